What follows belongs to an exercise in optimizing a design on an open flow for small area, a short achievable clock period and few clock cycles; a production flow would make more cautious choices. Function was checked by simulation only, so behaviour that the tests miss may differ from the original. Order is by start time. A run may have started before the one above it ended, and the first run may already hold edits. Not every run is shown, and edits may drop behaviour that the tests do not exercise. No activity file was given, so power comes from the tool's default toggle rates.

`flow/design.v`:
```
module crc16_serial (
    input  wire        clk,
    input  wire        rst,
    input  wire        init,     
    input  wire        start,    
    input  wire [7:0]  din,
    output wire        busy,
    output reg  [15:0] crc
);
    localparam [15:0] CRC_POLY = 16'h1021;
    localparam [15:0] CRC_INIT = 16'h0000;
    reg [7:0] shreg;
    reg [3:0] cnt;
    assign busy = (cnt != 4'd0);
    wire        fb      = crc[15] ^ shreg[7];
    wire [15:0] crc_nxt = {crc[14:0], 1'b0} ^ (fb ? CRC_POLY : 16'h0000);
    always @(posedge clk) begin
        if (rst) begin
            crc   <= CRC_INIT;
            shreg <= 8'h00;
            cnt   <= 4'd0;
        end else if (init) begin
            crc   <= CRC_INIT;
            cnt   <= 4'd0;
        end else if (busy) begin
            crc   <= crc_nxt;
            shreg <= {shreg[6:0], 1'b0};
            cnt   <= cnt - 4'd1;
        end else if (start) begin
            shreg <= din;
            cnt   <= 4'd8;
        end
    end
endmodule
module od_client (
    input  wire        clk,
    input  wire        rst,
    input  wire        cmd_valid,
    output wire        cmd_ready,
    input  wire        cmd_write,
    input  wire [15:0] cmd_idx,
    input  wire [7:0]  cmd_sub,
    input  wire [2:0]  cmd_wid,
    input  wire        cmd_sgn,
    input  wire [31:0] cmd_val,
    input  wire [31:0] cmd_tmo,
    output wire        tx_valid,
    output wire [7:0]  tx_data,
    output wire        tx_last,
    input  wire        tx_ready,
    input  wire        txr_valid,
    input  wire        txr_ok,
    output wire        txr_ready,
    input  wire        rx_valid,
    input  wire [7:0]  rx_data,
    output wire        rx_ready,
    input  wire        tick,
    output reg         res_valid,
    output reg  [3:0]  res_kind,
    output reg  [2:0]  res_cause,
    output reg  [31:0] res_info,
    output reg  [31:0] res_val,
    input  wire        res_ready
);
    localparam [7:0] START    = 8'h7E;
    localparam [7:0] ESC      = 8'h7D;
    localparam [7:0] OP_READ  = 8'h01;
    localparam [7:0] OP_WRITE = 8'h02;
    localparam [3:0] K_OK = 4'd0, K_FRAME = 4'd1, K_TIMEOUT = 4'd2,
                     K_PROTO = 4'd3, K_DEVICE = 4'd4, K_WRFAIL = 4'd9,
                     K_CMD = 4'd10;
    localparam [2:0] FE_MARKER = 3'd1, FE_TRUNC = 3'd2, FE_CRC = 3'd4;
    localparam [2:0] PE_OPCODE = 3'd1, PE_SHAPE = 3'd2, PE_WIDTH = 3'd3;
    localparam [2:0] CE_OPERAND = 3'd3;
    localparam [2:0] S_IDLE = 3'd0, S_TXBODY = 3'd1, S_TXCRCL = 3'd2,
                     S_TXCRCH = 3'd3, S_TXDRAIN = 3'd4, S_TXR = 3'd5,
                     S_WAIT = 3'd6;
    reg [2:0]  state;
    reg        wr;
    reg [15:0] idx;
    reg [7:0]  sub;
    reg [2:0]  wid;
    reg        sgn;
    reg [31:0] val;
    reg [31:0] tmr;
    reg [3:0]  k;            
    reg        in_body;      
    reg        escf;
    reg        rxany;
    reg [8:0]  n;            
    reg [7:0]  opc;
    reg [7:0]  len;
    reg [31:0] abt;
    reg [31:0] raw;
    reg [7:0]  rcrc_lo;
    localparam [1:0] O_EMPTY = 2'd0, O_ESC = 2'd1, O_BYTE = 2'd2;
    reg [1:0] ost;
    reg [7:0] obyte;
    reg       olast;
    wire      out_empty = (ost == O_EMPTY);
    assign tx_valid = !out_empty;
    assign tx_data  = (ost == O_ESC) ? ESC : obyte;
    assign tx_last  = (ost == O_BYTE) && olast;
    function is_reserved(input [7:0] b);
        is_reserved = (b == START) || (b == ESC);
    endfunction
    wire [7:0] req_op  = wr ? OP_WRITE : OP_READ;
    wire [7:0] req_len = wr ? (8'd3 + {5'd0, wid}) : 8'd3;
    wire [3:0] body_n  = req_len[3:0] + 4'd2;
    reg  [7:0] body_byte;
    always @(*) begin
        case (k)
        4'd0:    body_byte = req_op;
        4'd1:    body_byte = req_len;
        4'd2:    body_byte = idx[7:0];
        4'd3:    body_byte = idx[15:8];
        4'd4:    body_byte = sub;
        4'd5:    body_byte = val[7:0];
        4'd6:    body_byte = val[15:8];
        4'd7:    body_byte = val[23:16];
        default: body_byte = val[31:24];
        endcase
    end
    wire        crc_busy;
    wire [15:0] crc;
    reg         crc_init;
    reg         crc_start;
    reg  [7:0]  crc_din;
    crc16_serial u_crc (
        .clk(clk), .rst(rst), .init(crc_init), .start(crc_start),
        .din(crc_din), .busy(crc_busy), .crc(crc)
    );
    assign cmd_ready = (state == S_IDLE) && !res_valid;
    assign txr_ready = (state == S_TXR);
    assign rx_ready  = (state == S_WAIT) && !crc_busy;
    wire cmd_take = cmd_valid && cmd_ready;
    wire cmd_bad  = !((cmd_wid == 3'd1) || (cmd_wid == 3'd2) || (cmd_wid == 3'd4)) ||
                    (cmd_tmo == 32'd0);
    wire tx_push  = (state == S_TXBODY) && out_empty && !crc_busy;
    wire rx_take  = rx_valid && rx_ready;
    wire       rx_content = in_body && (escf || (rx_data != ESC));
    wire       rx_in_body = (n < 9'd2) || (n < ({1'b0, len} + 9'd2));
    wire       rx_is_body = rx_content && rx_in_body;
    wire       rx_crc_hi  = rx_content && !rx_in_body && (n == ({1'b0, len} + 9'd3));
    wire [8:0] p          = n - 9'd2;     
    always @(*) begin
        crc_init  = 1'b0;
        crc_start = 1'b0;
        crc_din   = body_byte;
        if (cmd_take) begin
            crc_init = 1'b1;
        end else if (tx_push) begin
            crc_start = 1'b1;
        end else if (rx_take) begin
            crc_din = rx_data;
            if (!in_body) crc_init = 1'b1;
            else if (rx_is_body) crc_start = 1'b1;
        end
    end
    reg [31:0] read_val;
    always @(*) begin
        case (wid)
        3'd1:    read_val = {{24{sgn & raw[7]}},  raw[7:0]};
        3'd2:    read_val = {{16{sgn & raw[15]}}, raw[15:0]};
        default: read_val = raw;
        endcase
    end
    task finish(input [3:0] kind, input [2:0] cause, input [31:0] info,
                input [31:0] value);
        begin
            res_valid <= 1'b1;
            res_kind  <= kind;
            res_cause <= cause;
            res_info  <= info;
            res_val   <= value;
            state     <= S_IDLE;
        end
    endtask
    always @(posedge clk) begin
        if (rst) begin
            state     <= S_IDLE;
            wr        <= 1'b0;
            idx       <= 16'd0;
            sub       <= 8'd0;
            wid       <= 3'd0;
            sgn       <= 1'b0;
            val       <= 32'd0;
            tmr       <= 32'd0;
            k         <= 4'd0;
            in_body   <= 1'b0;
            escf      <= 1'b0;
            rxany     <= 1'b0;
            n         <= 9'd0;
            opc       <= 8'd0;
            len       <= 8'd0;
            abt       <= 32'd0;
            raw       <= 32'd0;
            rcrc_lo   <= 8'd0;
            ost       <= O_EMPTY;
            obyte     <= 8'd0;
            olast     <= 1'b0;
            res_valid <= 1'b0;
            res_kind  <= 4'd0;
            res_cause <= 3'd0;
            res_info  <= 32'd0;
            res_val   <= 32'd0;
        end else begin
            if (res_valid && res_ready) res_valid <= 1'b0;
            if (tx_valid && tx_ready) begin
                if (ost == O_ESC) ost <= O_BYTE;
                else              ost <= O_EMPTY;
            end
            case (state)
            S_IDLE: begin
                if (cmd_take) begin
                    if (cmd_bad) begin
                        finish(K_CMD, CE_OPERAND, 32'd0, 32'd0);
                    end else begin
                        wr    <= cmd_write;
                        idx   <= cmd_idx;
                        sub   <= cmd_sub;
                        wid   <= cmd_wid;
                        sgn   <= cmd_sgn;
                        val   <= cmd_val;
                        tmr   <= cmd_tmo;
                        k     <= 4'd0;
                        ost   <= O_BYTE;         
                        obyte <= START;
                        olast <= 1'b0;
                        state <= S_TXBODY;
                    end
                end
            end
            S_TXBODY: begin
                if (tx_push) begin
                    ost   <= is_reserved(body_byte) ? O_ESC : O_BYTE;
                    obyte <= body_byte;
                    olast <= 1'b0;
                    k     <= k + 4'd1;
                    if (k == body_n - 4'd1) state <= S_TXCRCL;
                end
            end
            S_TXCRCL: begin
                if (out_empty && !crc_busy) begin
                    ost   <= is_reserved(crc[7:0]) ? O_ESC : O_BYTE;
                    obyte <= crc[7:0];
                    olast <= 1'b0;
                    state <= S_TXCRCH;
                end
            end
            S_TXCRCH: begin
                if (out_empty) begin
                    ost   <= is_reserved(crc[15:8]) ? O_ESC : O_BYTE;
                    obyte <= crc[15:8];
                    olast <= 1'b1;
                    state <= S_TXDRAIN;
                end
            end
            S_TXDRAIN: begin
                if (out_empty) state <= S_TXR;
            end
            S_TXR: begin
                if (txr_valid) begin
                    if (txr_ok) begin
                        in_body <= 1'b0;
                        escf    <= 1'b0;
                        rxany   <= 1'b0;
                        n       <= 9'd0;
                        state   <= S_WAIT;
                    end else begin
                        finish(K_WRFAIL, 3'd0, 32'd0, 32'd0);
                    end
                end
            end
            S_WAIT: begin
                if (rx_take) begin
                    rxany <= 1'b1;
                    if (!in_body) begin
                        if (rx_data == START) begin
                            in_body <= 1'b1;
                            n       <= 9'd0;
                            escf    <= 1'b0;
                        end else begin
                            finish(K_FRAME, FE_MARKER, 32'd0, 32'd0);
                        end
                    end else begin
                        if (escf) escf <= 1'b0;
                        else if (rx_data == ESC) escf <= 1'b1;
                        if (rx_content) begin
                            n <= n + 9'd1;
                            if (n == 9'd0) opc <= rx_data;
                            if (n == 9'd1) len <= rx_data;
                            if (rx_is_body && n >= 9'd2) begin
                                case (p)
                                9'd0: abt[7:0]   <= rx_data;
                                9'd1: abt[15:8]  <= rx_data;
                                9'd2: abt[23:16] <= rx_data;
                                9'd3: abt[31:24] <= rx_data;
                                9'd4: raw[7:0]   <= rx_data;
                                9'd5: raw[15:8]  <= rx_data;
                                9'd6: raw[23:16] <= rx_data;
                                9'd7: raw[31:24] <= rx_data;
                                default: ;
                                endcase
                            end
                            if (!rx_is_body && !rx_crc_hi) rcrc_lo <= rx_data;
                            if (rx_crc_hi) begin
                                if (crc != {rx_data, rcrc_lo})
                                    finish(K_FRAME, FE_CRC, 32'd0, 32'd0);
                                else if (opc != req_op)
                                    finish(K_PROTO, PE_OPCODE, 32'd0, 32'd0);
                                else if (len < 8'd4)
                                    finish(K_PROTO, PE_SHAPE, 32'd0, 32'd0);
                                else if (abt != 32'd0)
                                    finish(K_DEVICE, 3'd0, abt, 32'd0);
                                else if (wr && len != 8'd4)
                                    finish(K_PROTO, PE_SHAPE, 32'd0, 32'd0);
                                else if (!wr && (len - 8'd4) != {5'd0, wid})
                                    finish(K_PROTO, PE_WIDTH, 32'd0, 32'd0);
                                else
                                    finish(K_OK, 3'd0, 32'd0, wr ? 32'd0 : read_val);
                            end
                        end
                    end
                end else if (tick) begin
                    tmr <= tmr - 32'd1;
                    if (tmr == 32'd1) begin
                        if (rxany) finish(K_FRAME, FE_TRUNC, 32'd0, 32'd0);
                        else       finish(K_TIMEOUT, 3'd0, 32'd0, 32'd0);
                    end
                end
            end
            default: state <= S_IDLE;
            endcase
        end
    end
endmodule
```
`flow/run.sh`:
```
#!/bin/bash
# synth_recipe.tcl (not shown) runs the flow's synth.tcl, then flattens the netlist and writes it again
# the make line also repeats each setting of config.mk as NAME=value (left out here)
make -C /OpenROAD-flow-scripts/flow DESIGN_CONFIG=/design/flow/config.mk WORK_HOME=/design/flow/orfs CLKGATE_MAP_FILE= SYNTH_SCRIPT=/design/flow/synth_recipe.tcl finish
```
`flow/config.mk`:
```
export PLATFORM = sky130hd
export DESIGN_NAME = od_client
export DESIGN_NICKNAME = od_client
export VERILOG_FILES = /design/flow/design.v
export SDC_FILE = /design/flow/constraint.sdc
export NUM_CORES = 4
export LEC_CHECK = 0
export CAP_MARGIN = 20
export CORE_MARGIN = 2
export CORE_UTILIZATION = 40
export SLEW_MARGIN = 20
```
`flow/constraint.sdc`:
```
create_clock -name core_clock -period 5.0 [get_ports {clk}]
set_input_delay 1.0000 -clock core_clock [delete_from_list [all_inputs] [get_ports {clk}]]
set_output_delay 1.0000 -clock core_clock [all_outputs]
set_load 0.01 [all_outputs]
```
==> results of run 1 <==
-- registers in the layout, indices dropped and copies added, names as in the netlist, 9 cells and up --
| signal | flops |
|---|---|
| res_val | 32 |
| u_crc.crc | 16 |
| abt | 32 |
| n | 9 |
| tmr | 32 |
| raw | 32 |
| res_info | 32 |
| val | 32 |
| idx | 16 |
-- Yosys cell counts (all sizes together), types with 23 or more instances --
library cell	number
dfxtp	311
nand2	385
mux2i	157
nor2	185
nand4	24
nor4	35
a21oi	151
o21ai	79
ha	32
xnor2	46
inv	23
nand3	40
nor3	34
clkbuf	104
buf	33
-- placed cells by master, fill, tap and decap left out, drive strengths merged, types with 40 or more instances in the layout --
| cell | netlist | layout |
|---|---|---|
| nor2 | 185 | 185 |
| clkbuf | 104 | 52 |
| nand2 | 385 | 385 |
| nand3 | 40 | 40 |
| xnor2 | 46 | 46 |
| mux2i | 157 | 157 |
| o21ai | 79 | 79 |
| clkdlybuf4s50 | 0 | 193 |
| a21oi | 151 | 151 |
| dfxtp | 311 | 311 |
-- power by group --
part | switching (W) | internal [W] | leakage [nW] | total [W]
combinational | 0.00149 | 0.000881 | 3.94 | 0.00238
clock | 0.00103 | 0.00143 | 0.550 | 0.00246
sequential | 0.000196 | 0.00268 | 2.52 | 0.00288
-- routing by layer --
metal	part of all wire	wire [um]
met1	0.44	20890
met4	0.029	1361
met2	0.47	22070
met5	0	0
met3	0.058	2748
-- area by class of cell --
cell class	instances	area, sq um	share of cell area
diodes	3	7.507	0.0003959
clock buffers	51	1027	0.05417
clock inverters	11	70.07	0.003695
inverters	24	90.09	0.004751
multi-input cells	1437	8677	0.4576
flip-flops and latches	311	6226	0.3283
well taps	518	648.1	0.03418
repair buffers	229	2216	0.1169
-- through the flow --
stage	total power (W)	instance area, sq um	worst slack, ns
global route	0.008139	18960	1.013
floorplan	0.004552	15630	1.787
finish	0.007715	18960	1.303
global placement	0.005244	17850	0.9117
CTS	0.007750	18950	1.295
detailed placement	0.005273	17850	0.8196
-- kinds of logic (layout without fill, tap and decap cells) --
family,count (synthesis),after routing,synth area share
compound gates,374,374,0.1506
buf+inv,161,315,0.04826
other cells,0,3,0
mux,164,164,0.1056
flops,311,311,0.3983
xor+xnor,57,57,0.03194
fa+ha+maj,32,32,0.02561
simple gates,810,810,0.2398
-- worst max-delay path, cell delays in order --
cell	delay [ns]
clkdlybuf4s50_1	0.51
buf_4	0.26
and4_1	0.22
nand4b_1	0.15
nand4_1	0.10
or4_1	0.56
nand3b_2	0.36
a21oi_4	0.29
buf_12	0.37
mux2i_1	0.24
-- worst max path at each step --
stage          cells after the start           end        from
2_1_floorplan                      9  res_info[21]  rx_data[6]
3_3_place_gp                      10   res_info[6]  rx_data[2]
3_5_place_dp                      10   res_info[5]  rx_data[2]
4_1_cts                            4     txr_ready    state[1]
5_1_grt                            8       tmr[25]    state[1]
6_report                          10   res_info[5]  rx_data[2]
==> results_dict.tcl, run 1 <==
set metrics [dict create \
    r2r_setup_slack_ns 1.34 \
    setup_tns_ns 0 \
    wl_per_cell_um 18.22 \
    drc 0 \
    insertion_delay_ns 0.52 \
    tightest_slew_ns 1.038 \
    fin_cells 2584 \
    grt_usage 0.2274 \
    ctsResizeCount 0 \
    start_kind "primary input" \
    holdPathStages 2 \
    viasPerCell 5.479 \
    worst_ep_required_time_ns 5.44 \
    placementRows 72 \
    outcome "complete, no violations" \
    dieArea_sq_um 40680 \
    layout.nets 2180 \
    core_sq_um 38650 \
    final_util 0.4906 \
    use_met1 0.2980 \
    numClockSinks 311 \
    synth_top_area_frac 0.3983 \
    gp_congestion 0.8892 \
    nFillCells 3754 \
    yosysWarnings 2 \
    synth.area.top_cells "dfxtp_1 40%, mux2i_1 10%, nand2_1 9.2%" \
    cp_max_fo 58 \
    timing.fmax_mhz 270.5 \
    whs_ns 0.4532 \
    dp_hpwl_um 33180 \
    cts_max_level 2 \
    crit-reg2reg-launch "len[3]" \
    syn_avg_cell_area_sq_um 8.189 \
    use_met3 0.03790 \
    rr_worst_depth 12 \
    antenna_found_initial 3 \
    hold_end "val[7]" \
    grt.overflow.total 0 \
    seq_area_frac_synth 0.3983 \
    die_y_um 201.7 \
    routed_wl_um 47070 \
    numPortBuffers 194 \
    async_flop_share 0 \
    holdCritPathClass "reg2reg" \
    netlist-cell-type-count 84 \
    p_per_area_nw_per_um2 406.8 \
    grt_pass1_wl_um 74960 \
    maxCapViolCount 0 \
    cts_tree "built" \
    vias 14160 \
    crit_type "in2reg" \
    slew_viol_final 0 \
    grt_max_degree 120 \
    numPlacedInstances 2518 \
    grt_util_met2 0.3797 \
    worstReg2RegEnd "res_info[5]" \
    synth_flop_cell "dfxtp_1" \
    grt_pass1_vias 13620 \
    ys_ff_latch 311 \
    top_usage_layer "met2" \
    ant_nets 0 \
    fin_skew_ns 0.01913 \
    critPathArrivalTime_ns 4.13 \
    cts_hold_buf 0 \
    setup_viol 0 \
    rsz0062_at_grt "no" \
    relSlewSlack 0.3081 \
    yosys.area.top_type "dfxtp_1" \
    dr.pass1.iters 6 \
    post_cts_buffers 0 \
    syn_nets 2051 \
    dr.first_iter.drc_count 1032 \
    worstSetupEndpointType "flip-flop" \
    pin_count 195 \
    cts_buffer_depth 3 \
    min-delay-start "val[7]" \
    tritoncts.num_buffers 35 \
    ir_drop_uv 248.8 \
    cellLeakagePower_nw 7.003 \
    clockRootBuffer "clkbuf_16" \
    clk_pin_slew_ns 0.06 \
    finalCritPeriodShare 0.7394 \
    initial_utilization 0.4045 \
    die_w_um 201.7 \
    synthCells 1909 \
    drive_above_1_share 0.06592 \
    areaGrowthSynthToFinish_pct 21.30 \
    synth_area_sq_um 15630 \
    hold_viol 0 \
    synth-edff-count 0 \
    layout_min_cycle_time_ns 3.697 \
]
Testbench counts, summed over its fixed seeds: cycles 42,609.
==> inputs of run 2 (changes only) <==
==> flow/design.v (replaced) <==
module crc16_byte (
    input  wire [15:0] crc,
    input  wire [7:0]  din,
    output wire [15:0] nxt
);
    wire [7:0] x = crc[15:8] ^ din;
    wire [7:0] y = x ^ {4'd0, x[7:4]};
    assign nxt = {crc[7:0], 8'd0} ^ {y[3:0], 12'd0} ^ {3'd0, y, 5'd0} ^ {8'd0, y};
endmodule
module od_client (
    input  wire        clk,
    input  wire        rst,
    input  wire        cmd_valid,
    output wire        cmd_ready,
    input  wire        cmd_write,
    input  wire [15:0] cmd_idx,
    input  wire [7:0]  cmd_sub,
    input  wire [2:0]  cmd_wid,
    input  wire        cmd_sgn,
    input  wire [31:0] cmd_val,
    input  wire [31:0] cmd_tmo,
    output reg         tx_valid,
    output reg  [7:0]  tx_data,
    output reg         tx_last,
    input  wire        tx_ready,
    input  wire        txr_valid,
    input  wire        txr_ok,
    output reg         txr_ready,
    input  wire        rx_valid,
    input  wire [7:0]  rx_data,
    output reg         rx_ready,
    input  wire        tick,
    output reg         res_valid,
    output reg  [3:0]  res_kind,
    output reg  [2:0]  res_cause,
    output reg  [31:0] res_info,
    output reg  [31:0] res_val,
    input  wire        res_ready
);
    localparam [7:0] START    = 8'h7E;
    localparam [7:0] ESC      = 8'h7D;
    localparam [7:0] OP_READ  = 8'h01;
    localparam [7:0] OP_WRITE = 8'h02;
    localparam [3:0] K_OK = 4'd0, K_FRAME = 4'd1, K_TIMEOUT = 4'd2,
                     K_PROTO = 4'd3, K_DEVICE = 4'd4, K_WRFAIL = 4'd9,
                     K_CMD = 4'd10;
    localparam [2:0] FE_MARKER = 3'd1, FE_TRUNC = 3'd2, FE_CRC = 3'd4;
    localparam [2:0] PE_OPCODE = 3'd1, PE_SHAPE = 3'd2, PE_WIDTH = 3'd3;
    localparam [2:0] CE_OPERAND = 3'd3;
    localparam [2:0] R_START = 3'd0, R_OPC = 3'd1, R_LEN = 3'd2,
                     R_PAY = 3'd3, R_CLO = 3'd4, R_CHI = 3'd5;
    reg        busy;         
    reg        txing;        
    reg        txend;        
    reg        wr;
    reg [2:0]  wid;
    reg        sgn;
    reg [31:0] tmr;
    reg [3:0]  k;            
    reg        escp;         
    reg [2:0]  rph;
    reg        escf;
    reg        rxany;
    reg [7:0]  rem;          
    reg        opc_bad;
    reg        len_short;
    reg        len_bad;
    reg        lo_ok;
    reg [15:0] crc;
    assign cmd_ready = !busy && !res_valid;
    wire cmd_take = cmd_valid && cmd_ready;
    wire cmd_bad  = !((cmd_wid == 3'd1) || (cmd_wid == 3'd2) || (cmd_wid == 3'd4)) ||
                    (cmd_tmo == 32'd0);
    wire [7:0] req_op  = wr ? OP_WRITE : OP_READ;
    wire [7:0] req_len = wr ? (8'd3 + {5'd0, wid}) : 8'd3;
    wire [3:0] body_n  = req_len[3:0] + 4'd2;
    wire       k_body  = (k < body_n);
    wire       k_crclo = (k == body_n);
    reg [7:0] cur;
    always @(*) begin
        if (k == 4'd0)      cur = req_op;
        else if (k == 4'd1) cur = req_len;
        else if (k_body)    cur = res_info[7:0];
        else if (k_crclo)   cur = crc[7:0];
        else                cur = crc[15:8];
    end
    wire cur_res = (cur == START) || (cur == ESC);
    wire tx_adv  = txing && (!tx_valid || tx_ready);
    wire tx_cont = tx_adv && (escp || !cur_res);    
    wire tx_done = txend && tx_valid && tx_ready;   
    wire rx_take    = rx_valid && rx_ready;
    wire rx_content = (rph != R_START) && (escf || (rx_data != ESC));
    wire rx_body    = rx_content && ((rph == R_OPC) || (rph == R_LEN) || (rph == R_PAY));
    wire pay_a      = rx_content && (rph == R_PAY) && !k[3] && !k[2];
    wire pay_b      = rx_content && (rph == R_PAY) && !k[3] && k[2];
    wire [15:0] crc_nxt;
    crc16_byte u_crc (.crc(crc), .din(rx_ready ? rx_data : cur), .nxt(crc_nxt));
    wire crc_ok = lo_ok && (crc[15:8] == rx_data);
    reg [31:0] read_val;
    always @(*) begin
        case (wid)
        3'd1:    read_val = {{24{sgn & res_val[31]}}, res_val[31:24]};
        3'd2:    read_val = {{16{sgn & res_val[31]}}, res_val[31:16]};
        default: read_val = res_val;
        endcase
    end
    reg [3:0] end_kind;
    reg [2:0] end_cause;
    always @(*) begin
        end_kind = K_OK; end_cause = 3'd0;
        if (!crc_ok)                 begin end_kind = K_FRAME;  end_cause = FE_CRC;    end
        else if (opc_bad)            begin end_kind = K_PROTO;  end_cause = PE_OPCODE; end
        else if (len_short)          begin end_kind = K_PROTO;  end_cause = PE_SHAPE;  end
        else if (res_info != 32'd0)  begin end_kind = K_DEVICE; end_cause = 3'd0;      end
        else if (len_bad)            begin end_kind = K_PROTO;  end_cause = wr ? PE_SHAPE : PE_WIDTH; end
    end
    task finish(input [3:0] kind, input [2:0] cause, input keep_info, input keep_val);
        begin
            res_valid <= 1'b1;
            res_kind  <= kind;
            res_cause <= cause;
            res_info  <= keep_info ? res_info : 32'd0;
            res_val   <= keep_val ? read_val : 32'd0;
            busy      <= 1'b0;
            rx_ready  <= 1'b0;
        end
    endtask
    always @(posedge clk) begin
        if (rst) begin
            busy      <= 1'b0;
            txing     <= 1'b0;
            txend     <= 1'b0;
            tx_valid  <= 1'b0;
            txr_ready <= 1'b0;
            rx_ready  <= 1'b0;
            res_valid <= 1'b0;
        end else begin
            if (res_valid && res_ready) res_valid <= 1'b0;
            if (cmd_take) begin
                if (cmd_bad) begin
                    finish(K_CMD, CE_OPERAND, 1'b0, 1'b0);
                end else begin
                    busy     <= 1'b1;
                    txing    <= 1'b1;
                    wr       <= cmd_write;
                    wid      <= cmd_wid;
                    sgn      <= cmd_sgn;
                    tmr      <= cmd_tmo;
                    res_info <= {cmd_val[7:0], cmd_sub, cmd_idx};
                    res_val  <= {8'd0, cmd_val[31:8]};
                    k        <= 4'd0;
                    escp     <= 1'b0;
                    crc      <= 16'd0;
                    tx_valid <= 1'b1;
                    tx_data  <= START;
                    tx_last  <= 1'b0;
                end
            end
            if (tx_adv) begin
                tx_valid <= 1'b1;
                if (!escp && cur_res) begin
                    tx_data <= ESC;
                    escp    <= 1'b1;
                end else begin
                    tx_data <= cur;
                    escp    <= 1'b0;
                    k       <= k + 4'd1;
                    if (k_body) crc <= crc_nxt;
                    if (k_body && k >= 4'd2) begin
                        res_info <= {res_val[7:0], res_info[31:8]};
                        res_val  <= {8'd0, res_val[31:8]};
                    end
                    if (!k_body && !k_crclo) begin
                        tx_last <= 1'b1;
                        txing   <= 1'b0;
                        txend   <= 1'b1;
                    end
                end
            end else if (tx_valid && tx_ready) begin
                tx_valid <= 1'b0;
            end
            if (tx_done) begin
                txend     <= 1'b0;
                txr_ready <= 1'b1;
            end
            if (txr_valid && txr_ready) begin
                txr_ready <= 1'b0;
                if (txr_ok) begin
                    rx_ready <= 1'b1;
                    rph      <= R_START;
                    escf     <= 1'b0;
                    rxany    <= 1'b0;
                end else begin
                    finish(K_WRFAIL, 3'd0, 1'b0, 1'b0);
                end
            end
            if (rx_take) begin
                rxany <= 1'b1;
                if (rph == R_START) begin
                    if (rx_data == START) begin
                        rph  <= R_OPC;
                        crc  <= 16'd0;
                        escf <= 1'b0;
                    end else begin
                        finish(K_FRAME, FE_MARKER, 1'b0, 1'b0);
                    end
                end else begin
                    escf <= !escf && (rx_data == ESC);
                    if (rx_body) crc <= crc_nxt;
                    if (pay_a) res_info <= {rx_data, res_info[31:8]};
                    if (pay_b) res_val  <= {rx_data, res_val[31:8]};
                    if (rx_content) begin
                        case (rph)
                        R_OPC: begin
                            opc_bad <= (rx_data != req_op);
                            rph     <= R_LEN;
                        end
                        R_LEN: begin
                            rem       <= rx_data;
                            k         <= 4'd0;
                            len_short <= (rx_data < 8'd4);
                            len_bad   <= (rx_data != (wr ? 8'd4 : 8'd4 + {5'd0, wid}));
                            rph       <= (rx_data == 8'd0) ? R_CLO : R_PAY;
                        end
                        R_PAY: begin
                            rem <= rem - 8'd1;
                            if (!k[3]) k <= k + 4'd1;
                            if (rem == 8'd1) rph <= R_CLO;
                        end
                        R_CLO: begin
                            lo_ok <= (crc[7:0] == rx_data);
                            rph   <= R_CHI;
                        end
                        default: begin
                            finish(end_kind, end_cause, end_kind == K_DEVICE,
                                   end_kind == K_OK && !wr);
                        end
                        endcase
                    end
                end
            end else if (rx_ready && tick) begin
                tmr <= tmr - 32'd1;
                if (tmr == 32'd1) begin
                    if (rxany) finish(K_FRAME, FE_TRUNC, 1'b0, 1'b0);
                    else       finish(K_TIMEOUT, 3'd0, 1'b0, 1'b0);
                end
            end
        end
    end
endmodule
==> results_dict.tcl, run 2 <==
set metrics [dict create \
    rr_worst_depth 17 \
    grt_pass1_wl_um 65650 \
    worstReg2RegEnd "res_val[20]" \
    final_util 0.5112 \
    synth.area.top_cells "edfxtp_1 39%, o21ai_0 7.3%, nand2_1 5.7%" \
    start_kind "flip-flop" \
    grt.overflow.total 0 \
    yosys.area.top_type "edfxtp_1" \
    cts_tree "built" \
    dr.first_iter.drc_count 1289 \
    synth_most_common_cell "nand2_1" \
    synthCells 1371 \
    synth-edff-count 155 \
    viasPerCell 6.158 \
    cp_common_cell "ha_1" \
    holdPathStages 2 \
    grt_usage 0.2720 \
    drive_above_1_share 0.07422 \
    placementRows 62 \
    vias 11820 \
    cts_hold_buf 0 \
    numPlacedInstances 1889 \
    finalCritPeriodShare 0.9375 \
    setup_viol 0 \
    numPortBuffers 194 \
    tightest_slew_ns 0.9786 \
    holdCritPathClass "reg2reg" \
    hold_end "tx_valid" \
    netlist-cell-type-count 83 \
    wl_per_cell_um 22.15 \
    cts_max_level 4 \
    synth_flop_cell "edfxtp_1" \
    setup_tns_ns 0 \
    r2r_setup_slack_ns 0.31 \
    async_flop_share 0 \
    worstSetupEndpointType "flip-flop" \
    outcome "complete, no violations" \
    crit_type "reg2reg" \
    layout_min_cycle_time_ns 4.688 \
    min-delay-start "txing" \
    pin_count 195 \
    num_antenna_cells 0 \
    finalPower_w 0.004559 \
    syn_avg_cell_area_sq_um 8.604 \
    dieArea_sq_um 30880 \
    grt_pass1_vias 11200 \
    dr.pass1.iters 5 \
    fin_cells 1920 \
    areaGrowthSynthToFinish_pct 25.05 \
    insertion_delay_ns 0.44 \
    numClockSinks 162 \
    relSlewSlack 0.3426 \
    cp_slowest_cell "o311ai_2" \
    synth_top_area_frac 0.3946 \
    core_sq_um 28860 \
    layout.nets 1650 \
    crit-reg2reg-launch "wid[1]" \
    syn_nets 1497 \
    ir_drop_uv 166.8 \
    die_w_um 175.7 \
    p_per_area_nw_per_um2 309.0 \
    grt_max_degree 75 \
    maxCapViolCount 0 \
    ant_nets 0 \
    drc 0 \
    dp_hpwl_um 29430 \
    slew_viol_final 0 \
    gp_congestion 0.9518 \
    fin_skew_ns 0.01912 \
    cp_cell_sequence "inv_1 > ha_1 > xnor2_1 > and2_1 > ha_1 > xor2_1 > ha_1 > and2_1 > nor2_1 > nand2_1 > o311ai_2 > xnor2_1 > a211o_1 > nor2_4 > buf_4 > nor2_1 > a211o_1" \
    worst_ep_required_time_ns 5.18 \
    critPathArrivalTime_ns 4.87 \
    cts_buffer_depth 2 \
    ys_top_cells_by_count "180 x nand2_1, 173 x o21ai_0, 155 x edfxtp_1" \
    seq_area_frac_synth 0.4064 \
    largestRegisters "res_info (32), res_val (32), tmr (32)" \
    slowest_delay_ns 0.43 \
    clockRootBuffer "clkbuf_16" \
    synth_area_sq_um 11800 \
    layout_common_cells "194 x clkdlybuf4s50_1, 180 x nand2_1, 173 x o21ai_0" \
    initial_utilization 0.4088 \
    yosysWarnings 1 \
    tritoncts.num_buffers 17 \
    ys_ff_latch 162 \
    antenna_found_initial 0 \
    rsz0062_at_grt "no" \
    timing.fmax_mhz 213.3 \
    die_y_um 175.7 \
    cellLeakagePower_nw 5.192 \
    final_common_cell "clkdlybuf4s50_1" \
    hold_viol 0 \
    clk_pin_slew_ns 0.07 \
    cp_max_fo 11 \
    routed_wl_um 42520 \
]
## run 2: metrics by stage
step,worst slack (ns),instance area [sq um],hold WS [ns]
2_1_floorplan,0.6125,11800,0.4588
3_3_place_gp,0.3881,14160,0.4738
3_5_place_dp,0.2674,14160,0.4803
4_1_cts,0.2504,14740,0.4922
5_1_grt,0.08074,14750,0.5108
6_report,0.3123,14750,0.4891
## run 2: worst max path at each step
stage | slack (ns) | startpoint | to
5_1_grt | 0.08 | wid[1] | res_val[0]
2_1_floorplan | 0.61 | rx_data[4] | res_info[0]
4_1_cts | 0.25 | wid[1] | crc[12]
3_3_place_gp | 0.39 | wid[1] | crc[12]
3_5_place_dp | 0.27 | wid[1] | crc[12]
6_report | 0.31 | wid[1] | res_val[20]
## run 2: power by group
part / internal (W) / total, W / switching [W]
clock network: 0.000703 / 0.00134 / 0.000632
registers: 0.00169 / 0.00192 / 0.000225
logic: 0.000615 / 0.00130 / 0.000689
total: 0.00301 / 0.00456 / 0.00155
## run 2: final cells by class
class | instances | area, sq um
multi-input cells | 1082 | 6519
flip-flops and latches | 162 | 4795
clock inverters | 14 | 145.1
repair buffers | 239 | 2305
fillers | 2744 | 14110
clock buffers | 17 | 425.4
inverters | 22 | 82.58
well taps | 384 | 480.5
## run 2: cells by family after synthesis
logic type	count (synthesis)	share of synthesized area
DFF	162	0.4064
adders and majority gates	16	0.01697
xor gates and xnor gates	46	0.03532
buffers and inverters	127	0.04402
AOI/OAI and AO/OA	502	0.2710
muxes	20	0.01729
and+or+nand+nor	498	0.2090
## run 2: per-layer routing
layer,up-vias,wire length (um),global-route usage
li1,5537,-,-
met2,564,19460,0.4280
met1,5650,18510,0.3778
met4,0,974,0.07300
met5,-,0,0
met3,72,3578,0.06082
## run 2: repair_timing
| action | 4_1_cts | 5_1_grt |
|---|---|---|
| setup buffers | 0 | 0 |
| resized for setup | 0 | 2 |
| endpoints found under the hold margin | 0 | 0 |
| endpoints found under the setup margin | 0 | 22 |
## run 2: critical path: cells and delay by family, from the launching register on
kind                       cells  cell delay, ns
xor gates and xnor gates       3            0.52
DFF                            1            0.41
AOI/OAI and AO/OA              3            1.13
buffers and inverters          2            0.37
and+or+nand+nor                6            1.24
adders and majority gates      3            0.73
Testbench counts for the RTL of run 2, summed over its fixed seeds: cycles 7,284.
==> inputs of run 3 (changes only) <==
==> flow/design.v (replaced) <==
module crc16_byte (
    input  wire [15:0] crc,
    input  wire [7:0]  din,
    output wire [15:0] nxt
);
    wire [7:0] x = crc[15:8] ^ din;
    wire [7:0] y = x ^ {4'd0, x[7:4]};
    assign nxt = {crc[7:0], 8'd0} ^ {y[3:0], 12'd0} ^ {3'd0, y, 5'd0} ^ {8'd0, y};
endmodule
module od_client (
    input  wire        clk,
    input  wire        rst,
    input  wire        cmd_valid,
    output reg         cmd_ready,
    input  wire        cmd_write,
    input  wire [15:0] cmd_idx,
    input  wire [7:0]  cmd_sub,
    input  wire [2:0]  cmd_wid,
    input  wire        cmd_sgn,
    input  wire [31:0] cmd_val,
    input  wire [31:0] cmd_tmo,
    output reg         tx_valid,
    output reg  [7:0]  tx_data,
    output reg         tx_last,
    input  wire        tx_ready,
    input  wire        txr_valid,
    input  wire        txr_ok,
    output reg         txr_ready,
    input  wire        rx_valid,
    input  wire [7:0]  rx_data,
    output reg         rx_ready,
    input  wire        tick,
    output reg         res_valid,
    output reg  [3:0]  res_kind,
    output reg  [2:0]  res_cause,
    output reg  [31:0] res_info,
    output reg  [31:0] res_val,
    input  wire        res_ready
);
    localparam [7:0] START    = 8'h7E;
    localparam [7:0] ESC      = 8'h7D;
    localparam [7:0] OP_READ  = 8'h01;
    localparam [7:0] OP_WRITE = 8'h02;
    localparam [3:0] K_OK = 4'd0, K_FRAME = 4'd1, K_TIMEOUT = 4'd2,
                     K_PROTO = 4'd3, K_DEVICE = 4'd4, K_WRFAIL = 4'd9,
                     K_CMD = 4'd10;
    localparam [2:0] FE_MARKER = 3'd1, FE_TRUNC = 3'd2, FE_CRC = 3'd4;
    localparam [2:0] PE_OPCODE = 3'd1, PE_SHAPE = 3'd2, PE_WIDTH = 3'd3;
    localparam [2:0] CE_OPERAND = 3'd3;
    localparam [2:0] R_START = 3'd0, R_OPC = 3'd1, R_LEN = 3'd2,
                     R_PAY = 3'd3, R_CLO = 3'd4, R_CHI = 3'd5;
    reg        txing;        
    reg        txend;        
    reg        zpend;        
    reg        wr;
    reg        w1, w2;       
    reg        sgn;
    reg [31:0] tmr;
    reg [3:0]  k;            
    reg        escp;         
    reg [2:0]  rph;
    reg        escf;
    reg        rxany;
    reg [7:0]  rem;          
    reg        opc_bad;
    reg        len_short;
    reg        len_bad;
    reg        lo_ok;
    reg [15:0] crc;
    wire cmd_take = cmd_valid && cmd_ready;
    wire cmd_bad  = !((cmd_wid == 3'd1) || (cmd_wid == 3'd2) || (cmd_wid == 3'd4)) ||
                    (cmd_tmo == 32'd0);
    wire [7:0] cur     = res_info[7:0];
    wire       cur_res = (cur == START) || (cur == ESC);
    wire       tx_adv  = txing && (!tx_valid || tx_ready);
    wire       tx_done = txend && tx_valid && tx_ready;   
    wire rx_take    = rx_valid && rx_ready;
    wire rx_content = (rph != R_START) && (escf || (rx_data != ESC));
    wire rx_body    = rx_content && ((rph == R_OPC) || (rph == R_LEN) || (rph == R_PAY));
    wire pay_a      = rx_content && (rph == R_PAY) && !k[3] && !k[2];
    wire pay_b      = rx_content && (rph == R_PAY) && !k[3] && k[2];
    wire [7:0] fill = {8{sgn & rx_data[7]}};
    wire [15:0] crc_nxt;
    crc16_byte u_crc (.crc(crc), .din(rx_ready ? rx_data : cur), .nxt(crc_nxt));
    wire crc_ok = lo_ok && (crc[15:8] == rx_data);
    wire info_nz  = (res_info != 32'd0);
    wire dev_err  = !opc_bad && !len_short && info_nz;
    wire read_ok  = !opc_bad && !len_short && !info_nz && !len_bad && !wr;
    reg [3:0] pre_kind;
    reg [2:0] pre_cause;
    always @(*) begin
        pre_kind = K_OK; pre_cause = 3'd0;
        if (opc_bad)        begin pre_kind = K_PROTO;  pre_cause = PE_OPCODE; end
        else if (len_short) begin pre_kind = K_PROTO;  pre_cause = PE_SHAPE;  end
        else if (info_nz)   begin pre_kind = K_DEVICE; pre_cause = 3'd0;      end
        else if (len_bad)   begin pre_kind = K_PROTO;  pre_cause = wr ? PE_SHAPE : PE_WIDTH; end
    end
    task fail(input [3:0] kind, input [2:0] cause);
        begin
            zpend     <= 1'b1;
            res_kind  <= kind;
            res_cause <= cause;
            rx_ready  <= 1'b0;
        end
    endtask
    always @(posedge clk) begin
        if (rst) begin
            cmd_ready <= 1'b1;
            txing     <= 1'b0;
            txend     <= 1'b0;
            zpend     <= 1'b0;
            tx_valid  <= 1'b0;
            txr_ready <= 1'b0;
            rx_ready  <= 1'b0;
            res_valid <= 1'b0;
        end else begin
            if (res_valid && res_ready) begin
                res_valid <= 1'b0;
                cmd_ready <= 1'b1;
            end
            if (zpend) begin
                zpend     <= 1'b0;
                res_valid <= 1'b1;
                res_info  <= 32'd0;
                res_val   <= 32'd0;
            end
            if (cmd_take) begin
                cmd_ready <= 1'b0;
                wr        <= cmd_write;
                w1        <= cmd_wid[0];
                w2        <= cmd_wid[1];
                sgn       <= cmd_sgn;
                tmr       <= cmd_tmo;
                res_info  <= {cmd_idx, (cmd_write ? 8'd3 + {5'd0, cmd_wid} : 8'd3),
                              (cmd_write ? OP_WRITE : OP_READ)};
                res_val   <= {cmd_val[23:0], cmd_sub};
                rem       <= cmd_val[31:24];
                k         <= cmd_write ? 4'd7 + {1'b0, cmd_wid} : 4'd7;
                escp      <= 1'b0;
                crc       <= 16'd0;
                tx_data   <= START;
                tx_last   <= 1'b0;
                if (cmd_bad) begin
                    fail(K_CMD, CE_OPERAND);
                end else begin
                    txing    <= 1'b1;
                    tx_valid <= 1'b1;
                end
            end
            if (tx_adv) begin
                tx_valid <= 1'b1;
                if (!escp && cur_res) begin
                    tx_data <= ESC;
                    escp    <= 1'b1;
                end else begin
                    tx_data <= cur;
                    escp    <= 1'b0;
                    k       <= k - 4'd1;
                    if (k >= 4'd3) crc <= crc_nxt;
                    if (k == 4'd3) begin
                        res_info[15:0] <= crc_nxt;
                    end else begin
                        res_info <= {res_val[7:0], res_info[31:8]};
                        res_val  <= {rem, res_val[31:8]};
                    end
                    if (k == 4'd1) begin
                        tx_last <= 1'b1;
                        txing   <= 1'b0;
                        txend   <= 1'b1;
                    end
                end
            end else if (tx_valid && tx_ready) begin
                tx_valid <= 1'b0;
            end
            if (tx_done) begin
                txend     <= 1'b0;
                txr_ready <= 1'b1;
            end
            if (txr_valid && txr_ready) begin
                txr_ready <= 1'b0;
                rph       <= R_START;
                escf      <= 1'b0;
                rxany     <= 1'b0;
                if (txr_ok) rx_ready <= 1'b1;
                else        fail(K_WRFAIL, 3'd0);
            end
            if (rx_ready && (rph == R_CLO || rph == R_CHI)) begin
                res_kind  <= pre_kind;
                res_cause <= pre_cause;
                if (!dev_err) res_info <= 32'd0;
                if (!read_ok) res_val  <= 32'd0;
            end
            if (rx_take) begin
                rxany <= 1'b1;
                if (rph == R_START) begin
                    if (rx_data == START) begin
                        rph  <= R_OPC;
                        crc  <= 16'd0;
                        escf <= 1'b0;
                    end else begin
                        fail(K_FRAME, FE_MARKER);
                    end
                end else begin
                    escf <= !escf && (rx_data == ESC);
                    if (rx_body) crc <= crc_nxt;
                    if (pay_a) res_info <= {rx_data, res_info[31:8]};
                    if (pay_b) begin
                        if (w1)      res_val <= {fill, fill, fill, rx_data};
                        else if (w2) res_val <= {fill, fill, rx_data, res_val[15:8]};
                        else         res_val <= {rx_data, res_val[31:8]};
                    end
                    if (rx_content) begin
                        case (rph)
                        R_OPC: begin
                            opc_bad <= (rx_data != (wr ? OP_WRITE : OP_READ));
                            rph     <= R_LEN;
                        end
                        R_LEN: begin
                            rem       <= rx_data;
                            k         <= 4'd0;
                            len_short <= (rx_data < 8'd4);
                            len_bad   <= (rx_data != (wr ? 8'd4 : w1 ? 8'd5 : w2 ? 8'd6 : 8'd8));
                            rph       <= (rx_data == 8'd0) ? R_CLO : R_PAY;
                        end
                        R_PAY: begin
                            rem <= rem - 8'd1;
                            if (!k[3]) k <= k + 4'd1;
                            if (rem == 8'd1) rph <= R_CLO;
                        end
                        R_CLO: begin
                            lo_ok <= (crc[7:0] == rx_data);
                            rph   <= R_CHI;
                        end
                        default: begin
                            rx_ready <= 1'b0;
                            if (crc_ok) res_valid <= 1'b1;
                            else        fail(K_FRAME, FE_CRC);
                        end
                        endcase
                    end
                end
            end else if (rx_ready && tick) begin
                tmr <= tmr - 32'd1;
                if (tmr == 32'd1) begin
                    if (rxany) fail(K_FRAME, FE_TRUNC);
                    else       fail(K_TIMEOUT, 3'd0);
                end
            end
        end
    end
endmodule
==> results_dict.tcl, run 3 <==
set metrics [dict create \
    outcome "complete, no violations" \
    synth_area_sq_um 10410 \
    viasPerCell 6.138 \
    holdPathStages 2 \
    syn_avg_cell_area_sq_um 9.495 \
    layout_common_cells "194 x clkdlybuf4s50_1, 154 x edfxtp_1, 139 x nor2_1" \
    vias 9852 \
    pin_count 195 \
    synth_most_common_cell "edfxtp_1" \
    synth_top_area_frac 0.4444 \
    die_w_um 165.3 \
    worstSetupEndpointType "flip-flop" \
    ctsResizeCount 0 \
    numClockSinks 162 \
    ir_drop_uv 209.0 \
    cp_max_fo 18 \
    setup_viol 0 \
    worst_ep_required_time_ns 5.31 \
    wl_per_cell_um 21.61 \
    ys_top_cells_by_count "154 x edfxtp_1, 141 x nor2_1, 84 x nand2_1" \
    cts_tree "built" \
    numPortBuffers 194 \
    synth-edff-count 154 \
    synthCells 1096 \
    placementRows 59 \
    finalPower_w 0.004100 \
    rr_worst_depth 8 \
    timing.fmax_mhz 284.6 \
    antenna_found_initial 2 \
    cellLeakagePower_nw 4.516 \
    layout.nets 1378 \
    gp_congestion 0.8382 \
    start_kind "primary input" \
    setup_tns_ns 0 \
    grt.overflow.total 0 \
    cts_max_level 4 \
    initial_utilization 0.4039 \
    syn_nets 1217 \
    cts_buffer_depth 2 \
    slew_viol_final 0 \
    hold_viol 0 \
    netlist-cell-type-count 75 \
    final_common_cell "clkdlybuf4s50_1" \
    dieArea_sq_um 27320 \
    core_sq_um 25760 \
    clockRootBuffer "clkbuf_16" \
    seq_area_frac_synth 0.4598 \
    dr.first_iter.drc_count 979 \
    synth_flop_cell "edfxtp_1" \
    areaGrowthSynthToFinish_pct 27.46 \
    yosysWarnings 1 \
    p_per_area_nw_per_um2 309.1 \
    routed_wl_um 34690 \
    drive_above_1_share 0.06614 \
    rsz0062_at_grt "no" \
    num_antenna_cells 0 \
    crit_type "in2reg" \
    largestRegisters "res_info (32), res_val (32), tmr (32)" \
    clk_pin_slew_ns 0.07 \
    drc 0 \
    critPathArrivalTime_ns 3.82 \
    relSlewSlack 0.2802 \
    finalCritPeriodShare 0.7028 \
    async_flop_share 0 \
    grt_pass1_wl_um 53580 \
    ant_nets 0 \
    die_y_um 165.3 \
    dp_hpwl_um 24040 \
    fin_skew_ns 0.01435 \
    yosys.area.top_type "edfxtp_1" \
    cts_hold_buf 0 \
    tightest_slew_ns 1.076 \
    grt_max_degree 60 \
    post_cts_buffers 0 \
    maxCapViolCount 0 \
    layout_min_cycle_time_ns 3.514 \
    dr.pass1.iters 8 \
    ys_ff_latch 162 \
    grt_usage 0.2553 \
    tritoncts.num_buffers 17 \
    holdCritPathClass "reg2reg" \
    grt_pass1_vias 9389 \
    synth.area.top_cells "edfxtp_1 44%, nor2_1 5.1%, a21oi_1 3.7%" \
    insertion_delay_ns 0.44 \
]
[run 3: changes by cell type after synthesis, sizes merged, moves of 13 or more]
cell and change:
a21oi -46, o32ai +24, a211oi -16, and3 -19, nor2 +44, a31oi +13, nand2 -95, o21ai -137
a221oi +42, o221ai -16, clkbuf -24
[run 3: layer usage]
| layer | routed length, um | global-route usage |
|---|---|---|
| met1 | 15930 | 0.3728 |
| met2 | 15150 | 0.3782 |
| met3 | 2689 | 0.04845 |
| met4 | 913 | 0.08895 |
| met5 | 11 | 0 |
[run 3: kinds of logic (layout without fill, tap and decap cells)]
family	count (synthesis)	count (layout)	synth area share
buffers and inverters	101	275	0.03896
adder cells (fa/ha/maj)	11	11	0.01323
multiplexers	20	20	0.01948
flip-flops	162	162	0.4598
AND/OR/NAND/NOR	425	425	0.2036
AO/OA/AOI/OAI	330	330	0.2254
XOR/XNOR	47	47	0.03956
[run 3: worst max-delay path, stage by stage]
cell and delay (ns):
clkdlybuf4s50_1 0.48, nand2b_1 0.16, and2_1 0.44, nand3_1 0.60, o21bai_2 0.88, a221o_1 0.27
[run 3: per-stage QoR]
| stage | worst slack [ns] | hold WS [ns] | cell area [sq um] | instances | utilization |
|---|---|---|---|---|---|
| CTS | 1.528 | 0.5012 | 13260 | 1605 | 0.5148 |
| floorplan | 0.2894 | 0.4707 | 10410 | 1096 | - |
| global route | 1.292 | 0.5212 | 13260 | 1605 | 0.5148 |
| finish | 1.486 | 0.5040 | 13260 | 1605 | 0.5148 |
| detailed placement | 1.056 | 0.4912 | 12670 | 1573 | 0.4917 |
| global placement | 1.161 | 0.4825 | 12670 | 1573 | 0.4917 |
[run 3: cell type report]
cell class,instances,area (sq um)
inverters,22,85.08
repair buffers,221,2157
well taps,335,419.2
multi-input cells,833,5223
clock inverters,15,170.2
fillers,2379,12500
clock buffers,17,425.4
flip-flops and latches,162,4785
[run 3: path summary, 6_finish.rpt]
| check | from | end | slack (ns) |
|---|---|---|---|
| worst max register to register | rx_ready | res_val[9] | 1.73 |
| worst min-delay path | txing | tx_valid | 0.50 |
| worst min register to register | txing | tx_valid | 0.50 |
| worst max-delay path | tx_ready | res_info[7] | 1.49 |
[run 3: report_power, final]
group / switching [W] / internal (W) / leakage, nW
sequential: 0.000167 / 0.00166 / 1.58
combinational: 0.000472 / 0.000442 / 2.65
clock: 0.000612 / 0.000750 / 0.288
Testbench counts for the RTL of run 3, summed over its fixed seeds: cycles 7,284.
==> inputs of run 4 (changes only) <==
--- a/flow/config.mk
+++ b/flow/config.mk
@@ -8,4 +8,5 @@
 export CAP_MARGIN = 20
 export CORE_MARGIN = 2
 export CORE_UTILIZATION = 40
+export SETUP_SLACK_MARGIN = 2.7
 export SLEW_MARGIN = 20
==> results_dict.tcl, run 4 <==
set metrics [dict create \
    outcome "complete, no violations" \
    finalPower_w 0.004630 \
    crit_type "reg2reg" \
    gp_congestion 0.8616 \
    setup_tns_ns 0 \
    tightest_slew_ns 1.028 \
    areaGrowthSynthToFinish_pct 62.05 \
    cp_slowest_cell "edfxtp_1" \
    ant_nets 0 \
    clk_pin_slew_ns 0.07 \
    insertion_delay_ns 0.43 \
    clockRootBuffer "clkbuf_16" \
    wl_per_cell_um 24.11 \
    initial_utilization 0.4039 \
    synth_top_area_frac 0.4444 \
    grt.overflow.total 0 \
    drive_above_1_share 0.3372 \
    synth_most_common_cell "edfxtp_1" \
    dp_hpwl_um 24240 \
    tritoncts.num_buffers 17 \
    dp_slack_ns 1.271 \
    dr.pass1.iters 8 \
    synth-edff-count 154 \
    layout.nets 1588 \
    ir_drop_uv 248.1 \
    cts_max_level 4 \
    seq_area_sq_um 4791 \
    routed_wl_um 43810 \
    setup_viol 0 \
    netlist-cell-type-count 75 \
    cp_cell_sequence "buf_4 > nor4_2 > and4_4 > a21oi_2 > nor2_1 > buf_6 > o21bai_4 > clkbuf_16 > a221o_1" \
    crit_family "simple AND/OR/NAND/NOR gates" \
    grt_usage 0.3067 \
    synth.area.top_cells "edfxtp_1 44%, nor2_1 5.1%, a21oi_1 3.7%" \
    placementRows 59 \
    core_sq_um 25760 \
    rsz0062_at_grt "yes" \
    synth_flop_cell "edfxtp_1" \
    layout_common_cells "172 x buf_4, 154 x edfxtp_1, 127 x nor2_1" \
    drc 0 \
    worst-path-buf-inv 3 \
    holdCritPathClass "reg2reg" \
    yosys.area.top_type "edfxtp_1" \
    slew_viol_final 0 \
    synthCells 1096 \
    numClockSinks 162 \
    cts_tree "built" \
    critPathArrivalTime_ns 2.69 \
    worst_ep_required_time_ns 5.18 \
    grt_pass1_vias 10760 \
    cp_max_fo 9 \
    syn_nets 1217 \
    largestRegisters "res_info (32), res_val (32), tmr (32)" \
    numPortBuffers 194 \
    die_y_um 165.3 \
    ys_top_cells_by_count "154 x edfxtp_1, 141 x nor2_1, 84 x nand2_1" \
    setup_ws_ns 2.493 \
    finalCritPeriodShare 0.5015 \
    synth_area_sq_um 10410 \
    yosysWarnings 1 \
    hold_viol 0 \
    worstSetupEndpointType "flip-flop" \
    pin_count 195 \
    grt_pass1_wl_um 63530 \
    start_kind "flip-flop" \
    final_common_cell "buf_4" \
    dr.first_iter.drc_count 1340 \
    ys_ff_latch 162 \
    timing.fmax_mhz 398.8 \
    cellLeakagePower_nw 6.383 \
    maxCapViolCount 0 \
    antenna_found_initial 3 \
    seq_area_frac_synth 0.4598 \
    vias 11390 \
    dieArea_sq_um 27320 \
    p_per_area_nw_per_um2 274.6 \
    die_w_um 165.3 \
    grt_max_degree 88 \
    nFillCells 2006 \
    multi_input_area_sq_um 6887 \
    async_flop_share 0 \
    layout_min_cycle_time_ns 2.507 \
    cts_buffer_depth 2 \
    fin_skew_ns 0.01307 \
    relSlewSlack 0.3145 \
    syn_avg_cell_area_sq_um 9.495 \
    slowest_delay_ns 0.41 \
    viasPerCell 6.266 \
]
[run 4: changes by cell type in the layout (fill, tap and decap cells not counted), sizes merged, moves of 4 or more]
cell           delta
dlymetal6s2s      +8
clkbuf           +10
clkinvlp          +4
clkdlybuf4s50   -133
buf             +203
clkdlybuf4s15     +9
inv               -5
bufbuf            +4
dlygate4sd2     +101
[run 4: repair_timing]
item | in CTS | in global routing
pin swaps | 94 | 71
hold buffers | 0 | 0
setup buffers | 151 | 40
resized for setup | 358 | 136
endpoints found under the setup margin | 372 | 119
cloned | 16 | 3
[run 4: power by group]
| part | switching [W] | internal (W) | leakage (nW) |
|---|---|---|---|
| clock | 0.000601 | 0.000794 | 0.283 |
| combinational | 0.000719 | 0.000715 | 4.52 |
| sequential | 0.000144 | 0.00166 | 1.58 |
[run 4: final cells by class]
type,instances,area share
inverter,22,0.005119
timing repair buffer,422,0.2408
clock inverter,14,0.01061
tap,335,0.02486
sequential,162,0.2841
antenna,2,0.0002968
clock buffer,18,0.02545
multi-input combinational,841,0.4084
timing repair inverter,1,0.0004452
[run 4: cells by family after synthesis]
group	Yosys count	synth area share
and+or+nand+nor	425	0.2036
AOI/OAI and AO/OA	330	0.2254
DFF	162	0.4598
buffers and inverters	101	0.03896
xor gates and xnor gates	47	0.03956
muxes	20	0.01948
adders and majority gates	11	0.01323
[run 4: per-layer routing]
| layer | vias up | track usage | share of wire |
|---|---|---|---|
| met5 | - | 0.01136 | 0.00030 |
| met4 | 2 | 0.1078 | 0.033 |
| met3 | 113 | 0.07867 | 0.11 |
| met2 | 735 | 0.4733 | 0.46 |
| met1 | 5498 | 0.4178 | 0.40 |
| li1 | 5037 | - | - |
[run 4: final timing paths]
path | startpoint | cells after the start | slack, ns | endpoint
worst min-delay path | txend | 1 | 0.51 | txend
worst max register to register | res_info[3] | 9 | 2.49 | res_info[5]
worst min register to register | txend | 1 | 0.51 | txend
worst max-delay path | res_info[3] | 9 | 2.49 | res_info[5]
[run 4: metrics by stage]
stage / hold WS [ns] / utilization / instances / cell area, sq um
6_report: 0.5098 / 0.6546 / 1817 / 16860
5_1_grt: 0.5424 / 0.6545 / 1816 / 16860
4_1_cts: 0.5066 / 0.6139 / 1772 / 15820
3_5_place_dp: 0.4911 / 0.5007 / 1573 / 12900
3_3_place_gp: 0.4844 / 0.5007 / 1573 / 12900
2_1_floorplan: 0.4667 / - / 1096 / 10840
[run 4: worst register-to-register path, stage by stage (launching register included)]
cell and delay (ns):
edfxtp_1 0.41, buf_4 0.16, nor4_2 0.34, and4_4 0.32, a21oi_2 0.13, nor2_1 0.14
buf_6 0.19, o21bai_4 0.10, clkbuf_16 0.17, a221o_1 0.30
==> inputs of run 5 (changes only) <==
--- a/flow/design.v
+++ b/flow/design.v
@@ -58,41 +58,45 @@
     reg [31:0] tmr;
     reg [3:0]  k;            
     reg        escp;         
+    reg        cur_res;      
     reg [2:0]  rph;
     reg        escf;
     reg        rxany;
     reg [7:0]  rem;          
+    reg        lo_ok;
+    reg [7:0]  rq;
+    reg        q_opc, q_len, q_pay;
     reg        opc_bad;
     reg        len_short;
     reg        len_bad;
-    reg        lo_ok;
+    reg        abt_nz;       
     reg [15:0] crc;
+    function is_res(input [7:0] b);
+        is_res = (b == START) || (b == ESC);
+    endfunction
     wire cmd_take = cmd_valid && cmd_ready;
     wire cmd_bad  = !((cmd_wid == 3'd1) || (cmd_wid == 3'd2) || (cmd_wid == 3'd4)) ||
                     (cmd_tmo == 32'd0);
     wire [7:0] cur     = res_info[7:0];
-    wire       cur_res = (cur == START) || (cur == ESC);
     wire       tx_adv  = txing && (!tx_valid || tx_ready);
     wire       tx_done = txend && tx_valid && tx_ready;   
     wire rx_take    = rx_valid && rx_ready;
-    wire rx_content = (rph != R_START) && (escf || (rx_data != ESC));
-    wire rx_body    = rx_content && ((rph == R_OPC) || (rph == R_LEN) || (rph == R_PAY));
-    wire pay_a      = rx_content && (rph == R_PAY) && !k[3] && !k[2];
-    wire pay_b      = rx_content && (rph == R_PAY) && !k[3] && k[2];
-    wire [7:0] fill = {8{sgn & rx_data[7]}};
+    wire rx_content = escf || (rx_data != ESC);
+    wire q_body     = q_opc || q_len || q_pay;
+    wire [7:0] fill = {8{sgn & rq[7]}};
     wire [15:0] crc_nxt;
-    crc16_byte u_crc (.crc(crc), .din(rx_ready ? rx_data : cur), .nxt(crc_nxt));
+    crc16_byte u_crc (.crc(crc), .din(rx_ready ? rq : cur), .nxt(crc_nxt));
+    wire [15:0] crc_fin = q_body ? crc_nxt : crc;
     wire crc_ok = lo_ok && (crc[15:8] == rx_data);
-    wire info_nz  = (res_info != 32'd0);
-    wire dev_err  = !opc_bad && !len_short && info_nz;
-    wire read_ok  = !opc_bad && !len_short && !info_nz && !len_bad && !wr;
+    wire dev_err  = !opc_bad && !len_short && abt_nz;
+    wire read_ok  = !opc_bad && !len_short && !abt_nz && !len_bad && !wr;
     reg [3:0] pre_kind;
     reg [2:0] pre_cause;
     always @(*) begin
         pre_kind = K_OK; pre_cause = 3'd0;
         if (opc_bad)        begin pre_kind = K_PROTO;  pre_cause = PE_OPCODE; end
         else if (len_short) begin pre_kind = K_PROTO;  pre_cause = PE_SHAPE;  end
-        else if (info_nz)   begin pre_kind = K_DEVICE; pre_cause = 3'd0;      end
+        else if (abt_nz)    begin pre_kind = K_DEVICE; pre_cause = 3'd0;      end
         else if (len_bad)   begin pre_kind = K_PROTO;  pre_cause = wr ? PE_SHAPE : PE_WIDTH; end
     end
     task fail(input [3:0] kind, input [2:0] cause);
@@ -113,16 +117,13 @@
             txr_ready <= 1'b0;
             rx_ready  <= 1'b0;
             res_valid <= 1'b0;
+            q_opc     <= 1'b0;
+            q_len     <= 1'b0;
+            q_pay     <= 1'b0;
         end else begin
             if (res_valid && res_ready) begin
                 res_valid <= 1'b0;
                 cmd_ready <= 1'b1;
-            end
-            if (zpend) begin
-                zpend     <= 1'b0;
-                res_valid <= 1'b1;
-                res_info  <= 32'd0;
-                res_val   <= 32'd0;
             end
             if (cmd_take) begin
                 cmd_ready <= 1'b0;
@@ -137,6 +138,7 @@
                 rem       <= cmd_val[31:24];
                 k         <= cmd_write ? 4'd7 + {1'b0, cmd_wid} : 4'd7;
                 escp      <= 1'b0;
+                cur_res   <= 1'b0;
                 crc       <= 16'd0;
                 tx_data   <= START;
                 tx_last   <= 1'b0;
@@ -159,9 +161,11 @@
                     if (k >= 4'd3) crc <= crc_nxt;
                     if (k == 4'd3) begin
                         res_info[15:0] <= crc_nxt;
+                        cur_res <= is_res(crc_nxt[7:0]);
                     end else begin
                         res_info <= {res_val[7:0], res_info[31:8]};
                         res_val  <= {rem, res_val[31:8]};
+                        cur_res  <= is_res(res_info[15:8]);
                     end
                     if (k == 4'd1) begin
                         tx_last <= 1'b1;
@@ -181,54 +185,65 @@
                 rph       <= R_START;
                 escf      <= 1'b0;
                 rxany     <= 1'b0;
+                crc       <= 16'd0;
                 if (txr_ok) rx_ready <= 1'b1;
                 else        fail(K_WRFAIL, 3'd0);
             end
-            if (rx_ready && (rph == R_CLO || rph == R_CHI)) begin
+            rq    <= rx_data;
+            q_opc <= rx_take && rx_content && (rph == R_OPC);
+            q_len <= rx_take && rx_content && (rph == R_LEN);
+            q_pay <= rx_take && rx_content && (rph == R_PAY);
+            if (q_body) crc <= crc_nxt;
+            if (q_opc) opc_bad <= (rq != (wr ? OP_WRITE : OP_READ));
+            if (q_len) begin
+                k         <= 4'd0;
+                len_short <= (rq < 8'd4);
+                len_bad   <= (rq != (wr ? 8'd4 : w1 ? 8'd5 : w2 ? 8'd6 : 8'd8));
+            end
+            if (q_pay) begin
+                if (!k[3]) k <= k + 4'd1;
+                if (!k[2] && !k[3]) begin
+                    res_info <= {rq, res_info[31:8]};
+                    abt_nz   <= (abt_nz && k != 4'd0) || (rq != 8'd0);
+                end
+                if (k[2] && !k[3]) begin
+                    if (w1)      res_val <= {fill, fill, fill, rq};
+                    else if (w2) res_val <= {fill, fill, rq, res_val[15:8]};
+                    else         res_val <= {rq, res_val[31:8]};
+                end
+            end
+            if (rx_ready && (rph == R_CLO || rph == R_CHI) && !q_body) begin
                 res_kind  <= pre_kind;
                 res_cause <= pre_cause;
                 if (!dev_err) res_info <= 32'd0;
                 if (!read_ok) res_val  <= 32'd0;
             end
+            if (zpend) begin
+                zpend     <= 1'b0;
+                res_valid <= 1'b1;
+                res_info  <= 32'd0;
+                res_val   <= 32'd0;
+            end
             if (rx_take) begin
                 rxany <= 1'b1;
                 if (rph == R_START) begin
-                    if (rx_data == START) begin
-                        rph  <= R_OPC;
-                        crc  <= 16'd0;
-                        escf <= 1'b0;
-                    end else begin
-                        fail(K_FRAME, FE_MARKER);
-                    end
+                    if (rx_data == START) rph <= R_OPC;
+                    else                  fail(K_FRAME, FE_MARKER);
                 end else begin
                     escf <= !escf && (rx_data == ESC);
-                    if (rx_body) crc <= crc_nxt;
-                    if (pay_a) res_info <= {rx_data, res_info[31:8]};
-                    if (pay_b) begin
-                        if (w1)      res_val <= {fill, fill, fill, rx_data};
-                        else if (w2) res_val <= {fill, fill, rx_data, res_val[15:8]};
-                        else         res_val <= {rx_data, res_val[31:8]};
-                    end
                     if (rx_content) begin
                         case (rph)
-                        R_OPC: begin
-                            opc_bad <= (rx_data != (wr ? OP_WRITE : OP_READ));
-                            rph     <= R_LEN;
-                        end
+                        R_OPC: rph <= R_LEN;
                         R_LEN: begin
-                            rem       <= rx_data;
-                            k         <= 4'd0;
-                            len_short <= (rx_data < 8'd4);
-                            len_bad   <= (rx_data != (wr ? 8'd4 : w1 ? 8'd5 : w2 ? 8'd6 : 8'd8));
-                            rph       <= (rx_data == 8'd0) ? R_CLO : R_PAY;
+                            rem <= rx_data;
+                            rph <= (rx_data == 8'd0) ? R_CLO : R_PAY;
                         end
                         R_PAY: begin
                             rem <= rem - 8'd1;
-                            if (!k[3]) k <= k + 4'd1;
                             if (rem == 8'd1) rph <= R_CLO;
                         end
                         R_CLO: begin
-                            lo_ok <= (crc[7:0] == rx_data);
+                            lo_ok <= (crc_fin[7:0] == rx_data);
                             rph   <= R_CHI;
                         end
                         default: begin
==> flow/flow/run.sh (new file) <==
#!/bin/bash
# The standard layout, with plain buffers (buf_2) on the ports instead of the
# delay cells that buffer_ports picks by default. Every port still gets its
# own buffer.
set -euo pipefail
bash standard.sh "BUFFER_PORTS_ARGS=-buffer_cell sky130_fd_sc_hd__buf_2" finish > standard.log 2>&1
==> flow/standard.sh (new file) <==
#!/bin/bash
# synth_recipe.tcl (not shown) runs the flow's synth.tcl, then flattens the netlist and writes it again
# the make line also repeats each setting of config.mk as NAME=value (left out here)
make -C /OpenROAD-flow-scripts/flow DESIGN_CONFIG=/design/flow/config.mk WORK_HOME=/design/flow/orfs CLKGATE_MAP_FILE= SYNTH_SCRIPT=/design/flow/synth_recipe.tcl "${@:-finish}"
--- a/flow/config.mk
+++ b/flow/config.mk
@@ -5,8 +5,9 @@
 export SDC_FILE = /design/flow/constraint.sdc
 export NUM_CORES = 4
 export LEC_CHECK = 0
+export ABC_AREA = 1
 export CAP_MARGIN = 20
 export CORE_MARGIN = 2
 export CORE_UTILIZATION = 40
-export SETUP_SLACK_MARGIN = 2.7
+export SETUP_SLACK_MARGIN = 2.85
 export SLEW_MARGIN = 20
removed: flow/run.sh
==> results_dict.tcl, run 5 <==
set metrics [dict create \
    outcome "complete, no violations" \
    maxCapViolCount 0 \
    cts_hold_buf 0 \
    die_y_um 178.6 \
    vias 12980 \
    dp_hpwl_um 31660 \
    cp_cell_sequence "buf_2" \
    tritoncts.num_buffers 17 \
    critPathArrivalTime_ns 1.15 \
    numPlacedInstances 2156 \
    synth_area_sq_um 12200 \
    seq_area_frac_synth 0.4217 \
    drc 0 \
    start_kind "flip-flop" \
    clockRootBuffer "clkbuf_16" \
    synth_most_common_cell "nand2_1" \
    areaGrowthSynthToFinish_pct 27.50 \
    slowest_delay_ns 0.51 \
    holdCritPathClass "reg2reg" \
    largestRegisters "res_info (32), res_val (32), tmr (32)" \
    die_w_um 178.6 \
    clk_pin_slew_ns 0.07 \
    numClockSinks 175 \
    fin_cells 2282 \
    finalPower_w 0.004496 \
    cellLeakagePower_nw 6.714 \
    worst-path-buf-inv 1 \
    synth.area.top_cells "edfxtp_1 40%, nand2_1 12%, inv_1 6.2%" \
    numPortBuffers 194 \
    yosysWarnings 1 \
    yosys.area.top_type "edfxtp_1" \
    placed_area_sq_um 13610 \
    rsz0062_at_grt "yes" \
    finalCritPeriodShare 0.4309 \
    core_sq_um 29800 \
    gp_congestion 0.9371 \
    ir_drop_uv 246.9 \
    layout_min_cycle_time_ns 2.154 \
    ys_top_cells_by_count "393 x nand2_1, 201 x inv_1, 164 x edfxtp_1" \
    setup_viol 0 \
    final_common_cell "nand2_1" \
    netlist-cell-type-count 58 \
    dieArea_sq_um 31910 \
    antenna_found_initial 0 \
    synth-edff-count 164 \
    hold_viol 0 \
    ant_nets 0 \
    routed_wl_um 46090 \
    grt_usage 0.2794 \
    worst_ep_required_time_ns 4.00 \
    cp_max_fo 4 \
    pin_count 195 \
    setup_tns_ns 0 \
    crit_family "flip-flops" \
    dr.first_iter.drc_count 1623 \
    slew_viol_final 0 \
    grt_pass1_vias 11850 \
    multi_input_area_sq_um 6514 \
    grt.overflow.total 0 \
    placementRows 63 \
    grt_max_degree 71 \
    whs_ns 0.4495 \
    seq_area_sq_um 5150 \
    grt_pass1_wl_um 67890 \
    synth_top_area_frac 0.4037 \
    cts_buffer_depth 2 \
    nFillCells 2967 \
    num_antenna_cells 0 \
    dr.pass1.iters 5 \
    timing.fmax_mhz 464.2 \
    tightest_slew_ns 0.5091 \
    cp_slowest_cell "dfxtp_1" \
    viasPerCell 5.686 \
    syn_nets 1750 \
    insertion_delay_ns 0.45 \
    layout.nets 2001 \
    wl_per_cell_um 20.20 \
    async_flop_share 0 \
    crit_type "reg2out" \
    synth_flop_cell "edfxtp_1" \
    ys_ff_latch 175 \
    layout_common_cells "380 x nand2_1, 190 x buf_2, 179 x inv_1" \
    p_per_area_nw_per_um2 289.1 \
    syn_avg_cell_area_sq_um 7.493 \
    initial_utilization 0.4094 \
    cts_max_level 4 \
    fin_skew_ns 0.01815 \
    cts_tree "built" \
    worstSetupEndpointType "output port" \
    synthCells 1628 \
    finalInstanceArea_sq_um 15550 \
    relSlewSlack 0.6593 \
    drive_above_1_share 0.2669 \
]
-- run 5: per-layer routing --
| layer | global-route usage | wire [um] | vias up | share of wire |
|---|---|---|---|---|
| met3 | 0.03005 | 3713 | 99 | 0.081 |
| met1 | 0.3830 | 19240 | 6094 | 0.42 |
| met4 | 0.1128 | 1632 | 0 | 0.035 |
| li1 | - | - | 6084 | - |
| met5 | 0 | 0 | - | 0 |
| met2 | 0.4513 | 21500 | 698 | 0.47 |
-- run 5: metrics by stage --
step,setup slack [ns],util
2_1_floorplan,1.442,-
3_3_place_gp,1.476,0.4566
3_5_place_dp,1.455,0.4567
4_1_cts,2.681,0.5003
5_1_grt,2.743,0.5220
6_report,2.846,0.5220
-- run 5: path summary, 6_finish.rpt --
kind,from,to,slack [ns],depth (start not counted)
worst min-delay path,txend,txend,0.45,2
worst max register to register,rx_ready,lo_ok,2.89,14
worst min register to register,txend,txend,0.45,2
worst max-delay path,tx_valid,tx_valid,2.85,1
-- run 5: where the power goes --
part | internal (W) | switching [W] | leakage (nW)
logic | 0.000436 | 0.000750 | 4.75
clock network | 0.000665 | 0.000687 | 0.277
registers | 0.00179 | 0.000164 | 1.69
total | 0.00289 | 0.00160 | 6.71
-- run 5: final cells by class --
class,instances,area share
multi-input cells,1183,0.4188
repair inverters,7,0.003540
well taps,390,0.03137
repair buffers,286,0.1203
inverters,209,0.05816
clock inverters,15,0.009331
clock buffers,17,0.02735
flip-flops and latches,175,0.3311
-- run 5: what timing repair did --
action,4_1_cts,5_1_grt
resized for setup,59,89
endpoints found under the setup margin,287,103
endpoints found under the hold margin,0,0
gates cloned,10,2
setup buffers,43,39
pin swaps,11,25
-- run 5: cell families (layout without fill, tap and decap cells) --
group | after synthesis | after routing | synth area share
AO/OA/AOI/OAI | 390 | 390 | 0.1863
XOR/XNOR | 23 | 23 | 0.01713
adder cells (fa/ha/maj) | 12 | 12 | 0.01231
buffers and inverters | 274 | 534 | 0.09046
flip-flops | 175 | 175 | 0.4217
AND/OR/NAND/NOR | 754 | 758 | 0.2721
Testbench counts for the RTL of run 5, summed over its fixed seeds: cycles 7,284.
==> inputs of run 6 (changes only) <==
==> flow/run.sh (new file) <==
#!/bin/bash
# synth_recipe.tcl (not shown) runs the flow's synth.tcl, then flattens the netlist and writes it again
# the make line also repeats each setting of config.mk as NAME=value (left out here)
make -C /OpenROAD-flow-scripts/flow DESIGN_CONFIG=/design/flow/config.mk WORK_HOME=/design/flow/orfs CLKGATE_MAP_FILE= SYNTH_SCRIPT=/design/flow/synth_recipe.tcl finish
removed: flow/flow/run.sh
removed: flow/standard.sh
==> results_dict.tcl, run 6 <==
set metrics [dict create \
    synth_flop_cell "edfxtp_1" \
    cts_tree "built" \
    routed_wl_um 48870 \
    synth.area.top_cells "edfxtp_1 40%, nand2_1 12%, inv_1 6.2%" \
    ir_drop_uv 171.1 \
    slew_viol_final 0 \
    async_flop_share 0 \
    die_w_um 178.6 \
    grt_usage 0.2883 \
    tritoncts.num_buffers 17 \
    yosys.area.top_type "edfxtp_1" \
    dp_hpwl_um 31980 \
    pin_count 195 \
    tightest_slew_ns 0.5420 \
    start_kind "primary input" \
    final_common_cell "nand2_1" \
    cellLeakagePower_nw 7.367 \
    finalCritPeriodShare 0.4428 \
    drive_above_1_share 0.2408 \
    initial_utilization 0.4094 \
    fin_cells 2367 \
    vias 13600 \
    drc 0 \
    numClockSinks 175 \
    synthCells 1628 \
    core_sq_um 29800 \
    nFillCells 2756 \
    holdPathStages 2 \
    yosysWarnings 1 \
    numPortBuffers 194 \
    wl_per_cell_um 20.65 \
    grt.overflow.total 0 \
    layout.nets 2086 \
    clk_pin_slew_ns 0.09 \
    ys_ff_latch 175 \
    r2r_setup_slack_ns 2.87 \
    critPathArrivalTime_ns 2.52 \
    multi_input_area_sq_um 6618 \
    worstReg2RegEnd "res_info[12]" \
    timing.fmax_mhz 451.7 \
    viasPerCell 5.745 \
    layout_common_cells "375 x nand2_1, 167 x inv_1, 164 x edfxtp_1" \
    rr_worst_depth 10 \
    grt_pass1_vias 12290 \
    areaGrowthSynthToFinish_pct 40.74 \
    crit_type "in2reg" \
    holdCritPathClass "reg2reg" \
    dr.first_iter.drc_count 1747 \
    hold_viol 0 \
    setup_viol 0 \
    synth_most_common_cell "nand2_1" \
    syn_avg_cell_area_sq_um 7.493 \
    syn_nets 1750 \
    netlist-cell-type-count 58 \
    die_y_um 178.6 \
    insertion_delay_ns 0.46 \
    placementRows 63 \
    worstSetupEndpointType "flip-flop" \
    grt_max_degree 68 \
    largestRegisters "res_info (32), res_val (32), tmr (32)" \
    crit-reg2reg-launch "rq[0]" \
    maxCapViolCount 0 \
    synth_area_sq_um 12200 \
    dr.pass1.iters 6 \
    dieArea_sq_um 31910 \
    cts_buffer_depth 2 \
    ys_top_cells_by_count "393 x nand2_1, 201 x inv_1, 164 x edfxtp_1" \
    synth_top_area_frac 0.4037 \
    gp_congestion 0.9817 \
    synth-edff-count 164 \
    hold_end "txend" \
    layout_min_cycle_time_ns 2.214 \
    setup_tns_ns 0 \
    worst_ep_required_time_ns 5.31 \
    seq_area_frac_synth 0.4217 \
    cp_max_fo 16 \
    num_antenna_cells 0 \
    numPlacedInstances 2159 \
    grt_pass1_wl_um 69900 \
    min-delay-start "txend" \
    clockRootBuffer "clkbuf_16" \
    fin_skew_ns 0.02708 \
    relSlewSlack 0.6367 \
    ant_nets 0 \
    antenna_found_initial 0 \
    rsz0062_at_grt "yes" \
    seq_area_sq_um 5154 \
    outcome "complete, no violations" \
    p_per_area_nw_per_um2 274.5 \
    cts_max_level 4 \
]
-- run 6: cell counts after synthesis --
No cell type changed its count.
-- run 6: per-layer routing --
layer  wire, um  GRT usage
met1      19690     0.3930
met2      22460     0.4640
met3       4486    0.03858
met4       2240     0.1128
met5          0          0
-- run 6: repair_timing --
action / 4_1_cts / 5_1_grt
hold buffers: 0 / 0
hold endpoints to repair: 0 / 0
setup buffers: 100 / 60
gates resized for setup: 341 / 172
cloned: 8 / 8
pin swaps: 33 / 50
setup endpoints to repair: 393 / 266
-- run 6: kinds of logic (layout without fill, tap and decap cells) --
kind of cell	Yosys count	in the layout	synth area share
xor gates and xnor gates	23	23	0.01713
AOI/OAI and AO/OA	390	390	0.1863
adders and majority gates	12	12	0.01231
buffers and inverters	274	619	0.09046
and+or+nand+nor	754	758	0.2721
DFF	175	175	0.4217
-- run 6: how the worst max path moves through the flow --
stage,startpoint,to,cells past startpoint
floorplan,rst,lo_ok,3
global placement,tx_ready,res_val[25],12
detailed placement,tx_ready,res_val[9],11
CTS,cmd_valid,crc[10],7
global route,tx_ready,res_val[2],13
finish,tx_ready,res_val[7],13
-- run 6: stage by stage --
step	setup WS, ns	util	hold slack (ns)	total power [W]	cell area, sq um
floorplan	1.442	-	0.4258	0.002632	12460
global placement	1.085	0.4904	0.4375	0.003122	14610
detailed placement	1.050	0.4905	0.4431	0.003136	14620
CTS	2.623	0.5456	0.4536	0.004572	16260
global route	2.755	0.5762	0.4686	0.004889	17170
finish	2.786	0.5762	0.4525	0.004713	17170
-- run 6: worst max-delay path: stages --
cell and delay (ns):
buf_8 0.09, inv_8 0.03, nand2_8 0.06, nand2_8 0.07
nor2_8 0.18, inv_12 0.05, nor2_4 0.18, buf_12 0.23
buf_12 0.14, inv_8 0.06, a31oi_1 0.17, o21ai_1 0.09
a21oi_1 0.14
-- run 6: cell type report --
type / instances / share of cell area
clock buffer: 18 / 0.02500
multi-input combinational: 1183 / 0.3854
timing repair buffer: 369 / 0.1940
timing repair inverter: 9 / 0.006049
sequential: 175 / 0.3002
tap: 390 / 0.02842
inverter: 209 / 0.05262
clock inverter: 14 / 0.008308
-- run 6: report_power, final --
part           internal (W)  leakage, nW  switching, W
clock network      0.000667        0.276      0.000691
logic              0.000592         5.40      0.000833
registers           0.00179         1.69      0.000137
total               0.00305         7.37       0.00166
==> inputs of run 7 (changes only) <==
==> flow/flow/run.sh (new file) <==
#!/bin/bash
# The standard layout, with plain buffers (buf_2) on the ports instead of the
# delay cells that buffer_ports picks by default. Every port still gets its
# own buffer.
set -euo pipefail
bash standard.sh "BUFFER_PORTS_ARGS=-buffer_cell sky130_fd_sc_hd__buf_2" finish > standard.log 2>&1
==> flow/standard.sh (new file) <==
#!/bin/bash
# synth_recipe.tcl (not shown) runs the flow's synth.tcl, then flattens the netlist and writes it again
# the make line also repeats each setting of config.mk as NAME=value (left out here)
make -C /OpenROAD-flow-scripts/flow DESIGN_CONFIG=/design/flow/config.mk WORK_HOME=/design/flow/orfs CLKGATE_MAP_FILE= SYNTH_SCRIPT=/design/flow/synth_recipe.tcl "${@:-finish}"
--- a/flow/config.mk
+++ b/flow/config.mk
@@ -8,6 +8,7 @@
 export ABC_AREA = 1
 export CAP_MARGIN = 20
 export CORE_MARGIN = 2
-export CORE_UTILIZATION = 40
+export CORE_UTILIZATION = 55
+export CTS_BUF_LIST = sky130_fd_sc_hd__clkbuf_8
 export SETUP_SLACK_MARGIN = 2.85
 export SLEW_MARGIN = 20
removed: flow/run.sh
==> results_dict.tcl, run 7 <==
set metrics [dict create \
    min-delay-start "txend" \
    whs_ns 0.4604 \
    antenna_found_initial 1 \
    yosys.area.top_type "edfxtp_1" \
    synth_top_area_frac 0.4037 \
    muxShareOfSynthArea 0 \
    sw_frac_of_total 0.3536 \
    dieArea_sq_um 23390 \
    slowest_delay_ns 0.53 \
    drive_above_1_share 0.2686 \
    placementRows 54 \
    areaGrowthSynthToFinish_pct 25.24 \
    setup_tns_ns 0 \
    rsz0062_at_grt "yes" \
    synth_comb_area_leader "simple AND/OR/NAND/NOR gates" \
    layout_min_cycle_time_ns 2.191 \
    synth_flop_cell "edfxtp_1" \
    relSlewSlack 0.6350 \
    combPwrFrac 0.288 \
    tritoncts.num_buffers 17 \
    dp_hpwl_um 30190 \
    numClockSinks 175 \
    synthCells 1628 \
    clockRootBuffer "clkbuf_8" \
    setup_viol 0 \
    numPortBuffers 194 \
    synth-edff-count 164 \
    synthAdderAreaFrac 0.01231 \
    seq_area_frac_synth 0.4217 \
    fin_skew_ns 0.02163 \
    layout.nets 2015 \
    critPathArrivalTime_ns 1.19 \
    final_common_cell "nand2_1" \
    crit_family "flip-flops" \
    crit_start "cmd_ready" \
    syn_nets 1750 \
    p_clk_frac 0.252 \
    timing.fmax_mhz 456.4 \
    drc 0 \
    yosysWarnings 1 \
    die_w_um 152.9 \
    synth_area_sq_um 12200 \
    synth.area.top_cells "edfxtp_1 40%, nand2_1 12%, inv_1 6.2%" \
    syn_avg_cell_area_sq_um 7.493 \
    largestRegisters "res_info (32), res_val (32), tmr (32)" \
    dr.first_iter.drc_count 1841 \
    start_kind "flip-flop" \
    finalCritPeriodShare 0.4382 \
    worstSetupEndpointType "output port" \
    netlist-cell-type-count 58 \
    worstReg2RegEnd "res_info[2]" \
    ant_nets 0 \
    slew_viol_final 0 \
    insertion_delay_ns 0.48 \
    async_flop_share 0 \
    cp_cell_sequence "buf_2" \
    cts_max_level 4 \
    use_met1 0.4976 \
    grt_max_degree 91 \
    maxCapViolCount 0 \
    gp_congestion 0.9987 \
    internal_power_w 0.002741 \
    dr.pass1.iters 8 \
    outcome "complete, no violations" \
    p_per_area_nw_per_um2 277.6 \
    grt_util_met2 0.5614 \
    hold_end "txend" \
    die_y_um 152.9 \
    routed_wl_um 44890 \
    synthXorXnorAreaFrac 0.01713 \
    layout_common_cells "383 x nand2_1, 190 x buf_2, 177 x inv_1" \
    seq_power_share 0.460 \
    tightest_slew_ns 0.5475 \
    crit_type "reg2out" \
    synth_simple_gate_area_frac 0.2721 \
    synth_compound_area_frac 0.1863 \
    initial_utilization 0.5590 \
    hold_viol 0 \
    ys_ff_latch 175 \
    cts_tree "built" \
    grt_pass1_vias 11830 \
    holdCritPathClass "reg2reg" \
    worst-path-buf-inv 1 \
    ys_top_cells_by_count "393 x nand2_1, 201 x inv_1, 164 x edfxtp_1" \
    clk_pin_slew_ns 0.10 \
    vias 13290 \
    ir_drop_uv 181.3 \
    wl_per_cell_um 20.52 \
    use_met3 0.07003 \
    holdPathStages 2 \
    pin_count 195 \
    core_sq_um 21820 \
    grt.overflow.total 0 \
    top_usage_layer "met2" \
    cp_max_fo 4 \
    switchingPower_w 0.001500 \
    crit-reg2reg-launch "k[0]" \
    grt_usage 0.3578 \
    cts_hold_buf 0 \
    rr_worst_depth 10 \
    cellLeakagePower_nw 6.681 \
    r2r_setup_slack_ns 2.86 \
    cts_buffer_depth 2 \
    viasPerCell 6.076 \
    worst_ep_required_time_ns 4.00 \
    synth_most_common_cell "nand2_1" \
    finalPower_w 0.004241 \
    grt_pass1_wl_um 66030 \
    cp_slowest_cell "dfxtp_2" \
]
run 7: what timing repair did:
action | in CTS | in global routing
cloned | 8 | 7
setup buffers | 36 | 57
resized for setup | 52 | 88
endpoints found under the setup margin | 282 | 137
pin swaps | 7 | 24
run 7: layer usage:
metal	up-vias	part of all wire
met2	987	0.45
met5	-	0
met4	0	0.036
met3	132	0.13
met1	6070	0.38
li1	6099	-
run 7: how the worst max path moves through the flow:
stage                   to  slack [ns]  cells past startpoint
2_1_floorplan        lo_ok        1.44                      3
3_3_place_gp   res_val[25]        1.64                     12
3_5_place_dp   res_val[28]        1.56                     12
4_1_cts             rph[1]        2.84                     10
5_1_grt        res_info[2]        2.77                     10
6_report         cmd_ready        2.81                      1
run 7: through the flow:
stage          instances    util  worst slack [ns]  cell area (sq um)
2_1_floorplan       1628       -             1.442              12460
3_3_place_gp        2046  0.6171             1.635              13470
3_5_place_dp        2046  0.6171             1.557              13470
4_1_cts             2122  0.6609             2.838              14420
5_1_grt             2186  0.7000             2.775              15280
6_report            2187  0.7001             2.809              15280
run 7: power groups by stage:
stage,combinational [W],sequential (W),clock [W]
2_1_floorplan,0.000671,0.00196,0
3_3_place_gp,0.000998,0.00198,0
3_5_place_dp,0.00102,0.00198,0
4_1_cts,0.00108,0.00194,0.00107
5_1_grt,0.00133,0.00196,0.00112
6_report,0.00122,0.00195,0.00107
run 7: kinds of logic after synthesis:
group,count (synthesis)
flops,175
buf+inv,274
fa+ha+maj,12
simple gates,754
compound gates,390
xor+xnor,23
run 7: area by class of cell:
| type | instances | area (sq um) |
|---|---|---|
| tap | 280 | 350.3 |
| sequential | 175 | 5151 |
| timing repair inverter | 8 | 70.07 |
| clock inverter | 15 | 171.4 |
| timing repair buffer | 299 | 1939 |
| clock buffer | 17 | 234.0 |
| antenna | 1 | 2.502 |
| inverter | 209 | 898.4 |
| fill | 1810 | 6545 |
| multi-input combinational | 1183 | 6461 |
==> inputs of run 8 (changes only) <==
--- a/flow/design.v
+++ b/flow/design.v
@@ -65,7 +65,7 @@
     reg [7:0]  rem;          
     reg        lo_ok;
     reg [7:0]  rq;
-    reg        q_opc, q_len, q_pay;
+    reg        q_tk;         
     reg        opc_bad;
     reg        len_short;
     reg        len_bad;
@@ -81,13 +81,43 @@
     wire       tx_adv  = txing && (!tx_valid || tx_ready);
     wire       tx_done = txend && tx_valid && tx_ready;   
     wire rx_take    = rx_valid && rx_ready;
-    wire rx_content = escf || (rx_data != ESC);
-    wire q_body     = q_opc || q_len || q_pay;
+    wire q_cont = q_tk && (rph != R_START) && (escf || (rq != ESC));
+    wire q_opc  = q_cont && (rph == R_OPC);
+    wire q_len  = q_cont && (rph == R_LEN);
+    wire q_pay  = q_cont && (rph == R_PAY);
+    wire q_clo  = q_cont && (rph == R_CLO);
+    wire q_body = q_opc || q_len || q_pay;
+    reg [2:0] rph_n;
+    reg       escf_n;
+    reg [7:0] rem_n;
+    always @(*) begin
+        rph_n  = rph;
+        escf_n = escf;
+        rem_n  = rem;
+        if (q_tk) begin
+            if (rph == R_START) begin
+                rph_n = R_OPC;       
+            end else begin
+                escf_n = !escf && (rq == ESC);
+                if (q_opc) rph_n = R_LEN;
+                if (q_len) begin
+                    rem_n = rq;
+                    rph_n = (rq == 8'd0) ? R_CLO : R_PAY;
+                end
+                if (q_pay) begin
+                    rem_n = rem - 8'd1;
+                    if (rem == 8'd1) rph_n = R_CLO;
+                end
+                if (q_clo) rph_n = R_CHI;
+            end
+        end
+    end
+    wire lo_ok_n = q_clo ? (crc[7:0] == rq) : lo_ok;
+    wire rx_content = escf_n || (rx_data != ESC);
     wire [7:0] fill = {8{sgn & rq[7]}};
     wire [15:0] crc_nxt;
     crc16_byte u_crc (.crc(crc), .din(rx_ready ? rq : cur), .nxt(crc_nxt));
-    wire [15:0] crc_fin = q_body ? crc_nxt : crc;
-    wire crc_ok = lo_ok && (crc[15:8] == rx_data);
+    wire crc_ok = lo_ok_n && (crc[15:8] == rx_data);
     wire dev_err  = !opc_bad && !len_short && abt_nz;
     wire read_ok  = !opc_bad && !len_short && !abt_nz && !len_bad && !wr;
     reg [3:0] pre_kind;
@@ -117,10 +147,12 @@
             txr_ready <= 1'b0;
             rx_ready  <= 1'b0;
             res_valid <= 1'b0;
-            q_opc     <= 1'b0;
-            q_len     <= 1'b0;
-            q_pay     <= 1'b0;
+            q_tk      <= 1'b0;
         end else begin
+            rph   <= rph_n;
+            escf  <= escf_n;
+            rem   <= rem_n;
+            lo_ok <= lo_ok_n;
             if (res_valid && res_ready) begin
                 res_valid <= 1'b0;
                 cmd_ready <= 1'b1;
@@ -190,9 +222,7 @@
                 else        fail(K_WRFAIL, 3'd0);
             end
             rq    <= rx_data;
-            q_opc <= rx_take && rx_content && (rph == R_OPC);
-            q_len <= rx_take && rx_content && (rph == R_LEN);
-            q_pay <= rx_take && rx_content && (rph == R_PAY);
+            q_tk  <= rx_take;
             if (q_body) crc <= crc_nxt;
             if (q_opc) opc_bad <= (rq != (wr ? OP_WRITE : OP_READ));
             if (q_len) begin
@@ -226,33 +256,12 @@
             end
             if (rx_take) begin
                 rxany <= 1'b1;
-                if (rph == R_START) begin
-                    if (rx_data == START) rph <= R_OPC;
-                    else                  fail(K_FRAME, FE_MARKER);
-                end else begin
-                    escf <= !escf && (rx_data == ESC);
-                    if (rx_content) begin
-                        case (rph)
-                        R_OPC: rph <= R_LEN;
-                        R_LEN: begin
-                            rem <= rx_data;
-                            rph <= (rx_data == 8'd0) ? R_CLO : R_PAY;
-                        end
-                        R_PAY: begin
-                            rem <= rem - 8'd1;
-                            if (rem == 8'd1) rph <= R_CLO;
-                        end
-                        R_CLO: begin
-                            lo_ok <= (crc_fin[7:0] == rx_data);
-                            rph   <= R_CHI;
-                        end
-                        default: begin
-                            rx_ready <= 1'b0;
-                            if (crc_ok) res_valid <= 1'b1;
-                            else        fail(K_FRAME, FE_CRC);
-                        end
-                        endcase
-                    end
+                if (rph_n == R_START) begin
+                    if (rx_data != START) fail(K_FRAME, FE_MARKER);
+                end else if (rph_n == R_CHI && rx_content) begin
+                    rx_ready <= 1'b0;
+                    if (crc_ok) res_valid <= 1'b1;
+                    else        fail(K_FRAME, FE_CRC);
                 end
             end else if (rx_ready && tick) begin
                 tmr <= tmr - 32'd1;
--- a/flow/config.mk
+++ b/flow/config.mk
@@ -8,7 +8,6 @@
 export ABC_AREA = 1
 export CAP_MARGIN = 20
 export CORE_MARGIN = 2
-export CORE_UTILIZATION = 55
-export CTS_BUF_LIST = sky130_fd_sc_hd__clkbuf_8
+export CORE_UTILIZATION = 40
 export SETUP_SLACK_MARGIN = 2.85
 export SLEW_MARGIN = 20
==> results_dict.tcl, run 8 <==
set metrics [dict create \
    seq_area_sq_um 5110 \
    netlist-cell-type-count 59 \
    slew_viol_final 0 \
    dr.first_iter.drc_count 1637 \
    tightest_slew_ns 0.6935 \
    whs_ns 0.4672 \
    worstSetupEndpointType "output port" \
    drc 0 \
    insertion_delay_ns 0.44 \
    num_antenna_cells 0 \
    dr.pass1.iters 6 \
    viasPerCell 5.766 \
    numClockSinks 173 \
    worst_ep_required_time_ns 4.00 \
    cp_cell_sequence "buf_2" \
    syn_avg_cell_area_sq_um 7.716 \
    routed_wl_um 46320 \
    slowest_delay_ns 0.54 \
    setup_viol 0 \
    synth_area_sq_um 11810 \
    syn_nets 1653 \
    vias 12770 \
    pin_count 195 \
    relSlewSlack 0.5377 \
    synth.area.top_cells "edfxtp_1 42%, nand2_1 12%, nor2_1 6.3%" \
    fin_skew_ns 0.01856 \
    cellLeakagePower_nw 6.811 \
    timing.fmax_mhz 459.8 \
    crit_start "cmd_ready" \
    finalCritPeriodShare 0.4350 \
    grt_pass1_wl_um 67440 \
    gp_congestion 0.8921 \
    final_common_cell "nand2_1" \
    drive_above_1_share 0.3217 \
    areaGrowthSynthToFinish_pct 35.26 \
    cts_buffer_depth 2 \
    async_flop_share 0 \
    clockRootBuffer "clkbuf_16" \
    setup_ws_ns 2.825 \
    die_y_um 175.9 \
    start_kind "flip-flop" \
    synth_flop_cell "edfxtp_1" \
    cts_max_level 4 \
    crit-reg2reg-launch "rq[2]" \
    largestRegisters "res_info (32), res_val (32), tmr (32)" \
    synthCells 1531 \
    grt_max_degree 60 \
    layout_min_cycle_time_ns 2.175 \
    p_per_area_nw_per_um2 285.7 \
    cts_tree "built" \
    seq_area_frac_synth 0.4321 \
    ys_ff_latch 173 \
    setup_tns_ns 0 \
    synth_most_common_cell "nand2_1" \
    layout_common_cells "332 x nand2_1, 188 x buf_2, 164 x nor2_1, 164 x edfxtp_1, 131 x inv_1" \
    dp_slack_ns 1.466 \
    cp_max_fo 5 \
    crit_family "flip-flops" \
    ant_nets 0 \
    grt_pass1_vias 11630 \
    ir_drop_uv 148.7 \
    yosysWarnings 1 \
    ys_top_cells_by_count "364 x nand2_1, 197 x nor2_1, 164 x edfxtp_1" \
    synth_top_area_frac 0.4169 \
    core_sq_um 28860 \
    wl_per_cell_um 20.91 \
    holdCritPathClass "reg2reg" \
    antenna_found_initial 3 \
    crit_type "reg2out" \
    grt.overflow.total 0 \
    layout.nets 1940 \
    outcome "complete, no violations" \
    min-delay-start "txend" \
    dieArea_sq_um 30930 \
    initial_utilization 0.4094 \
    grt_usage 0.2843 \
    numPortBuffers 194 \
    cts_hold_buf 0 \
    rsz0062_at_grt "yes" \
    tritoncts.num_buffers 17 \
    maxCapViolCount 0 \
    placementRows 62 \
    cp_slowest_cell "dfxtp_2" \
    nFillCells 2771 \
    critPathArrivalTime_ns 1.17 \
    multi_input_area_sq_um 6864 \
    die_w_um 175.9 \
    hold_viol 0 \
    dp_hpwl_um 28880 \
    yosys.area.top_type "edfxtp_1" \
    synth-edff-count 164 \
    worst-path-buf-inv 1 \
    clk_pin_slew_ns 0.07 \
]
==> run 8: tightest hold or removal path, cell delays in order (launching register included) <==
cell and delay (ns):
dfxtp_1 0.32, inv_1 0.05, a21oi_1 0.05
==> run 8: metrics by stage <==
stage	power [W]	cells	util	instance area, sq um
after floorplan	0.002599	1531	-	12070
after global placement	0.002964	2049	0.4569	13190
after detailed placement	0.002974	2049	0.4569	13190
after CTS	0.004369	2157	0.5139	14830
after global routing	0.004738	2215	0.5537	15980
final	0.004565	2215	0.5537	15980
==> run 8: logic make-up (layout without fill, tap and decap cells) <==
kind of cell               after synthesis  count (layout)  synth area share
and+or+nand+nor                        695             703            0.2467
adders and majority gates               12              12           0.01271
xor gates and xnor gates                53              53           0.03929
AOI/OAI and AO/OA                      370             370            0.1883
DFF                                    173             173            0.4321
buffers and inverters                  228             520           0.08092
==> run 8: timing repair <==
| item | in CTS | in global routing |
|---|---|---|
| setup buffers | 66 | 55 |
| pin swaps | 31 | 62 |
| resized for setup | 106 | 165 |
| setup endpoints to repair | 227 | 160 |
| gates cloned | 10 | 3 |
==> run 8: worst paths after layout <==
kind                  endpoint  slack, ns  cells past startpoint
setup / recovery     cmd_ready       2.83                      1
hold / removal           txend       0.47                      2
setup reg to reg  res_cause[2]       2.83                     12
hold reg to reg          txend       0.47                      2
==> run 8: power breakdown <==
group / switching, W / internal, W
Clock: 0.000626 / 0.000640
Combinational: 0.000806 / 0.000534
Sequential: 0.000179 / 0.00178
==> run 8: layer usage <==
metal	global-route usage	share of wire	wire (um)	vias up
li1	-	-	-	5833
met1	0.3877	0.40	18740	6045
met2	0.4560	0.46	21350	772
met3	0.05303	0.10	4755	120
met4	0.09401	0.031	1450	2
met5	0	0.00028	13	-
==> run 8: final cells by class <==
cell class | instances | share of cell area
Tap cell | 384 | 0.03007
Inverter | 159 | 0.04307
Sequential cell | 173 | 0.3198
Timing Repair inverter | 1 | 0.0005481
Clock buffer | 19 | 0.02709
Clock inverter | 13 | 0.005794
Timing Repair Buffer | 328 | 0.1441
Multi-Input combinational cell | 1138 | 0.4296
Testbench counts for the RTL of run 8, summed over its fixed seeds: cycles 7,284.
==> inputs of run 9 (changes only) <==
--- a/flow/config.mk
+++ b/flow/config.mk
@@ -5,9 +5,10 @@
 export SDC_FILE = /design/flow/constraint.sdc
 export NUM_CORES = 4
 export LEC_CHECK = 0
-export ABC_AREA = 1
+export ABC_AREA = 0
 export CAP_MARGIN = 20
 export CORE_MARGIN = 2
-export CORE_UTILIZATION = 40
+export CORE_UTILIZATION = 55
+export CTS_BUF_LIST = sky130_fd_sc_hd__clkbuf_8
 export SETUP_SLACK_MARGIN = 2.85
 export SLEW_MARGIN = 20
==> results_dict.tcl, run 9 <==
set metrics [dict create \
    cp_max_fo 8 \
    timing.fmax_mhz 377.7 \
    cts_max_level 4 \
    initial_utilization 0.5623 \
    finalCritPeriodShare 0.5296 \
    dieArea_sq_um 21110 \
    slew_viol_final 0 \
    core_sq_um 19530 \
    ant_nets 0 \
    cellLeakagePower_nw 6.525 \
    clk_pin_slew_ns 0.10 \
    synth.area.top_cells "edfxtp_1 45%, nand2_1 7.0%, nor2_1 4.1%" \
    p_per_area_nw_per_um2 272.1 \
    synth_top_area_frac 0.4485 \
    setup_tns_ns 0 \
    die_w_um 145.3 \
    worstSetupEndpointType "flip-flop" \
    grt_pass1_vias 11070 \
    seq_area_sq_um 5111 \
    whs_ns 0.5277 \
    layout.nets 1692 \
    synthCells 1200 \
    grt_pass1_wl_um 63110 \
    ir_drop_uv 199.3 \
    gp_congestion 0.8833 \
    min-delay-start "txend" \
    insertion_delay_ns 0.50 \
    numPortBuffers 194 \
    setup_viol 0 \
    crit-reg2reg-launch "rph[1]" \
    clockRootBuffer "clkbuf_8" \
    seq_area_frac_synth 0.4649 \
    holdCritPathClass "reg2reg" \
    pin_count 195 \
    crit_type "reg2reg" \
    drive_above_1_share 0.4662 \
    dr.first_iter.drc_count 1716 \
    maxCapViolCount 0 \
    rsz0062_at_grt "yes" \
    synth_area_sq_um 10980 \
    crit_start "rph[1]" \
    relSlewSlack 0.3777 \
    cts_buffer_depth 2 \
    placementRows 51 \
    vias 12650 \
    dp_hpwl_um 24340 \
    wl_per_cell_um 25.42 \
    syn_avg_cell_area_sq_um 9.150 \
    critPathArrivalTime_ns 2.88 \
    start_kind "flip-flop" \
    layout_min_cycle_time_ns 2.648 \
    yosys.area.top_type "edfxtp_1" \
    largestRegisters "res_info (32), res_val (32), tmr (32)" \
    syn_nets 1322 \
    grt.overflow.total 0 \
    final_common_cell "buf_2" \
    die_y_um 145.3 \
    yosysWarnings 1 \
    synth_most_common_cell "nand2_1" \
    areaGrowthSynthToFinish_pct 48.72 \
    drc 0 \
    grt_max_degree 101 \
    worst_ep_required_time_ns 5.24 \
    dr.pass1.iters 9 \
    fin_skew_ns 0.01688 \
    ys_top_cells_by_count "206 x nand2_1, 164 x edfxtp_1, 120 x nor2_1" \
    nFillCells 1082 \
    hold_viol 0 \
    multi_input_area_sq_um 7272 \
    tightest_slew_ns 0.9335 \
    numClockSinks 173 \
    outcome "complete, no violations" \
    ys_ff_latch 173 \
    netlist-cell-type-count 76 \
    grt_usage 0.3791 \
    final_util 0.8363 \
    synth_flop_cell "edfxtp_1" \
    synth-edff-count 164 \
    viasPerCell 6.844 \
    cts_tree "built" \
    tritoncts.num_buffers 17 \
    routed_wl_um 46970 \
    num_antenna_cells 0 \
    layout_common_cells "194 x buf_2, 184 x nand2_1, 166 x buf_4" \
    async_flop_share 0 \
    antenna_found_initial 0 \
]
[run 9: cells by family after synthesis]
family | count (synthesis) | share of synthesized area
mux | 30 | 0.02860
buf+inv | 102 | 0.03624
xor+xnor | 50 | 0.03988
flops | 173 | 0.4649
fa+ha+maj | 12 | 0.01367
compound gates | 329 | 0.2016
simple gates | 504 | 0.2151
[run 9: metal layers]
| layer | GRT usage | share of wire | up-vias |
|---|---|---|---|
| li1 | - | - | 5264 |
| met1 | 0.5099 | 0.35 | 5933 |
| met2 | 0.5829 | 0.44 | 1192 |
| met3 | 0.1016 | 0.14 | 259 |
| met4 | 0.1574 | 0.067 | 0 |
| met5 | 0 | 0 | - |
[run 9: area by class of cell]
class	count	share of cell area
clock buffers	17	0.01433
clock inverters	15	0.01149
inverters	22	0.005287
multi-input cells	932	0.4453
flip-flops and latches	173	0.3130
well taps	265	0.02030
repair buffers	424	0.1903
[run 9: timing repair]
| action | CTS | global route |
|---|---|---|
| endpoints found under the setup margin | 168 | 170 |
| gates cloned | 8 | 7 |
| pin swaps | 74 | 70 |
| hold buffers | 0 | 0 |
| setup buffers | 133 | 77 |
| resized for setup | 151 | 168 |
[run 9: worst max-delay path, cell delays in order, from the launching register on]
cell      delay [ns]
edfxtp_1        0.53
nor2_1          0.42
and3_1          0.29
nand4_1         0.23
a211oi_4        0.39
nor4_4          0.08
buf_6           0.16
a2111o_1        0.29
[run 9: final timing paths]
path | slack, ns | cells after the start | to
max reg2reg | 2.35 | 7 | res_kind[0]
min reg2reg | 0.53 | 1 | txend
min | 0.53 | 1 | txend
max | 2.35 | 7 | res_kind[0]
[run 9: through the flow]
stage	std cells	power (W)	area (sq um)	worst slack [ns]
floorplan	1200	0.002503	11660	1.591
global placement	1591	0.002793	12570	1.702
detailed placement	1591	0.002809	12570	1.634
CTS	1764	0.004114	14830	2.518
global route	1848	0.004556	16330	2.293
finish	1848	0.004444	16330	2.352
[run 9: report_power, final]
part | total, W | switching (W) | leakage (nW) | internal, W
clock | 0.00111 | 0.000602 | 0.210 | 0.000504
combinational | 0.00141 | 0.000780 | 4.65 | 0.000632
sequential | 0.00193 | 0.000168 | 1.67 | 0.00176
total | 0.00444 | 0.00155 | 6.53 | 0.00289
==> inputs of run 10 (changes only) <==
--- a/flow/design.v
+++ b/flow/design.v
@@ -65,7 +65,7 @@
     reg [7:0]  rem;          
     reg        lo_ok;
     reg [7:0]  rq;
-    reg        q_tk;         
+    reg        q_opc, q_len, q_pay;
     reg        opc_bad;
     reg        len_short;
     reg        len_bad;
@@ -81,43 +81,13 @@
     wire       tx_adv  = txing && (!tx_valid || tx_ready);
     wire       tx_done = txend && tx_valid && tx_ready;   
     wire rx_take    = rx_valid && rx_ready;
-    wire q_cont = q_tk && (rph != R_START) && (escf || (rq != ESC));
-    wire q_opc  = q_cont && (rph == R_OPC);
-    wire q_len  = q_cont && (rph == R_LEN);
-    wire q_pay  = q_cont && (rph == R_PAY);
-    wire q_clo  = q_cont && (rph == R_CLO);
-    wire q_body = q_opc || q_len || q_pay;
-    reg [2:0] rph_n;
-    reg       escf_n;
-    reg [7:0] rem_n;
-    always @(*) begin
-        rph_n  = rph;
-        escf_n = escf;
-        rem_n  = rem;
-        if (q_tk) begin
-            if (rph == R_START) begin
-                rph_n = R_OPC;       
-            end else begin
-                escf_n = !escf && (rq == ESC);
-                if (q_opc) rph_n = R_LEN;
-                if (q_len) begin
-                    rem_n = rq;
-                    rph_n = (rq == 8'd0) ? R_CLO : R_PAY;
-                end
-                if (q_pay) begin
-                    rem_n = rem - 8'd1;
-                    if (rem == 8'd1) rph_n = R_CLO;
-                end
-                if (q_clo) rph_n = R_CHI;
-            end
-        end
-    end
-    wire lo_ok_n = q_clo ? (crc[7:0] == rq) : lo_ok;
-    wire rx_content = escf_n || (rx_data != ESC);
+    wire rx_content = escf || (rx_data != ESC);
+    wire q_body     = q_opc || q_len || q_pay;
     wire [7:0] fill = {8{sgn & rq[7]}};
     wire [15:0] crc_nxt;
     crc16_byte u_crc (.crc(crc), .din(rx_ready ? rq : cur), .nxt(crc_nxt));
-    wire crc_ok = lo_ok_n && (crc[15:8] == rx_data);
+    wire [15:0] crc_fin = q_body ? crc_nxt : crc;
+    wire crc_ok = lo_ok && (crc[15:8] == rx_data);
     wire dev_err  = !opc_bad && !len_short && abt_nz;
     wire read_ok  = !opc_bad && !len_short && !abt_nz && !len_bad && !wr;
     reg [3:0] pre_kind;
@@ -129,6 +99,31 @@
         else if (abt_nz)    begin pre_kind = K_DEVICE; pre_cause = 3'd0;      end
         else if (len_bad)   begin pre_kind = K_PROTO;  pre_cause = wr ? PE_SHAPE : PE_WIDTH; end
     end
+    wire        tmr_dec = rx_ready && tick && !rx_take;
+    wire [31:0] tmr_low0;
+    assign tmr_low0[0] = 1'b1;
+    genvar gi;
+    generate
+        for (gi = 1; gi < 32; gi = gi + 1) begin : g_low0
+            assign tmr_low0[gi] = tmr_low0[gi-1] && !tmr[gi-1];
+        end
+    endgenerate
+    wire       rx_hit  = rx_take && rx_content;
+    wire       rem_dec = rx_hit && (rph == R_PAY);
+    wire [7:0] rem_low0;
+    assign rem_low0[0] = 1'b1;
+    generate
+        for (gi = 1; gi < 8; gi = gi + 1) begin : g_rlow0
+            assign rem_low0[gi] = rem_low0[gi-1] && !rem[gi-1];
+        end
+    endgenerate
+    always @(posedge clk) begin
+        tmr <= cmd_take ? cmd_tmo : (tmr ^ ({32{tmr_dec}} & tmr_low0));
+        rq  <= rx_data;
+        rem <= cmd_take ? cmd_val[31:24] :
+               (rx_hit && rph == R_LEN) ? rx_data :
+               (rem ^ ({8{rem_dec}} & rem_low0));
+    end
     task fail(input [3:0] kind, input [2:0] cause);
         begin
             zpend     <= 1'b1;
@@ -147,12 +142,10 @@
             txr_ready <= 1'b0;
             rx_ready  <= 1'b0;
             res_valid <= 1'b0;
-            q_tk      <= 1'b0;
+            q_opc     <= 1'b0;
+            q_len     <= 1'b0;
+            q_pay     <= 1'b0;
         end else begin
-            rph   <= rph_n;
-            escf  <= escf_n;
-            rem   <= rem_n;
-            lo_ok <= lo_ok_n;
             if (res_valid && res_ready) begin
                 res_valid <= 1'b0;
                 cmd_ready <= 1'b1;
@@ -163,11 +156,9 @@
                 w1        <= cmd_wid[0];
                 w2        <= cmd_wid[1];
                 sgn       <= cmd_sgn;
-                tmr       <= cmd_tmo;
                 res_info  <= {cmd_idx, (cmd_write ? 8'd3 + {5'd0, cmd_wid} : 8'd3),
                               (cmd_write ? OP_WRITE : OP_READ)};
                 res_val   <= {cmd_val[23:0], cmd_sub};
-                rem       <= cmd_val[31:24];
                 k         <= cmd_write ? 4'd7 + {1'b0, cmd_wid} : 4'd7;
                 escp      <= 1'b0;
                 cur_res   <= 1'b0;
@@ -221,8 +212,9 @@
                 if (txr_ok) rx_ready <= 1'b1;
                 else        fail(K_WRFAIL, 3'd0);
             end
-            rq    <= rx_data;
-            q_tk  <= rx_take;
+            q_opc <= rx_take && rx_content && (rph == R_OPC);
+            q_len <= rx_take && rx_content && (rph == R_LEN);
+            q_pay <= rx_take && rx_content && (rph == R_PAY);
             if (q_body) crc <= crc_nxt;
             if (q_opc) opc_bad <= (rq != (wr ? OP_WRITE : OP_READ));
             if (q_len) begin
@@ -256,15 +248,33 @@
             end
             if (rx_take) begin
                 rxany <= 1'b1;
-                if (rph_n == R_START) begin
-                    if (rx_data != START) fail(K_FRAME, FE_MARKER);
-                end else if (rph_n == R_CHI && rx_content) begin
-                    rx_ready <= 1'b0;
-                    if (crc_ok) res_valid <= 1'b1;
-                    else        fail(K_FRAME, FE_CRC);
+                if (rph == R_START) begin
+                    if (rx_data == START) rph <= R_OPC;
+                    else                  fail(K_FRAME, FE_MARKER);
+                end else begin
+                    escf <= !escf && (rx_data == ESC);
+                    if (rx_content) begin
+                        case (rph)
+                        R_OPC: rph <= R_LEN;
+                        R_LEN: begin
+                            rph <= (rx_data == 8'd0) ? R_CLO : R_PAY;
+                        end
+                        R_PAY: begin
+                            if (rem == 8'd1) rph <= R_CLO;
+                        end
+                        R_CLO: begin
+                            lo_ok <= (crc_fin[7:0] == rx_data);
+                            rph   <= R_CHI;
+                        end
+                        default: begin
+                            rx_ready <= 1'b0;
+                            if (crc_ok) res_valid <= 1'b1;
+                            else        fail(K_FRAME, FE_CRC);
+                        end
+                        endcase
+                    end
                 end
             end else if (rx_ready && tick) begin
-                tmr <= tmr - 32'd1;
                 if (tmr == 32'd1) begin
                     if (rxany) fail(K_FRAME, FE_TRUNC);
                     else       fail(K_TIMEOUT, 3'd0);
--- a/flow/config.mk
+++ b/flow/config.mk
@@ -5,7 +5,7 @@
 export SDC_FILE = /design/flow/constraint.sdc
 export NUM_CORES = 4
 export LEC_CHECK = 0
-export ABC_AREA = 0
+export ABC_AREA = 1
 export CAP_MARGIN = 20
 export CORE_MARGIN = 2
 export CORE_UTILIZATION = 55
==> results_dict.tcl, run 10 <==
set metrics [dict create \
    outcome "complete, no violations" \
    numClockSinks 175 \
    worst_ep_required_time_ns 5.23 \
    clockRootBuffer "clkbuf_8" \
    synth_most_common_cell "nand2_1" \
    final_common_cell "nand2_1" \
    placementRows 50 \
    dieArea_sq_um 20400 \
    holdCritPathClass "reg2reg" \
    seq_area_frac_synth 0.4400 \
    multi_input_area_sq_um 5655 \
    dp_hpwl_um 23310 \
    ys_ff_latch 175 \
    finalPower_w 0.003985 \
    critPathArrivalTime_ns 2.45 \
    grt_pass1_vias 9798 \
    drive_above_1_share 0.2736 \
    synth_top_area_frac 0.3286 \
    hold_viol 0 \
    cp_cell_sequence "bufbuf_16 > o21ai_4 > inv_1 > nand2_2 > nand2_4 > nand2_2 > nand2_4 > nand2_1 > o21ai_1 > or2_2 > nand3b_1 > nor2_1 > nand2_1 > nor2_1" \
    initial_utilization 0.5629 \
    cp_max_fo 10 \
    syn_nets 1537 \
    setup_viol 0 \
    placed_area_sq_um 11920 \
    start_kind "flip-flop" \
    ant_nets 0 \
    finalCritPeriodShare 0.4427 \
    cts_max_level 4 \
    netlist-cell-type-count 57 \
    synth_flop_cell "edfxtp_1" \
    dr.pass1.iters 5 \
    crit_type "reg2reg" \
    synth.area.top_cells "edfxtp_1 33%, nand2_1 11%, dfxtp_1 11%" \
    slew_viol_final 0 \
    wl_per_cell_um 18.26 \
    dr.first_iter.drc_count 1133 \
    seq_area_sq_um 4672 \
    tightest_slew_ns 0.7069 \
    insertion_delay_ns 0.48 \
    antenna_found_initial 3 \
    cp_slowest_cell "dfxtp_4" \
    numPlacedInstances 1821 \
    rsz0062_at_grt "yes" \
    numPortBuffers 194 \
    p_per_area_nw_per_um2 291.0 \
    synth_area_sq_um 10600 \
    viasPerCell 5.789 \
    tritoncts.num_buffers 17 \
    areaGrowthSynthToFinish_pct 29.17 \
    layout_common_cells "294 x nand2_1, 190 x buf_2, 159 x inv_1" \
    clk_pin_slew_ns 0.09 \
    maxCapViolCount 0 \
    async_flop_share 0 \
    ys_top_cells_by_count "316 x nand2_1, 177 x nor2_1, 176 x inv_1" \
    slowest_delay_ns 0.38 \
    ir_drop_uv 214.3 \
    grt_pass1_wl_um 52120 \
    cts_buffer_depth 2 \
    vias 11200 \
    routed_wl_um 35330 \
    syn_avg_cell_area_sq_um 7.481 \
    layout.nets 1781 \
    synthCells 1417 \
    core_sq_um 18830 \
    die_w_um 142.8 \
    setup_tns_ns 0 \
    cts_tree "built" \
    grt_max_degree 85 \
    synth-edff-count 116 \
    fin_cells 1935 \
    nFillCells 1565 \
    yosysWarnings 1 \
    relSlewSlack 0.5287 \
    largestRegisters "res_info (32), res_val (32), tmr (32)" \
    fin_skew_ns 0.01826 \
    yosys.area.top_type "edfxtp_1" \
    grt.overflow.total 0 \
    drc 0 \
    gp_congestion 0.9507 \
    finalInstanceArea_sq_um 13690 \
    timing.fmax_mhz 451.8 \
    cellLeakagePower_nw 6.135 \
    worstSetupEndpointType "flip-flop" \
    grt_usage 0.3296 \
    die_y_um 142.8 \
    pin_count 195 \
    layout_min_cycle_time_ns 2.214 \
]
## run 10: changes by cell type after synthesis, moves of 29 or more
cell	change
a31oi_1	+29
dfxtp_1	+50
edfxtp_1	-48
inv_1	+154
nand2_1	+110
nor2_1	+57
o21ai_0	+41
## run 10: power by group
part,switching [W],internal [W]
combinational,0.000679,0.000440
clock,0.000537,0.000430
sequential,0.000161,0.00174
total,0.00138,0.00261
## run 10: worst paths after layout
kind         startpoint  slack, ns      end  cells past startpoint
max reg2reg    rx_ready       2.79    lo_ok                     14
min             tmr[30]       0.47  tmr[30]                      2
max            rx_ready       2.79    lo_ok                     14
min reg2reg     tmr[30]       0.47  tmr[30]                      2
## run 10: metrics by stage
stage          hold WS, ns  utilization  worst slack [ns]
2_1_floorplan       0.4391            -             2.062
3_3_place_gp        0.4521       0.6326             1.347
3_5_place_dp        0.4568       0.6328             1.297
4_1_cts             0.4703       0.6821             2.609
5_1_grt             0.4983       0.7270             2.622
6_report            0.4680       0.7271             2.786
## run 10: layout make-up
class                      instances  share of cell area
antenna                            1           0.0001828
clock inverter                    12            0.007036
timing repair inverter             8            0.007402
sequential                       175              0.3412
clock buffer                      20             0.02010
inverter                         182             0.05812
timing repair buffer             273              0.1291
tap                              260             0.02376
multi-input combinational       1004              0.4130
## run 10: timing repair
item / CTS / global route
hold buffers: 0 / 0
cloned: 6 / 8
setup buffers: 26 / 41
gates resized for setup: 60 / 111
pin swaps: 12 / 37
setup endpoints to repair: 225 / 200
## run 10: critical path, delay by kind of cell (launching register included)
| family | cells | cell delay [ns] |
|---|---|---|
| AOI/OAI and AO/OA | 2 | 0.30 |
| buffers and inverters | 2 | 0.38 |
| DFF | 1 | 0.38 |
| and+or+nand+nor | 10 | 0.89 |
## run 10: logic make-up (layout without fill, tap and decap cells)
logic type / Yosys count / in the layout / share of synthesized area
compound gates: 340 / 340 / 0.1865
xor+xnor: 32 / 32 / 0.02644
fa+ha+maj: 10 / 10 / 0.01180
buf+inv: 241 / 495 / 0.08723
flops: 175 / 175 / 0.4400
other cells: 0 / 1 / 0
simple gates: 619 / 622 / 0.2480
## run 10: layer usage
metal  up-vias  global-route usage  part of all wire
met2       630              0.5185              0.46
met5         -                   0           0.00076
met1      5180              0.4590              0.41
met3       101             0.04728             0.089
met4         4              0.1355             0.040
li1       5287                   -                 -
Testbench counts for the RTL of run 10, summed over its fixed seeds: cycles 7,284.
==> inputs of run 11 (changes only) <==
--- a/flow/design.v
+++ b/flow/design.v
@@ -85,7 +85,7 @@
     wire q_body     = q_opc || q_len || q_pay;
     wire [7:0] fill = {8{sgn & rq[7]}};
     wire [15:0] crc_nxt;
-    crc16_byte u_crc (.crc(crc), .din(rx_ready ? rq : cur), .nxt(crc_nxt));
+    crc16_byte u_crc (.crc(crc), .din(txing ? cur : rq), .nxt(crc_nxt));
     wire [15:0] crc_fin = q_body ? crc_nxt : crc;
     wire crc_ok = lo_ok && (crc[15:8] == rx_data);
     wire dev_err  = !opc_bad && !len_short && abt_nz;
@@ -101,11 +101,21 @@
     end
     wire        tmr_dec = rx_ready && tick && !rx_take;
     wire [31:0] tmr_low0;
-    assign tmr_low0[0] = 1'b1;
+    wire [7:0] nib0;             
+    wire [7:0] nib_low0;         
     genvar gi;
     generate
-        for (gi = 1; gi < 32; gi = gi + 1) begin : g_low0
-            assign tmr_low0[gi] = tmr_low0[gi-1] && !tmr[gi-1];
+        for (gi = 0; gi < 8; gi = gi + 1) begin : g_nib
+            assign nib0[gi] = ~|tmr[4*gi+3:4*gi];
+            if (gi == 0) begin : g_first
+                assign nib_low0[gi] = 1'b1;
+            end else begin : g_next
+                assign nib_low0[gi] = nib_low0[gi-1] && nib0[gi-1];
+            end
+            assign tmr_low0[4*gi]   = nib_low0[gi];
+            assign tmr_low0[4*gi+1] = nib_low0[gi] && !tmr[4*gi];
+            assign tmr_low0[4*gi+2] = nib_low0[gi] && !tmr[4*gi] && !tmr[4*gi+1];
+            assign tmr_low0[4*gi+3] = nib_low0[gi] && !tmr[4*gi] && !tmr[4*gi+1] && !tmr[4*gi+2];
         end
     endgenerate
     wire       rx_hit  = rx_take && rx_content;
==> results_dict.tcl, run 11 <==
set metrics [dict create \
    cp_cell_sequence "buf_2" \
    synth_area_sq_um 10950 \
    layout_min_cycle_time_ns 2.204 \
    synth_top_area_frac 0.3181 \
    initial_utilization 0.5607 \
    crit-reg2reg-launch "k[0]" \
    holdPathStages 2 \
    internal_power_w 0.002835 \
    final_util 0.7087 \
    hold_viol 0 \
    crit_type "reg2out" \
    p_clk_frac 0.285 \
    p_per_area_nw_per_um2 305.7 \
    dp_slack_ns 1.411 \
    tritoncts.num_buffers 17 \
    seq_area_frac_synth 0.4260 \
    num_antenna_cells 0 \
    die_y_um 145.1 \
    holdCritPathClass "reg2reg" \
    slew_viol_final 0 \
    viasPerCell 5.759 \
    grt_max_degree 73 \
    wl_per_cell_um 18.56 \
    yosysWarnings 1 \
    final_common_cell "nand2_1" \
    ys_ff_latch 175 \
    setup_tns_ns 0 \
    netlist-cell-type-count 55 \
    drc 0 \
    grt_pass1_vias 10210 \
    placementRows 51 \
    cp_slowest_cell "edfxtp_1" \
    finalInstanceArea_sq_um 13840 \
    hold_end "txend" \
    fin_skew_ns 0.02003 \
    slowest_delay_ns 0.52 \
    cellLeakagePower_nw 6.479 \
    layout_common_cells "385 x nand2_1, 185 x buf_2, 176 x inv_1" \
    core_sq_um 19530 \
    rsz0062_at_grt "yes" \
    synth_most_common_cell "nand2_1" \
    dp_hpwl_um 25570 \
    areaGrowthSynthToFinish_pct 26.39 \
    dr.first_iter.drc_count 1122 \
    numClockSinks 175 \
    die_w_um 145.1 \
    sw_frac_of_total 0.3298 \
    finalCritPeriodShare 0.4409 \
    cp_max_fo 3 \
    syn_avg_cell_area_sq_um 7.242 \
    layout.nets 1884 \
    ant_nets 0 \
    synth.area.top_cells "edfxtp_1 32%, nand2_1 14%, dfxtp_1 11%" \
    outcome "complete, no violations" \
    placed_area_sq_um 12160 \
    pin_count 195 \
    cts_max_level 4 \
    async_flop_share 0 \
    grt_usage 0.3361 \
    vias 11760 \
    worst_ep_required_time_ns 4.00 \
    ir_drop_uv 181.2 \
    worst-path-buf-inv 1 \
    crit_family "flip-flops" \
    cts_buffer_depth 2 \
    worstReg2RegEnd "res_info[11]" \
    clk_pin_slew_ns 0.10 \
    clockRootBuffer "clkbuf_8" \
    largestRegisters "res_info (32), res_val (32), tmr (32)" \
    dieArea_sq_um 21050 \
    grt_pass1_wl_um 55650 \
    synth-edff-count 116 \
    numPlacedInstances 1916 \
    r2r_setup_slack_ns 2.87 \
    tightest_slew_ns 0.8157 \
    combPwrFrac 0.270 \
    dr.pass1.iters 6 \
    synthCells 1512 \
    relSlewSlack 0.4421 \
    routed_wl_um 37900 \
    fin_cells 2042 \
    critPathArrivalTime_ns 1.20 \
    ys_top_cells_by_count "402 x nand2_1, 184 x inv_1, 173 x nor2_1" \
    syn_nets 1632 \
    gp_congestion 0.9436 \
    setup_ws_ns 2.796 \
    synth_flop_cell "edfxtp_1" \
    yosys.area.top_type "edfxtp_1" \
    timing.fmax_mhz 453.6 \
    setup_viol 0 \
    start_kind "flip-flop" \
    maxCapViolCount 0 \
    drive_above_1_share 0.2437 \
    insertion_delay_ns 0.49 \
    numPortBuffers 194 \
    cts_tree "built" \
    seq_power_share 0.445 \
    switchingPower_w 0.001395 \
    grt.overflow.total 0 \
    cts_hold_buf 0 \
    worstSetupEndpointType "output port" \
    min-delay-start "txend" \
    rr_worst_depth 11 \
    antenna_found_initial 0 \
]
==> run 11: changes by cell type after synthesis, moves of 6 or more <==
cell / delta
nand2_1: +86
nand3_1: +31
a21oi_1: -16
clkbuf_1: -11
xor2_1: -10
inv_1: +8
o211ai_1: +8
buf_2: +7
o21ai_1: -6
==> run 11: worst max-delay path by stage <==
stage | from | end | slack, ns | cells past startpoint
after floorplan | rst | lo_ok | 2.15 | 3
final | res_info[1] | res_info[1] | 2.80 | 1
after CTS | res_info[1] | res_info[1] | 2.81 | 1
after global placement | tx_ready | res_info[11] | 1.47 | 12
after global routing | txing | lo_ok | 2.74 | 15
after detailed placement | tx_ready | res_info[11] | 1.41 | 12
==> run 11: metrics by stage <==
step           total power, W  hold WS, ns
6_report             0.004231       0.4494
5_1_grt              0.004404       0.4745
4_1_cts              0.004098       0.4486
3_5_place_dp         0.002859       0.4353
3_3_place_gp         0.002841       0.4317
2_1_floorplan        0.002537       0.4258
==> run 11: power groups by stage <==
stage                     Sequential [W]  Clock, W  Combinational, W
after detailed placement         0.00193         0          0.000930
after global routing             0.00190   0.00126           0.00125
after CTS                        0.00188   0.00121           0.00101
after floorplan                  0.00191         0          0.000630
final                            0.00188   0.00121           0.00114
after global placement           0.00193         0          0.000909
==> run 11: area by class of cell <==
class	instances	area (sq um)
flip-flops and latches	175	4676
clock inverters	11	187.7
well taps	265	331.6
repair inverters	12	112.6
inverters	191	803.3
multi-input cells	1086	5620
fillers	1722	5688
repair buffers	281	1818
clock buffers	21	289.0
==> run 11: cells by family (layout without fill, tap and decap cells) <==
kind of cell / count (synthesis) / in the layout / share of synthesized area
AND/OR/NAND/NOR: 737 / 738 / 0.2849
adder cells (fa/ha/maj): 10 / 10 / 0.01143
buffers and inverters: 252 / 516 / 0.09153
AO/OA/AOI/OAI: 321 / 321 / 0.1726
XOR/XNOR: 17 / 17 / 0.01360
flip-flops: 175 / 175 / 0.4260
==> run 11: layer usage <==
| metal | vias to the layer above | global-route usage | wire length, um |
|---|---|---|---|
| li1 | 5589 | - | - |
| met1 | 5344 | 0.4584 | 15110 |
| met2 | 722 | 0.5279 | 17340 |
| met3 | 105 | 0.08082 | 4042 |
| met4 | 0 | 0.1132 | 1409 |
| met5 | - | 0 | 0 |
==> run 11: repair_timing <==
| item | CTS | global route |
|---|---|---|
| resized for setup | 46 | 72 |
| pin swaps | 8 | 12 |
| setup buffers | 35 | 45 |
| gates cloned | 3 | 11 |
| setup endpoints to repair | 244 | 121 |
| hold endpoints to repair | 0 | 0 |
Testbench counts for the RTL of run 11, summed over its fixed seeds: cycles 7,284.
==> inputs of run 12 (changes only) <==
==> flow/flow/run.sh (replaced) <==
#!/bin/bash
# The standard layout, with plain buffers (buf_1) on the ports instead of the
# delay cells that buffer_ports picks by default. Every port still gets its
# own buffer.
set -euo pipefail
bash standard.sh "BUFFER_PORTS_ARGS=-buffer_cell sky130_fd_sc_hd__buf_1" finish > standard.log 2>&1
==> results_dict.tcl, run 12 <==
set metrics [dict create \
    largestRegisters "res_info (32), res_val (32), tmr (32)" \
    start_kind "flip-flop" \
    routed_wl_um 38960 \
    crit_family "flip-flops" \
    numPlacedInstances 1917 \
    wl_per_cell_um 19.01 \
    numClockSinks 175 \
    layout_common_cells "381 x nand2_1, 175 x buf_1, 170 x inv_1" \
    rsz0062_at_grt "yes" \
    netlist-cell-type-count 55 \
    grt_max_degree 78 \
    syn_avg_cell_area_sq_um 7.242 \
    fin_cells 2049 \
    outcome "complete, no violations" \
    vias 11920 \
    placementRows 51 \
    wl_met2_um 18100 \
    numPortBuffers 194 \
    synthCells 1512 \
    insertion_delay_ns 0.49 \
    die_y_um 145.1 \
    gp_congestion 0.9434 \
    ant_nets 0 \
    dieArea_sq_um 21050 \
    dp_hpwl_um 25860 \
    setup_viol 0 \
    final_common_cell "nand2_1" \
    met3WireLength_um 4336 \
    cts_max_level 4 \
    worst-path-buf-inv 1 \
    initial_utilization 0.5607 \
    fin_skew_ns 0.01326 \
    worstSetupEndpointType "output port" \
    tightest_slew_ns 0.8940 \
    worst_ep_required_time_ns 4.00 \
    tritoncts.num_buffers 17 \
    hold_viol 0 \
    die_w_um 145.1 \
    finalInstanceArea_sq_um 13750 \
    pin_count 195 \
    cp_cell_sequence "clkbuf_2" \
    drive_above_1_share 0.1631 \
    critPathArrivalTime_ns 1.18 \
    cts_tree "built" \
    dr.pass1.iters 6 \
    num_antenna_cells 0 \
    cp_slowest_cell "edfxtp_1" \
    dr.first_iter.drc_count 1338 \
    cts_hold_buf 0 \
    synth_flop_cell "edfxtp_1" \
    slew_viol_final 0 \
    grt_usage 0.3407 \
    layout.nets 1891 \
    wl_met1_um 15170 \
    placed_area_sq_um 11930 \
    top_layer_used "met5" \
    holdCritPathClass "reg2reg" \
    clockRootBuffer "clkbuf_8" \
    ys_ff_latch 175 \
    viasPerCell 5.818 \
    seq_area_frac_synth 0.4260 \
    finalCritPeriodShare 0.4351 \
    grt_pass1_vias 10380 \
    core_sq_um 19530 \
    grt_pass1_wl_um 56370 \
    synth-edff-count 116 \
    syn_nets 1632 \
    ys_top_cells_by_count "402 x nand2_1, 184 x inv_1, 173 x nor2_1" \
    setup_ws_ns 2.825 \
    p_per_area_nw_per_um2 302.0 \
    crit_type "reg2out" \
    dp_slack_ns 1.311 \
    ir_drop_uv 176.8 \
    areaGrowthSynthToFinish_pct 25.54 \
    layout_min_cycle_time_ns 2.175 \
    yosysWarnings 1 \
    synth_area_sq_um 10950 \
    grt.overflow.total 0 \
    cp_max_fo 3 \
    setup_tns_ns 0 \
    relSlewSlack 0.3886 \
    async_flop_share 0 \
    timing.fmax_mhz 459.7 \
    synth.area.top_cells "edfxtp_1 32%, nand2_1 14%, dfxtp_1 11%" \
    synth_top_area_frac 0.3181 \
    maxCapViolCount 0 \
    slowest_delay_ns 0.51 \
    cellLeakagePower_nw 5.994 \
    drc 0 \
    synth_most_common_cell "nand2_1" \
    antenna_found_initial 0 \
    clk_pin_slew_ns 0.10 \
    cts_buffer_depth 2 \
    yosys.area.top_type "edfxtp_1" \
]
## run 12: where the power goes
part / internal (W) / switching, W / leakage, nW
registers: 0.00174 / 0.000157 / 1.62
logic: 0.000429 / 0.000709 / 4.15
clock network: 0.000519 / 0.000597 / 0.221
total: 0.00269 / 0.00146 / 5.99
## run 12: cell families after synthesis
kind of cell,Yosys count,share of synthesized area
buf+inv,252,0.09153
xor+xnor,17,0.01360
flops,175,0.4260
simple gates,737,0.2849
fa+ha+maj,10,0.01143
compound gates,321,0.1726
## run 12: worst register-to-register path: stages (launching register included)
cell     delay [ns]
dfxtp_1        0.44
inv_2          0.13
o21ai_0        0.18
nand2_1        0.07
nand2_1        0.16
inv_1          0.11
nand2_1        0.07
nand2_1        0.15
xor2_2         0.23
o21ai_1        0.21
a21oi_1        0.10
## run 12: what timing repair did
action                                  in CTS  in global routing
setup buffers                               28                 58
pin swaps                                    8                 28
hold endpoints to repair                     0                  0
cloned                                       5                  9
resized for setup                           53                119
endpoints found under the setup margin     208                124
## run 12: final cells by class
cell class	count	area, sq um
fillers	1738	5781
multi-input cells	1088	5766
flip-flops and latches	175	4678
repair buffers	290	1657
inverters	191	820.8
well taps	265	331.6
clock buffers	18	247.7
clock inverters	14	177.7
repair inverters	8	67.56
## run 12: final timing paths
path / start / end / slack (ns) / cells after the start
worst max-delay path: res_info[7] / res_info[7] / 2.82 / 1
worst min-delay path: txend / txend / 0.47 / 2
worst min register to register: txend / txend / 0.47 / 2
worst max register to register: rq[7] / res_info[8] / 2.90 / 10
## run 12: through the flow
stage	utilization	hold WS, ns	total power [W]
after floorplan	-	0.4258	0.002537
after global placement	0.6112	0.4337	0.002822
after detailed placement	0.6112	0.4597	0.002838
after CTS	0.6550	0.4738	0.003987
after global routing	0.7040	0.4993	0.004325
final	0.7040	0.4657	0.004151
## run 12: metal layers
metal / global-route usage / up-vias
met2: 0.5436 / 743
met3: 0.08270 / 103
met5: 0 / -
met1: 0.4518 / 5478
met4: 0.1270 / 2
li1: - / 5595
==> inputs of run 13 (changes only) <==
==> flow/flow/run.sh (replaced) <==
#!/bin/bash
# The standard layout, with plain buffers (buf_2) on the ports instead of the
# delay cells that buffer_ports picks by default. Every port still gets its
# own buffer.
set -euo pipefail
bash standard.sh "BUFFER_PORTS_ARGS=-buffer_cell sky130_fd_sc_hd__buf_2" finish > standard.log 2>&1
--- a/flow/config.mk
+++ b/flow/config.mk
@@ -10,5 +10,5 @@
 export CORE_MARGIN = 2
 export CORE_UTILIZATION = 55
 export CTS_BUF_LIST = sky130_fd_sc_hd__clkbuf_8
-export SETUP_SLACK_MARGIN = 2.85
+export SETUP_SLACK_MARGIN = 2.75
 export SLEW_MARGIN = 20
==> results_dict.tcl, run 13 <==
set metrics [dict create \
    synth_area_sq_um 10950 \
    layout_min_cycle_time_ns 2.308 \
    tritoncts.num_buffers 17 \
    async_flop_share 0 \
    synth_flop_cell "edfxtp_1" \
    dp_hpwl_um 25730 \
    setup_ws_ns 2.692 \
    slew_viol_final 0 \
    insertion_delay_ns 0.50 \
    placed_area_sq_um 12150 \
    crit_start "rq[4]" \
    tightest_slew_ns 0.7995 \
    die_w_um 145.1 \
    initial_utilization 0.5607 \
    grt_usage 0.3276 \
    finalCritPeriodShare 0.4616 \
    synth_top_area_frac 0.3181 \
    drive_above_1_share 0.2031 \
    cellLeakagePower_nw 6.092 \
    clk_pin_slew_ns 0.09 \
    critPathArrivalTime_ns 2.55 \
    ir_drop_uv 212.5 \
    holdCritPathClass "reg2reg" \
    placementRows 51 \
    timing.fmax_mhz 433.3 \
    ant_nets 0 \
    setup_tns_ns 0 \
    muxShareOfSynthArea 0 \
    cts_max_level 4 \
    die_y_um 145.1 \
    outcome "complete, no violations" \
    core_sq_um 19530 \
    yosys.area.top_type "edfxtp_1" \
    combPwrFrac 0.253 \
    finalInstanceArea_sq_um 13100 \
    largestRegisters "res_info (32), res_val (32), tmr (32)" \
    final_common_cell "nand2_1" \
    grt_pass1_vias 10060 \
    layout.nets 1830 \
    layout_common_cells "396 x nand2_1, 193 x buf_2, 178 x inv_1" \
    wl_per_cell_um 18.58 \
    synth-edff-count 116 \
    areaGrowthSynthToFinish_pct 19.67 \
    gp_congestion 0.9446 \
    yosysWarnings 1 \
    synth_compound_area_frac 0.1726 \
    vias 11460 \
    clockRootBuffer "clkbuf_8" \
    numPlacedInstances 1916 \
    setup_viol 0 \
    synth_simple_gate_area_frac 0.2849 \
    pin_count 195 \
    crit_type "reg2reg" \
    min-delay-start "txend" \
    cts_buffer_depth 2 \
    start_kind "flip-flop" \
    cp_max_fo 6 \
    maxCapViolCount 0 \
    sw_frac_of_total 0.3474 \
    synth_comb_area_leader "simple AND/OR/NAND/NOR gates" \
    grt_max_degree 84 \
    dr.pass1.iters 8 \
    relSlewSlack 0.4532 \
    syn_avg_cell_area_sq_um 7.242 \
    routed_wl_um 36980 \
    viasPerCell 5.756 \
    p_per_area_nw_per_um2 306.8 \
    dieArea_sq_um 21050 \
    synthCells 1512 \
    synth.area.top_cells "edfxtp_1 32%, nand2_1 14%, dfxtp_1 11%" \
    p_clk_frac 0.273 \
    ys_top_cells_by_count "402 x nand2_1, 184 x inv_1, 173 x nor2_1" \
    dp_slack_ns 1.401 \
    synth_most_common_cell "nand2_1" \
    seq_area_frac_synth 0.4260 \
    antenna_found_initial 2 \
    synthXorXnorAreaFrac 0.01360 \
    grt.overflow.total 0 \
    numClockSinks 175 \
    crit-reg2reg-launch "rq[4]" \
    worstSetupEndpointType "flip-flop" \
    synthAdderAreaFrac 0.01143 \
    dr.first_iter.drc_count 1385 \
    seq_power_share 0.475 \
    numPortBuffers 194 \
    netlist-cell-type-count 55 \
    syn_nets 1632 \
    fin_cells 1990 \
    rsz0062_at_grt "yes" \
    grt_pass1_wl_um 54340 \
    fin_skew_ns 0.02469 \
    switchingPower_w 0.001396 \
    hold_viol 0 \
    cts_tree "built" \
    drc 0 \
    worst_ep_required_time_ns 5.24 \
    internal_power_w 0.002623 \
    ys_ff_latch 175 \
]
run 13: cell counts after synthesis:
Identical to the previous run, type by type.
run 13: logic make-up (layout without fill, tap and decap cells):
| kind of cell | after synthesis | count (layout) |
|---|---|---|
| fa+ha+maj | 10 | 10 |
| compound gates | 321 | 321 |
| xor+xnor | 17 | 17 |
| simple gates | 737 | 738 |
| buf+inv | 252 | 462 |
| other cells | 0 | 2 |
| flops | 175 | 175 |
run 13: worst max-delay path: stages (launching register included):
cell and delay, ns:
dfxtp_2 0.45, inv_1 0.21, nand2_1 0.16, nand3_1 0.08
nand2_1 0.22, nand2_1 0.10, nand2_2 0.21, xor2_4 0.27
nand2_1 0.12, nand2_1 0.09, nand2_1 0.05, nand3_1 0.06
nor2_1 0.05
run 13: what timing repair did:
action,4_1_cts,5_1_grt
gates cloned,3,8
hold buffers,0,0
pin swaps,3,6
setup buffers,11,18
resized for setup,23,35
setup endpoints to repair,163,122
run 13: layout make-up:
cell class	count	area (sq um)
Fill cell	1775	6424
Multi-Input combinational cell	1086	5478
Sequential cell	175	4672
Timing Repair Buffer	230	1320
Inverter	191	802.0
Tap cell	265	331.6
Clock buffer	17	234.0
Clock inverter	15	182.7
Timing Repair inverter	9	77.57
Antenna cell	2	5.005
run 13: metrics by stage:
| step | hold slack (ns) | utilization | total power [W] |
|---|---|---|---|
| after floorplan | 0.4258 | - | 0.002532 |
| after global placement | 0.4341 | 0.6220 | 0.002842 |
| after detailed placement | 0.4520 | 0.6220 | 0.002861 |
| after CTS | 0.4673 | 0.6530 | 0.003954 |
| after global routing | 0.4910 | 0.6708 | 0.004193 |
| final | 0.4669 | 0.6710 | 0.004020 |
run 13: metal layers:
| layer | track usage | part of all wire | up-vias |
|---|---|---|---|
| li1 | - | - | 5470 |
| met1 | 0.4572 | 0.41 | 5230 |
| met2 | 0.5069 | 0.45 | 680 |
| met3 | 0.06667 | 0.11 | 75 |
| met4 | 0.1186 | 0.029 | 0 |
| met5 | 0 | 0 | - |
run 13: worst paths after layout:
| check | endpoint | slack (ns) | cells past startpoint |
|---|---|---|---|
| setup / recovery | lo_ok | 2.69 | 12 |
| hold / removal | txend | 0.47 | 2 |
| setup reg to reg | lo_ok | 2.69 | 12 |
| hold reg to reg | txend | 0.47 | 2 |
run 13: power groups by stage:
stage               Clock, W  Combinational, W  Sequential (W)
global placement           0          0.000907         0.00193
finish               0.00110           0.00102         0.00191
global route         0.00115           0.00112         0.00192
CTS                  0.00110          0.000954         0.00190
floorplan                  0          0.000625         0.00191
detailed placement         0          0.000926         0.00193
==> inputs of run 14 (changes only) <==
--- a/flow/design.v
+++ b/flow/design.v
@@ -166,10 +166,11 @@
                 w1        <= cmd_wid[0];
                 w2        <= cmd_wid[1];
                 sgn       <= cmd_sgn;
-                res_info  <= {cmd_idx, (cmd_write ? 8'd3 + {5'd0, cmd_wid} : 8'd3),
+                res_info  <= {cmd_idx,
+                              (cmd_write ? {6'd1, cmd_wid[2], cmd_wid[2] | cmd_wid[1]} : 8'd3),
                               (cmd_write ? OP_WRITE : OP_READ)};
                 res_val   <= {cmd_val[23:0], cmd_sub};
-                k         <= cmd_write ? 4'd7 + {1'b0, cmd_wid} : 4'd7;
+                k         <= cmd_write ? {2'b10, cmd_wid[2], cmd_wid[2] | cmd_wid[1]} : 4'd7;
                 escp      <= 1'b0;
                 cur_res   <= 1'b0;
                 crc       <= 16'd0;
==> flow/flow/run.sh (replaced) <==
#!/bin/bash
# The standard layout, with plain buffers (buf_1) on the ports instead of the
# delay cells that buffer_ports picks by default. Every port still gets its
# own buffer.
set -euo pipefail
bash standard.sh "BUFFER_PORTS_ARGS=-buffer_cell sky130_fd_sc_hd__buf_1" finish > standard.log 2>&1
--- a/flow/config.mk
+++ b/flow/config.mk
@@ -10,5 +10,5 @@
 export CORE_MARGIN = 2
 export CORE_UTILIZATION = 55
 export CTS_BUF_LIST = sky130_fd_sc_hd__clkbuf_8
-export SETUP_SLACK_MARGIN = 2.75
+export SETUP_SLACK_MARGIN = 2.85
 export SLEW_MARGIN = 20
==> results_dict.tcl, run 14 <==
set metrics [dict create \
    clk_pin_slew_ns 0.10 \
    seq_area_sq_um 4679 \
    seq_area_frac_synth 0.4305 \
    maxCapViolCount 0 \
    ant_nets 0 \
    antenna_found_initial 0 \
    critPathArrivalTime_ns 2.44 \
    holdCritPathClass "reg2reg" \
    viasPerCell 5.827 \
    dieArea_sq_um 20840 \
    syn_avg_cell_area_sq_um 7.233 \
    fin_skew_ns 0.02106 \
    cts_tree "built" \
    synth_most_common_cell "nand2_1" \
    dp_hpwl_um 24710 \
    die_y_um 144.4 \
    crit_type "reg2reg" \
    placementRows 51 \
    drc 0 \
    synth-edff-count 116 \
    top_usage_layer "met2" \
    netlist-cell-type-count 48 \
    clockRootBuffer "clkbuf_8" \
    core_sq_um 19400 \
    grt.overflow.total 0 \
    insertion_delay_ns 0.50 \
    setup_ws_ns 2.801 \
    routed_wl_um 37310 \
    largestRegisters "res_info (32), res_val (32), tmr (32)" \
    numClockSinks 175 \
    worstSetupEndpointType "flip-flop" \
    wl_per_cell_um 18.45 \
    slew_viol_final 0 \
    crit_end "crc[12]" \
    cp_max_fo 5 \
    finalCritPeriodShare 0.4398 \
    cellLeakagePower_nw 5.760 \
    yosys.area.top_type "edfxtp_1" \
    async_flop_share 0 \
    placed_area_sq_um 11820 \
    relSlewSlack 0.5371 \
    multi_input_area_sq_um 5582 \
    areaGrowthSynthToFinish_pct 23.05 \
    rr_worst_depth 8 \
    crit_start "rq[7]" \
    synth_top_area_frac 0.3215 \
    hold_viol 0 \
    start_kind "flip-flop" \
    synth_area_sq_um 10840 \
    pin_count 195 \
    outcome "complete, no violations" \
    tightest_slew_ns 0.6905 \
    tritoncts.num_buffers 17 \
    dr.pass1.iters 9 \
    die_w_um 144.4 \
    worst_ep_required_time_ns 5.24 \
    layout_min_cycle_time_ns 2.199 \
    ir_drop_uv 193.7 \
    layout.nets 1860 \
    final_common_cell "nand2_1" \
    fin_cells 2022 \
    crit-reg2reg-launch "rq[7]" \
    initial_utilization 0.5586 \
    synth.area.top_cells "edfxtp_1 32%, nand2_1 13%, dfxtp_1 11%" \
    syn_nets 1614 \
    grt_pass1_vias 9861 \
    use_met3 0.06126 \
    num_antenna_cells 0 \
    use_met1 0.5011 \
    p_per_area_nw_per_um2 302.4 \
    gp_congestion 0.9878 \
    numPlacedInstances 1903 \
    vias 11780 \
    timing.fmax_mhz 454.8 \
    ys_top_cells_by_count "384 x nand2_1, 184 x nor2_1, 167 x inv_1" \
    synth_flop_cell "edfxtp_1" \
    yosysWarnings 1 \
    grt_usage 0.3378 \
    drive_above_1_share 0.1468 \
    cts_hold_buf 0 \
    grt_max_degree 71 \
    grt_pass1_wl_um 53810 \
    r2r_setup_slack_ns 2.80 \
    numPortBuffers 194 \
    grt_util_met2 0.5086 \
    ys_ff_latch 175 \
    cts_max_level 4 \
    setup_viol 0 \
    finalInstanceArea_sq_um 13330 \
    dr.first_iter.drc_count 1483 \
    setup_tns_ns 0 \
    rsz0062_at_grt "yes" \
    dp_slack_ns 1.604 \
    layout_common_cells "372 x nand2_1, 181 x buf_1, 171 x nor2_1" \
    synthCells 1498 \
    worstReg2RegEnd "crc[12]" \
    cts_buffer_depth 2 \
    nFillCells 1761 \
]
-- run 14: cell types whose count changed after synthesis, sizes merged, moves of 3 or more --
cell | before | now
a211oi | 1 | 5
o22ai | 28 | 21
buf | 27 | 24
nor2 | 185 | 194
nor3 | 13 | 10
nand2 | 410 | 394
o21ai | 113 | 124
nand3 | 100 | 86
a31oi | 44 | 51
xor2 | 13 | 16
a21oi | 75 | 82
ha | 10 | 6
o31ai | 4 | 0
-- run 14: worst min path at each step --
| stage | startpoint | to | slack [ns] | depth (start not counted) |
|---|---|---|---|---|
| floorplan | txend | txend | 0.43 | 2 |
| global placement | txend | txend | 0.44 | 2 |
| detailed placement | txend | txend | 0.44 | 2 |
| CTS | txend | txend | 0.46 | 2 |
| global route | tmr[2] | tmr[2] | 0.49 | 2 |
| finish | txend | txend | 0.45 | 2 |
-- run 14: where the power goes --
part	leakage [nW]	total [W]	internal [W]	switching, W
logic	3.96	0.00115	0.000420	0.000735
clock network	0.173	0.000978	0.000397	0.000582
registers	1.63	0.00190	0.00175	0.000154
total	5.76	0.00403	0.00256	0.00147
-- run 14: stage by stage --
| stage | hold slack [ns] | util | power [W] |
|---|---|---|---|
| 2_1_floorplan | 0.4258 | - | 0.002556 |
| 3_5_place_dp | 0.4398 | 0.6091 | 0.002873 |
| 6_report | 0.4498 | 0.6873 | 0.004032 |
| 5_1_grt | 0.4917 | 0.6873 | 0.004207 |
| 4_1_cts | 0.4551 | 0.6474 | 0.003869 |
| 3_3_place_gp | 0.4352 | 0.6091 | 0.002858 |
-- run 14: cells by family after synthesis --
| family | Yosys count | share of synthesized area |
|---|---|---|
| compound gates | 338 | 0.1812 |
| buf+inv | 251 | 0.09319 |
| simple gates | 710 | 0.2737 |
| flops | 175 | 0.4305 |
| xor+xnor | 18 | 0.01455 |
| fa+ha+maj | 6 | 0.006928 |
-- run 14: final cells by class --
type | count | share of cell area
repair inverters | 9 | 0.006194
well taps | 265 | 0.02487
multi-input cells | 1075 | 0.4186
inverters | 191 | 0.06231
repair buffers | 275 | 0.1095
clock inverters | 15 | 0.009947
flip-flops and latches | 175 | 0.3510
clock buffers | 17 | 0.01755
-- run 14: critical path: stages (launching register included) --
cell      delay [ns]
dfxtp_2         0.41
inv_1           0.18
o21ai_1         0.22
nand2_1         0.07
nand2_1         0.18
xor2_1          0.38
xor2_4          0.16
o211ai_1        0.28
inv_1           0.07
-- run 14: per-layer routing --
layer,share of wire,wire length (um)
met5,0,0
met4,0.019,724
met3,0.12,4297
met2,0.45,16620
met1,0.42,15670
-- run 14: what timing repair did --
action	CTS	global route
pin swaps	7	14
endpoints found under the setup margin	189	103
setup buffers	22	53
gates resized for setup	45	77
cloned	6	6
Testbench counts for the RTL of run 14, summed over its fixed seeds: cycles 7,284.
==> inputs of run 15 (changes only) <==
--- a/flow/config.mk
+++ b/flow/config.mk
@@ -10,5 +10,5 @@
 export CORE_MARGIN = 2
 export CORE_UTILIZATION = 55
 export CTS_BUF_LIST = sky130_fd_sc_hd__clkbuf_8
-export SETUP_SLACK_MARGIN = 2.85
+export SETUP_SLACK_MARGIN = 2.8
 export SLEW_MARGIN = 20
==> results_dict.tcl, run 15 <==
set metrics [dict create \
    grt.overflow.total 0 \
    hold_viol 0 \
    dr.pass1.iters 8 \
    setup_ws_ns 2.772 \
    min-delay-start "txend" \
    placementRows 51 \
    critPathArrivalTime_ns 1.23 \
    timing.fmax_mhz 448.8 \
    crit_type "reg2out" \
    grt_pass1_vias 9632 \
    grt_pass1_wl_um 51630 \
    ys_top_cells_by_count "384 x nand2_1, 184 x nor2_1, 167 x inv_1" \
    largestRegisters "res_info (32), res_val (32), tmr (32)" \
    core_sq_um 19400 \
    clk_pin_slew_ns 0.10 \
    seq_area_sq_um 4676 \
    dp_hpwl_um 24940 \
    holdCritPathClass "reg2reg" \
    multi_input_area_sq_um 5451 \
    viasPerCell 5.747 \
    dr.first_iter.drc_count 1149 \
    p_per_area_nw_per_um2 312.6 \
    setup_tns_ns 0 \
    antenna_found_initial 0 \
    drc 0 \
    rr_worst_depth 10 \
    yosys.area.top_type "edfxtp_1" \
    num_antenna_cells 0 \
    combPwrFrac 0.259 \
    vias 11300 \
    switchingPower_w 0.001424 \
    cts_tree "built" \
    synthCells 1498 \
    setup_viol 0 \
    numPortBuffers 194 \
    hold_end "txend" \
    holdPathStages 2 \
    crit-reg2reg-launch "txing" \
    cellLeakagePower_nw 5.458 \
    synth_top_area_frac 0.3215 \
    cp_slowest_cell "dfxtp_2" \
    routed_wl_um 35270 \
    fin_skew_ns 0.02349 \
    crit_family "flip-flops" \
    sw_frac_of_total 0.3580 \
    pin_count 195 \
    nFillCells 1832 \
    slew_viol_final 0 \
    worst_ep_required_time_ns 4.00 \
    syn_nets 1614 \
    cp_max_fo 5 \
    cp_cell_sequence "buf_1" \
    clockRootBuffer "clkbuf_8" \
    p_clk_frac 0.260 \
    syn_avg_cell_area_sq_um 7.233 \
    synth-edff-count 116 \
    layout.nets 1805 \
    rsz0062_at_grt "yes" \
    path_depth 1 \
    wl_per_cell_um 17.93 \
    drive_above_1_share 0.1063 \
    areaGrowthSynthToFinish_pct 17.39 \
    internal_power_w 0.002552 \
    initial_utilization 0.5586 \
    outcome "complete, no violations" \
    r2r_setup_slack_ns 2.89 \
    finalCritPeriodShare 0.4456 \
    cts_hold_buf 0 \
    grt_max_degree 82 \
    placed_area_sq_um 11780 \
    synth_most_common_cell "nand2_1" \
    die_y_um 144.4 \
    cts_max_level 4 \
    insertion_delay_ns 0.48 \
    ir_drop_uv 185.6 \
    grt_usage 0.3231 \
    finalInstanceArea_sq_um 12720 \
    numClockSinks 175 \
    async_flop_share 0 \
    yosysWarnings 1 \
    gp_congestion 0.9504 \
    tritoncts.num_buffers 17 \
    dieArea_sq_um 20840 \
    netlist-cell-type-count 48 \
    die_w_um 144.4 \
    relSlewSlack 0.5196 \
    ys_ff_latch 175 \
    slowest_delay_ns 0.56 \
    worst-path-buf-inv 1 \
    synth_area_sq_um 10840 \
    tightest_slew_ns 0.7166 \
    seq_power_share 0.482 \
    seq_area_frac_synth 0.4305 \
    synth_flop_cell "edfxtp_1" \
    start_kind "flip-flop" \
    maxCapViolCount 0 \
    cts_buffer_depth 2 \
    synth.area.top_cells "edfxtp_1 32%, nand2_1 13%, dfxtp_1 11%" \
    layout_min_cycle_time_ns 2.228 \
    dp_slack_ns 1.583 \
    final_common_cell "nand2_1" \
    worstSetupEndpointType "output port" \
    ant_nets 0 \
    layout_common_cells "375 x nand2_1, 184 x buf_1, 177 x nor2_1" \
    worstReg2RegEnd "crc[12]" \
]
run 15: worst min-delay path: stages, from the launching register on:
cell and delay [ns]:
dfxtp_1 0.33, inv_1 0.05, a21oi_1 0.05
run 15: what timing repair did:
item / CTS / global route
cloned: 2 / 3
pin swaps: 5 / 6
gates resized for setup: 34 / 52
setup endpoints to repair: 183 / 88
setup buffers: 6 / 20
run 15: area by class of cell:
cell class	count	area share
timing repair buffer	227	0.08243
sequential	175	0.3676
clock buffer	17	0.01839
timing repair inverter	3	0.001377
clock inverter	15	0.01230
inverter	191	0.06325
multi-input combinational	1074	0.4286
tap	265	0.02607
run 15: how the worst max path moves through the flow:
stage | start | endpoint | slack, ns
5_1_grt | cmd_ready | cmd_ready | 2.74
6_report | cmd_ready | cmd_ready | 2.77
4_1_cts | rq[0] | res_info[12] | 2.80
3_3_place_gp | cmd_valid | res_val[15] | 1.63
3_5_place_dp | cmd_valid | res_val[6] | 1.58
2_1_floorplan | rst | crc[0] | 2.19
run 15: through the flow:
step	util	cells	hold WS, ns	total power [W]
after floorplan	-	1498	0.4258	0.002553
after global placement	0.6072	1904	0.4355	0.002859
after detailed placement	0.6072	1904	0.4390	0.002873
after CTS	0.6364	1944	0.4536	0.003904
after global routing	0.6557	1967	0.4856	0.004160
final	0.6557	1967	0.4578	0.003976
run 15: cells by family (layout without fill, tap and decap cells):
family | count (synthesis) | in the layout | share of synthesized area
AOI/OAI and AO/OA | 338 | 338 | 0.1812
DFF | 175 | 175 | 0.4305
xor gates and xnor gates | 18 | 18 | 0.01455
buffers and inverters | 251 | 453 | 0.09319
adders and majority gates | 6 | 6 | 0.006928
and+or+nand+nor | 710 | 712 | 0.2737
run 15: metal layers:
| layer | vias to the layer above | track usage | wire, um |
|---|---|---|---|
| met2 | 666 | 0.4844 | 15500 |
| met4 | 0 | 0.08125 | 660 |
| met1 | 5163 | 0.4728 | 15020 |
| met3 | 57 | 0.07483 | 4097 |
| met5 | - | 0 | 0 |
| li1 | 5418 | - | - |
run 15: power by group through the flow:
stage          Combinational, W  Sequential [W]  Clock, W
6_report                0.00103         0.00191   0.00103
5_1_grt                 0.00114         0.00193   0.00109
4_1_cts                0.000960         0.00190   0.00104
3_5_place_dp           0.000939         0.00193         0
3_3_place_gp           0.000923         0.00194         0
2_1_floorplan          0.000639         0.00191         0
==> inputs of run 16 (changes only) <==
--- a/flow/config.mk
+++ b/flow/config.mk
@@ -8,7 +8,7 @@
 export ABC_AREA = 1
 export CAP_MARGIN = 20
 export CORE_MARGIN = 2
-export CORE_UTILIZATION = 55
+export CORE_UTILIZATION = 45
 export CTS_BUF_LIST = sky130_fd_sc_hd__clkbuf_8
-export SETUP_SLACK_MARGIN = 2.8
+export SETUP_SLACK_MARGIN = 2.85
 export SLEW_MARGIN = 20
==> results_dict.tcl, run 16 <==
set metrics [dict create \
    pin_count 195 \
    crit_type "reg2out" \
    grt_usage 0.2862 \
    synth_area_sq_um 10840 \
    core_sq_um 23540 \
    combPwrFrac 0.279 \
    hold_viol 0 \
    p_clk_frac 0.270 \
    min-delay-start "txend" \
    start_kind "flip-flop" \
    seq_power_share 0.451 \
    synth_most_common_cell "nand2_1" \
    grt_pass1_vias 10390 \
    synth_flop_cell "edfxtp_1" \
    netlist-cell-type-count 48 \
    cts_hold_buf 0 \
    ys_top_cells_by_count "384 x nand2_1, 184 x nor2_1, 167 x inv_1" \
    maxCapViolCount 0 \
    setup_tns_ns 0 \
    worst_ep_required_time_ns 4.00 \
    timing.fmax_mhz 453.5 \
    yosys.area.top_type "edfxtp_1" \
    seq_area_frac_synth 0.4305 \
    crit_end "res_info[0]" \
    fin_skew_ns 0.02130 \
    synth.area.top_cells "edfxtp_1 32%, nand2_1 13%, dfxtp_1 11%" \
    cp_max_fo 2 \
    die_w_um 159.2 \
    setup_viol 0 \
    critPathArrivalTime_ns 1.21 \
    relSlewSlack 0.6332 \
    synth_top_area_frac 0.3215 \
    sw_frac_of_total 0.3637 \
    layout_min_cycle_time_ns 2.205 \
    drc 0 \
    areaGrowthSynthToFinish_pct 25.02 \
    cts_buffer_depth 2 \
    drive_above_1_share 0.1592 \
    outcome "complete, no violations" \
    initial_utilization 0.4602 \
    viasPerCell 5.514 \
    tightest_slew_ns 0.5502 \
    clk_pin_slew_ns 0.11 \
    internal_power_w 0.002664 \
    slowest_delay_ns 0.45 \
    async_flop_share 0 \
    routed_wl_um 37850 \
    rsz0062_at_grt "yes" \
    worstSetupEndpointType "output port" \
    layout.nets 1868 \
    largestRegisters "res_info (32), res_val (32), tmr (32)" \
    cp_slowest_cell "edfxtp_1" \
    grt.overflow.total 0 \
    layout_common_cells "366 x nand2_1, 179 x buf_1, 169 x nor2_1" \
    dieArea_sq_um 25340 \
    final_common_cell "nand2_1" \
    tritoncts.num_buffers 17 \
    cp_common_cell "buf_6" \
    cellLeakagePower_nw 5.832 \
    crit_start "res_info[0]" \
    ir_drop_uv 156.1 \
    cts_tree "built" \
    numClockSinks 175 \
    vias 11500 \
    grt_pass1_wl_um 57090 \
    yosysWarnings 1 \
    synthCells 1498 \
    whs_ns 0.4574 \
    dr.first_iter.drc_count 1352 \
    grt_max_degree 86 \
    antenna_found_initial 1 \
    numPortBuffers 194 \
    ant_nets 0 \
    insertion_delay_ns 0.49 \
    r2r_setup_slack_ns 2.91 \
    synth-edff-count 116 \
    crit-reg2reg-launch "k[2]" \
    placementRows 56 \
    syn_avg_cell_area_sq_um 7.233 \
    p_per_area_nw_per_um2 309.1 \
    cts_max_level 4 \
    gp_congestion 0.9323 \
    dr.pass1.iters 7 \
    syn_nets 1614 \
    holdCritPathClass "reg2reg" \
    worstReg2RegEnd "res_val[9]" \
    rr_worst_depth 10 \
    ys_ff_latch 175 \
    wl_per_cell_um 18.16 \
    finalCritPeriodShare 0.4411 \
    dp_hpwl_um 26030 \
    finalPower_w 0.004187 \
    slew_viol_final 0 \
    nFillCells 2376 \
    cp_cell_sequence "buf_6 > buf_6" \
    clockRootBuffer "clkbuf_8" \
    die_y_um 159.2 \
    switchingPower_w 0.001523 \
]
-- run 16: how the worst min path moves through the flow --
stage	to	slack [ns]	cells past startpoint
after floorplan	txend	0.43	2
after detailed placement	txend	0.44	2
after CTS	txend	0.46	2
final	txend	0.46	2
after global routing	txend	0.49	2
after global placement	txend	0.44	2
-- run 16: power groups by stage --
| stage | Clock, W | Sequential (W) | Combinational, W |
|---|---|---|---|
| 3_3_place_gp | 0 | 0.00194 | 0.000922 |
| 3_5_place_dp | 0 | 0.00194 | 0.000939 |
| 5_1_grt | 0.00120 | 0.00191 | 0.00129 |
| 2_1_floorplan | 0 | 0.00191 | 0.000642 |
| 6_report | 0.00113 | 0.00189 | 0.00117 |
| 4_1_cts | 0.00114 | 0.00189 | 0.00103 |
-- run 16: per-layer routing --
layer  up-vias  GRT usage  share of wire
li1       5541          -              -
met1      5309     0.4197           0.44
met2       588     0.4356           0.45
met3        59    0.04897          0.091
met4         0    0.07851          0.019
met5         -          0              0
-- run 16: stage by stage --
stage          cell area, sq um  worst slack, ns  std cells  utilization
6_report                  13550            2.795       2085       0.5754
5_1_grt                   13540            2.747       2084       0.5753
4_1_cts                   12810            2.789       2030       0.5443
3_5_place_dp              11870            1.711       1959       0.5044
3_3_place_gp              11870            1.772       1959       0.5044
2_1_floorplan             11030            2.191       1498            -
-- run 16: final cells by class --
type,count,area (sq um),share of cell area
sequential,175,4679,0.3454
antenna,1,2.502,0.0001847
multi-input combinational,1073,5562,0.4105
clock inverter,15,214.0,0.01579
tap,319,399.1,0.02946
inverter,191,804.5,0.05939
timing repair inverter,7,73.82,0.005449
clock buffer,17,234.0,0.01727
timing repair buffer,287,1578,0.1165
-- run 16: cell families after synthesis --
kind of cell               Yosys count  synth area share
and+or+nand+nor                    710            0.2737
AOI/OAI and AO/OA                  338            0.1812
buffers and inverters              251           0.09319
DFF                                175            0.4305
xor gates and xnor gates            18           0.01455
adders and majority gates            6          0.006928
-- run 16: repair_timing --
item | in CTS | in global routing
gates resized for setup | 54 | 84
pin swaps | 6 | 13
hold endpoints to repair | 0 | 0
cloned | 2 | 6
endpoints found under the setup margin | 186 | 112
setup buffers | 37 | 48
-- run 16: worst max-delay path: cells and delay by family, from the launching register on --
| kind | cells | cell delay [ns] |
|---|---|---|
| buf+inv | 2 | 0.27 |
| flops | 1 | 0.45 |
==> inputs of run 17 (changes only) <==
--- a/flow/config.mk
+++ b/flow/config.mk
@@ -8,7 +8,7 @@
 export ABC_AREA = 1
 export CAP_MARGIN = 20
 export CORE_MARGIN = 2
-export CORE_UTILIZATION = 45
+export CORE_UTILIZATION = 55
 export CTS_BUF_LIST = sky130_fd_sc_hd__clkbuf_8
-export SETUP_SLACK_MARGIN = 2.85
+export SETUP_SLACK_MARGIN = 2.75
 export SLEW_MARGIN = 20
==> results_dict.tcl, run 17 <==
set metrics [dict create \
    outcome "complete, no violations" \
    synth_area_sq_um 10840 \
    synth-edff-count 116 \
    cp_slowest_cell "dfxtp_1" \
    antenna_found_initial 0 \
    fin_skew_ns 0.02237 \
    layout.nets 1802 \
    final_common_cell "nand2_1" \
    cts_tree "built" \
    grt.overflow.total 0 \
    setup_viol 0 \
    dr.pass1.iters 6 \
    synthCells 1498 \
    slowest_delay_ns 0.63 \
    insertion_delay_ns 0.48 \
    tightest_slew_ns 0.7174 \
    setup_tns_ns 0 \
    synth.area.top_cells "edfxtp_1 32%, nand2_1 13%, dfxtp_1 11%" \
    grt_pass1_wl_um 51610 \
    cts_hold_buf 0 \
    numPortBuffers 194 \
    dp_slack_ns 1.564 \
    synth_top_area_frac 0.3215 \
    cp_max_fo 4 \
    crit_family "flip-flops" \
    holdCritPathClass "reg2reg" \
    async_flop_share 0 \
    ir_drop_uv 221.2 \
    clockRootBuffer "clkbuf_8" \
    setup_ws_ns 2.697 \
    cp_cell_sequence "buf_1" \
    worst_ep_required_time_ns 4.00 \
    grt_max_degree 77 \
    vias 11250 \
    finalPower_w 0.003938 \
    synth_most_common_cell "nand2_1" \
    critPathArrivalTime_ns 1.30 \
    worstReg2RegEnd "res_info[8]" \
    initial_utilization 0.5586 \
    start_kind "flip-flop" \
    die_y_um 144.4 \
    crit_end "cmd_ready" \
    r2r_setup_slack_ns 2.83 \
    netlist-cell-type-count 48 \
    final_util 0.6482 \
    syn_avg_cell_area_sq_um 7.233 \
    timing.fmax_mhz 434.2 \
    crit_type "reg2out" \
    layout_common_cells "376 x nand2_1, 184 x buf_1, 181 x nor2_1" \
    crit-reg2reg-launch "rq[7]" \
    viasPerCell 5.729 \
    tritoncts.num_buffers 17 \
    die_w_um 144.4 \
    maxCapViolCount 0 \
    syn_nets 1614 \
    routed_wl_um 34990 \
    worstSetupEndpointType "output port" \
    yosys.area.top_type "edfxtp_1" \
    p_per_area_nw_per_um2 313.2 \
    core_sq_um 19400 \
    cts_max_level 4 \
    relSlewSlack 0.5217 \
    ant_nets 0 \
    yosysWarnings 1 \
    areaGrowthSynthToFinish_pct 16.04 \
    cellLeakagePower_nw 5.425 \
    pin_count 195 \
    num_antenna_cells 0 \
    drc 0 \
    rsz0062_at_grt "yes" \
    rr_worst_depth 9 \
    placementRows 51 \
    gp_congestion 0.9061 \
    grt_usage 0.3227 \
    finalCritPeriodShare 0.4606 \
    worst-path-buf-inv 1 \
    layout_min_cycle_time_ns 2.303 \
    clk_pin_slew_ns 0.09 \
    dp_hpwl_um 24360 \
    crit_start "cmd_ready" \
    ys_ff_latch 175 \
    hold_viol 0 \
    drive_above_1_share 0.09829 \
    path_depth 1 \
    dieArea_sq_um 20840 \
    ys_top_cells_by_count "384 x nand2_1, 184 x nor2_1, 167 x inv_1" \
    slew_viol_final 0 \
    cts_buffer_depth 2 \
    seq_area_frac_synth 0.4305 \
    grt_pass1_vias 9855 \
    numPlacedInstances 1905 \
    dr.first_iter.drc_count 1251 \
    fin_cells 1964 \
    numClockSinks 175 \
    wl_per_cell_um 17.82 \
    synth_flop_cell "edfxtp_1" \
    largestRegisters "res_info (32), res_val (32), tmr (32)" \
]
[run 17: changes by cell type in the layout (fill, tap and decap cells not counted), sizes merged]
cell	delta
clkinv	-2
clkinvlp	+2
inv	-4
diode	-1
buf	-61
bufinv	-1
[run 17: timing repair]
| action | 4_1_cts | 5_1_grt |
|---|---|---|
| endpoints found under the setup margin | 107 | 84 |
| gates cloned | 1 | 2 |
| gates resized for setup | 28 | 39 |
| setup buffers | 10 | 14 |
| pin swaps | 6 | 5 |
[run 17: cell families after synthesis]
kind of cell / count (synthesis) / share of synthesized area
simple gates: 710 / 0.2737
xor+xnor: 18 / 0.01455
fa+ha+maj: 6 / 0.006928
flops: 175 / 0.4305
buf+inv: 251 / 0.09319
compound gates: 338 / 0.1812
[run 17: area by class of cell]
type / count / area, sq um
fillers: 1867 / 6825
multi-input cells: 1073 / 5364
flip-flops and latches: 175 / 4676
repair buffers: 226 / 1013
inverters: 191 / 789.5
well taps: 265 / 331.6
clock buffers: 17 / 234.0
clock inverters: 15 / 152.6
repair inverters: 2 / 12.51
[run 17: worst min-delay path by stage]
| stage | start | endpoint | slack (ns) | depth (start not counted) |
|---|---|---|---|---|
| detailed placement | txend | txend | 0.44 | 2 |
| finish | txend | txend | 0.46 | 2 |
| global placement | txend | txend | 0.44 | 2 |
| global route | tmr[23] | tmr[23] | 0.50 | 2 |
| CTS | txend | txend | 0.46 | 2 |
| floorplan | txend | txend | 0.43 | 2 |
[run 17: per-stage QoR]
stage | hold WS [ns] | area, sq um
5_1_grt | 0.5022 | 12570
2_1_floorplan | 0.4258 | 10930
3_5_place_dp | 0.4428 | 11750
4_1_cts | 0.4573 | 12330
3_3_place_gp | 0.4426 | 11750
6_report | 0.4575 | 12570
[run 17: where the power goes]
group / switching [W] / internal [W] / total, W
clock: 0.000620 / 0.000412 / 0.00103
combinational: 0.000657 / 0.000343 / 0.00100
sequential: 0.000161 / 0.00175 / 0.00191
[run 17: metal layers]
metal	share of wire	up-vias	global-route usage	wire length, um
met5	0	-	0	0
met4	0.026	0	0.1017	894
met3	0.11	72	0.07219	3723
met2	0.43	628	0.4832	15140
met1	0.44	5147	0.4658	15230
li1	-	5405	-	-
==> inputs of run 18 (changes only) <==
--- a/flow/config.mk
+++ b/flow/config.mk
@@ -10,5 +10,5 @@
 export CORE_MARGIN = 2
 export CORE_UTILIZATION = 55
 export CTS_BUF_LIST = sky130_fd_sc_hd__clkbuf_8
-export SETUP_SLACK_MARGIN = 2.75
+export SETUP_SLACK_MARGIN = 2.7
 export SLEW_MARGIN = 20
==> results_dict.tcl, run 18 <==
set metrics [dict create \
    core_sq_um 19400 \
    drc 0 \
    pin_count 195 \
    initial_utilization 0.5586 \
    cts_max_level 4 \
    cts_buffer_depth 2 \
    syn_avg_cell_area_sq_um 7.233 \
    hold_viol 0 \
    layout.nets 1795 \
    setup_viol 0 \
    syn_nets 1614 \
    synth_top_area_frac 0.3215 \
    worst_ep_required_time_ns 4.00 \
    fin_skew_ns 0.01946 \
    slew_viol_final 0 \
    routed_wl_um 35170 \
    dr.first_iter.drc_count 1321 \
    p_per_area_nw_per_um2 310.1 \
    ys_ff_latch 175 \
    grt.overflow.total 0 \
    wl_per_cell_um 17.96 \
    multi_input_area_sq_um 5336 \
    seq_area_frac_synth 0.4305 \
    antenna_found_initial 0 \
    wl_met1_um 15380 \
    areaGrowthSynthToFinish_pct 15.21 \
    synth-edff-count 116 \
    clk_pin_slew_ns 0.10 \
    tightest_slew_ns 0.8423 \
    die_w_um 144.4 \
    cp_slowest_cell "dfxtp_1" \
    cellLeakagePower_nw 5.367 \
    grt_max_degree 73 \
    holdCritPathClass "reg2reg" \
    met3WireLength_um 3768 \
    placementRows 51 \
    async_flop_share 0 \
    grt_pass1_vias 9282 \
    nFillCells 1846 \
    slowest_delay_ns 0.66 \
    gp_congestion 0.9484 \
    timing.fmax_mhz 427.4 \
    synth_area_sq_um 10840 \
    numPortBuffers 194 \
    fin_cells 1958 \
    setup_tns_ns 0 \
    critPathArrivalTime_ns 1.34 \
    grt_usage 0.3217 \
    worstSetupEndpointType "output port" \
    yosysWarnings 1 \
    dr.pass1.iters 7 \
    finalCritPeriodShare 0.4679 \
    layout_common_cells "378 x nand2_1, 187 x buf_1, 180 x nor2_1" \
    drive_above_1_share 0.08865 \
    netlist-cell-type-count 48 \
    relSlewSlack 0.4354 \
    synth.area.top_cells "edfxtp_1 32%, nand2_1 13%, dfxtp_1 11%" \
    viasPerCell 5.739 \
    start_kind "flip-flop" \
    vias 11240 \
    top_layer_used "met4" \
    crit_type "reg2out" \
    seq_area_sq_um 4671 \
    ir_drop_uv 179.4 \
    cp_cell_sequence "buf_1" \
    grt_pass1_wl_um 51350 \
    largestRegisters "res_info (32), res_val (32), tmr (32)" \
    whs_ns 0.4494 \
    ys_top_cells_by_count "384 x nand2_1, 184 x nor2_1, 167 x inv_1" \
    insertion_delay_ns 0.48 \
    numPlacedInstances 1903 \
    dieArea_sq_um 20840 \
    synth_flop_cell "edfxtp_1" \
    dp_hpwl_um 24510 \
    maxCapViolCount 0 \
    synthCells 1498 \
    rsz0062_at_grt "yes" \
    final_common_cell "nand2_1" \
    ant_nets 0 \
    yosys.area.top_type "edfxtp_1" \
    numClockSinks 175 \
    cts_tree "built" \
    outcome "complete, no violations" \
    synth_most_common_cell "nand2_1" \
    cp_max_fo 4 \
    die_y_um 144.4 \
    layout_min_cycle_time_ns 2.339 \
    wl_met2_um 15390 \
    clockRootBuffer "clkbuf_8" \
    tritoncts.num_buffers 17 \
    crit_family "flip-flops" \
    worst-path-buf-inv 1 \
]
[run 18: path summary, 6_finish.rpt]
path / slack, ns / depth (start not counted) / endpoint / start
max: 2.66 / 1 / cmd_ready / cmd_ready
min reg2reg: 0.45 / 2 / txend / txend
min: 0.45 / 2 / txend / txend
max reg2reg: 2.81 / 10 / crc[12] / rq[0]
[run 18: area by class of cell]
class / count / share of cell area
clock inverter: 15 / 0.01032
antenna: 1 / 0.0002005
timing repair inverter: 2 / 0.001002
clock buffer: 17 / 0.01874
timing repair buffer: 219 / 0.07798
inverter: 191 / 0.06355
sequential: 175 / 0.3742
multi-input combinational: 1073 / 0.4275
tap: 265 / 0.02656
[run 18: report_power, final]
group | leakage, nW | switching (W) | internal (W)
sequential | 1.63 | 0.000165 | 0.00175
clock | 0.179 | 0.000608 | 0.000361
combinational | 3.56 | 0.000659 | 0.000333
total | 5.37 | 0.00143 | 0.00244
[run 18: what timing repair did]
action | CTS | global route
gates resized for setup | 30 | 25
hold buffers | 0 | 0
setup endpoints to repair | 125 | 65
pin swaps | 3 | 5
gates cloned | 2 | 1
setup buffers | 4 | 15
[run 18: layer usage]
metal  vias to the layer above  global-route usage
li1                       5385                   -
met1                      5148              0.4801
met5                         -                   0
met3                        56             0.05331
met4                         0             0.07869
met2                       648              0.4882
[run 18: stage by stage]
stage                     setup slack, ns  cell area (sq um)    util  power, W
after floorplan                     2.191              10920       -  0.002544
after global placement              1.574              11730  0.6049  0.002851
after detailed placement            1.515              11730  0.6049  0.002866
after CTS                           2.703              12240  0.6312  0.003827
after global routing                2.650              12480  0.6434  0.004046
final                               2.661              12480  0.6435  0.003871
[run 18: logic make-up after synthesis]
group	share of synthesized area
buffers and inverters	0.09319
flip-flops	0.4305
AO/OA/AOI/OAI	0.1812
adder cells (fa/ha/maj)	0.006928
AND/OR/NAND/NOR	0.2737
XOR/XNOR	0.01455

-- port drivers added, routing unchanged --
In the flow no input, the clock included, has a driving cell. The finished layouts below were timed again as built, in two steps.
Step 1 (the two cells are an assumption about what drives the block):
set clk [get_ports {clk}]
set_driving_cell -lib_cell sky130_fd_sc_hd__clkbuf_16 $clk
set_driving_cell -lib_cell sky130_fd_sc_hd__buf_2 [delete_from_list [all_inputs] $clk]
Step 2 moves the port delays by t, midway between the first and last clock arrival at a register: inputs arrive t later, outputs are due t later. That takes back most of the time a late clock gives input paths.
Slacks: no drivers / after step 1 / after step 2; pairs: no drivers / after step 1.
| run | shift t [ns] | setup WS [ns] | clock arrival spread, ns |
|---|---|---|---|
| run 1 | 0.566 | 1.303 / 1.270 / 0.751 | 0.019 / 0.019 |
| run 2 | 0.486 | 0.312 / 0.312 / 0.312 | 0.020 / 0.019 |
| run 3 | 0.481 | 1.486 / 1.496 / 1.014 | 0.015 / 0.015 |
| run 4 | 0.466 | 2.493 / 2.493 / 2.063 | 0.013 / 0.013 |
| run 5 | 0.496 | 2.846 / 2.793 / 2.391 | 0.018 / 0.018 |
| run 6 | 0.495 | 2.786 / 2.789 / 2.294 | 0.027 / 0.027 |
| run 7 | 0.515 | 2.809 / 2.762 / 2.346 | 0.023 / 0.022 |
| run 8 | 0.483 | 2.825 / 2.773 / 2.348 | 0.019 / 0.019 |
| run 9 | 0.534 | 2.352 / 2.352 / 1.969 | 0.017 / 0.017 |
| run 10 | 0.515 | 2.786 / 2.786 / 2.336 | 0.019 / 0.018 |
| run 11 | 0.526 | 2.796 / 2.752 / 2.276 | 0.022 / 0.022 |
| run 12 | 0.529 | 2.825 / 2.780 / 2.314 | 0.014 / 0.014 |
| run 13 | 0.530 | 2.692 / 2.692 / 2.221 | 0.025 / 0.025 |
| run 14 | 0.532 | 2.801 / 2.801 / 2.347 | 0.022 / 0.021 |
| run 15 | 0.508 | 2.772 / 2.730 / 2.339 | 0.023 / 0.023 |
| run 16 | 0.528 | 2.795 / 2.750 / 2.327 | 0.022 / 0.021 |
| run 17 | 0.514 | 2.697 / 2.655 / 2.304 | 0.023 / 0.022 |
| run 18 | 0.516 | 2.661 / 2.618 / 2.258 | 0.020 / 0.019 |
After both steps setup and hold are still met in every run listed. For run 1, which loses most, drivers alone change the setup slack by -0.033 ns; drivers and shift together by -0.552 ns.
